This is an optimization exercise on Yosys and OpenROAD, whose aim is small area, not a production implementation.
Only simulation tests tie the RTL to the original design; equivalence was not proved.
The runs stand in the order in which they began. Some may have run side by side, so a run need not build on the results above it, and the first need not be the original design.
The series may have gaps, and a smaller design here may also do less where the tests do not look. The clock port is modelled as an ideal driver; clocking choices that lean on that would not hold on a real chip.

File: config.mk
export PLATFORM = sky130hd
export DESIGN_NAME = flex_frame
export DESIGN_NICKNAME = flex_frame
export VERILOG_FILES = /design/flow/design.v
export SDC_FILE = /design/flow/constraint.sdc
export NUM_CORES = 4
export LEC_CHECK = 0
export CAP_MARGIN = 20
export CORE_MARGIN = 2
export CORE_UTILIZATION = 40
export PLACE_DENSITY = 0.6
export SLEW_MARGIN = 20
File: constraint.sdc
create_clock -name core_clock -period 40.0 [get_ports {clk}]
set_input_delay 8.0000 -clock core_clock [delete_from_list [all_inputs] [get_ports {clk}]]
set_output_delay 8.0000 -clock core_clock [all_outputs]
set_load 0.01 [all_outputs]
File: design.v
module gf32_mul (
    input  wire [4:0] a,
    input  wire [4:0] b,
    output reg  [4:0] y
);
    reg [8:0] p;
    integer i;
    always @* begin
        p = 9'd0;
        for (i = 0; i < 5; i = i + 1)
            if (b[i]) p = p ^ ({4'd0, a} << i);
        for (i = 8; i >= 5; i = i - 1)
            if (p[i]) p = p ^ (9'b000100101 << (i - 5));
        y = p[4:0];
    end
endmodule
module gf32_inv (
    input  wire [4:0] a,
    output reg  [4:0] inv
);
    always @* begin
        case (a)
            5'd1: inv = 5'd1;
            5'd2: inv = 5'd18;
            5'd3: inv = 5'd28;
            5'd4: inv = 5'd9;
            5'd5: inv = 5'd23;
            5'd6: inv = 5'd14;
            5'd7: inv = 5'd12;
            5'd8: inv = 5'd22;
            5'd9: inv = 5'd4;
            5'd10: inv = 5'd25;
            5'd11: inv = 5'd16;
            5'd12: inv = 5'd7;
            5'd13: inv = 5'd15;
            5'd14: inv = 5'd6;
            5'd15: inv = 5'd13;
            5'd16: inv = 5'd11;
            5'd17: inv = 5'd24;
            5'd18: inv = 5'd2;
            5'd19: inv = 5'd29;
            5'd20: inv = 5'd30;
            5'd21: inv = 5'd26;
            5'd22: inv = 5'd8;
            5'd23: inv = 5'd5;
            5'd24: inv = 5'd17;
            5'd25: inv = 5'd10;
            5'd26: inv = 5'd21;
            5'd27: inv = 5'd31;
            5'd28: inv = 5'd3;
            5'd29: inv = 5'd19;
            5'd30: inv = 5'd20;
            5'd31: inv = 5'd27;
            default: inv = 5'd0;
        endcase
    end
endmodule
module gf32_log (
    input  wire [4:0] a,
    output reg  [4:0] lg
);
    always @* begin
        case (a)
            5'd1: lg = 5'd0;
            5'd2: lg = 5'd1;
            5'd3: lg = 5'd18;
            5'd4: lg = 5'd2;
            5'd5: lg = 5'd5;
            5'd6: lg = 5'd19;
            5'd7: lg = 5'd11;
            5'd8: lg = 5'd3;
            5'd9: lg = 5'd29;
            5'd10: lg = 5'd6;
            5'd11: lg = 5'd27;
            5'd12: lg = 5'd20;
            5'd13: lg = 5'd8;
            5'd14: lg = 5'd12;
            5'd15: lg = 5'd23;
            5'd16: lg = 5'd4;
            5'd17: lg = 5'd10;
            5'd18: lg = 5'd30;
            5'd19: lg = 5'd17;
            5'd20: lg = 5'd7;
            5'd21: lg = 5'd22;
            5'd22: lg = 5'd28;
            5'd23: lg = 5'd26;
            5'd24: lg = 5'd21;
            5'd25: lg = 5'd25;
            5'd26: lg = 5'd9;
            5'd27: lg = 5'd16;
            5'd28: lg = 5'd13;
            5'd29: lg = 5'd14;
            5'd30: lg = 5'd24;
            5'd31: lg = 5'd15;
            default: lg = 5'd0;
        endcase
    end
endmodule
module bch_fix (
    input  wire [31:0] word,
    output reg  [31:0] fixed,
    output reg         ok,
    output reg  [1:0]  nfix
);
    function [4:0] mul_a;
        input [4:0] v;
        mul_a = {v[3:0], 1'b0} ^ (v[4] ? 5'b00101 : 5'b00000);
    endfunction
    reg [4:0] s1, s3, p1, p3;
    integer   j;
    always @* begin
        s1 = 5'd0; s3 = 5'd0; p1 = 5'd1; p3 = 5'd1;
        for (j = 0; j < 31; j = j + 1) begin
            if (word[30 - j]) begin
                s1 = s1 ^ p1;
                s3 = s3 ^ p3;
            end
            p1 = mul_a(p1);
            p3 = mul_a(mul_a(mul_a(p3)));
        end
    end
    wire [4:0] s2, s1cube, aux, aux_inv, elp1, elp2, s1_log;
    gf32_mul u_sq   (.a(s1), .b(s1),      .y(s2));
    gf32_mul u_cube (.a(s2), .b(s1),      .y(s1cube));
    assign aux = s1cube ^ s3;
    gf32_inv u_inv  (.a(aux), .inv(aux_inv));
    gf32_mul u_elp1 (.a(s2), .b(aux_inv), .y(elp1));
    gf32_mul u_elp2 (.a(s1), .b(aux_inv), .y(elp2));
    gf32_log u_log  (.a(s1), .lg(s1_log));
    reg [30:0] rmask;
    reg [5:0]  nroots;
    reg [4:0]  t1, t2;
    integer    i;
    always @* begin
        rmask  = 31'd0;
        nroots = 6'd0;
        t1 = elp1;
        t2 = elp2;
        for (i = 1; i <= 31; i = i + 1) begin
            t1 = mul_a(t1);
            t2 = mul_a(mul_a(t2));
            if ((5'd1 ^ t1 ^ t2) == 5'd0) begin
                rmask[30 - (i % 31)] = 1'b1;
                nroots = nroots + 6'd1;
            end
        end
    end
    always @* begin
        if (s1 == 5'd0 && s3 == 5'd0) begin
            fixed = {1'b0, word[30:0]};
            ok    = 1'b1;
            nfix  = 2'd0;
        end else if (s1 == 5'd0) begin
            fixed = word;
            ok    = 1'b0;
            nfix  = 2'd0;
        end else if (s3 == s1cube) begin
            fixed = {1'b0, word[30:0] ^ (31'h40000000 >> s1_log)};
            ok    = 1'b1;
            nfix  = 2'd1;
        end else if (nroots == 6'd2) begin
            fixed = {1'b0, word[30:0] ^ rmask};
            ok    = 1'b1;
            nfix  = 2'd2;
        end else begin
            fixed = word;
            ok    = 1'b0;
            nfix  = 2'd0;
        end
    end
endmodule
module sync_match (
    input  wire [63:0] b,
    output wire        hit
);
    wire [31:0] mdiff = b[47:16] ^ 32'hA6C6AAAA;
    wire [15:0] cdiff = b[63:48] ^ ~b[15:0];
    reg [5:0] mdist;
    reg [4:0] cdist;
    integer   i;
    always @* begin
        mdist = 6'd0;
        for (i = 0; i < 32; i = i + 1) mdist = mdist + {5'd0, mdiff[i]};
        cdist = 5'd0;
        for (i = 0; i < 16; i = i + 1) cdist = cdist + {4'd0, cdiff[i]};
    end
    assign hit = (mdist < 6'd4) && (cdist < 5'd4);
endmodule
module flex_frame (
    input  wire        clk,
    input  wire        rst,
    input  wire        sym_valid,
    input  wire [1:0]  sym,
    output reg  [1:0]  state,        
    output reg         ev_sync,
    output reg         ev_fiw_ok,
    output reg         ev_fiw_rej,
    output reg         ev_frame,
    output reg  [31:0] ev_info,
    output reg  [1:0]  ev_aux,
    output reg         wd_valid_a,   
    output reg         wd_valid_b,   
    output reg         wd_cd,        
    output reg  [6:0]  wd_idx,
    output reg  [31:0] wd_word_a,
    output reg  [31:0] wd_word_b
);
    localparam [1:0] ST_SYNC1 = 2'd0, ST_FIW = 2'd1, ST_SYNC2 = 2'd2, ST_DATA = 2'd3;
    reg [63:0] sync_buf;
    reg        pol;           
    reg [15:0] sync_code;
    reg        baud32;        
    reg        lev4;          
    reg [5:0]  fiw_count;
    reg [31:0] fiw_raw;
    reg [3:0]  cycle_no;
    reg [6:0]  frame_no;
    reg [6:0]  sync2_count;
    reg [12:0] data_count;
    reg [11:0] dbc;           
    reg        toggle;        
    reg [3:0]  idle_seen;     
    reg [31:0] pb [0:31];      
    wire [1:0] r     = pol ? (2'd3 - sym) : sym;
    wire       bit_a = r[1];
    wire       bit_b = r[1] ^ r[0];
    wire [63:0] nbuf = {sync_buf[62:0], (sym < 2'd2)};
    wire hit_n, hit_i;
    sync_match u_match_n (.b(nbuf),  .hit(hit_n));
    sync_match u_match_i (.b(~nbuf), .hit(hit_i));
    wire        found    = hit_n | hit_i;
    wire        new_pol  = !hit_n;
    wire [15:0] new_code = hit_n ? nbuf[63:48] : ~nbuf[63:48];
    function automatic [4:0] dist16;
        input [15:0] a;
        input [15:0] b;
        integer k;
        begin
            dist16 = 5'd0;
            for (k = 0; k < 16; k = k + 1) dist16 = dist16 + {4'd0, a[k] ^ b[k]};
        end
    endfunction
    reg       m_known, m_baud32, m_lev4;
    always @* begin
        m_known = 1'b1;
        if (dist16(new_code, 16'h870C) <= 5'd3)      begin m_baud32 = 1'b0; m_lev4 = 1'b0; end
        else if (dist16(new_code, 16'hB068) <= 5'd3) begin m_baud32 = 1'b0; m_lev4 = 1'b1; end
        else if (dist16(new_code, 16'h7B18) <= 5'd3) begin m_baud32 = 1'b1; m_lev4 = 1'b0; end
        else if (dist16(new_code, 16'hDEA0) <= 5'd3) begin m_baud32 = 1'b1; m_lev4 = 1'b1; end
        else if (dist16(new_code, 16'h4C7C) <= 5'd3) begin m_baud32 = 1'b1; m_lev4 = 1'b1; end
        else begin m_baud32 = 1'b0; m_lev4 = 1'b0; m_known = 1'b0; end
    end
    wire [5:0]  fiw_count_n = fiw_count + 6'd1;
    wire [31:0] fiw_shift   = (fiw_count_n > 6'd16) ? {bit_a, fiw_raw[31:1]} : fiw_raw;
    wire [31:0] fiw_fixed;
    wire        fiw_ok;
    wire [1:0]  fiw_nfix;
    bch_fix u_bch (.word(fiw_shift), .fixed(fiw_fixed), .ok(fiw_ok), .nfix(fiw_nfix));
    wire [3:0]  fiw_sum = fiw_fixed[3:0] + fiw_fixed[7:4] + fiw_fixed[11:8] +
                          fiw_fixed[15:12] + fiw_fixed[19:16] + {3'd0, fiw_fixed[20]};
    wire       tog      = baud32 ? toggle : 1'b0;       
    wire [2:0] wsel     = dbc[2:0];
    wire [4:0] bitpos   = dbc[7:3];
    wire [6:0] idx      = {dbc[11:8], dbc[2:0]};
    wire [1:0] pa       = tog ? 2'd2 : 2'd0;
    wire [1:0] pbx      = tog ? 2'd3 : 2'd1;
    wire [31:0] wa_new  = {bit_a, pb[{pa, wsel}][31:1]};
    wire [31:0] wb_new  = {bit_b, pb[{pbx, wsel}][31:1]};
    wire       last_bit = (dbc[7:0] == 8'hFF);
    wire       idle_a   = last_bit && (wa_new == 32'h0 || wa_new == 32'hFFFFFFFF);
    wire       idle_b   = last_bit && lev4 && (wb_new == 32'h0 || wb_new == 32'hFFFFFFFF);
    wire       tog_n    = tog ? 1'b0 : baud32;
    wire [11:0] dbc_n   = (!baud32 || !tog_n) ? dbc + 12'd1 : dbc;
    wire [12:0] data_count_n = data_count + 13'd1;
    reg [3:0] idle_seen_n;
    always @* begin
        idle_seen_n = idle_seen;
        if (idle_a) idle_seen_n[pa]  = 1'b1;
        if (idle_b) idle_seen_n[pbx] = 1'b1;
    end
    wire full = (data_count_n == (baud32 ? 13'd5632 : 13'd2816));
    reg  all_idle;
    always @* begin
        case ({baud32, lev4})
            2'b00: all_idle = idle_seen_n[0];
            2'b01: all_idle = idle_seen_n[0] & idle_seen_n[1];
            2'b10: all_idle = idle_seen_n[0] & idle_seen_n[2];
            default: all_idle = &idle_seen_n;
        endcase
    end
    always @(posedge clk) begin
        if (rst) begin
            state       <= ST_SYNC1;
            sync_buf    <= 64'd0;
            pol         <= 1'b0;
            sync_code   <= 16'd0;
            baud32      <= 1'b0;
            lev4        <= 1'b0;
            fiw_count   <= 6'd0;
            fiw_raw     <= 32'd0;
            cycle_no    <= 4'd0;
            frame_no    <= 7'd0;
            sync2_count <= 7'd0;
            data_count  <= 13'd0;
            dbc         <= 12'd0;
            toggle      <= 1'b0;
            idle_seen   <= 4'd0;
            ev_sync     <= 1'b0;
            ev_fiw_ok   <= 1'b0;
            ev_fiw_rej  <= 1'b0;
            ev_frame    <= 1'b0;
            ev_info     <= 32'd0;
            ev_aux      <= 2'd0;
            wd_valid_a  <= 1'b0;
            wd_valid_b  <= 1'b0;
            wd_cd       <= 1'b0;
            wd_idx      <= 7'd0;
            wd_word_a   <= 32'd0;
            wd_word_b   <= 32'd0;
        end else begin
            ev_sync    <= 1'b0;
            ev_fiw_ok  <= 1'b0;
            ev_fiw_rej <= 1'b0;
            ev_frame   <= 1'b0;
            wd_valid_a <= 1'b0;
            wd_valid_b <= 1'b0;
            if (sym_valid) begin
                case (state)
                    ST_SYNC1: begin
                        sync_buf <= nbuf;
                        if (found) begin
                            pol        <= new_pol;
                            sync_code  <= new_code;
                            baud32     <= m_baud32;
                            lev4       <= m_lev4;
                            fiw_count  <= 6'd0;
                            fiw_raw    <= 32'd0;
                            state      <= ST_FIW;
                            ev_sync    <= 1'b1;
                            ev_info    <= {12'd0, m_known, m_lev4, m_baud32, new_pol, new_code};
                            ev_aux     <= 2'd0;
                        end
                    end
                    ST_FIW: begin
                        fiw_count <= fiw_count_n;
                        fiw_raw   <= fiw_shift;
                        if (fiw_count_n == 6'd48) begin
                            if (!fiw_ok) begin
                                ev_fiw_rej <= 1'b1;
                                ev_info    <= fiw_shift;
                                ev_aux     <= 2'd0;
                                state      <= ST_SYNC1;
                            end else begin
                                fiw_raw <= fiw_fixed;
                                if (fiw_sum != 4'hF) begin
                                    ev_fiw_rej <= 1'b1;
                                    ev_info    <= fiw_fixed;
                                    ev_aux     <= 2'd1;
                                    state      <= ST_SYNC1;
                                end else begin
                                    cycle_no    <= fiw_fixed[7:4];
                                    frame_no    <= fiw_fixed[14:8];
                                    ev_fiw_ok   <= 1'b1;
                                    ev_info     <= fiw_fixed;
                                    ev_aux      <= fiw_nfix;
                                    sync2_count <= 7'd0;
                                    state       <= ST_SYNC2;
                                end
                            end
                        end
                    end
                    ST_SYNC2: begin
                        sync2_count <= sync2_count + 7'd1;
                        if (sync2_count + 7'd1 == (baud32 ? 7'd80 : 7'd40)) begin
                            idle_seen  <= 4'd0;
                            toggle     <= 1'b0;
                            dbc        <= 12'd0;
                            data_count <= 13'd0;
                            state      <= ST_DATA;
                        end
                    end
                    ST_DATA: begin
                        pb[{pa, wsel}] <= wa_new;
                        if (lev4) pb[{pbx, wsel}] <= wb_new;
                        idle_seen  <= idle_seen_n;
                        toggle     <= tog_n;
                        dbc        <= dbc_n;
                        data_count <= data_count_n;
                        if (bitpos == 5'd31) begin
                            wd_valid_a <= 1'b1;
                            wd_valid_b <= lev4;
                            wd_cd      <= tog;
                            wd_idx     <= idx;
                            wd_word_a  <= wa_new;
                            wd_word_b  <= wb_new;
                        end
                        if (full || all_idle) begin
                            ev_frame <= 1'b1;
                            ev_info  <= {18'd0, lev4, baud32, pol, cycle_no, frame_no};
                            ev_aux   <= {all_idle, full};
                            state    <= ST_SYNC1;
                        end
                    end
                endcase
            end
        end
    end
endmodule
File: run.sh
#!/bin/bash
# synth_recipe.tcl (not shown) runs the flow's synth.tcl, then flattens the netlist and writes it again
# the make line also repeats each setting of config.mk as NAME=value (left out here)
make -C /OpenROAD-flow-scripts/flow DESIGN_CONFIG=/design/flow/config.mk WORK_HOME=/design/flow/orfs CLKGATE_MAP_FILE= SYNTH_SCRIPT=/design/flow/synth_recipe.tcl finish
==> results.json, run 1 <==
{
  "synth_flop_cell": "edfxtp_1",
  "crit_family": "adder cells",
  "async_reset_ff_share_pct": 0,
  "drive_gt1_share_pct": 15.2,
  "multiInputGateArea_sq_um": 29000,
  "cp-end-kind": "register",
  "avgSynthCellArea_sq_um": 13.5,
  "max-cap-violations": 0,
  "gr-total-overflow": 0,
  "min_to": "wd_word_a[23]",
  "final_net_count": 5172,
  "status": "timing/DRC/antenna clean",
  "cp_slowest_cell": "xnor3_1",
  "io_pins": 119,
  "vias_per_cell": 5.61,
  "grt_util_met3_pct": 2.48,
  "r2r-start": "fiw_count[0]",
  "post_cts_buffers": 0,
  "hp-start": "wd_word_a[23]",
  "path_clk_slew_ns": 0.06,
  "r2r_slack_ns": 5.32,
  "cts_tree": "done",
  "cp-start-kind": "register",
  "tightest_slew_ns": 1.06,
  "grt_setup_unrepaired": "false",
  "grt_max_degree": 157,
  "worst-path-buf-inv": 11,
  "portBuffers": 118,
  "fmax_ghz": 0.0288,
  "cp_data_required_time_ns": 40.68,
  "hold_viol": 0,
  "slew_headroom_pct": 28.7,
  "antenna_found_initial": 1,
  "post-route-drc-count": 0,
  "cp.arrival_ns": 35.36,
  "slew_viol_final": 0,
  "crit_top_cell": "ha_1",
  "use_met2_pct": 32.2,
  "grt_pass1_wl_um": 254000,
  "grt_util_all_layers_pct": 19.8,
  "yosys_warnings": 6,
  "clk_path_buf_depth": 3,
  "synth_nets": 5108,
  "post-route-period-util_pct": 86.7,
  "root_buffer": "clkbuf_16",
  "path_depth": 141,
  "grt_pass1_vias": 40314,
  "wl_per_cell_um": 23.2,
  "setup_viol": 0,
  "cts_buffers": 132,
  "min_period_ns": 34.68,
  "synth-seq-area-share_pct": 53.4,
  "setup_tns_ns": 0,
  "die-area_sq_um": 168000,
  "grt.busiest_layer": "met2",
  "ctsResizeCount": 0,
  "ant_nets": 0,
  "cp_max_fo": 49,
  "synthCells": 4872,
  "clock_sinks": 1258,
  "htree_levels": 4,
  "hold_path_depth": 2,
  "antenna_cells": 0,
  "synth-edff-count": 992,
  "hp-class": "reg -> reg",
  "start_util_pct": 40.4,
  "critPathMaxStageDelay_ns": 0.99,
  "drt_iter0_markers": 3773,
  "design.core.area_sq_um": 163000,
  "wl_um": 167000,
  "synth_cell_types": 122,
  "fp.dieW_um": 409,
  "area_growth_pct": 12.2,
  "grtUsageMet1_pct": 27.8,
  "via_count": 40499,
  "cts_hold_buf": 0,
  "gp_congestion": 0.879,
  "n_fill_cell": 14551,
  "die_y_um": 409,
  "synth_area_sq_um": 65800,
  "register_area_sq_um": 35100,
  "r2r_cells": 141,
  "skew_ns": 0.0526,
  "clk_latency_ns": 0.77,
  "r2r-end": "frame_no[6]",
  "drt_pass1_iterations": 6,
  "crit_type": "reg -> reg",
  "rows": 148,
  "ys_ff_latch": 1258,
  "dpl.hpwl_um": 105000
}
-- cell type report --
type                       instances  share of cell area [%]
tap                             2175                    3.69
inverter                         190                   0.966
multi-input combinational       3137                    39.4
clock buffer                     171                    4.80
timing repair buffer             217                    2.63
sequential                      1258                    47.6
clock inverter                    74                   0.983
-- per-stage QoR --
step           cell area [sq um]  worst slack [ns]  hold slack [ns]  util, %  cells
4_1_cts                    73800              5.54            0.454     45.3   7222
5_1_grt                    73800              2.69            0.471     45.3   7222
3_3_place_gp               69500              6.42            0.442     42.7   6977
3_5_place_dp               69500              5.65            0.447     42.7   6977
6_report                   73800              5.32            0.452     45.3   7222
2_1_floorplan              65800              9.52            0.436        -   4872
-- cells by family (layout without fill, tap and decap cells) --
kind of cell / after synthesis / in the layout / share of synthesized area [%]
AO/OA/AOI/OAI: 639 / 639 / 6.42
XOR/XNOR: 602 / 602 / 10.5
adder cells (fa/ha/maj): 232 / 232 / 5.55
buffers and inverters: 477 / 652 / 2.91
flip-flops: 1258 / 1258 / 53.4
multiplexers: 417 / 417 / 12.3
AND/OR/NAND/NOR: 1247 / 1247 / 8.90
-- routing by layer --
metal	vias to the layer above	routed length, um	share of wire (%)
li1	18236	-	-
met1	20673	73500	44
met2	1352	80200	48
met3	236	9660	5.8
met4	2	4020	2.4
met5	-	16	0.0096
-- synth_stat cells (105+ instances only) --
master    count  share of area, %
inv_1       187               1.1
nand2_1     487               2.8
o21ai_0     112              0.85
mux4_2      311                11
nor2_1      282               1.6
xor2_1      150               2.0
xnor2_1     327               4.4
a21oi_1     240               1.8
edfxtp_1    992                45
nor3_1      105              0.80
clkbuf_1    170              0.97
dfxtp_1     266               8.1
ha_1        131               2.5
-- flip-flops by register name, summed over array words and instances (netlist names), 12 cells and up, named ones only --
register    cells
sync_buf       63
dbc            12
fiw_raw        32
pb            992
data_count     13
wd_word_a      32
ev_info        32
wd_word_b      32
-- layout by cell type (no fill, tap or decap), types with 17 or more instances in the layout --
cell and n:
ha_1 131, nor3_1 97, xnor2_2 17, and3_1 46, nor4_1 31, a21oi_1 240, mux4_2 311, nand2b_1 19
clkinv_2 29, nand2_1 485, or2_2 23, a211oi_1 20, clkinv_1 24, o21ai_0 112, nand4_1 37, edfxtp_1 992
inv_1 187, clkdlybuf4s50_1 117, xnor2_1 324, or3_1 31, dfxtp_1 262, fa_1 100, nand3_1 76, clkbuf_16 133
nor2_4 25, a21o_1 25, mux2i_1 92, nor2b_1 21, buf_4 98, clkbuf_1 31, a22o_1 26, a22oi_1 18
xnor3_1 74, nor2_1 256, xor2_1 147, o211ai_1 21
-- worst max-delay path by stage --
| stage | startpoint | end | slack (ns) |
|---|---|---|---|
| floorplan | fiw_count[0] | cycle_no[1] | 9.52 |
| global placement | fiw_count[0] | frame_no[6] | 6.42 |
| detailed placement | fiw_count[0] | frame_no[6] | 5.65 |
| CTS | fiw_count[0] | frame_no[6] | 5.54 |
| global route | fiw_count[0] | frame_no[6] | 2.69 |
| finish | fiw_count[0] | frame_no[6] | 5.32 |
-- tightest hold or removal path: stages, from the launching register on --
cell and delay (ns):
dfxtp_1 0.30, nand2_1 0.05, a21oi_1 0.05
Power of run 1 is not shown: the default activity estimate is doubtful for this run.
==> run 2, diff against run 1 <==
==> design.v (replaced) <==
module flex_frame (
    input  wire        clk,
    input  wire        rst,
    input  wire        sym_valid,
    input  wire [1:0]  sym,
    output reg  [1:0]  state,        
    output reg         ev_sync,
    output reg         ev_fiw_ok,
    output reg         ev_fiw_rej,
    output reg         ev_frame,
    output reg  [31:0] ev_info,
    output reg  [1:0]  ev_aux,
    output reg         wd_valid_a,   
    output wire        wd_valid_b,   
    output wire        wd_cd,        
    output wire [6:0]  wd_idx,
    output reg  [31:0] wd_word_a,
    output reg  [31:0] wd_word_b
);
    localparam [1:0] ST_SYNC1 = 2'd0, ST_FIW = 2'd1, ST_SYNC2 = 2'd2, ST_DATA = 2'd3;
    localparam integer LL = 249;      
    reg [63:0]   sync_buf;
    reg          pol;           
    reg [11:0]   cnt;           
    reg          toggle;        
    reg [3:0]    idle_seen;     
    reg [3:0]    cycle_no;
    reg [6:0]    frame_no;
    reg [4:0]    s1, s3;        
    reg [LL-1:0] la, lb, lc, ld;
    function automatic [4:0] mul_a;
        input [4:0] v;
        mul_a = {v[3:0], 1'b0} ^ (v[4] ? 5'b00101 : 5'b00000);
    endfunction
    function automatic [4:0] gmul;
        input [4:0] a;
        input [4:0] b;
        integer k;
        reg [4:0] p, t;
        begin
            p = 5'd0;
            t = a;
            for (k = 0; k < 5; k = k + 1) begin
                if (b[k]) p = p ^ t;
                t = mul_a(t);
            end
            gmul = p;
        end
    endfunction
    function automatic [4:0] apow;      
        input integer n;
        integer k;
        begin
            apow = 5'd1;
            for (k = 0; k < n; k = k + 1) apow = mul_a(apow);
        end
    endfunction
    function automatic [4:0] dist16;
        input [15:0] d;
        integer k;
        begin
            dist16 = 5'd0;
            for (k = 0; k < 16; k = k + 1) dist16 = dist16 + {4'd0, d[k]};
        end
    endfunction
    function automatic [5:0] pop32;
        input [31:0] d;
        integer k;
        begin
            pop32 = 6'd0;
            for (k = 0; k < 32; k = k + 1) pop32 = pop32 + {5'd0, d[k]};
        end
    endfunction
    wire [1:0] r     = pol ? ~sym : sym;
    wire       bit_a = r[1];
    wire       bit_b = sym[1] ^ sym[0];
    wire       tog   = toggle;
    wire       inc   = !(tog && state == ST_DATA);
    wire [11:0] c    = cnt + {11'd0, inc};
    wire [63:0] nbuf  = {sync_buf[62:0], ~sym[1]};
    wire [5:0]  mcnt  = pop32(nbuf[47:16] ^ 32'hA6C6AAAA);
    wire [4:0]  ccnt  = dist16(nbuf[63:48] ^ ~nbuf[15:0]);
    wire        hit_n = (mcnt < 6'd4)  && (ccnt < 5'd4);
    wire        hit_i = (mcnt > 6'd28) && (ccnt < 5'd4);
    wire [15:0] code  = sync_buf[63:48] ^ {16{pol}};
    wire m1 = dist16(code ^ 16'h870C) < 5'd4;
    wire m2 = dist16(code ^ 16'hB068) < 5'd4;
    wire m3 = dist16(code ^ 16'h7B18) < 5'd4;
    wire m4 = dist16(code ^ 16'hDEA0) < 5'd4;
    wire m5 = dist16(code ^ 16'h4C7C) < 5'd4;
    wire known  = m1 | m2 | m3 | m4 | m5;
    wire baud32 = m3 | m4 | m5;
    wire lev4   = m2 | m4 | m5;
    wire [4:0] s1sq = gmul(s1, s1);
    wire [4:0] dd   = s3 ^ gmul(s1, s1sq);
    wire       s1nz = |s1;
    reg  [30:0] emask;           
    integer i;
    always @* begin
        for (i = 0; i < 31; i = i + 1)
            emask[30 - i] = s1nz &&
                ((gmul(s1, apow((2 * i) % 31)) ^ gmul(s1sq, apow(i))) == dd);
    end
    wire       bch_ok = s1nz ? |emask : ~|s3;
    wire [1:0] nfix   = !s1nz ? 2'd0 : (dd == 5'd0) ? 2'd1 : 2'd2;
    reg [20:0] fx;
    integer b;
    always @* begin
        for (b = 0; b < 21; b = b + 1) fx[b] = la[30 - b] ^ emask[b];
    end
    wire [3:0] fsum = fx[3:0] + fx[7:4] + fx[11:8] + fx[15:12] + fx[19:16] + {3'd0, fx[20]};
    function automatic [31:0] pre_taps;
        input [LL-1:0] l;
        input          nb;
        integer j;
        begin
            pre_taps[31] = nb;
            for (j = 1; j < 32; j = j + 1) pre_taps[31 - j] = l[8 * j - 1];
        end
    endfunction
    function automatic is_idle;
        input [31:0] w;
        is_idle = (w == 32'h0) || (w == 32'hFFFFFFFF);
    endfunction
    wire last_bit = &c[7:0];
    wire idl_a = is_idle(pre_taps(la, bit_a));
    wire idl_b = is_idle(pre_taps(lb, bit_b));
    wire idl_c = is_idle(pre_taps(lc, bit_a));
    wire idl_d = is_idle(pre_taps(ld, bit_b));
    reg [3:0] idle_n;
    always @* begin
        idle_n = idle_seen;
        if (last_bit) begin
            if (!tog) begin
                idle_n[0] = idle_seen[0] | idl_a;
                idle_n[1] = idle_seen[1] | idl_b;
            end else begin
                idle_n[2] = idle_seen[2] | idl_c;
                idle_n[3] = idle_seen[3] | idl_d;
            end
        end
    end
    function automatic all_idle_f;
        input [3:0] v;
        input       b32;
        input       l4;
        all_idle_f = v[0] & (v[1] | !l4) & (v[2] | !b32) & (v[3] | !(b32 & l4));
    endfunction
    wire full_step = (c == 12'hAFF) && (!baud32 || tog);
    wire enA = sym_valid && ((state == ST_DATA && !tog) ||
                             (state == ST_FIW && (c[5] || (c[4] && |c[3:0]))));
    wire enC = sym_valid && state == ST_DATA && tog;
    always @(posedge clk) begin
        if (enA) begin
            la <= {la[LL-2:0], bit_a};
            lb <= {lb[LL-2:0], bit_b};
        end
        if (enC) begin
            lc <= {lc[LL-2:0], bit_a};
            ld <= {ld[LL-2:0], bit_b};
        end
    end
    always @(posedge clk) begin
        if (rst) begin
            state      <= ST_SYNC1;
            sync_buf   <= 64'd0;
            pol        <= 1'b0;
            cycle_no   <= 4'd0;
            frame_no   <= 7'd0;
            ev_sync    <= 1'b0;
            ev_fiw_ok  <= 1'b0;
            ev_fiw_rej <= 1'b0;
            ev_frame   <= 1'b0;
            wd_valid_a <= 1'b0;
        end else begin
            ev_sync    <= 1'b0;
            ev_fiw_ok  <= 1'b0;
            ev_fiw_rej <= 1'b0;
            ev_frame   <= 1'b0;
            wd_valid_a <= 1'b0;
            if (sym_valid) begin
                case (state)
                    ST_SYNC1: begin
                        sync_buf <= nbuf;
                        if (hit_n || hit_i) begin
                            pol     <= hit_i;
                            cnt     <= 12'd0;
                            state   <= ST_FIW;
                            ev_sync <= 1'b1;
                        end
                    end
                    ST_FIW: begin
                        cnt <= c;
                        if (c[5] || (c[4] && |c[3:0])) begin
                            if (c[6:0] == 7'd17) begin
                                s1 <= {4'd0, bit_a};
                                s3 <= {4'd0, bit_a};
                            end else begin
                                s1 <= mul_a(s1) ^ {4'd0, bit_a};
                                s3 <= mul_a(mul_a(mul_a(s3))) ^ {4'd0, bit_a};
                            end
                        end
                        if (c[6:0] == 7'd48) begin
                            s1  <= s1;
                            s3  <= s3;
                            cnt <= 12'd0;
                            if (!bch_ok || fsum != 4'hF) begin
                                ev_fiw_rej <= 1'b1;
                                state      <= ST_SYNC1;
                            end else begin
                                cycle_no  <= fx[7:4];
                                frame_no  <= fx[14:8];
                                ev_fiw_ok <= 1'b1;
                                state     <= ST_SYNC2;
                            end
                        end
                    end
                    ST_SYNC2: begin
                        cnt <= c;
                        if (c[6:0] == (baud32 ? 7'd80 : 7'd40)) begin
                            cnt       <= 12'hFFF;
                            toggle    <= 1'b0;
                            idle_seen <= 4'd0;
                            state     <= ST_DATA;
                        end
                    end
                    ST_DATA: begin
                        cnt        <= c;
                        toggle     <= !tog && baud32;
                        idle_seen  <= idle_n;
                        wd_valid_a <= &c[7:3];
                        if (full_step || all_idle_f(idle_n, baud32, lev4)) begin
                            ev_frame <= 1'b1;
                            state    <= ST_SYNC1;
                        end
                    end
                endcase
            end
        end
    end
    assign wd_cd      = baud32 & ~toggle;
    assign wd_idx     = {cnt[11:8], cnt[2:0]};
    assign wd_valid_b = wd_valid_a & lev4;
    integer k;
    always @* begin
        for (k = 0; k < 32; k = k + 1) begin
            wd_word_a[k] = wd_cd ? lc[8 * (31 - k)] : la[8 * (31 - k)];
            wd_word_b[k] = wd_cd ? ld[8 * (31 - k)] : lb[8 * (31 - k)];
        end
    end
    reg [31:0] fiw_info;
    always @* begin
        for (k = 0; k < 31; k = k + 1) fiw_info[k] = la[31 - k] ^ emask[k];
        fiw_info[31] = la[0] & ~bch_ok;
    end
    wire full_post = (cnt == 12'hAFF) && !toggle;
    always @* begin
        if (ev_sync) begin
            ev_info = {12'd0, known, lev4, baud32, pol, code};
            ev_aux  = 2'd0;
        end else if (ev_frame) begin
            ev_info = {18'd0, lev4, baud32, pol, cycle_no, frame_no};
            ev_aux  = {all_idle_f(idle_seen, baud32, lev4), full_post};
        end else begin
            ev_info = fiw_info;
            ev_aux  = ev_fiw_ok ? nfix : {1'b0, bch_ok};
        end
    end
endmodule
==> results.json, run 2 <==
{
  "status": "timing/DRC/antenna clean",
  "synthTopCellsByCount": "edfxtp_1 (1023), xnor2_1 (314), nand2_1 (208)",
  "cp_data_required_time_ns": 32.00,
  "yosysTopAreaCellShare_pct": 66.4,
  "drt_pass1_iterations": 6,
  "mostFrequentLayoutCell": "edfxtp_1",
  "async_reset_ff_share_pct": 0,
  "yosys_warnings": 1,
  "max-cap-violations": 0,
  "io_pins": 119,
  "final_net_count": 3206,
  "gr-total-overflow": 0,
  "grt_setup_unrepaired": "false",
  "via_count": 23706,
  "wl_per_cell_um": 21.9,
  "portBuffers": 118,
  "synthCells": 2892,
  "multiInputGateArea_sq_um": 12800,
  "path_depth": 15,
  "cp-start-kind": "register",
  "hold_path_depth": 0,
  "grt_pass1_wl_um": 150000,
  "ant_nets": 0,
  "dpl.hpwl_um": 68500,
  "fin_area_sq_um": 52900,
  "cts_buffers": 111,
  "final_cell_mix": "edfxtp_1 (1023), xnor2_1 (314), nand2_1 (207)",
  "ctsResizeCount": 0,
  "critPathMaxStageDelay_ns": 0.96,
  "ys_ff_latch": 1106,
  "clk_path_buf_depth": 3,
  "design.core.area_sq_um": 115000,
  "synthXorXnorAreaFrac_pct": 10.8,
  "cts_hold_buf": 0,
  "cp_cell_sequence": "xor2_1, fa_1, fa_1, inv_1, fa_1, fa_1, inv_1, fa_1, ha_1, nor4_1, a31oi_1, nor2_4, buf_4, mux2_2, clkdlybuf4s50_1",
  "synthAdderAreaFrac_pct": 5.34,
  "path_clk_slew_ns": 0.06,
  "r2r_cells": 29,
  "drt_iter0_markers": 2221,
  "gp_congestion": 0.943,
  "vias_per_cell": 5.08,
  "synth_cell_types": 85,
  "crit_family": "adder cells",
  "fmax_ghz": 0.0626,
  "setup_viol": 0,
  "fin_util_pct": 46.2,
  "synth-edff-count": 1023,
  "synth_flop_cell": "edfxtp_1",
  "crit_top_cell": "fa_1",
  "cts_tree": "done",
  "die-area_sq_um": 118000,
  "min_period_ns": 15.98,
  "synthSimpleGateAreaFrac_pct": 6.10,
  "skew_ns": 0.0346,
  "hp-class": "reg -> reg",
  "synth-seq-area-share_pct": 70.0,
  "setup_tns_ns": 0,
  "hp-start": "lc[13]",
  "drive_gt1_share_pct": 11.0,
  "post_cts_buffers": 0,
  "synth_area_sq_um": 46200,
  "synth_top_area_cell": "edfxtp_1",
  "antenna_found_initial": 3,
  "register_area_sq_um": 32400,
  "cp.arrival_ns": 7.98,
  "post-route-drc-count": 0,
  "area_growth_pct": 14.4,
  "dpl_cell_area_sq_um": 49200,
  "avgSynthCellArea_sq_um": 16.0,
  "n_fill_cell": 9892,
  "slew_viol_final": 0,
  "cp-end-kind": "output port",
  "crit_start": "pol",
  "cp_max_fo": 46,
  "crit_type": "reg -> out",
  "slew_headroom_pct": 22.1,
  "root_buffer": "clkbuf_16",
  "cp_slowest_cell": "dfxtp_1",
  "wl_um": 102000,
  "fp.dieW_um": 344,
  "die_y_um": 344,
  "rows": 124,
  "r2r-start": "s1[3]",
  "grt_max_degree": 183,
  "htree_levels": 3,
  "tightest_slew_ns": 1.16,
  "grt_util_all_layers_pct": 17.2,
  "synth_compound_area_share_pct": 3.48,
  "worst-path-buf-inv": 4,
  "yosysMostFrequentCell": "edfxtp_1",
  "synth_nets": 3041,
  "ys_top_cells_by_area": "edfxtp_1 (66%), xnor2_1 (5.9%), fa_1 (3.9%)",
  "clk_latency_ns": 0.69,
  "clock_sinks": 1106,
  "synth_comb_area_leader": "XOR/XNOR gates",
  "start_util_pct": 40.4,
  "muxShareOfSynthArea_pct": 1.91,
  "post-route-period-util_pct": 40.0,
  "hold_viol": 0,
  "grt_pass1_vias": 22629
}
-- run 2: final timing paths --
path,endpoint,slack (ns)
worst min-delay path,lc[14],0.39
worst min register to register,lc[14],0.39
worst max register to register,frame_no[4],29.85
worst max-delay path,wd_word_b[16],24.02
-- run 2: cell families after synthesis --
| group | Yosys count |
|---|---|
| multiplexers | 79 |
| adder cells (fa/ha/maj) | 144 |
| AND/OR/NAND/NOR | 566 |
| buffers and inverters | 242 |
| flip-flops | 1106 |
| XOR/XNOR | 493 |
| AO/OA/AOI/OAI | 262 |
-- run 2: routing by layer --
metal  track usage, %  share of wire, %  wire (um)  up-vias
met4             6.43               3.6       3650        0
met2             25.4                45      45700      660
li1                 -                 -          -    10863
met3             2.93               5.4       5560      178
met1             25.4                46      47500    12005
met5                0                 0          0        -
-- run 2: through the flow --
step | hold slack, ns | instances | setup slack [ns]
after global placement | 0.400 | 4456 | 24.83
after floorplan | 0.400 | 2892 | 10.16
after CTS | 0.384 | 4663 | 23.91
final | 0.387 | 4666 | 24.02
after detailed placement | 0.405 | 4456 | 24.64
after global routing | 0.399 | 4663 | 23.60
-- run 2: final cells by class --
class,instances,area share [%]
Sequential cell,1106,61.2
Multi-Input combinational cell,1544,24.2
Clock buffer,138,5.52
Tap cell,1512,3.57
Timing Repair Buffer,165,2.96
Clock inverter,69,1.59
Inverter,129,0.915
Antenna cell,3,0.0142
Power of run 2 is not shown: the default activity estimate is doubtful for this run.
==> run 3, diff against run 2 <==
--- a/config.mk
+++ b/config.mk
@@ -8,5 +8,8 @@
 export CAP_MARGIN = 20
 export CORE_MARGIN = 2
-export CORE_UTILIZATION = 40
-export PLACE_DENSITY = 0.6
+export CORE_UTILIZATION = 65
+export CTS_BUF_LIST = sky130_fd_sc_hd__clkbuf_8
+export CTS_CLUSTER_DIAMETER = 60
+export CTS_CLUSTER_SIZE = 18
+export PLACE_DENSITY = 0.8
 export SLEW_MARGIN = 20
==> results.json, run 3 <==
{
  "post-route-period-util_pct": 40.5,
  "drt_iter0_markers": 2285,
  "fin_area_sq_um": 49800,
  "yosysTopAreaCellShare_pct": 66.4,
  "die-area_sq_um": 73300,
  "design.core.area_sq_um": 70300,
  "fmax_ghz": 0.0617,
  "avgSynthCellArea_sq_um": 16.0,
  "r2r-end": "cycle_no[0]",
  "synth-seq-area-share_pct": 70.0,
  "gp_congestion": 0.959,
  "synth_flop_cell": "edfxtp_1",
  "ant_nets": 0,
  "skew_ns": 0.0782,
  "async_reset_ff_share_pct": 0,
  "ys_ff_latch": 1106,
  "grt_util_met3_pct": 4.14,
  "fin_util_pct": 70.9,
  "yosysMostFrequentCell": "edfxtp_1",
  "setup_viol": 0,
  "synthTopCellsByCount": "edfxtp_1 (1023), xnor2_1 (314), nand2_1 (208)",
  "area_growth_pct": 7.69,
  "crit_type": "reg -> out",
  "clk_latency_ns": 0.72,
  "io_pins": 119,
  "vias_per_cell": 5.94,
  "hp-start": "la[66]",
  "final_cell_mix": "edfxtp_1 (1023), xnor2_1 (313), nand2_1 (207)",
  "root_buffer": "clkbuf_8",
  "synthCells": 2892,
  "cts_tree": "done",
  "mostFrequentLayoutCell": "edfxtp_1",
  "grt_pass1_wl_um": 148000,
  "grt.busiest_layer": "met2",
  "synth-edff-count": 1023,
  "synth_top_area_cell": "edfxtp_1",
  "whs_ns": 0.400,
  "synth_cell_types": 85,
  "cts_buffers": 77,
  "htree_levels": 3,
  "drive_gt1_share_pct": 9.02,
  "tightest_slew_ns": 1.10,
  "cp_data_required_time_ns": 32.00,
  "setup_tns_ns": 0,
  "slew_headroom_pct": 26.3,
  "hold_viol": 0,
  "via_count": 23781,
  "max-cap-violations": 0,
  "cts_hold_buf": 0,
  "cp-start-kind": "register",
  "grt_util_all_layers_pct": 27.4,
  "cp-end-kind": "output port",
  "cp.arrival_ns": 8.22,
  "slew_viol_final": 0,
  "post_cts_buffers": 0,
  "grt_pass1_vias": 23728,
  "min_to": "la[67]",
  "ctsResizeCount": 0,
  "cp_max_fo": 34,
  "start_util_pct": 65.8,
  "r2r_cells": 28,
  "gr-total-overflow": 0,
  "portBuffers": 118,
  "antenna_found_initial": 2,
  "die_y_um": 271,
  "synth_nets": 3041,
  "n_fill_cell": 4240,
  "synth_area_sq_um": 46200,
  "grtUsageMet1_pct": 38.3,
  "ys_top_cells_by_area": "edfxtp_1 (66%), xnor2_1 (5.9%), fa_1 (3.9%)",
  "dpl_cell_area_sq_um": 48400,
  "min_period_ns": 16.22,
  "hp-class": "reg -> reg",
  "drt_pass1_iterations": 6,
  "dpl.hpwl_um": 69400,
  "clk_path_buf_depth": 3,
  "grt_setup_unrepaired": "false",
  "status": "timing/DRC/antenna clean",
  "r2r-start": "s1[3]",
  "r2r_slack_ns": 29.15,
  "rows": 97,
  "fp.dieW_um": 271,
  "wl_per_cell_um": 24.9,
  "hold_path_depth": 0,
  "wl_um": 99800,
  "clock_sinks": 1106,
  "post-route-drc-count": 0,
  "yosys_warnings": 1,
  "path_clk_slew_ns": 0.11,
  "final_net_count": 3167,
  "grt_max_degree": 187,
  "use_met2_pct": 43.8
}
## run 3: cells by family after synthesis
group | after synthesis | share of synthesized area (%)
flops | 1106 | 70.0
mux | 79 | 1.91
buf+inv | 242 | 2.36
compound gates | 262 | 3.48
fa+ha+maj | 144 | 5.34
xor+xnor | 493 | 10.8
simple gates | 566 | 6.10
## run 3: cell type report
cell class	instances	area, sq um	area share, %
Clock buffer	78	1070	2.16
Antenna cell	2	5.00	0.0101
Tap cell	940	1180	2.36
Multi-Input combinational cell	1544	12800	25.8
Clock inverter	44	290	0.583
Timing Repair Buffer	160	1540	3.10
Sequential cell	1106	32400	65.0
Inverter	129	484	0.972
## run 3: critical path: stages, from the launching register on
cell and delay, ns:
edfxtp_1 0.37, buf_4 0.27, ha_1 0.33, buf_4 0.41, xor2_2 0.77, a21boi_0 0.29, o21ai_2 0.37, xnor3_1 0.60
xnor2_4 0.85, xor2_1 0.62, xnor2_1 0.17, nand4_1 0.28, o2111ai_1 0.14, or4_1 0.85, a21oi_1 0.50, clkdlybuf4s50_1 0.64
## run 3: worst max path at each step
stage                          from     endpoint  slack [ns]  cells after the start
after floorplan           sym_valid        lc[0]       10.16                      2
after detailed placement      s1[3]  ev_info[31]       24.74                     15
after global placement        s1[3]  ev_info[31]       24.60                     15
final                         s1[3]  ev_info[31]       23.78                     15
after global routing          s1[3]  ev_info[31]       23.35                     16
after CTS                     s1[3]  ev_info[31]       23.87                     15
## run 3: stage by stage
| step | worst slack (ns) | instances |
|---|---|---|
| final | 23.78 | 4003 |
| after CTS | 23.87 | 4000 |
| after global placement | 24.60 | 3878 |
| after global routing | 23.35 | 4002 |
| after floorplan | 10.16 | 2892 |
| after detailed placement | 24.74 | 3878 |
## run 3: per-layer routing
layer	routed length (um)	part of all wire, %	vias up
li1	-	-	10697
met5	0	0	-
met4	4180	4.2	0
met3	6030	6.0	200
met1	41900	42	12027
met2	47700	48	857
Power of run 3 is not shown: the default activity estimate is doubtful for this run.
==> run 4, diff against run 3 <==
--- a/config.mk
+++ b/config.mk
@@ -9,7 +9,7 @@
 export CORE_MARGIN = 2
 export CORE_UTILIZATION = 65
-export CTS_BUF_LIST = sky130_fd_sc_hd__clkbuf_8
-export CTS_CLUSTER_DIAMETER = 60
-export CTS_CLUSTER_SIZE = 18
+export CTS_BUF_LIST = sky130_fd_sc_hd__clkbuf_16
+export CTS_CLUSTER_DIAMETER = 100
+export CTS_CLUSTER_SIZE = 30
 export PLACE_DENSITY = 0.8
 export SLEW_MARGIN = 20
==> results.json, run 4 <==
{
  "antenna_found_initial": 3,
  "slew_viol_final": 0,
  "cp_data_required_time_ns": 32.00,
  "setup_tns_ns": 0,
  "r2r_cells": 28,
  "synth_nets": 3041,
  "cp-end-kind": "output port",
  "drt_pass1_iterations": 8,
  "clk_path_buf_depth": 3,
  "slew_headroom_pct": 28.7,
  "cts_tree": "done",
  "ys_ff_latch": 1106,
  "r2r_slack_ns": 29.23,
  "hold_path_depth": 0,
  "start_util_pct": 65.8,
  "gr-total-overflow": 0,
  "drive_gt1_share_pct": 7.62,
  "synthTopCellsByCount": "edfxtp_1 (1023), xnor2_1 (314), nand2_1 (208)",
  "async_reset_ff_share_pct": 0,
  "portBuffers": 118,
  "yosys_warnings": 1,
  "grt_setup_unrepaired": "false",
  "die-area_sq_um": 73300,
  "synth-seq-area-share_pct": 70.0,
  "n_fill_cell": 4218,
  "ant_nets": 0,
  "wl_um": 106000,
  "synth_cell_types": 85,
  "dpl.hpwl_um": 69400,
  "cp-start-kind": "register",
  "min_period_ns": 16.15,
  "grt_util_all_layers_pct": 28.9,
  "hold_viol": 0,
  "r2r-end": "cycle_no[0]",
  "die_y_um": 271,
  "design.core.area_sq_um": 70300,
  "final_cell_mix": "edfxtp_1 (1023), xnor2_1 (313), nand2_1 (207)",
  "clock_sinks": 1106,
  "skew_ns": 0.0464,
  "drt_iter0_markers": 2395,
  "root_buffer": "clkbuf_16",
  "hp-start": "la[212]",
  "via_count": 24132,
  "min_to": "la[213]",
  "ctsResizeCount": 0,
  "clk_latency_ns": 0.63,
  "post_cts_buffers": 0,
  "cts_hold_buf": 0,
  "wl_per_cell_um": 26.8,
  "setup_viol": 0,
  "post-route-period-util_pct": 40.4,
  "synth-edff-count": 1023,
  "final_net_count": 3134,
  "grt_max_degree": 187,
  "synthCells": 2892,
  "path_clk_slew_ns": 0.11,
  "yosysMostFrequentCell": "edfxtp_1",
  "mostFrequentLayoutCell": "edfxtp_1",
  "post-route-drc-count": 0,
  "yosysTopAreaCellShare_pct": 66.4,
  "io_pins": 119,
  "cp_max_fo": 34,
  "synth_area_sq_um": 46200,
  "status": "timing/DRC/antenna clean",
  "fp.dieW_um": 271,
  "tightest_slew_ns": 1.07,
  "crit_type": "reg -> out",
  "rows": 97,
  "gp_congestion": 0.959,
  "grt_pass1_wl_um": 155000,
  "cts_buffers": 44,
  "max-cap-violations": 0,
  "vias_per_cell": 6.09,
  "synth_flop_cell": "edfxtp_1",
  "r2r-start": "s1[3]",
  "area_growth_pct": 7.59,
  "synth_top_area_cell": "edfxtp_1",
  "avgSynthCellArea_sq_um": 16.0,
  "ys_top_cells_by_area": "edfxtp_1 (66%), xnor2_1 (5.9%), fa_1 (3.9%)",
  "cp.arrival_ns": 8.15,
  "fmax_ghz": 0.0619,
  "grt_pass1_vias": 24121,
  "htree_levels": 2,
  "hp-class": "reg -> reg"
}
[run 4: critical path, stage by stage (launching register included)]
cell	delay, ns
edfxtp_1	0.37
buf_4	0.27
ha_1	0.33
buf_4	0.41
xor2_2	0.77
a21boi_0	0.29
o21ai_2	0.37
xnor3_1	0.61
xnor2_4	0.86
xor2_1	0.62
xnor2_1	0.18
nand4_1	0.28
o2111ai_1	0.14
or4_1	0.85
a21oi_1	0.49
clkdlybuf4s50_1	0.64
[run 4: kinds of logic (layout without fill, tap and decap cells)]
logic type	Yosys count	in the layout	share of synthesized area, %
XOR/XNOR	493	493	10.8
AND/OR/NAND/NOR	566	566	6.10
buffers and inverters	242	369	2.36
other	0	2	0
AO/OA/AOI/OAI	262	262	3.48
adder cells (fa/ha/maj)	144	144	5.34
flip-flops	1106	1106	70.0
multiplexers	79	79	1.91
[run 4: layout make-up]
type	count	area, sq um	area share, %
diodes	2	5.00	0.0101
clock buffers	44	1100	2.21
clock inverters	36	219	0.440
inverters	129	484	0.973
multi-input cells	1544	12800	25.8
flip-flops and latches	1106	32400	65.1
well taps	940	1180	2.36
repair buffers	160	1540	3.10
[run 4: stage by stage]
step / setup slack [ns] / util, % / hold WS [ns] / area [sq um] / std cells
after floorplan: 10.16 / - / 0.400 / 46200 / 2892
after global placement: 24.60 / 68.8 / 0.401 / 48400 / 3878
after detailed placement: 24.74 / 68.8 / 0.405 / 48400 / 3878
after CTS: 23.99 / 70.7 / 0.415 / 49700 / 3958
after global routing: 23.46 / 70.8 / 0.424 / 49700 / 3959
final: 23.85 / 70.8 / 0.413 / 49800 / 3961
[run 4: how the worst max path moves through the flow]
stage	from	end	slack, ns
2_1_floorplan	sym_valid	lc[0]	10.16
3_3_place_gp	s1[3]	ev_info[31]	24.60
3_5_place_dp	s1[3]	ev_info[31]	24.74
4_1_cts	s1[3]	ev_info[31]	23.99
5_1_grt	s1[3]	ev_info[31]	23.46
6_report	s1[3]	ev_info[31]	23.85
[run 4: routing by layer]
| layer | up-vias | share of wire [%] | GRT usage (%) |
|---|---|---|---|
| met4 | 0 | 4.1 | 11.1 |
| met2 | 1055 | 49 | 48.0 |
| li1 | 10637 | - | - |
| met5 | - | 0 | 0 |
| met1 | 12224 | 40 | 39.5 |
| met3 | 216 | 6.6 | 3.67 |
Power of run 4 is not shown: the default activity estimate is doubtful for this run.
==> run 5, diff against run 4 <==
--- a/design.v
+++ b/design.v
@@ -28,4 +28,5 @@
     reg [6:0]    frame_no;
     reg [4:0]    s1, s3;        
+    reg          fiw_b31;       
     reg [LL-1:0] la, lb, lc, ld;
     function automatic [4:0] mul_a;
@@ -72,4 +73,60 @@
         end
     endfunction
+    function automatic amo8;
+        input [7:0] v;
+        reg a0, a1, n0, n1;
+        begin
+            a0 = (v[0] & (v[1] | v[2] | v[3])) | (v[1] & (v[2] | v[3])) | (v[2] & v[3]);
+            a1 = (v[4] & (v[5] | v[6] | v[7])) | (v[5] & (v[6] | v[7])) | (v[6] & v[7]);
+            n0 = |v[3:0];
+            n1 = |v[7:4];
+            amo8 = !a0 && !a1 && !(n0 && n1);
+        end
+    endfunction
+    function automatic amo16;
+        input [15:0] v;
+        amo16 = amo8(v[7:0]) && amo8(v[15:8]) && !(|v[7:0] && |v[15:8]);
+    endfunction
+    function automatic [1:0] near32;
+        input [31:0] y;
+        reg [1:0] fa [0:9];
+        reg [1:0] fb [0:3];
+        reg [1:0] fc;
+        reg [14:0] cy;
+        reg u0, u1;
+        integer k;
+        begin
+            for (k = 0; k < 10; k = k + 1) begin
+                fa[k] = y[3 * k] + y[3 * k + 1] + y[3 * k + 2];
+                cy[k] = fa[k][1];
+            end
+            fb[0] = fa[0][0] + fa[1][0] + fa[2][0];
+            fb[1] = fa[3][0] + fa[4][0] + fa[5][0];
+            fb[2] = fa[6][0] + fa[7][0] + fa[8][0];
+            fb[3] = fa[9][0] + y[30] + y[31];
+            for (k = 0; k < 4; k = k + 1) cy[10 + k] = fb[k][1];
+            fc = fb[0][0] + fb[1][0] + fb[2][0];
+            cy[14] = fc[1];
+            u0 = fc[0];
+            u1 = fb[3][0];
+            near32[0] = amo16({1'b0, cy}) && (!(|cy) || !(u0 && u1));
+            near32[1] = amo16({1'b0, ~cy}) && ((&cy) || u0 || u1);
+        end
+    endfunction
+    function automatic le3_16;
+        input [15:0] y;
+        reg [1:0] f0, f1, f2, f3, f4, f5, f6, h7;
+        begin
+            f0 = y[0]  + y[1]  + y[2];
+            f1 = y[3]  + y[4]  + y[5];
+            f2 = y[6]  + y[7]  + y[8];
+            f3 = y[9]  + y[10] + y[11];
+            f4 = y[12] + y[13] + y[14];
+            f5 = f0[0] + f1[0] + f2[0];
+            f6 = f3[0] + f4[0] + y[15];
+            h7 = f5[0] + f6[0];
+            le3_16 = amo8({f0[1], f1[1], f2[1], f3[1], f4[1], f5[1], f6[1], h7[1]});
+        end
+    endfunction
     wire [1:0] r     = pol ? ~sym : sym;
     wire       bit_a = r[1];
@@ -79,33 +136,63 @@
     wire [11:0] c    = cnt + {11'd0, inc};
     wire [63:0] nbuf  = {sync_buf[62:0], ~sym[1]};
-    wire [5:0]  mcnt  = pop32(nbuf[47:16] ^ 32'hA6C6AAAA);
-    wire [4:0]  ccnt  = dist16(nbuf[63:48] ^ ~nbuf[15:0]);
-    wire        hit_n = (mcnt < 6'd4)  && (ccnt < 5'd4);
-    wire        hit_i = (mcnt > 6'd28) && (ccnt < 5'd4);
+    wire [1:0]  mnear = near32(nbuf[47:16] ^ 32'hA6C6AAAA);
+    wire        cnear = le3_16(nbuf[63:48] ^ ~nbuf[15:0]);
+    wire        hit_n = mnear[0] && cnear;
+    wire        hit_i = mnear[1] && cnear;
     wire [15:0] code  = sync_buf[63:48] ^ {16{pol}};
-    wire m1 = dist16(code ^ 16'h870C) < 5'd4;
-    wire m2 = dist16(code ^ 16'hB068) < 5'd4;
-    wire m3 = dist16(code ^ 16'h7B18) < 5'd4;
-    wire m4 = dist16(code ^ 16'hDEA0) < 5'd4;
-    wire m5 = dist16(code ^ 16'h4C7C) < 5'd4;
+    wire m1 = le3_16(code ^ 16'h870C);
+    wire m2 = le3_16(code ^ 16'hB068);
+    wire m3 = le3_16(code ^ 16'h7B18);
+    wire m4 = le3_16(code ^ 16'hDEA0);
+    wire m5 = le3_16(code ^ 16'h4C7C);
     wire known  = m1 | m2 | m3 | m4 | m5;
     wire baud32 = m3 | m4 | m5;
     wire lev4   = m2 | m4 | m5;
-    wire [4:0] s1sq = gmul(s1, s1);
+    wire [4:0] s1sq;
     wire [4:0] dd   = s3 ^ gmul(s1, s1sq);
     wire       s1nz = |s1;
-    reg  [30:0] emask;           
-    integer i;
-    always @* begin
-        for (i = 0; i < 31; i = i + 1)
-            emask[30 - i] = s1nz &&
-                ((gmul(s1, apow((2 * i) % 31)) ^ gmul(s1sq, apow(i))) == dd);
-    end
+    wire [30:0] emask;           
+    assign s1sq[0] = s1[0] ^ s1[4];
+    assign s1sq[1] = s1[3];
+    assign s1sq[2] = s1[1] ^ s1[4];
+    assign s1sq[3] = s1[3] ^ s1[4];
+    assign s1sq[4] = s1[2];
+    assign emask[30] = s1nz & ~((s1[4] ^ dd[0]) | (s1[1] ^ s1[3] ^ dd[1]) | (s1[1] ^ s1[2] ^ s1[4] ^ dd[2]) | (s1[4] ^ dd[3]) | (s1[2] ^ s1[4] ^ dd[4]));
+    assign emask[29] = s1nz & ~((s1[2] ^ s1[3] ^ dd[0]) | (s1[0] ^ dd[1]) | (s1[0] ^ s1[2] ^ dd[2]) | (1'b0 ^ dd[3]) | (s1[2] ^ s1[3] ^ s1[4] ^ dd[4]));
+    assign emask[28] = s1nz & ~((s1[1] ^ s1[3] ^ dd[0]) | (1'b0 ^ dd[1]) | (s1[0] ^ s1[1] ^ s1[4] ^ dd[2]) | (s1[3] ^ s1[4] ^ dd[3]) | (s1[0] ^ s1[1] ^ s1[3] ^ s1[4] ^ dd[4]));
+    assign emask[27] = s1nz & ~((s1[1] ^ s1[2] ^ dd[0]) | (s1[0] ^ s1[4] ^ dd[1]) | (s1[4] ^ dd[2]) | (s1[2] ^ dd[3]) | (s1[1] ^ s1[2] ^ s1[4] ^ dd[4]));
+    assign emask[26] = s1nz & ~((s1[0] ^ dd[0]) | (s1[3] ^ dd[1]) | (s1[0] ^ s1[2] ^ s1[3] ^ dd[2]) | (s1[0] ^ s1[2] ^ dd[3]) | (s1[0] ^ s1[1] ^ s1[2] ^ s1[3] ^ dd[4]));
+    assign emask[25] = s1nz & ~((s1[1] ^ s1[3] ^ s1[4] ^ dd[0]) | (s1[1] ^ s1[3] ^ dd[1]) | (s1[0] ^ s1[2] ^ dd[2]) | (s1[3] ^ dd[3]) | (s1[0] ^ s1[1] ^ s1[2] ^ s1[3] ^ dd[4]));
+    assign emask[24] = s1nz & ~((s1[1] ^ s1[3] ^ dd[0]) | (s1[4] ^ dd[1]) | (s1[0] ^ s1[2] ^ s1[4] ^ dd[2]) | (s1[2] ^ dd[3]) | (s1[1] ^ s1[3] ^ dd[4]));
+    assign emask[23] = s1nz & ~((s1[0] ^ s1[1] ^ s1[3] ^ dd[0]) | (s1[3] ^ dd[1]) | (s1[1] ^ s1[2] ^ s1[3] ^ s1[4] ^ dd[2]) | (s1[0] ^ s1[2] ^ s1[3] ^ s1[4] ^ dd[3]) | (s1[2] ^ s1[4] ^ dd[4]));
+    assign emask[22] = s1nz & ~((s1[2] ^ s1[3] ^ s1[4] ^ dd[0]) | (s1[0] ^ s1[1] ^ s1[3] ^ s1[4] ^ dd[1]) | (s1[0] ^ s1[2] ^ s1[4] ^ dd[2]) | (s1[2] ^ s1[3] ^ dd[3]) | (s1[0] ^ s1[3] ^ s1[4] ^ dd[4]));
+    assign emask[21] = s1nz & ~((s1[0] ^ s1[1] ^ s1[3] ^ dd[0]) | (s1[3] ^ s1[4] ^ dd[1]) | (s1[3] ^ s1[4] ^ dd[2]) | (s1[0] ^ dd[3]) | (s1[0] ^ s1[2] ^ dd[4]));
+    assign emask[20] = s1nz & ~((s1[0] ^ s1[4] ^ dd[0]) | (s1[1] ^ dd[1]) | (s1[0] ^ s1[1] ^ s1[3] ^ s1[4] ^ dd[2]) | (s1[0] ^ s1[2] ^ s1[4] ^ dd[3]) | (s1[0] ^ s1[1] ^ s1[3] ^ s1[4] ^ dd[4]));
+    assign emask[19] = s1nz & ~((s1[1] ^ s1[2] ^ s1[4] ^ dd[0]) | (s1[0] ^ s1[1] ^ s1[3] ^ dd[1]) | (1'b0 ^ dd[2]) | (s1[3] ^ dd[3]) | (s1[0] ^ s1[1] ^ s1[4] ^ dd[4]));
+    assign emask[18] = s1nz & ~((1'b0 ^ dd[0]) | (s1[4] ^ dd[1]) | (s1[1] ^ s1[2] ^ dd[2]) | (s1[2] ^ s1[3] ^ s1[4] ^ dd[3]) | (s1[0] ^ s1[4] ^ dd[4]));
+    assign emask[17] = s1nz & ~((s1[0] ^ s1[2] ^ s1[3] ^ dd[0]) | (s1[0] ^ s1[3] ^ s1[4] ^ dd[1]) | (s1[1] ^ s1[2] ^ s1[3] ^ dd[2]) | (s1[0] ^ s1[3] ^ s1[4] ^ dd[3]) | (s1[1] ^ dd[4]));
+    assign emask[16] = s1nz & ~((s1[0] ^ s1[2] ^ s1[3] ^ s1[4] ^ dd[0]) | (s1[0] ^ s1[1] ^ s1[4] ^ dd[1]) | (s1[3] ^ s1[4] ^ dd[2]) | (s1[0] ^ s1[3] ^ dd[3]) | (s1[1] ^ s1[2] ^ s1[4] ^ dd[4]));
+    assign emask[15] = s1nz & ~((s1[0] ^ s1[4] ^ dd[0]) | (s1[1] ^ s1[4] ^ dd[1]) | (s1[0] ^ s1[2] ^ s1[3] ^ s1[4] ^ dd[2]) | (s1[0] ^ s1[3] ^ dd[3]) | (s1[1] ^ s1[3] ^ dd[4]));
+    assign emask[14] = s1nz & ~((s1[0] ^ s1[1] ^ s1[3] ^ s1[4] ^ dd[0]) | (s1[1] ^ s1[4] ^ dd[1]) | (s1[1] ^ s1[2] ^ s1[3] ^ dd[2]) | (s1[0] ^ s1[4] ^ dd[3]) | (s1[0] ^ s1[4] ^ dd[4]));
+    assign emask[13] = s1nz & ~((s1[0] ^ s1[2] ^ s1[3] ^ s1[4] ^ dd[0]) | (s1[0] ^ s1[1] ^ dd[1]) | (s1[1] ^ s1[2] ^ s1[3] ^ s1[4] ^ dd[2]) | (s1[0] ^ s1[2] ^ s1[4] ^ dd[3]) | (s1[0] ^ s1[1] ^ s1[2] ^ dd[4]));
+    assign emask[12] = s1nz & ~((s1[2] ^ s1[3] ^ s1[4] ^ dd[0]) | (s1[0] ^ s1[1] ^ s1[3] ^ dd[1]) | (s1[0] ^ s1[1] ^ s1[4] ^ dd[2]) | (s1[4] ^ dd[3]) | (s1[3] ^ dd[4]));
+    assign emask[11] = s1nz & ~((s1[1] ^ s1[2] ^ dd[0]) | (s1[0] ^ dd[1]) | (s1[1] ^ s1[2] ^ s1[4] ^ dd[2]) | (s1[3] ^ s1[4] ^ dd[3]) | (s1[0] ^ s1[1] ^ s1[2] ^ dd[4]));
+    assign emask[10] = s1nz & ~((s1[2] ^ s1[3] ^ dd[0]) | (s1[0] ^ s1[4] ^ dd[1]) | (s1[0] ^ s1[1] ^ dd[2]) | (s1[2] ^ s1[3] ^ s1[4] ^ dd[3]) | (s1[0] ^ s1[2] ^ s1[3] ^ dd[4]));
+    assign emask[9] = s1nz & ~((s1[0] ^ s1[1] ^ s1[2] ^ dd[0]) | (s1[0] ^ s1[3] ^ s1[4] ^ dd[1]) | (s1[0] ^ s1[2] ^ s1[3] ^ s1[4] ^ dd[2]) | (s1[0] ^ dd[3]) | (s1[0] ^ s1[3] ^ s1[4] ^ dd[4]));
+    assign emask[8] = s1nz & ~((s1[0] ^ s1[1] ^ s1[3] ^ s1[4] ^ dd[0]) | (s1[1] ^ dd[1]) | (s1[3] ^ dd[2]) | (s1[0] ^ s1[2] ^ s1[3] ^ dd[3]) | (1'b0 ^ dd[4]));
+    assign emask[7] = s1nz & ~((s1[4] ^ dd[0]) | (s1[1] ^ s1[3] ^ s1[4] ^ dd[1]) | (s1[4] ^ dd[2]) | (s1[2] ^ s1[3] ^ dd[3]) | (s1[0] ^ s1[2] ^ dd[4]));
+    assign emask[6] = s1nz & ~((s1[0] ^ dd[0]) | (s1[3] ^ s1[4] ^ dd[1]) | (s1[0] ^ s1[1] ^ s1[3] ^ dd[2]) | (s1[0] ^ s1[3] ^ s1[4] ^ dd[3]) | (s1[1] ^ s1[2] ^ s1[3] ^ s1[4] ^ dd[4]));
+    assign emask[5] = s1nz & ~((s1[0] ^ s1[1] ^ s1[2] ^ s1[4] ^ dd[0]) | (s1[0] ^ s1[1] ^ s1[4] ^ dd[1]) | (s1[0] ^ s1[1] ^ s1[3] ^ dd[2]) | (s1[0] ^ s1[4] ^ dd[3]) | (s1[0] ^ s1[2] ^ s1[3] ^ dd[4]));
+    assign emask[4] = s1nz & ~((s1[0] ^ s1[1] ^ s1[2] ^ s1[4] ^ dd[0]) | (s1[0] ^ s1[1] ^ dd[1]) | (s1[0] ^ s1[2] ^ s1[3] ^ dd[2]) | (s1[0] ^ s1[2] ^ s1[3] ^ dd[3]) | (s1[2] ^ s1[3] ^ s1[4] ^ dd[4]));
+    assign emask[3] = s1nz & ~((s1[1] ^ s1[3] ^ s1[4] ^ dd[0]) | (s1[1] ^ s1[3] ^ s1[4] ^ dd[1]) | (s1[0] ^ s1[1] ^ dd[2]) | (s1[2] ^ s1[4] ^ dd[3]) | (s1[1] ^ s1[2] ^ s1[3] ^ s1[4] ^ dd[4]));
+    assign emask[2] = s1nz & ~((s1[0] ^ s1[1] ^ s1[2] ^ dd[0]) | (s1[0] ^ s1[3] ^ dd[1]) | (s1[0] ^ s1[1] ^ s1[3] ^ s1[4] ^ dd[2]) | (s1[0] ^ s1[2] ^ s1[3] ^ s1[4] ^ dd[3]) | (s1[3] ^ dd[4]));
+    assign emask[1] = s1nz & ~((s1[1] ^ s1[2] ^ s1[4] ^ dd[0]) | (s1[0] ^ s1[1] ^ s1[3] ^ s1[4] ^ dd[1]) | (s1[1] ^ s1[2] ^ dd[2]) | (s1[2] ^ s1[4] ^ dd[3]) | (s1[1] ^ dd[4]));
+    assign emask[0] = s1nz & ~((s1[0] ^ s1[2] ^ s1[3] ^ dd[0]) | (s1[0] ^ s1[3] ^ dd[1]) | (s1[3] ^ dd[2]) | (s1[0] ^ s1[2] ^ dd[3]) | (s1[0] ^ s1[1] ^ s1[4] ^ dd[4]));
     wire       bch_ok = s1nz ? |emask : ~|s3;
     wire [1:0] nfix   = !s1nz ? 2'd0 : (dd == 5'd0) ? 2'd1 : 2'd2;
-    reg [20:0] fx;
+    reg [30:0] fx;
     integer b;
     always @* begin
-        for (b = 0; b < 21; b = b + 1) fx[b] = la[30 - b] ^ emask[b];
+        for (b = 0; b < 31; b = b + 1) fx[b] = la[30 - b] ^ emask[b];
     end
     wire [3:0] fsum = fx[3:0] + fx[7:4] + fx[11:8] + fx[15:12] + fx[19:16] + {3'd0, fx[20]};
@@ -148,6 +235,7 @@
     endfunction
     wire full_step = (c == 12'hAFF) && (!baud32 || tog);
+    wire fiw_bit = (c[5] || (c[4] && |c[3:0])) && c[6:0] != 7'd48;
     wire enA = sym_valid && ((state == ST_DATA && !tog) ||
-                             (state == ST_FIW && (c[5] || (c[4] && |c[3:0]))));
+                             (state == ST_FIW && fiw_bit));
     wire enC = sym_valid && state == ST_DATA && tog;
     always @(posedge clk) begin
@@ -192,5 +280,5 @@
                     ST_FIW: begin
                         cnt <= c;
-                        if (c[5] || (c[4] && |c[3:0])) begin
+                        if (fiw_bit) begin
                             if (c[6:0] == 7'd17) begin
                                 s1 <= {4'd0, bit_a};
@@ -202,7 +290,6 @@
                         end
                         if (c[6:0] == 7'd48) begin
-                            s1  <= s1;
-                            s3  <= s3;
-                            cnt <= 12'd0;
+                            fiw_b31 <= bit_a;
+                            cnt     <= 12'd0;
                             if (!bch_ok || fsum != 4'hF) begin
                                 ev_fiw_rej <= 1'b1;
@@ -249,9 +336,5 @@
         end
     end
-    reg [31:0] fiw_info;
-    always @* begin
-        for (k = 0; k < 31; k = k + 1) fiw_info[k] = la[31 - k] ^ emask[k];
-        fiw_info[31] = la[0] & ~bch_ok;
-    end
+    wire [31:0] fiw_info = {fiw_b31 & ~bch_ok, fx};
     wire full_post = (cnt == 12'hAFF) && !toggle;
     always @* begin
==> flow/run.sh (new file) <==
#!/bin/bash
# Own flow: the standard layout (standard.sh) with
#  - synthesis through flow/synth.tcl (the standard script, with an area-oriented ABC script),
#  - clock tree built from clkbuf_8 with no dummy loads,
#  - port buffers of sky130_fd_sc_hd__buf_1.
# The make output goes to flow_make.log in the work folder; ORFS's own logs are in orfs/logs.
set -euo pipefail
W=$(pwd)
export MY_ABC_SCRIPT="$W/flow/area.abc"
CTS="-sink_clustering_enable -repair_clock_nets -dont_use_dummy_load -buf_list sky130_fd_sc_hd__clkbuf_8 -sink_clustering_size 14 -sink_clustering_max_diameter 50"
BUFP="-buffer_cell sky130_fd_sc_hd__buf_1"
export CTS_ARGS="$CTS"
export BUFFER_PORTS_ARGS="$BUFP"
sed -e "s|SYNTH_SCRIPT=[^ ]*|SYNTH_SCRIPT=$W/flow/synth.tcl|" standard.sh > my_standard.sh
grep -q "SYNTH_SCRIPT=$W/flow/synth.tcl" my_standard.sh
bash my_standard.sh "CTS_ARGS=$CTS" "BUFFER_PORTS_ARGS=$BUFP" finish > flow_make.log 2>&1
==> flow/area.abc (new file) <==
strash
balance
rewrite
refactor
balance
rewrite
rewrite -z
balance
refactor -z
rewrite -z
balance
balance
rewrite
refactor
balance
rewrite
rewrite -z
balance
refactor -z
rewrite -z
balance
dch -f
amap
==> flow/synth.tcl (new file) <==
# The standard synthesis script (synth_recipe.tcl), with one change: ABC maps the
# logic with the area-oriented script named by MY_ABC_SCRIPT. The registers are mapped
# by dfflibmap before ABC runs, so they are the standard synthesis's registers.
proc synth {args} { yosys synth -nofsm -noshare {*}$args }
proc abc {args} {
  set i [lsearch -exact $args -script]
  if {$i >= 0} { set args [lreplace $args $i [expr {$i + 1}] -script $::env(MY_ABC_SCRIPT)] }
  yosys abc {*}$args
}
source $::env(SCRIPTS_DIR)/synth.tcl
# left out here: clear keep_hierarchy, flatten, clean up, hide names made inside functions, write 1_2_yosys.v
==> standard.sh (new file) <==
#!/bin/bash
# synth_recipe.tcl (not shown) runs the flow's synth.tcl, then flattens the netlist and writes it again
# the make line also repeats each setting of config.mk as NAME=value (left out here)
make -C /OpenROAD-flow-scripts/flow DESIGN_CONFIG=/design/flow/config.mk WORK_HOME=/design/flow/orfs CLKGATE_MAP_FILE= SYNTH_SCRIPT=/design/flow/synth_recipe.tcl "${@:-finish}"
--- a/config.mk
+++ b/config.mk
@@ -9,7 +9,4 @@
 export CORE_MARGIN = 2
 export CORE_UTILIZATION = 65
-export CTS_BUF_LIST = sky130_fd_sc_hd__clkbuf_16
-export CTS_CLUSTER_DIAMETER = 100
-export CTS_CLUSTER_SIZE = 30
 export PLACE_DENSITY = 0.8
 export SLEW_MARGIN = 20
removed: run.sh
==> results.json, run 5 <==
{
  "status": "timing/DRC/antenna clean",
  "hp-start": "lc[50]",
  "die_y_um": 252,
  "min_to": "lc[51]",
  "synth-seq-area-share_pct": 81.0,
  "grt_pass1_wl_um": 121000,
  "cp-start-kind": "register",
  "max-cap-violations": 0,
  "fin_cells": 3343,
  "synthCells": 2322,
  "skew_ns": 0.0794,
  "synth_area_sq_um": 40000,
  "root_buffer": "clkbuf_8",
  "hold_viol": 0,
  "drt_pass1_iterations": 6,
  "grt_max_degree": 224,
  "grt_setup_unrepaired": "false",
  "synth_flop_cell": "edfxtp_1",
  "r2r-end": "frame_no[0]",
  "fp.dieW_um": 252,
  "grt_pass1_vias": 20054,
  "synth-edff-count": 1024,
  "cp_max_fo": 66,
  "slew_viol_final": 0,
  "path_clk_slew_ns": 0.07,
  "post-route-drc-count": 0,
  "design.core.area_sq_um": 60600,
  "synth_top_area_cell": "edfxtp_1",
  "cp_data_required_time_ns": 32.00,
  "post_cts_buffers": 0,
  "place_inst": 3243,
  "clk_latency_ns": 0.70,
  "wl_per_cell_um": 24.9,
  "ys_top_cells_by_area": "edfxtp_1 (77%), dfxtp_1 (4.2%), fa_1 (2.4%)",
  "mostFrequentLayoutCell": "edfxtp_1",
  "gp_congestion": 0.981,
  "slew_headroom_pct": 29.4,
  "n_fill_cell": 3579,
  "synth_cell_types": 41,
  "min_period_ns": 14.94,
  "wl_um": 83300,
  "antenna_found_initial": 4,
  "r2r-start": "s1[4]",
  "tightest_slew_ns": 1.05,
  "via_count": 21107,
  "hp-class": "reg -> reg",
  "synth_nets": 2396,
  "synthTopCellsByCount": "edfxtp_1 (1024), nor2_1 (178), clkinv_1 (166)",
  "ys_ff_latch": 1107,
  "avgSynthCellArea_sq_um": 17.2,
  "yosys_warnings": 3,
  "cts_hold_buf": 0,
  "cp.arrival_ns": 6.94,
  "setup_tns_ns": 0,
  "area_growth_pct": 7.58,
  "fmax_ghz": 0.0669,
  "gr-total-overflow": 0,
  "rows": 90,
  "htree_levels": 3,
  "ctsResizeCount": 0,
  "r2r_slack_ns": 29.58,
  "r2r_cells": 34,
  "cts_buffers": 94,
  "cts_tree": "done",
  "clk_path_buf_depth": 3,
  "drive_gt1_share_pct": 5.24,
  "portBuffers": 118,
  "fin_util_pct": 71.0,
  "clock_sinks": 1107,
  "ant_nets": 0,
  "yosysMostFrequentCell": "edfxtp_1",
  "yosysTopAreaCellShare_pct": 76.9,
  "start_util_pct": 66.0,
  "crit_type": "reg -> out",
  "async_reset_ff_share_pct": 0,
  "final_net_count": 2635,
  "post-route-period-util_pct": 37.3,
  "grt_util_all_layers_pct": 25.8,
  "setup_viol": 0,
  "final_cell_mix": "edfxtp_1 (1024), nor2_1 (173), clkinv_1 (165)",
  "die-area_sq_um": 63500,
  "vias_per_cell": 6.31,
  "drt_iter0_markers": 2424,
  "hold_path_depth": 0,
  "dpl.hpwl_um": 55900,
  "cp-end-kind": "output port",
  "io_pins": 119
}
-- run 5: cell types whose count changed in the layout (fill, tap and decap cells not counted), moves of 44 or more --
cell	before	now
xnor2_1	313	0
clkinv_1	0	165
inv_1	157	0
xor2_1	126	0
buf_1	0	118
clkdlybuf4s50_1	117	0
nand2_1	207	94
o22ai_1	6	108
nor2_1	77	173
clkbuf_8	0	94
mux2_2	68	0
o22a_1	1	67
o21ai_0	47	96
clkbuf_16	44	0
-- run 5: metal layers --
metal,track usage [%],vias to the layer above,wire (um)
li1,-,9544,-
met1,39.2,10471,36200
met2,38.8,941,38100
met3,4.34,151,6170
met4,9.08,0,2800
met5,0,-,0
-- run 5: area by class of cell --
type,instances,area (sq um),share of cell area (%)
well taps,782,978,2.27
clock buffers,94,1290,3.01
multi-input cells,1042,6950,16.1
inverters,166,623,1.45
diodes,2,5.00,0.0116
flip-flops and latches,1107,32400,75.3
repair buffers,150,764,1.78
-- run 5: kinds of logic (layout without fill, tap and decap cells) --
kind of cell | Yosys count | after routing | share of synthesized area [%]
simple gates | 498 | 498 | 5.99
compound gates | 475 | 475 | 8.21
flops | 1107 | 1107 | 81.0
buf+inv | 173 | 410 | 1.69
fa+ha+maj | 69 | 69 | 3.06
other cells | 0 | 2 | 0
-- run 5: critical path, cell delays in order (launching register included) --
cell,delay (ns)
dfxtp_1,0.70
clkinv_1,0.72
o22ai_1,0.76
clkinv_1,0.39
fa_1,0.70
clkinv_1,0.11
fa_1,0.43
a222oi_1,0.33
nor4b_1,0.38
nor3_1,0.10
buf_4,0.22
nor2_4,0.10
buf_4,0.68
o22a_1,0.32
buf_1,0.18
-- run 5: worst max-delay path by stage --
stage / end / cells after the start / slack, ns / start
2_1_floorplan: lc[0] / 2 / 9.91 / sym_valid
3_3_place_gp: wd_word_a[4] / 14 / 25.80 / pol
3_5_place_dp: wd_word_b[4] / 14 / 25.74 / pol
4_1_cts: wd_word_b[4] / 14 / 24.99 / pol
5_1_grt: wd_word_a[5] / 14 / 24.62 / pol
6_report: wd_word_a[5] / 14 / 25.06 / pol
-- run 5: through the flow --
stage	hold WS (ns)	setup WS (ns)	area, sq um
CTS	0.341	24.99	42900
global route	0.362	24.62	43000
floorplan	0.400	9.91	40000
global placement	0.401	25.80	41600
detailed placement	0.405	25.74	41600
finish	0.352	25.06	43000
Power of run 5 is not shown: the default activity estimate is doubtful for this run.
==> run 6, diff against run 5 <==
--- a/design.v
+++ b/design.v
@@ -4,5 +4,5 @@
     input  wire        sym_valid,
     input  wire [1:0]  sym,
-    output reg  [1:0]  state,        
+    output wire [1:0]  state,        
     output reg         ev_sync,
     output reg         ev_fiw_ok,
@@ -20,4 +20,5 @@
     localparam [1:0] ST_SYNC1 = 2'd0, ST_FIW = 2'd1, ST_SYNC2 = 2'd2, ST_DATA = 2'd3;
     localparam integer LL = 249;      
+    reg          st1, st0;      
     reg [63:0]   sync_buf;
     reg          pol;           
@@ -25,4 +26,5 @@
     reg          toggle;        
     reg [3:0]    idle_seen;     
+    reg          eq_a, eq_b, eq_c, eq_d;
     reg [3:0]    cycle_no;
     reg [6:0]    frame_no;
@@ -132,4 +134,5 @@
     wire       bit_a = r[1];
     wire       bit_b = sym[1] ^ sym[0];
+    assign state = {st1, st0};
     wire       tog   = toggle;
     wire       inc   = !(tog && state == ST_DATA);
@@ -197,22 +200,15 @@
     end
     wire [3:0] fsum = fx[3:0] + fx[7:4] + fx[11:8] + fx[15:12] + fx[19:16] + {3'd0, fx[20]};
-    function automatic [31:0] pre_taps;
-        input [LL-1:0] l;
-        input          nb;
-        integer j;
-        begin
-            pre_taps[31] = nb;
-            for (j = 1; j < 32; j = j + 1) pre_taps[31 - j] = l[8 * j - 1];
-        end
-    endfunction
-    function automatic is_idle;
-        input [31:0] w;
-        is_idle = (w == 32'h0) || (w == 32'hFFFFFFFF);
-    endfunction
     wire last_bit = &c[7:0];
-    wire idl_a = is_idle(pre_taps(la, bit_a));
-    wire idl_b = is_idle(pre_taps(lb, bit_b));
-    wire idl_c = is_idle(pre_taps(lc, bit_a));
-    wire idl_d = is_idle(pre_taps(ld, bit_b));
+    wire w7       = &c[2:0];
+    wire first_w  = ~|c[7:3];
+    wire same_a   = bit_a ~^ la[7];
+    wire same_b   = bit_b ~^ lb[7];
+    wire same_c   = bit_a ~^ lc[7];
+    wire same_d   = bit_b ~^ ld[7];
+    wire idl_a    = eq_a & same_a;
+    wire idl_b    = eq_b & same_b;
+    wire idl_c    = eq_c & same_c;
+    wire idl_d    = eq_d & same_d;
     reg [3:0] idle_n;
     always @* begin
@@ -239,17 +235,23 @@
                              (state == ST_FIW && fiw_bit));
     wire enC = sym_valid && state == ST_DATA && tog;
+    wire holdA = !sym_valid || (state == ST_DATA ? tog : !(state == ST_FIW && fiw_bit));
+    wire holdC = !sym_valid || (state == ST_DATA ? !tog : 1'b1);
     always @(posedge clk) begin
-        if (enA) begin
-            la <= {la[LL-2:0], bit_a};
-            lb <= {lb[LL-2:0], bit_b};
-        end
-        if (enC) begin
-            lc <= {lc[LL-2:0], bit_a};
-            ld <= {ld[LL-2:0], bit_b};
-        end
+        if (enA && w7) begin
+            eq_a <= first_w | idl_a;
+            eq_b <= first_w | idl_b;
+        end
+        if (enC && w7) begin
+            eq_c <= first_w | idl_c;
+            eq_d <= first_w | idl_d;
+        end
+        la <= (la | {LL{enA}}) & ({la[LL-2:0], bit_a} | {LL{holdA}});
+        lb <= (lb | {LL{enA}}) & ({lb[LL-2:0], bit_b} | {LL{holdA}});
+        lc <= (lc | {LL{enC}}) & ({lc[LL-2:0], bit_a} | {LL{holdC}});
+        ld <= (ld | {LL{enC}}) & ({ld[LL-2:0], bit_b} | {LL{holdC}});
     end
     always @(posedge clk) begin
         if (rst) begin
-            state      <= ST_SYNC1;
+            {st1, st0}      <= ST_SYNC1;
             sync_buf   <= 64'd0;
             pol        <= 1'b0;
@@ -274,5 +276,5 @@
                             pol     <= hit_i;
                             cnt     <= 12'd0;
-                            state   <= ST_FIW;
+                            {st1, st0}   <= ST_FIW;
                             ev_sync <= 1'b1;
                         end
@@ -294,10 +296,10 @@
                             if (!bch_ok || fsum != 4'hF) begin
                                 ev_fiw_rej <= 1'b1;
-                                state      <= ST_SYNC1;
+                                {st1, st0}      <= ST_SYNC1;
                             end else begin
                                 cycle_no  <= fx[7:4];
                                 frame_no  <= fx[14:8];
                                 ev_fiw_ok <= 1'b1;
-                                state     <= ST_SYNC2;
+                                {st1, st0}     <= ST_SYNC2;
                             end
                         end
@@ -309,5 +311,5 @@
                             toggle    <= 1'b0;
                             idle_seen <= 4'd0;
-                            state     <= ST_DATA;
+                            {st1, st0}     <= ST_DATA;
                         end
                     end
@@ -319,5 +321,5 @@
                         if (full_step || all_idle_f(idle_n, baud32, lev4)) begin
                             ev_frame <= 1'b1;
-                            state    <= ST_SYNC1;
+                            {st1, st0}    <= ST_SYNC1;
                         end
                     end
==> results.json, run 6 <==
{
  "design.core.area_sq_um": 59100,
  "synth_nets": 3856,
  "path_clk_slew_ns": 0.09,
  "cts_buffers": 97,
  "ant_nets": 0,
  "area_growth_pct": 7.87,
  "crit_start": "s1[4]",
  "status": "timing/DRC/antenna clean",
  "r2r-start": "s1[4]",
  "fp.dieW_um": 249,
  "start_util_pct": 65.9,
  "gp_congestion": 0.981,
  "max-cap-violations": 0,
  "slew_headroom_pct": 22.8,
  "skew_ns": 0.108,
  "ctsResizeCount": 0,
  "grt_pass1_wl_um": 136000,
  "tightest_slew_ns": 1.16,
  "io_pins": 119,
  "via_count": 28823,
  "synth_flop_cell": "dfxtp_1",
  "clk_path_buf_depth": 3,
  "mostFrequentLayoutCell": "dfxtp_1",
  "fmax_ghz": 0.0670,
  "drt_pass1_iterations": 7,
  "antenna_found_initial": 2,
  "cp_max_fo": 20,
  "drive_gt1_share_pct": 3.46,
  "hp-class": "reg -> reg",
  "cts_hold_buf": 0,
  "n_fill_cell": 4495,
  "avgSynthCellArea_sq_um": 10.3,
  "root_buffer": "clkbuf_8",
  "setup_viol": 0,
  "clock_sinks": 1111,
  "post_cts_buffers": 0,
  "synth-edff-count": 32,
  "final_net_count": 4098,
  "synthCells": 3781,
  "cp_data_required_time_ns": 32.00,
  "ys_top_cells_by_area": "dfxtp_1 (55%), o22a_1 (11%), o22ai_1 (10%)",
  "clk_latency_ns": 0.74,
  "post-route-period-util_pct": 37.3,
  "portBuffers": 118,
  "synthTopCellsByCount": "dfxtp_1 (1079), clkinv_1 (680), o22ai_1 (624)",
  "die_y_um": 249,
  "yosysTopAreaCellShare_pct": 55.4,
  "wl_um": 82200,
  "whs_ns": 0.406,
  "yosysMostFrequentCell": "dfxtp_1",
  "cp.arrival_ns": 6.92,
  "grt_pass1_vias": 27201,
  "yosys_warnings": 3,
  "wl_per_cell_um": 17.1,
  "final_cell_mix": "dfxtp_1 (1079), clkinv_1 (679), o22ai_1 (624)",
  "async_reset_ff_share_pct": 0,
  "grt_setup_unrepaired": "false",
  "cp-end-kind": "output port",
  "synth_top_area_cell": "dfxtp_1",
  "die-area_sq_um": 61900,
  "hold_viol": 0,
  "dpl.hpwl_um": 53000,
  "crit_type": "reg -> out",
  "grt_max_degree": 260,
  "post-route-drc-count": 0,
  "slew_viol_final": 0,
  "synth_cell_types": 45,
  "ys_ff_latch": 1111,
  "grt_util_all_layers_pct": 26.2,
  "hp-start": "lc[181]",
  "htree_levels": 3,
  "cts_tree": "done",
  "synth_area_sq_um": 39000,
  "min_period_ns": 14.92,
  "gr-total-overflow": 0,
  "cp-start-kind": "register",
  "rows": 89,
  "vias_per_cell": 6.01,
  "setup_tns_ns": 0,
  "drt_iter0_markers": 2042,
  "synth-seq-area-share_pct": 57.9
}
run 6: changes by cell type in the layout (fill, tap and decap cells not counted), sizes merged, moves of 11 or more:
cell	delta
edfxtp	-992
dfxtp	+996
nand4	-33
nor2	+29
or4	-11
o22ai	+516
nor4	-13
clkinv	+514
fa	+11
or3	-11
a21oi	+67
o22a	+432
nor3	-12
nand2	-13
run 6: cell families (layout without fill, tap and decap cells):
group	count (synthesis)	after routing	share of synthesized area (%)
flops	1111	1111	57.9
other cells	0	1	0
compound gates	1494	1494	27.2
fa+ha+maj	70	70	3.38
buf+inv	689	929	6.72
simple gates	417	417	4.79
run 6: final timing paths:
path	to	slack (ns)	depth (start not counted)
max reg2reg	frame_no[3]	29.87	36
min reg2reg	lc[182]	0.41	2
max	ev_aux[0]	25.08	21
min	lc[182]	0.41	2
run 6: critical path: stages (launching register included):
cell      delay, ns
edfxtp_1       0.82
clkinv_1       0.74
o22ai_1        0.62
clkinv_1       0.27
nor2_1         0.23
a21oi_1        0.11
nor2_1         0.15
nor2_1         0.06
a21oi_1        0.12
buf_4          0.23
clkinv_1       0.43
o22ai_1        0.45
nand2_1        0.13
or3_1          0.40
nor3_1         0.51
nor4_1         0.14
nand3_1        0.13
o32ai_1        0.12
nor2_1         0.12
a311oi_1       0.05
nor3_1         0.22
buf_1          0.18
run 6: routing by layer:
| metal | track usage [%] | wire [um] |
|---|---|---|
| met5 | 0 | 13 |
| met1 | 35.9 | 37300 |
| met4 | 8.29 | 2060 |
| met3 | 3.97 | 4040 |
| met2 | 43.0 | 38800 |
run 6: cell type report:
type | instances | area [sq um] | area share [%]
sequential | 1111 | 22600 | 53.7
multi-input combinational | 1981 | 13800 | 32.9
inverter | 680 | 2560 | 6.09
clock buffer | 97 | 1340 | 3.18
tap | 773 | 967 | 2.30
timing repair buffer | 152 | 763 | 1.82
antenna | 1 | 2.50 | 0.00595
run 6: through the flow:
stage | setup WS (ns) | instance area (sq um) | cells | util, %
after CTS | 25.03 | 42000 | 4793 | 71.0
after floorplan | 8.63 | 39000 | 3781 | -
after global placement | 25.78 | 40700 | 4696 | 68.8
after global routing | 24.34 | 42000 | 4795 | 71.1
final | 25.08 | 42000 | 4795 | 71.1
after detailed placement | 25.83 | 40700 | 4696 | 68.8
Power of run 6 is not shown: the default activity estimate is doubtful for this run.
==> run 7, diff against run 6 <==
--- a/design.v
+++ b/design.v
@@ -144,9 +144,34 @@
     wire        hit_i = mnear[1] && cnear;
     wire [15:0] code  = sync_buf[63:48] ^ {16{pol}};
-    wire m1 = le3_16(code ^ 16'h870C);
-    wire m2 = le3_16(code ^ 16'hB068);
-    wire m3 = le3_16(code ^ 16'h7B18);
-    wire m4 = le3_16(code ^ 16'hDEA0);
-    wire m5 = le3_16(code ^ 16'h4C7C);
+    wire [1:0] mf0 = !code[2] + code[11] + code[12];
+    wire [1:0] mf1 = code[2] + code[11] + !code[12];
+    wire [1:0] mf2 = code[0] + code[1] + !code[15];
+    wire [1:0] mf3 = code[0] + code[1] + code[15];
+    wire [1:0] mf4 = code[5] + !code[10] + code[13];
+    wire [1:0] mf5 = code[5] + code[10] + !code[13];
+    wire [1:0] mf6 = !code[3] + code[4] + code[7];
+    wire [1:0] mf7 = !code[3] + !code[4] + code[7];
+    wire [1:0] mf8 = code[6] + !code[8] + !code[9];
+    wire [1:0] mf9 = code[6] + code[8] + !code[9];
+    wire [1:0] m1_f5 = mf0[0] + mf2[0] + mf4[0];
+    wire [1:0] m1_f6 = mf6[0] + mf8[0] + code[14];
+    wire [1:0] m1_h7 = m1_f5[0] + m1_f6[0];
+    wire m1 = amo8({mf0[1], mf2[1], mf4[1], mf6[1], mf8[1], m1_f5[1], m1_f6[1], m1_h7[1]});    
+    wire [1:0] m2_f5 = mf1[0] + mf2[0] + !mf4[0];
+    wire [1:0] m2_f6 = mf6[0] + !mf8[0] + code[14];
+    wire [1:0] m2_h7 = m2_f5[0] + m2_f6[0];
+    wire m2 = amo8({mf1[1], mf2[1], !mf4[1], mf6[1], !mf8[1], m2_f5[1], m2_f6[1], m2_h7[1]});    
+    wire [1:0] m3_f5 = !mf0[0] + mf3[0] + mf5[0];
+    wire [1:0] m3_f6 = mf7[0] + mf8[0] + !code[14];
+    wire [1:0] m3_h7 = m3_f5[0] + m3_f6[0];
+    wire m3 = amo8({!mf0[1], mf3[1], mf5[1], mf7[1], mf8[1], m3_f5[1], m3_f6[1], m3_h7[1]});    
+    wire [1:0] m4_f5 = !mf0[0] + mf2[0] + !mf5[0];
+    wire [1:0] m4_f6 = !mf7[0] + mf9[0] + !code[14];
+    wire [1:0] m4_h7 = m4_f5[0] + m4_f6[0];
+    wire m4 = amo8({!mf0[1], mf2[1], !mf5[1], !mf7[1], mf9[1], m4_f5[1], m4_f6[1], m4_h7[1]});    
+    wire [1:0] m5_f5 = !mf1[0] + mf3[0] + !mf5[0];
+    wire [1:0] m5_f6 = mf7[0] + !mf8[0] + !code[14];
+    wire [1:0] m5_h7 = m5_f5[0] + m5_f6[0];
+    wire m5 = amo8({!mf1[1], mf3[1], !mf5[1], mf7[1], !mf8[1], m5_f5[1], m5_f6[1], m5_h7[1]});    
     wire known  = m1 | m2 | m3 | m4 | m5;
     wire baud32 = m3 | m4 | m5;
--- a/flow/run.sh
+++ b/flow/run.sh
@@ -1,5 +1,6 @@
 #!/bin/bash
 # Own flow: the standard layout (standard.sh) with
-#  - synthesis through flow/synth.tcl (the standard script, with an area-oriented ABC script),
+#  - synthesis through flow/synth.tcl (the standard script, with the delay lines' hold
+#    multiplexers mapped to o22a cells and an area-oriented ABC script for the rest),
 #  - clock tree built from clkbuf_8 with no dummy loads,
 #  - port buffers of sky130_fd_sc_hd__buf_1.
@@ -8,4 +9,5 @@
 W=$(pwd)
 export MY_ABC_SCRIPT="$W/flow/area.abc"
+export MY_PAT="$W/flow/o22a_pat.v"
 CTS="-sink_clustering_enable -repair_clock_nets -dont_use_dummy_load -buf_list sky130_fd_sc_hd__clkbuf_8 -sink_clustering_size 14 -sink_clustering_max_diameter 50"
 BUFP="-buffer_cell sky130_fd_sc_hd__buf_1"
==> flow/o22a_pat.v (new file) <==
module sky130_fd_sc_hd__o22a_1 (A1, A2, B1, B2, X);
  input A1, A2, B1, B2;
  output X;
  wire a, n;
  \$_OR_ u1 (.A(A1), .B(A2), .Y(a));
  \$_NOR_ u2 (.A(B1), .B(B2), .Y(n));
  \$_ANDNOT_ u3 (.A(a), .B(n), .Y(X));
endmodule
==> flow/synth.tcl (replaced) <==
# The standard synthesis script (synth_recipe.tcl), with two changes just before ABC:
# the hold multiplexers of the delay lines, (q | en) & (d | hold), are mapped to o22a
# cells (extract with the pattern in MY_PAT), and ABC maps the rest of the logic with the
# area-oriented script named by MY_ABC_SCRIPT. The registers are mapped by dfflibmap
# before this, so they are the standard synthesis's registers.
proc synth {args} { yosys synth -nofsm -noshare {*}$args }
proc abc {args} {
  set i [lsearch -exact $args -script]
  if {$i >= 0} { set args [lreplace $args $i [expr {$i + 1}] -script $::env(MY_ABC_SCRIPT)] }
  yosys extract -map $::env(MY_PAT)
  yosys abc {*}$args
}
source $::env(SCRIPTS_DIR)/synth.tcl
# left out here: clear keep_hierarchy, flatten, clean up, hide names made inside functions, write 1_2_yosys.v
==> results.json, run 7 <==
{
  "htree_levels": 3,
  "n_fill_cell": 4044,
  "grt_max_degree": 263,
  "cts_buffers": 95,
  "worst-path-buf-inv": 6,
  "grt_util_all_layers_pct": 27.7,
  "post_cts_buffers": 0,
  "wl_per_cell_um": 20.4,
  "gr-total-overflow": 0,
  "crit_top_cell": "nor2_1",
  "setup_viol": 0,
  "synth_top_area_cell": "dfxtp_1",
  "cts_tree": "done",
  "clk_latency_ns": 0.72,
  "clk_path_buf_depth": 3,
  "yosysMostFrequentCell": "dfxtp_1",
  "grt_pass1_wl_um": 137000,
  "max-cap-violations": 0,
  "synth_area_sq_um": 38300,
  "min_period_ns": 15.16,
  "status": "timing/DRC/antenna clean",
  "hp-class": "reg -> reg",
  "cp-start-kind": "register",
  "cp.arrival_ns": 7.16,
  "post-route-period-util_pct": 37.9,
  "io_pins": 119,
  "use_met2_pct": 47.0,
  "crit_type": "reg -> out",
  "post-route-drc-count": 0,
  "tightest_slew_ns": 1.39,
  "area_growth_pct": 7.91,
  "mostFrequentLayoutCell": "dfxtp_1",
  "synth-edff-count": 32,
  "cp_max_fo": 19,
  "grtUsageMet1_pct": 36.0,
  "ys_ff_latch": 1111,
  "start_util_pct": 66.1,
  "synth_cell_types": 50,
  "die-area_sq_um": 60900,
  "die_y_um": 247,
  "place_inst": 4125,
  "final_cell_mix": "dfxtp_1 (1079), o22a_1 (1055), clkinv_1 (181)",
  "gp_congestion": 0.912,
  "cp_cell_sequence": "clkinv_1, o22ai_1, clkinv_1, nor2_1, nor2_1, a21oi_1, nor2_1, a21oi_1, buf_4, clkinv_1, o22ai_1, clkinv_1, o22ai_1, nor2_1, nor4b_1, nor4_1, nand4_1, o22ai_1, nor2_1, a311oi_1, nor3_1, buf_1",
  "drive_gt1_share_pct": 4.02,
  "slew_headroom_pct": 7.28,
  "portBuffers": 118,
  "rows": 88,
  "ctsResizeCount": 0,
  "yosysTopAreaCellShare_pct": 56.4,
  "async_reset_ff_share_pct": 0,
  "pre_cts_ws_ns": 25.77,
  "synthCells": 3217,
  "crit_family": "compound AO/OA/AOI/OAI gates",
  "hold_viol": 0,
  "ys_top_cells_by_area": "dfxtp_1 (56%), o22a_1 (24%), fa_1 (2.9%)",
  "clock_sinks": 1111,
  "finalWorstSetupSlack_ns": 24.84,
  "final_net_count": 3529,
  "design.core.area_sq_um": 57900,
  "drt_iter0_markers": 1929,
  "vias_per_cell": 6.55,
  "fp.dieW_um": 247,
  "path_clk_slew_ns": 0.08,
  "synth_flop_cell": "dfxtp_1",
  "wl_um": 86300,
  "grt_util_met3_pct": 4.25,
  "dpl.hpwl_um": 57100,
  "fin_cells": 4223,
  "drt_pass1_iterations": 8,
  "slew_viol_final": 0,
  "cp_data_required_time_ns": 32.00,
  "fmax_ghz": 0.0660,
  "cp_slowest_cell": "edfxtp_1",
  "setup_tns_ns": 0,
  "critPathMaxStageDelay_ns": 0.88,
  "grt_pass1_vias": 26706,
  "avgSynthCellArea_sq_um": 11.9,
  "ant_nets": 0,
  "synth-seq-area-share_pct": 58.9,
  "synth_nets": 3288,
  "root_buffer": "clkbuf_8",
  "grt.busiest_layer": "met2",
  "cts_hold_buf": 0,
  "skew_ns": 0.115,
  "via_count": 27675,
  "antenna_found_initial": 2,
  "synthTopCellsByCount": "dfxtp_1 (1079), o22a_1 (1055), clkinv_1 (183)",
  "cp-end-kind": "output port",
  "yosys_warnings": 3,
  "grt_setup_unrepaired": "false"
}
run 7: cell types whose count changed in the layout (fill, tap and decap cells not counted), moves of 3 or more:
cell	before	now
a21oi_1	146	90
clkinv_1	679	181
fa_1	59	55
nand2_1	81	85
nand2b_1	4	7
nor2_1	204	133
nor3_1	38	43
o21ai_0	103	94
o22a_1	499	1055
o22ai_1	624	123
or4_1	1	4
run 7: final cells by class:
type	instances	area [sq um]	area share (%)
Inverter	183	696	1.68
Tap cell	765	957	2.32
Multi-Input combinational cell	1914	15000	36.4
Sequential cell	1111	22600	54.6
Clock buffer	95	1310	3.16
Antenna cell	2	5.00	0.0121
Timing Repair Buffer	153	762	1.84
run 7: per-layer routing:
| layer | vias to the layer above | part of all wire (%) |
|---|---|---|
| li1 | 13152 | - |
| met1 | 13601 | 43 |
| met2 | 748 | 49 |
| met3 | 174 | 5.1 |
| met4 | 0 | 3.1 |
| met5 | - | 0 |
run 7: worst paths after layout:
| path | start | to | slack [ns] | depth (start not counted) |
|---|---|---|---|---|
| min reg2reg | lc[28] | lc[29] | 0.39 | 1 |
| max reg2reg | s1[3] | frame_no[3] | 29.50 | 34 |
| max | s1[3] | ev_aux[0] | 24.84 | 22 |
| min | lc[28] | lc[29] | 0.39 | 1 |
run 7: cell families (layout without fill, tap and decap cells):
family / Yosys count / after routing / synth area share, %
AOI/OAI and AO/OA: 1486 / 1486 / 31.4
xor gates and xnor gates: 3 / 3 / 0.0686
adders and majority gates: 66 / 66 / 3.24
buffers and inverters: 192 / 431 / 1.97
DFF: 1111 / 1111 / 58.9
other: 0 / 2 / 0
and+or+nand+nor: 359 / 359 / 4.35
run 7: through the flow:
step / area (sq um) / hold WS [ns] / util (%)
floorplan: 38300 / 0.437 / -
global placement: 40000 / 0.443 / 69.0
detailed placement: 40000 / 0.450 / 69.0
CTS: 41300 / 0.384 / 71.3
global route: 41300 / 0.421 / 71.3
finish: 41300 / 0.386 / 71.3
run 7: worst register-to-register path: cells and delay by family (launching register included):
family | cells | cell delay [ns]
AO/OA/AOI/OAI | 10 | 3.32
buffers and inverters | 10 | 2.58
flip-flops | 1 | 0.88
AND/OR/NAND/NOR | 9 | 1.47
adder cells (fa/ha/maj) | 5 | 2.10
Power of run 7 is not shown: the default activity estimate is doubtful for this run.
==> run 8, diff against run 7 <==
--- a/flow/run.sh
+++ b/flow/run.sh
@@ -10,5 +10,5 @@
 export MY_ABC_SCRIPT="$W/flow/area.abc"
 export MY_PAT="$W/flow/o22a_pat.v"
-CTS="-sink_clustering_enable -repair_clock_nets -dont_use_dummy_load -buf_list sky130_fd_sc_hd__clkbuf_8 -sink_clustering_size 14 -sink_clustering_max_diameter 50"
+CTS="-sink_clustering_enable -repair_clock_nets -dont_use_dummy_load -buf_list sky130_fd_sc_hd__clkbuf_16 -sink_clustering_size 30 -sink_clustering_max_diameter 60"
 BUFP="-buffer_cell sky130_fd_sc_hd__buf_1"
 export CTS_ARGS="$CTS"
==> results.json, run 8 <==
{
  "status": "timing/DRC/antenna clean",
  "clk_path_buf_depth": 3,
  "post-route-drc-count": 0,
  "cts_tree": "done",
  "cts_hold_buf": 0,
  "root_buffer": "clkbuf_16",
  "drive_gt1_share_pct": 2.81,
  "antenna_found_initial": 1,
  "synthCells": 3217,
  "async_reset_ff_share_pct": 0,
  "die-area_sq_um": 60900,
  "final_net_count": 3485,
  "htree_levels": 2,
  "wl_per_cell_um": 20.7,
  "clk_latency_ns": 0.63,
  "synth_flop_cell": "dfxtp_1",
  "grt_pass1_vias": 26515,
  "yosysTopAreaCellShare_pct": 56.4,
  "grt_max_degree": 263,
  "mostFrequentLayoutCell": "dfxtp_1",
  "drt_pass1_iterations": 6,
  "fmax_ghz": 0.0662,
  "vias_per_cell": 6.57,
  "max-cap-violations": 0,
  "ctsResizeCount": 0,
  "yosysMostFrequentCell": "dfxtp_1",
  "avgSynthCellArea_sq_um": 11.9,
  "synth_top_area_cell": "dfxtp_1",
  "synthTopCellsByCount": "dfxtp_1 (1079), o22a_1 (1055), clkinv_1 (183)",
  "hp-class": "reg -> reg",
  "io_pins": 119,
  "finalWorstSetupSlack_ns": 24.89,
  "cp-start-kind": "register",
  "setup_tns_ns": 0,
  "synth_nets": 3288,
  "die_y_um": 247,
  "rows": 88,
  "final_cell_mix": "dfxtp_1 (1079), o22a_1 (1055), clkinv_1 (181)",
  "tightest_slew_ns": 1.15,
  "crit_family": "compound AO/OA/AOI/OAI gates",
  "grt_setup_unrepaired": "false",
  "cp_cell_sequence": "clkinv_1, o22ai_1, clkinv_1, nor2_1, nor2_1, a21oi_1, nor2_1, a21oi_1, buf_4, clkinv_1, o22ai_1, clkinv_1, o22ai_1, nor2_1, nor4b_1, nor4_1, nand4_1, o22ai_1, nor2_1, a311oi_1, nor3_1, buf_1",
  "slew_headroom_pct": 23.4,
  "post_cts_buffers": 0,
  "setup_viol": 0,
  "cp.arrival_ns": 7.11,
  "slew_viol_final": 0,
  "ys_top_cells_by_area": "dfxtp_1 (56%), o22a_1 (24%), fa_1 (2.9%)",
  "synth-seq-area-share_pct": 58.9,
  "worst-path-buf-inv": 6,
  "wl_um": 86500,
  "gp_congestion": 0.912,
  "cp_slowest_cell": "edfxtp_1",
  "dpl.hpwl_um": 57100,
  "critPathMaxStageDelay_ns": 0.89,
  "grt_pass1_wl_um": 137000,
  "cp_max_fo": 19,
  "pre_cts_ws_ns": 25.77,
  "via_count": 27445,
  "skew_ns": 0.0629,
  "antenna_cells": 0,
  "post-route-period-util_pct": 37.8,
  "yosys_warnings": 3,
  "clock_sinks": 1111,
  "hold_viol": 0,
  "cp_data_required_time_ns": 32.00,
  "crit_type": "reg -> out",
  "synth-edff-count": 32,
  "min_period_ns": 15.11,
  "n_fill_cell": 4056,
  "ant_nets": 0,
  "start_util_pct": 66.1,
  "fp.dieW_um": 247,
  "design.core.area_sq_um": 57900,
  "path_clk_slew_ns": 0.11,
  "crit_top_cell": "nor2_1",
  "gr-total-overflow": 0,
  "cp-end-kind": "output port",
  "area_growth_pct": 7.82,
  "synth_area_sq_um": 38300,
  "whs_ns": 0.415,
  "portBuffers": 118,
  "ys_ff_latch": 1111,
  "grt_util_all_layers_pct": 27.6,
  "drt_iter0_markers": 2013,
  "cts_buffers": 51,
  "synth_cell_types": 50
}
## run 8: cell counts after synthesis
No cell type changed its count.
## run 8: layer usage
metal	vias up	GRT usage (%)	part of all wire, %
met5	-	0	0
met4	0	9.43	3.2
met3	159	3.21	4.1
met2	605	47.2	48
met1	13603	36.6	44
li1	13078	-	-
## run 8: final timing paths
kind,endpoint,cells after the start,from,slack [ns]
setup / recovery,ev_aux[0],22,s1[3],24.89
hold / removal,lc[29],1,lc[28],0.42
setup reg to reg,cycle_no[3],36,s1[3],29.50
hold reg to reg,lc[29],1,lc[28],0.42
## run 8: cell families after synthesis
family / share of synthesized area (%)
xor+xnor: 0.0686
compound gates: 31.4
fa+ha+maj: 3.24
simple gates: 4.35
buf+inv: 1.97
flops: 58.9
## run 8: metrics by stage
step / instances / instance area, sq um / utilization, %
after global placement: 4125 / 40000 / 69.0
after CTS: 4176 / 41200 / 71.2
final: 4177 / 41300 / 71.3
after floorplan: 3217 / 38300 / -
after global routing: 4177 / 41300 / 71.3
after detailed placement: 4125 / 40000 / 69.0
## run 8: final cells by class
type	instances	area [sq um]	area share [%]
Inverter	183	696	1.69
Timing Repair Buffer	153	758	1.84
Clock buffer	51	1280	3.09
Multi-Input combinational cell	1914	15000	36.4
Sequential cell	1111	22600	54.7
Tap cell	765	957	2.32
Power of run 8 is not shown: the default activity estimate is doubtful for this run.
==> run 9, diff against run 8 <==
--- a/flow/run.sh
+++ b/flow/run.sh
@@ -10,5 +10,5 @@
 export MY_ABC_SCRIPT="$W/flow/area.abc"
 export MY_PAT="$W/flow/o22a_pat.v"
-CTS="-sink_clustering_enable -repair_clock_nets -dont_use_dummy_load -buf_list sky130_fd_sc_hd__clkbuf_16 -sink_clustering_size 30 -sink_clustering_max_diameter 60"
+CTS="-sink_clustering_enable -repair_clock_nets -dont_use_dummy_load -buf_list {sky130_fd_sc_hd__clkbuf_4 sky130_fd_sc_hd__clkbuf_8} -sink_clustering_size 10 -sink_clustering_max_diameter 40"
 BUFP="-buffer_cell sky130_fd_sc_hd__buf_1"
 export CTS_ARGS="$CTS"
==> results.json, run 9 <==
{
  "die_y_um": 247,
  "max-cap-violations": 0,
  "antenna_found_initial": 2,
  "post-route-drc-count": 0,
  "area_growth_pct": 9.41,
  "root_buffer": "clkbuf_8",
  "die-area_sq_um": 60900,
  "synth-edff-count": 32,
  "via_count": 27883,
  "grt_util_all_layers_pct": 28.6,
  "hp-class": "reg -> reg",
  "synth_nets": 3288,
  "start_util_pct": 66.1,
  "crit_type": "reg -> out",
  "cts_tree": "done",
  "slew_headroom_pct": 19.7,
  "cts_buffers": 137,
  "gp_congestion": 0.912,
  "grt_setup_unrepaired": "false",
  "r2r_slack_ns": 29.50,
  "slew_viol_final": 0,
  "post-route-period-util_pct": 38.0,
  "ant_nets": 0,
  "n_fill_cell": 3987,
  "worst-path-buf-inv": 6,
  "yosysTopAreaCellShare_pct": 56.4,
  "avgSynthCellArea_sq_um": 11.9,
  "portBuffers": 118,
  "cp_slowest_cell": "edfxtp_1",
  "skew_ns": 0.0686,
  "post_cts_buffers": 0,
  "cp-start-kind": "register",
  "crit_family": "compound AO/OA/AOI/OAI gates",
  "crit_top_cell": "nor2_1",
  "min_period_ns": 15.20,
  "grt_max_degree": 263,
  "synth_flop_cell": "dfxtp_1",
  "rows": 88,
  "cp_max_fo": 19,
  "critPathMaxStageDelay_ns": 0.87,
  "synthTopCellsByCount": "dfxtp_1 (1079), o22a_1 (1055), clkinv_1 (183)",
  "synth_area_sq_um": 38300,
  "ctsResizeCount": 0,
  "fmax_ghz": 0.0658,
  "async_reset_ff_share_pct": 0,
  "wl_um": 87700,
  "cts_hold_buf": 0,
  "ys_ff_latch": 1111,
  "gr-total-overflow": 0,
  "io_pins": 119,
  "dpl.hpwl_um": 57100,
  "mostFrequentLayoutCell": "dfxtp_1",
  "clk_path_buf_depth": 3,
  "synth_cell_types": 50,
  "yosys_warnings": 3,
  "yosysMostFrequentCell": "dfxtp_1",
  "final_cell_mix": "dfxtp_1 (1079), o22a_1 (1055), clkinv_1 (181)",
  "cp_cell_sequence": "clkinv_1, o22ai_1, clkinv_1, nor2_1, nor2_1, a21oi_1, nor2_1, a21oi_1, nor2_1, a21oi_1, buf_4, clkinv_1, o22ai_1, clkinv_1, a22oi_1, nor3_1, nor4_1, nand4_1, o22ai_1, nor2_1, a311oi_1, nor3_1, buf_1",
  "vias_per_cell": 6.54,
  "cp-end-kind": "output port",
  "drt_iter0_markers": 1956,
  "synth-seq-area-share_pct": 58.9,
  "drt_pass1_iterations": 6,
  "grt_pass1_wl_um": 140000,
  "synth_top_area_cell": "dfxtp_1",
  "synthCells": 3217,
  "wl_per_cell_um": 20.6,
  "design.core.area_sq_um": 57900,
  "status": "timing/DRC/antenna clean",
  "cp_data_required_time_ns": 32.00,
  "ys_top_cells_by_area": "dfxtp_1 (56%), o22a_1 (24%), fa_1 (2.9%)",
  "clock_sinks": 1111,
  "cp.arrival_ns": 7.20,
  "grt_pass1_vias": 27338,
  "drive_gt1_share_pct": 5.17,
  "setup_tns_ns": 0,
  "setup_viol": 0,
  "htree_levels": 4,
  "final_net_count": 3571,
  "path_clk_slew_ns": 0.07,
  "clk_latency_ns": 0.77,
  "tightest_slew_ns": 1.19,
  "fp.dieW_um": 247,
  "hold_viol": 0
}
## run 9: cells by family (layout without fill, tap and decap cells)
family          count (synthesis)  count (layout)  synth area share (%)
flops                        1111            1111                  58.9
fa+ha+maj                      66              66                  3.24
xor+xnor                        3               3                0.0686
other cells                     0               1                     0
compound gates               1486            1486                  31.4
simple gates                  359             359                  4.35
buf+inv                       192             473                  1.97
## run 9: path summary, 6_finish.rpt
kind,from,end,cells past startpoint
max,s1[3],ev_aux[0],23
min,lc[28],lc[29],1
max reg2reg,s1[3],cycle_no[3],36
min reg2reg,lc[28],lc[29],1
## run 9: routing by layer
layer / routed length, um / share of wire, % / up-vias / track usage [%]
met2: 42800 / 49 / 679 / 47.9
met4: 2960 / 3.4 / 0 / 12.2
li1: - / - / 13239 / -
met5: 0 / 0 / - / 0
met3: 4120 / 4.7 / 193 / 5.36
met1: 37800 / 43 / 13772 / 36.2
## run 9: cell type report
class | count | area (sq um) | area share (%)
Sequential cell | 1111 | 22600 | 53.9
Multi-Input combinational cell | 1914 | 15000 | 35.9
Clock buffer | 137 | 1890 | 4.50
Tap cell | 765 | 957 | 2.29
Timing Repair Buffer | 153 | 758 | 1.81
Inverter | 183 | 696 | 1.66
Antenna cell | 1 | 2.50 | 0.00597
## run 9: metrics by stage
step                      std cells  setup slack [ns]  hold slack, ns  util (%)  instance area (sq um)
after global routing           4264             24.31           0.435      72.3                  41900
after global placement         4125             25.67           0.443      69.0                  40000
final                          4264             24.80           0.403      72.3                  41900
after detailed placement       4125             25.77           0.450      69.0                  40000
after floorplan                3217              8.34           0.437         -                  38300
after CTS                      4262             24.88           0.406      72.3                  41800
## run 9: worst register-to-register path, delay by kind of cell (launching register included)
| kind | cells | cell delay, ns |
|---|---|---|
| compound gates | 11 | 3.41 |
| fa+ha+maj | 5 | 2.06 |
| buf+inv | 10 | 2.59 |
| flops | 1 | 0.87 |
| simple gates | 10 | 1.50 |
Power of run 9 is not shown: the default activity estimate is doubtful for this run.
==> run 10, diff against run 9 <==
--- a/flow/run.sh
+++ b/flow/run.sh
@@ -10,5 +10,5 @@
 export MY_ABC_SCRIPT="$W/flow/area.abc"
 export MY_PAT="$W/flow/o22a_pat.v"
-CTS="-sink_clustering_enable -repair_clock_nets -dont_use_dummy_load -buf_list {sky130_fd_sc_hd__clkbuf_4 sky130_fd_sc_hd__clkbuf_8} -sink_clustering_size 10 -sink_clustering_max_diameter 40"
+CTS="-sink_clustering_enable -repair_clock_nets -dont_use_dummy_load -buf_list sky130_fd_sc_hd__clkbuf_16 -sink_clustering_size 30 -sink_clustering_max_diameter 100"
 BUFP="-buffer_cell sky130_fd_sc_hd__buf_1"
 export CTS_ARGS="$CTS"
==> results.json, run 10 <==
{
  "grt_pass1_vias": 26349,
  "synthXorXnorAreaFrac_pct": 0.0686,
  "setup_tns_ns": 0,
  "synthSimpleGateAreaFrac_pct": 4.35,
  "setup_viol": 0,
  "htree_levels": 2,
  "design.core.area_sq_um": 57900,
  "die_y_um": 247,
  "fp.dieW_um": 247,
  "io_pins": 119,
  "drt_pass1_iterations": 8,
  "cp_max_fo": 19,
  "max-cap-violations": 0,
  "slew_viol_final": 0,
  "whs_ns": 0.448,
  "cp-start-kind": "register",
  "ant_nets": 0,
  "ys_ff_latch": 1111,
  "clk_latency_ns": 0.62,
  "tightest_slew_ns": 1.20,
  "fmax_ghz": 0.0660,
  "skew_ns": 0.0783,
  "grt_util_all_layers_pct": 27.5,
  "wl_um": 85900,
  "post_cts_buffers": 0,
  "vias_per_cell": 6.54,
  "crit_type": "reg -> out",
  "yosysMostFrequentCell": "dfxtp_1",
  "hold_viol": 0,
  "avgSynthCellArea_sq_um": 11.9,
  "antenna_found_initial": 1,
  "post-route-period-util_pct": 37.9,
  "hp-class": "reg -> reg",
  "drive_gt1_share_pct": 2.64,
  "cp-end-kind": "output port",
  "wl_per_cell_um": 20.6,
  "synth_flop_cell": "dfxtp_1",
  "clk_path_buf_depth": 3,
  "portBuffers": 118,
  "synth-seq-area-share_pct": 58.9,
  "start_util_pct": 66.1,
  "grt_max_degree": 263,
  "async_reset_ff_share_pct": 0,
  "muxShareOfSynthArea_pct": 0,
  "gp_congestion": 0.912,
  "synthAdderAreaFrac_pct": 3.24,
  "rows": 88,
  "slew_headroom_pct": 19.8,
  "final_net_count": 3480,
  "min_period_ns": 15.15,
  "die-area_sq_um": 60900,
  "fin_cells": 4172,
  "yosysTopAreaCellShare_pct": 56.4,
  "synth_comb_area_leader": "compound AO/OA/AOI/OAI gates",
  "status": "timing/DRC/antenna clean",
  "root_buffer": "clkbuf_16",
  "cts_buffers": 44,
  "antenna_cells": 0,
  "mostFrequentLayoutCell": "dfxtp_1",
  "place_inst": 4125,
  "ctsResizeCount": 0,
  "dpl.hpwl_um": 57100,
  "cts_hold_buf": 0,
  "synthTopCellsByCount": "dfxtp_1 (1079), o22a_1 (1055), clkinv_1 (183)",
  "grt_setup_unrepaired": "false",
  "cp.arrival_ns": 7.15,
  "synth_cell_types": 50,
  "drt_iter0_markers": 2000,
  "cp_data_required_time_ns": 32.00,
  "yosys_warnings": 3,
  "final_cell_mix": "dfxtp_1 (1079), o22a_1 (1055), clkinv_1 (181)",
  "path_clk_slew_ns": 0.11,
  "synthCells": 3217,
  "synth-edff-count": 32,
  "gr-total-overflow": 0,
  "synth_top_area_cell": "dfxtp_1",
  "clock_sinks": 1111,
  "ys_top_cells_by_area": "dfxtp_1 (56%), o22a_1 (24%), fa_1 (2.9%)",
  "via_count": 27305,
  "area_growth_pct": 7.49,
  "post-route-drc-count": 0,
  "synth_area_sq_um": 38300,
  "grt_pass1_wl_um": 137000,
  "cts_tree": "done",
  "synth_nets": 3288,
  "synth_compound_area_share_pct": 31.4
}
run 10: kinds of logic (layout without fill, tap and decap cells):
group | count (synthesis) | count (layout)
fa+ha+maj | 66 | 66
buf+inv | 192 | 382
compound gates | 1486 | 1486
flops | 1111 | 1111
xor+xnor | 3 | 3
simple gates | 359 | 359
run 10: worst paths after layout:
| kind | end | cells past startpoint | start | slack [ns] |
|---|---|---|---|---|
| worst max-delay path | ev_aux[0] | 22 | s1[3] | 24.85 |
| worst min-delay path | la[158] | 1 | la[157] | 0.45 |
| worst max register to register | cycle_no[3] | 34 | s1[3] | 29.44 |
| worst min register to register | la[158] | 1 | la[157] | 0.45 |
run 10: worst max-delay path: stages, from the launching register on:
cell      delay (ns)
edfxtp_1        0.89
clkinv_1        0.67
o22ai_1         0.52
clkinv_1        0.28
nor2_1          0.24
nor2_1          0.07
a21oi_1         0.16
nor2_1          0.07
a21oi_1         0.12
buf_4           0.24
clkinv_1        0.46
o22ai_1         0.56
clkinv_1        0.17
o22ai_1         0.40
nor2_1          0.10
nor4b_1         0.19
nor4_1          0.33
nand4_1         0.14
o22ai_1         0.36
nor2_1          0.07
a311oi_1        0.23
nor3_1          0.10
buf_1           0.14
run 10: final cells by class:
cell class / instances / area, sq um
multi-input combinational: 1914 / 15000
inverter: 183 / 696
sequential: 1111 / 22600
tap: 765 / 957
timing repair buffer: 155 / 813
fill: 4077 / 16800
clock buffer: 44 / 1100
run 10: stage by stage:
stage | instance area, sq um | worst slack, ns | util [%]
final | 41200 | 24.85 | 71.1
after CTS | 41100 | 25.07 | 70.9
after global routing | 41200 | 24.39 | 71.1
after detailed placement | 40000 | 25.77 | 69.0
after floorplan | 38300 | 8.34 | -
after global placement | 40000 | 25.67 | 69.0
run 10: layer usage:
layer	up-vias	global-route usage [%]	wire length, um
met4	0	9.66	2790
li1	13058	-	-
met3	160	3.06	3400
met1	13484	36.3	38400
met2	603	46.9	41300
met5	-	0	0
Power of run 10 is not shown: the default activity estimate is doubtful for this run.
==> run 11, diff against run 10 <==
--- a/design.v
+++ b/design.v
@@ -29,5 +29,6 @@
     reg [3:0]    cycle_no;
     reg [6:0]    frame_no;
-    reg [4:0]    s1, s3;        
+    reg [4:0]    s1;            
+    reg [4:0]    dd;            
     reg          fiw_b31;       
     reg [LL-1:0] la, lb, lc, ld;
@@ -178,5 +179,4 @@
     wire lev4   = m2 | m4 | m5;
     wire [4:0] s1sq;
-    wire [4:0] dd   = s3 ^ gmul(s1, s1sq);
     wire       s1nz = |s1;
     wire [30:0] emask;           
@@ -217,5 +217,5 @@
     assign emask[1] = s1nz & ~((s1[1] ^ s1[2] ^ s1[4] ^ dd[0]) | (s1[0] ^ s1[1] ^ s1[3] ^ s1[4] ^ dd[1]) | (s1[1] ^ s1[2] ^ dd[2]) | (s1[2] ^ s1[4] ^ dd[3]) | (s1[1] ^ dd[4]));
     assign emask[0] = s1nz & ~((s1[0] ^ s1[2] ^ s1[3] ^ dd[0]) | (s1[0] ^ s1[3] ^ dd[1]) | (s1[3] ^ dd[2]) | (s1[0] ^ s1[2] ^ dd[3]) | (s1[0] ^ s1[1] ^ s1[4] ^ dd[4]));
-    wire       bch_ok = s1nz ? |emask : ~|s3;
+    wire       bch_ok = s1nz ? |emask : ~|dd;
     wire [1:0] nfix   = !s1nz ? 2'd0 : (dd == 5'd0) ? 2'd1 : 2'd2;
     reg [30:0] fx;
@@ -310,8 +310,9 @@
                             if (c[6:0] == 7'd17) begin
                                 s1 <= {4'd0, bit_a};
-                                s3 <= {4'd0, bit_a};
+                                dd <= 5'd0;
                             end else begin
                                 s1 <= mul_a(s1) ^ {4'd0, bit_a};
-                                s3 <= mul_a(mul_a(mul_a(s3))) ^ {4'd0, bit_a};
+                                dd <= mul_a(mul_a(mul_a(dd))) ^
+                                      ({5{bit_a}} & (mul_a(mul_a(s1sq)) ^ mul_a(s1)));
                             end
                         end
--- a/flow/run.sh
+++ b/flow/run.sh
@@ -3,5 +3,5 @@
 #  - synthesis through flow/synth.tcl (the standard script, with the delay lines' hold
 #    multiplexers mapped to o22a cells and an area-oriented ABC script for the rest),
-#  - clock tree built from clkbuf_8 with no dummy loads,
+#  - clock tree built from clkbuf_16 (clusters of up to 30 sinks) with no dummy loads,
 #  - port buffers of sky130_fd_sc_hd__buf_1.
 # The make output goes to flow_make.log in the work folder; ORFS's own logs are in orfs/logs.
==> results.json, run 11 <==
{
  "status": "timing/DRC/antenna clean",
  "avgSynthCellArea_sq_um": 12.0,
  "drt_iter0_markers": 2253,
  "cp_data_required_time_ns": 32.00,
  "grt_pass1_wl_um": 135000,
  "post-route-period-util_pct": 37.5,
  "ctsResizeCount": 0,
  "slew_headroom_pct": 26.1,
  "grt_setup_unrepaired": "false",
  "vias_per_cell": 6.58,
  "final_cell_mix": "dfxtp_1 (1079), o22a_1 (1056), clkinv_1 (175)",
  "min_period_ns": 14.98,
  "cp_slowest_cell": "dfxtp_1",
  "yosys_warnings": 3,
  "cts_hold_buf": 0,
  "cp-start-kind": "register",
  "cp_max_fo": 66,
  "grt_max_degree": 266,
  "dpl.hpwl_um": 56600,
  "drive_gt1_share_pct": 2.40,
  "pre_cts_ws_ns": 25.76,
  "clk_path_buf_depth": 3,
  "antenna_found_initial": 0,
  "setup_viol": 0,
  "fp.dieW_um": 246,
  "skew_ns": 0.0567,
  "wl_um": 85800,
  "htree_levels": 2,
  "ys_ff_latch": 1111,
  "synth_flop_cell": "dfxtp_1",
  "final_net_count": 3408,
  "worst-path-buf-inv": 7,
  "gr-total-overflow": 0,
  "synth_top_area_cell": "dfxtp_1",
  "antenna_cells": 0,
  "setup_tns_ns": 0,
  "r2r-end": "cycle_no[3]",
  "r2r-start": "s1[0]",
  "design.core.area_sq_um": 57700,
  "start_util_pct": 65.8,
  "r2r_cells": 28,
  "hp-start": "la[42]",
  "portBuffers": 118,
  "path_clk_slew_ns": 0.11,
  "clock_sinks": 1111,
  "r2r_slack_ns": 31.18,
  "die-area_sq_um": 60400,
  "cts_buffers": 43,
  "ys_top_cells_by_area": "dfxtp_1 (57%), o22a_1 (24%), fa_1 (2.8%)",
  "rows": 88,
  "crit_family": "buffers and inverters",
  "synth_area_sq_um": 38000,
  "synthCells": 3156,
  "drt_pass1_iterations": 6,
  "cp.arrival_ns": 6.98,
  "min_to": "la[43]",
  "finalWorstSetupSlack_ns": 25.02,
  "synthTopCellsByCount": "dfxtp_1 (1079), o22a_1 (1056), clkinv_1 (177)",
  "max-cap-violations": 0,
  "area_growth_pct": 7.25,
  "root_buffer": "clkbuf_16",
  "mostFrequentLayoutCell": "dfxtp_1",
  "tightest_slew_ns": 1.11,
  "hold_path_depth": 1,
  "gp_congestion": 0.927,
  "clk_latency_ns": 0.61,
  "wl_per_cell_um": 20.9,
  "io_pins": 119,
  "die_y_um": 246,
  "fin_util_pct": 70.6,
  "cp-end-kind": "output port",
  "via_count": 26980,
  "yosysTopAreaCellShare_pct": 56.9,
  "ant_nets": 0,
  "grt_util_all_layers_pct": 27.5,
  "hp-class": "reg -> reg",
  "synth-seq-area-share_pct": 59.4,
  "yosysMostFrequentCell": "dfxtp_1",
  "post-route-drc-count": 0,
  "synth_nets": 3225,
  "synth_cell_types": 44,
  "synth-edff-count": 32,
  "critPathMaxStageDelay_ns": 0.77,
  "grt_pass1_vias": 25840,
  "crit_type": "reg -> out",
  "fmax_ghz": 0.0668,
  "slew_viol_final": 0,
  "cts_tree": "done",
  "crit_top_cell": "clkinv_1",
  "async_reset_ff_share_pct": 0,
  "hold_viol": 0,
  "post_cts_buffers": 0,
  "cp_cell_sequence": "clkinv_1, o22ai_1, clkinv_1, fa_1, clkinv_1, fa_1, nor2_1, o22ai_1, a2111oi_0, nor2_1, nor2_4, buf_4, clkinv_2, buf_4, o22a_1, buf_1"
}
[run 11: cell type report]
cell class,count,area [sq um]
Sequential cell,1111,22600
Clock buffer,43,1080
Fill cell,4041,17000
Inverter,177,673
Timing Repair Buffer,147,726
Multi-Input combinational cell,1859,14700
Tap cell,765,957
[run 11: how the worst max path moves through the flow]
stage / to / cells after the start / startpoint
global route: wd_word_b[16] / 16 / pol
finish: wd_word_b[13] / 16 / pol
global placement: wd_word_b[11] / 15 / pol
CTS: wd_word_a[6] / 16 / pol
detailed placement: wd_word_b[13] / 16 / pol
floorplan: eq_c / 4 / sym_valid
[run 11: cells by family (layout without fill, tap and decap cells)]
logic type | after synthesis | after routing | synth area share (%)
fa+ha+maj | 64 | 64 | 3.18
flops | 1111 | 1111 | 59.4
simple gates | 347 | 347 | 4.22
compound gates | 1447 | 1447 | 31.2
xor+xnor | 1 | 1 | 0.0231
buf+inv | 186 | 367 | 1.93
[run 11: worst register-to-register path: cells and delay by family (launching register included)]
family / cells / cell delay (ns)
flops: 1 / 0.62
fa+ha+maj: 6 / 2.79
xor+xnor: 1 / 0.21
buf+inv: 8 / 1.82
compound gates: 9 / 2.40
simple gates: 4 / 0.91
[run 11: through the flow]
step           area, sq um  hold WS (ns)  std cells
5_1_grt              40700         0.471       4102
6_report             40700         0.455       4102
4_1_cts              40700         0.458       4101
3_5_place_dp         39600         0.449       4058
2_1_floorplan        38000         0.437       3156
3_3_place_gp         39600         0.442       4058
[run 11: metal layers]
| layer | track usage (%) | vias to the layer above | share of wire, % | wire (um) |
|---|---|---|---|---|
| met5 | 0 | - | 0 | 0 |
| met3 | 3.30 | 157 | 4.6 | 3940 |
| met1 | 36.9 | 13328 | 44 | 38100 |
| li1 | - | 12833 | - | - |
| met2 | 46.7 | 662 | 48 | 41400 |
| met4 | 8.29 | 0 | 2.8 | 2380 |
Power of run 11 is not shown: the default activity estimate is doubtful for this run.
==> run 12, diff against run 11 <==
--- a/config.mk
+++ b/config.mk
@@ -8,5 +8,5 @@
 export CAP_MARGIN = 20
 export CORE_MARGIN = 2
-export CORE_UTILIZATION = 65
-export PLACE_DENSITY = 0.8
+export CORE_UTILIZATION = 75
+export PLACE_DENSITY = 0.88
 export SLEW_MARGIN = 20
==> results.json, run 12 <==
{
  "status": "timing/DRC/antenna clean",
  "setup_tns_ns": 0,
  "final_net_count": 3410,
  "cts_buffers": 44,
  "setup_viol": 0,
  "io_pins": 119,
  "ctsResizeCount": 0,
  "async_reset_ff_share_pct": 0,
  "synth_flop_cell": "dfxtp_1",
  "avgSynthCellArea_sq_um": 12.0,
  "synth_nets": 3225,
  "gr-total-overflow": 0,
  "hp-class": "reg -> reg",
  "grt_max_degree": 225,
  "synth-edff-count": 32,
  "fp.dieW_um": 229,
  "die_y_um": 229,
  "drive_gt1_share_pct": 2.46,
  "die-area_sq_um": 52400,
  "dpl.hpwl_um": 60200,
  "ant_nets": 0,
  "grt_pass1_wl_um": 152000,
  "grt_pass1_vias": 28325,
  "antenna_cells": 0,
  "root_buffer": "clkbuf_16",
  "yosysTopAreaCellShare_pct": 56.9,
  "yosys_warnings": 3,
  "slew_headroom_pct": 22.2,
  "drt_pass1_iterations": 6,
  "synthCells": 3156,
  "wl_per_cell_um": 24.4,
  "min_period_ns": 15.10,
  "tightest_slew_ns": 1.15,
  "cp-start-kind": "register",
  "via_count": 28500,
  "design.core.area_sq_um": 50100,
  "n_fill_cell": 2533,
  "path_clk_slew_ns": 0.11,
  "hold_viol": 0,
  "post-route-period-util_pct": 37.8,
  "clk_path_buf_depth": 3,
  "cts_hold_buf": 0,
  "r2r_slack_ns": 31.02,
  "skew_ns": 0.0928,
  "post_cts_buffers": 0,
  "final_cell_mix": "dfxtp_1 (1079), o22a_1 (1056), clkinv_1 (175)",
  "synth_cell_types": 44,
  "max-cap-violations": 0,
  "gp_congestion": 0.965,
  "drt_iter0_markers": 3217,
  "clock_sinks": 1111,
  "antenna_found_initial": 0,
  "grt_util_all_layers_pct": 35.9,
  "vias_per_cell": 7.11,
  "synth_area_sq_um": 38000,
  "cp_max_fo": 66,
  "wl_um": 97900,
  "clk_latency_ns": 0.64,
  "synth_top_area_cell": "dfxtp_1",
  "cp.arrival_ns": 7.10,
  "crit_type": "reg -> out",
  "cp_data_required_time_ns": 32.00,
  "ys_ff_latch": 1111,
  "htree_levels": 2,
  "cts_tree": "done",
  "mostFrequentLayoutCell": "dfxtp_1",
  "slew_viol_final": 0,
  "fmax_ghz": 0.0662,
  "cp-end-kind": "output port",
  "yosysMostFrequentCell": "dfxtp_1",
  "portBuffers": 118,
  "area_growth_pct": 7.00,
  "grt_setup_unrepaired": "false",
  "rows": 82,
  "ys_top_cells_by_area": "dfxtp_1 (57%), o22a_1 (24%), fa_1 (2.8%)",
  "synth-seq-area-share_pct": 59.4,
  "post-route-drc-count": 0,
  "synthTopCellsByCount": "dfxtp_1 (1079), o22a_1 (1056), clkinv_1 (177)",
  "start_util_pct": 75.8
}
-- run 12: stage by stage --
step / hold WS (ns) / setup WS (ns) / utilization (%) / cell area, sq um / instances
CTS: 0.392 / 25.03 / 81.1 / 40600 / 4010
detailed placement: 0.450 / 25.75 / 78.9 / 39500 / 3966
finish: 0.390 / 24.90 / 81.2 / 40600 / 4011
global route: 0.402 / 24.56 / 81.2 / 40600 / 4011
global placement: 0.441 / 26.13 / 78.9 / 39500 / 3966
floorplan: 0.437 / 8.34 / - / 38000 / 3156
-- run 12: worst max-delay path: stages (launching register included) --
cell	delay [ns]
dfxtp_1	0.77
clkinv_1	0.68
o22ai_1	0.53
fa_1	0.67
fa_1	0.51
or2_0	0.25
a222oi_1	0.35
o2111ai_1	0.17
o22ai_1	0.25
nor2_1	0.22
nor2_4	0.11
buf_4	0.80
clkinv_2	0.12
buf_4	0.46
o22a_1	0.34
buf_1	0.17
-- run 12: final timing paths --
check | cells past startpoint | end | start
setup / recovery | 15 | wd_word_b[13] | pol
hold / removal | 2 | sync_buf[31] | sync_buf[30]
setup reg to reg | 26 | frame_no[4] | s1[3]
hold reg to reg | 2 | sync_buf[31] | sync_buf[30]
-- run 12: layout make-up --
type                       count  area [sq um]  area share [%]
sequential                  1111         22600            55.5
timing repair buffer         148           724            1.78
inverter                     177           673            1.66
multi-input combinational   1859         14700            36.3
tap                          672           841            2.07
clock buffer                  44          1100            2.71
-- run 12: cell families after synthesis --
family | after synthesis | share of synthesized area [%]
compound gates | 1447 | 31.2
flops | 1111 | 59.4
simple gates | 347 | 4.22
buf+inv | 186 | 1.93
fa+ha+maj | 64 | 3.18
xor+xnor | 1 | 0.0231
-- run 12: layer usage --
layer  track usage [%]  wire length [um]  up-vias
li1                  -                 -    12832
met4              15.8              4520        0
met5                 0                 0        -
met1              43.5             37800    13968
met3              4.57              5970      370
met2              64.1             49700     1330
Power of run 12 is not shown: the default activity estimate is doubtful for this run.
==> run 13, diff against run 12 <==
--- a/design.v
+++ b/design.v
@@ -19,5 +19,5 @@
 );
     localparam [1:0] ST_SYNC1 = 2'd0, ST_FIW = 2'd1, ST_SYNC2 = 2'd2, ST_DATA = 2'd3;
-    localparam integer LL = 249;      
+    localparam integer LL = 248;      
     reg          st1, st0;      
     reg [63:0]   sync_buf;
@@ -33,4 +33,5 @@
     reg          fiw_b31;       
     reg [LL-1:0] la, lb, lc, ld;
+    reg          w0a, w0b;      
     function automatic [4:0] mul_a;
         input [4:0] v;
@@ -271,4 +272,6 @@
             eq_d <= first_w | idl_d;
         end
+        w0a <= tog ? lc[LL-1] : la[LL-1];
+        w0b <= tog ? ld[LL-1] : lb[LL-1];
         la <= (la | {LL{enA}}) & ({la[LL-2:0], bit_a} | {LL{holdA}});
         lb <= (lb | {LL{enA}}) & ({lb[LL-2:0], bit_b} | {LL{holdA}});
@@ -359,5 +362,7 @@
     integer k;
     always @* begin
-        for (k = 0; k < 32; k = k + 1) begin
+        wd_word_a[0] = w0a;
+        wd_word_b[0] = w0b;
+        for (k = 1; k < 32; k = k + 1) begin
             wd_word_a[k] = wd_cd ? lc[8 * (31 - k)] : la[8 * (31 - k)];
             wd_word_b[k] = wd_cd ? ld[8 * (31 - k)] : lb[8 * (31 - k)];
--- a/config.mk
+++ b/config.mk
@@ -8,5 +8,5 @@
 export CAP_MARGIN = 20
 export CORE_MARGIN = 2
-export CORE_UTILIZATION = 75
-export PLACE_DENSITY = 0.88
+export CORE_UTILIZATION = 65
+export PLACE_DENSITY = 0.8
 export SLEW_MARGIN = 20
==> results.json, run 13 <==
{
  "status": "timing/DRC/antenna clean",
  "wl_um": 86800,
  "post_cts_buffers": 0,
  "yosys_warnings": 3,
  "fmax_ghz": 0.0646,
  "vias_per_cell": 6.59,
  "synthSimpleGateAreaFrac_pct": 4.23,
  "cp-end-kind": "output port",
  "muxShareOfSynthArea_pct": 0,
  "synthTopCellsByCount": "dfxtp_1 (1077), o22a_1 (1052), clkinv_1 (174)",
  "tightest_slew_ns": 1.10,
  "min_period_ns": 15.49,
  "grt_util_met3_pct": 2.82,
  "cp_data_required_time_ns": 32.00,
  "io_pins": 119,
  "clk_path_buf_depth": 3,
  "hp-class": "reg -> reg",
  "via_count": 27022,
  "synth_comb_area_leader": "compound AO/OA/AOI/OAI gates",
  "critPathMaxStageDelay_ns": 0.77,
  "ctsResizeCount": 0,
  "avgSynthCellArea_sq_um": 12.0,
  "grt_pass1_vias": 25647,
  "ys_top_cells_by_area": "dfxtp_1 (57%), o22a_1 (24%), fa_1 (2.9%)",
  "final_net_count": 3408,
  "slew_headroom_pct": 26.8,
  "gp_congestion": 0.964,
  "design.core.area_sq_um": 57700,
  "setup_tns_ns": 0,
  "synth_compound_area_share_pct": 31.2,
  "start_util_pct": 65.7,
  "n_fill_cell": 4088,
  "crit_top_cell": "clkinv_1",
  "cp-start-kind": "register",
  "skew_ns": 0.0589,
  "yosysTopAreaCellShare_pct": 56.9,
  "ant_nets": 0,
  "die_y_um": 246,
  "area_growth_pct": 7.45,
  "synth_area_sq_um": 37900,
  "crit_type": "reg -> out",
  "path_clk_slew_ns": 0.11,
  "slew_viol_final": 0,
  "rows": 88,
  "synthCells": 3154,
  "fp.dieW_um": 246,
  "post-route-period-util_pct": 38.7,
  "worst-path-buf-inv": 8,
  "portBuffers": 118,
  "grt_max_degree": 275,
  "grt_setup_unrepaired": "false",
  "cp_max_fo": 65,
  "use_met2_pct": 46.9,
  "grt.busiest_layer": "met2",
  "yosysMostFrequentCell": "dfxtp_1",
  "cp.arrival_ns": 7.49,
  "dpl.hpwl_um": 58000,
  "wl_per_cell_um": 21.2,
  "grt_util_all_layers_pct": 27.8,
  "synth-edff-count": 32,
  "synthAdderAreaFrac_pct": 3.18,
  "synth-seq-area-share_pct": 59.4,
  "setup_viol": 0,
  "mostFrequentLayoutCell": "dfxtp_1",
  "synth_top_area_cell": "dfxtp_1",
  "drt_iter0_markers": 2288,
  "hold_viol": 0,
  "synthXorXnorAreaFrac_pct": 0.0231,
  "cp_slowest_cell": "dfxtp_1",
  "grtUsageMet1_pct": 38.2,
  "async_reset_ff_share_pct": 0,
  "die-area_sq_um": 60300,
  "cts_buffers": 44,
  "final_cell_mix": "dfxtp_1 (1077), o22a_1 (1052), clkinv_1 (171)",
  "synth_cell_types": 47,
  "root_buffer": "clkbuf_16",
  "ys_ff_latch": 1109,
  "cts_hold_buf": 0,
  "gr-total-overflow": 0,
  "max-cap-violations": 0,
  "htree_levels": 2,
  "antenna_cells": 0,
  "synth_nets": 3223,
  "clk_latency_ns": 0.58,
  "cts_tree": "done",
  "clock_sinks": 1109,
  "crit_family": "buffers and inverters",
  "drive_gt1_share_pct": 2.58,
  "antenna_found_initial": 0,
  "cp_cell_sequence": "clkinv_1, o22ai_1, clkinv_1, fa_1, clkinv_1, fa_1, clkinv_1, nand2_1, o21ai_0, o21ai_0, o41ai_1, nor2_1, nor2_4, buf_4, inv_2, buf_4, o22a_1, buf_1",
  "post-route-drc-count": 0,
  "drt_pass1_iterations": 6,
  "synth_flop_cell": "dfxtp_1",
  "grt_pass1_wl_um": 136000
}
-- run 13: final timing paths --
check / startpoint / to / slack [ns] / cells after the start
setup / recovery: pol / wd_word_b[31] / 24.51 / 18
hold / removal: lc[23] / lc[24] / 0.43 / 1
setup reg to reg: s1[3] / frame_no[4] / 31.31 / 28
hold reg to reg: lc[23] / lc[24] / 0.43 / 1
-- run 13: metrics by stage --
step | utilization, % | worst slack, ns | hold WS [ns] | area [sq um] | std cells
global route | 70.6 | 23.95 | 0.445 | 40700 | 4102
global placement | 68.5 | 25.62 | 0.442 | 39500 | 4054
floorplan | - | 8.44 | 0.437 | 37900 | 3154
finish | 70.6 | 24.51 | 0.430 | 40700 | 4102
detailed placement | 68.5 | 25.30 | 0.449 | 39500 | 4054
CTS | 70.5 | 24.64 | 0.428 | 40600 | 4098
-- run 13: cells by family after synthesis --
kind of cell,after synthesis
AOI/OAI and AO/OA,1445
buffers and inverters,185
xor gates and xnor gates,1
adders and majority gates,64
and+or+nand+nor,350
DFF,1109
-- run 13: cell type report --
class,instances,area (sq um),area share [%]
clock buffer,44,1100,2.70
tap,765,957,2.35
multi-input combinational,1860,14700,36.1
sequential,1109,22500,55.3
timing repair buffer,150,785,1.93
inverter,174,661,1.62
-- run 13: metal layers --
layer  wire [um]  up-vias
li1            -    12825
met1       38100    13342
met2       41900      721
met3        4380      134
met4        2350        0
met5           0        -
Power of run 13 is not shown: the default activity estimate is doubtful for this run.
==> run 14, diff against run 13 <==
--- a/config.mk
+++ b/config.mk
@@ -6,7 +6,7 @@
 export NUM_CORES = 4
 export LEC_CHECK = 0
-export CAP_MARGIN = 20
+export CAP_MARGIN = 0
 export CORE_MARGIN = 2
 export CORE_UTILIZATION = 65
 export PLACE_DENSITY = 0.8
-export SLEW_MARGIN = 20
+export SLEW_MARGIN = 0
==> results.json, run 14 <==
{
  "status": "timing/DRC/antenna clean",
  "yosysTopAreaCellShare_pct": 56.9,
  "cp.arrival_ns": 7.44,
  "setup_viol": 0,
  "grt_pass1_wl_um": 137000,
  "synth-edff-count": 32,
  "max-cap-violations": 0,
  "hp-class": "reg -> reg",
  "crit_type": "reg -> out",
  "min_period_ns": 15.44,
  "drive_gt1_share_pct": 2.46,
  "synth_nets": 3223,
  "portBuffers": 118,
  "synthCells": 3154,
  "htree_levels": 2,
  "antenna_found_initial": 0,
  "vias_per_cell": 6.60,
  "r2r_slack_ns": 31.20,
  "synth_cell_types": 47,
  "ys_top_cells_by_area": "dfxtp_1 (57%), o22a_1 (24%), fa_1 (2.9%)",
  "gp_congestion": 0.964,
  "dpl.hpwl_um": 58000,
  "ant_nets": 0,
  "fin_util_pct": 70.5,
  "synth-seq-area-share_pct": 59.4,
  "via_count": 27065,
  "grt_setup_unrepaired": "false",
  "root_buffer": "clkbuf_16",
  "fp.dieW_um": 246,
  "start_util_pct": 65.7,
  "post-route-drc-count": 0,
  "gr-total-overflow": 0,
  "cp-end-kind": "output port",
  "post_cts_buffers": 0,
  "synth_flop_cell": "dfxtp_1",
  "area_growth_pct": 7.21,
  "slew_headroom_pct": 21.9,
  "cp_max_fo": 65,
  "clk_path_buf_depth": 3,
  "die_y_um": 246,
  "setup_tns_ns": 0,
  "cts_tree": "done",
  "die-area_sq_um": 60300,
  "fmax_ghz": 0.0647,
  "hold_viol": 0,
  "tightest_slew_ns": 1.17,
  "avgSynthCellArea_sq_um": 12.0,
  "final_net_count": 3404,
  "wl_um": 86500,
  "wl_per_cell_um": 21.1,
  "cts_buffers": 44,
  "ctsResizeCount": 0,
  "yosys_warnings": 3,
  "grt_pass1_vias": 25721,
  "clock_sinks": 1109,
  "place_inst": 4054,
  "cts_hold_buf": 0,
  "synth_area_sq_um": 37900,
  "cp_data_required_time_ns": 32.00,
  "yosysMostFrequentCell": "dfxtp_1",
  "grt_max_degree": 275,
  "drt_iter0_markers": 2245,
  "cp-start-kind": "register",
  "grt_util_all_layers_pct": 27.9,
  "mostFrequentLayoutCell": "dfxtp_1",
  "path_clk_slew_ns": 0.11,
  "rows": 88,
  "final_cell_mix": "dfxtp_1 (1077), o22a_1 (1052), clkinv_1 (171)",
  "ys_ff_latch": 1109,
  "post-route-period-util_pct": 38.6,
  "synthTopCellsByCount": "dfxtp_1 (1077), o22a_1 (1052), clkinv_1 (174)",
  "slew_viol_final": 0,
  "fin_cells": 4099,
  "drt_pass1_iterations": 5,
  "clk_latency_ns": 0.59,
  "synth_top_area_cell": "dfxtp_1",
  "async_reset_ff_share_pct": 0,
  "skew_ns": 0.0535,
  "design.core.area_sq_um": 57700,
  "io_pins": 119
}
run 14: cells by family (layout without fill, tap and decap cells):
| kind of cell | after synthesis | after routing | share of synthesized area, % |
|---|---|---|---|
| AOI/OAI and AO/OA | 1445 | 1445 | 31.2 |
| xor gates and xnor gates | 1 | 1 | 0.0231 |
| adders and majority gates | 64 | 64 | 3.18 |
| buffers and inverters | 185 | 364 | 1.94 |
| DFF | 1109 | 1109 | 59.4 |
| other | 0 | 1 | 0 |
| and+or+nand+nor | 350 | 350 | 4.23 |
run 14: path summary, 6_finish.rpt:
path	startpoint	end	depth (start not counted)
max	pol	wd_word_b[27]	18
min	lb[33]	lb[34]	1
max reg2reg	s1[3]	cycle_no[0]	28
min reg2reg	lb[33]	lb[34]	1
run 14: area by class of cell:
class	count	area (sq um)
Sequential cell	1109	22500
Fill cell	4104	17000
Multi-Input combinational cell	1860	14700
Clock buffer	44	1100
Tap cell	765	957
Timing Repair Buffer	146	691
Inverter	174	661
Antenna cell	1	2.50
run 14: routing by layer:
layer / global-route usage (%) / up-vias / part of all wire, %
li1: - / 12819 / -
met1: 37.9 / 13454 / 44
met2: 47.6 / 673 / 49
met3: 3.34 / 119 / 4.9
met4: 7.29 / 0 / 2.2
met5: 0 / - / 0
run 14: through the flow:
stage	hold WS, ns	setup slack (ns)	instance area (sq um)
2_1_floorplan	0.437	8.44	37900
3_3_place_gp	0.442	25.62	39500
3_5_place_dp	0.449	25.30	39500
4_1_cts	0.432	24.64	40600
5_1_grt	0.437	23.94	40600
6_report	0.432	24.56	40700
run 14: worst max-delay path: stages (launching register included):
cell	delay (ns)
dfxtp_1	0.78
clkinv_1	0.68
o22ai_1	0.46
clkinv_1	0.18
fa_1	0.55
clkinv_1	0.17
fa_1	0.44
clkinv_1	0.08
nand2_1	0.08
o21ai_0	0.15
o21ai_0	0.11
o41ai_1	0.49
nor2_1	0.30
nor2_4	0.13
buf_4	0.75
inv_2	0.53
buf_4	0.43
o22a_1	0.25
buf_1	0.13
Power of run 14 is not shown: the default activity estimate is doubtful for this run.
==> run 15, diff against run 14 <==
==> flow/area.abc (replaced) <==
strash
dc2
balance
rewrite
refactor
balance
rewrite
rewrite -z
balance
refactor -z
rewrite -z
balance
dch -f
amap
==> results.json, run 15 <==
{
  "post-route-drc-count": 0,
  "die_y_um": 245,
  "synth_cell_types": 48,
  "clock_sinks": 1109,
  "cp_max_fo": 64,
  "design.core.area_sq_um": 57600,
  "gr-total-overflow": 0,
  "setup_viol": 0,
  "skew_ns": 0.0832,
  "io_pins": 119,
  "grt_util_all_layers_pct": 30.1,
  "synthCells": 3133,
  "cp-end-kind": "output port",
  "cp.arrival_ns": 6.72,
  "drive_gt1_share_pct": 2.39,
  "final_net_count": 3382,
  "cts_buffers": 45,
  "slew_viol_final": 0,
  "yosysTopAreaCellShare_pct": 57.0,
  "avgSynthCellArea_sq_um": 12.1,
  "mostFrequentLayoutCell": "dfxtp_1",
  "r2r-start": "s1[0]",
  "ys_ff_latch": 1109,
  "grt_pass1_wl_um": 146000,
  "root_buffer": "clkbuf_16",
  "synthTopCellsByCount": "dfxtp_1 (1077), o22a_1 (1053), clkinv_1 (165)",
  "clk_path_buf_depth": 3,
  "vias_per_cell": 6.71,
  "status": "timing/DRC/antenna clean",
  "fmax_ghz": 0.0679,
  "antenna_cells": 0,
  "drt_pass1_iterations": 9,
  "crit_type": "reg -> out",
  "rows": 88,
  "setup_tns_ns": 0,
  "gp_congestion": 0.962,
  "slew_headroom_pct": 5.23,
  "r2r-end": "cycle_no[0]",
  "cp_data_required_time_ns": 32.00,
  "post_cts_buffers": 0,
  "synth_area_sq_um": 37800,
  "yosysMostFrequentCell": "dfxtp_1",
  "cp-start-kind": "register",
  "synth_nets": 3202,
  "wl_per_cell_um": 22.7,
  "hold_viol": 0,
  "hp-start": "lc[81]",
  "cts_hold_buf": 0,
  "area_growth_pct": 7.20,
  "synth_top_area_cell": "dfxtp_1",
  "cts_tree": "done",
  "grt_setup_unrepaired": "false",
  "crit_start": "pol",
  "dpl.hpwl_um": 60100,
  "r2r_slack_ns": 31.59,
  "hp-class": "reg -> reg",
  "final_cell_mix": "dfxtp_1 (1077), o22a_1 (1053), clkinv_1 (162)",
  "grt_max_degree": 261,
  "synth-edff-count": 32,
  "fp.dieW_um": 245,
  "ant_nets": 0,
  "post-route-period-util_pct": 36.8,
  "via_count": 27341,
  "synth-seq-area-share_pct": 59.5,
  "wl_um": 92300,
  "yosys_warnings": 3,
  "ctsResizeCount": 0,
  "die-area_sq_um": 60200,
  "portBuffers": 118,
  "start_util_pct": 65.7,
  "min_period_ns": 14.72,
  "ys_top_cells_by_area": "dfxtp_1 (57%), o22a_1 (24%), fa_1 (2.9%)",
  "grt_pass1_vias": 26617,
  "clk_latency_ns": 0.66,
  "drt_iter0_markers": 2252,
  "synth_flop_cell": "dfxtp_1",
  "hold_path_depth": 1,
  "r2r_cells": 27,
  "min_to": "lc[82]",
  "max-cap-violations": 0,
  "antenna_found_initial": 1,
  "htree_levels": 2,
  "path_clk_slew_ns": 0.11,
  "tightest_slew_ns": 1.42,
  "async_reset_ff_share_pct": 0
}
==> run 15: cell count changes in the layout (fill, tap and decap cells not counted), sizes merged, moves of 5 or more <==
cell	delta
a211oi	+9
a221oi	-10
clkinv	-9
nand2	-5
nand3	+5
nor2	-5
nor3	-15
o21a	-13
or3	+5
or4	+5
==> run 15: stage by stage <==
stage               cells  utilization [%]  setup slack (ns)  area (sq um)  hold slack, ns
floorplan            3133                -              8.30         37800           0.437
global placement     4031             68.5             26.33         39400           0.443
detailed placement   4031             68.5             26.08         39400           0.450
CTS                  4076             70.5             25.40         40600           0.418
global route         4076             70.5             24.83         40600           0.421
finish               4076             70.5             25.28         40600           0.413
==> run 15: how the worst max path moves through the flow <==
| stage | to | slack, ns | cells after the start |
|---|---|---|---|
| global placement | wd_word_b[15] | 26.33 | 18 |
| CTS | wd_word_a[17] | 25.40 | 18 |
| detailed placement | wd_word_b[12] | 26.08 | 18 |
| finish | wd_word_a[17] | 25.28 | 18 |
| global route | wd_word_b[8] | 24.83 | 18 |
| floorplan | eq_c | 8.30 | 4 |
==> run 15: critical path: stages, from the launching register on <==
cell and delay (ns):
dfxtp_1 0.78, clkinv_1 0.65, o22ai_1 0.46, clkinv_1 0.18
fa_1 0.53, clkinv_1 0.18, fa_1 0.55, nand2b_1 0.12
nand2_1 0.08, nor2_1 0.09, a21oi_1 0.04, a2111oi_0 0.55
a31oi_1 0.12, nor2b_1 0.17, buf_4 0.22, nor2_4 0.10
buf_4 0.75, o22a_1 0.26, buf_1 0.18
==> run 15: final cells by class <==
cell class | count | area (sq um)
Tap cell | 765 | 957
Multi-Input combinational cell | 1848 | 14700
Fill cell | 3784 | 17000
Clock buffer | 45 | 1130
Inverter | 165 | 634
Sequential cell | 1109 | 22500
Timing Repair Buffer | 144 | 676
==> run 15: metal layers <==
layer  part of all wire, %  global-route usage, %  up-vias
li1                      -                      -    12760
met3                   5.6                   4.03      182
met4                   3.1                   10.0        2
met1                    42                   39.4    13570
met5                 0.014                      0        -
met2                    49                   51.7      827
==> run 15: cell families after synthesis <==
logic type,synth area share [%]
flops,59.5
simple gates,4.22
xor+xnor,0.116
compound gates,31.1
fa+ha+maj,3.19
buf+inv,1.85
Power of run 15 is not shown: the default activity estimate is doubtful for this run.

## port drivers added, routing unchanged
No port has a modelled driver above. Below, the same layouts with a new extraction and two added sets of constraints.
Step 1 sets driving cells, clkbuf_16 on the clock port and buf_2 on the other inputs (assumed; they add their load-dependent delay and slew).
Step 2 adds t to the input delays and takes it off the output delays; t is the mean of the earliest and latest rising clock arrival at the registers after step 1. Input paths then give back, and output paths get back, about the clock's delay inside the block.
Three values: ideal ports, drivers, drivers and shift; two values: the first two.
run	shift t [ns]	setup WS [ns]	clock arrival spread, ns	worst register clock-pin slew, ns	cell pins on the clock port's net
run 1	0.826	5.319 / 5.319 / 5.319	0.056 / 0.055	0.06 / 0.06	1
run 2	0.745	24.020 / 23.948 / 24.693	0.034 / 0.034	0.07 / 0.07	1
run 3	0.744	23.781 / 23.720 / 24.464	0.079 / 0.078	0.11 / 0.11	1
run 4	0.678	23.853 / 23.785 / 24.463	0.046 / 0.046	0.12 / 0.12	1
run 5	0.725	25.061 / 24.996 / 25.721	0.089 / 0.089	0.10 / 0.10	1
run 6	0.744	25.079 / 25.017 / 25.761	0.115 / 0.115	0.09 / 0.09	1
run 7	0.722	24.839 / 24.782 / 25.504	0.114 / 0.114	0.09 / 0.09	1
run 8	0.660	24.894 / 24.828 / 25.488	0.072 / 0.072	0.11 / 0.11	1
run 9	0.801	24.802 / 24.746 / 25.547	0.076 / 0.076	0.07 / 0.07	1
run 10	0.647	24.850 / 24.785 / 25.433	0.078 / 0.079	0.12 / 0.12	1
run 11	0.649	25.019 / 24.954 / 25.604	0.061 / 0.061	0.12 / 0.12	1
run 12	0.660	24.898 / 24.829 / 25.490	0.096 / 0.097	0.12 / 0.12	1
run 13	0.642	24.509 / 24.446 / 25.088	0.113 / 0.114	0.11 / 0.11	1
run 14	0.639	24.556 / 24.494 / 25.132	0.087 / 0.087	0.11 / 0.11	1
run 15	0.660	25.280 / 25.215 / 25.875	0.123 / 0.124	0.11 / 0.11	1
After both steps setup and hold are still met in every run listed.
